Context: an optimization exercise on an open-source flow, tuned for small area, a short achievable clock period and few clock cycles per item. The choices shown serve that exercise and are no tape-out recipe.
The RTL was checked by simulation tests, not by an equivalence proof against the original design.
The runs stand in the order in which they began. Some may have run side by side, so a run need not build on the results above it, and the first need not be the original design.
Not every run is shown, and edits may drop behaviour that the tests do not exercise.

[run.sh]
#!/bin/bash
# synth_recipe.tcl (not shown) runs the flow's synth.tcl, then flattens the netlist and writes it again
# the make line also repeats each setting of config.mk as NAME=value (left out here)
make -C /OpenROAD-flow-scripts/flow DESIGN_CONFIG=/design/flow/config.mk WORK_HOME=/design/flow/orfs CLKGATE_MAP_FILE= SYNTH_SCRIPT=/design/flow/synth_recipe.tcl finish
[config.mk]
export PLATFORM = sky130hd
export DESIGN_NAME = yrc_canny_px
export DESIGN_NICKNAME = yrc_canny_px
export VERILOG_FILES = /design/flow/design.v
export SDC_FILE = /design/flow/constraint.sdc
export NUM_CORES = 4
export LEC_CHECK = 0
export CAP_MARGIN = 20
export CORE_MARGIN = 2
export CORE_UTILIZATION = 40
export SLEW_MARGIN = 20
[constraint.sdc]
create_clock -name core_clock -period 17.0 [get_ports {clk}]
set_input_delay 3.4000 -clock core_clock [delete_from_list [all_inputs] [get_ports {clk}]]
set_output_delay 3.4000 -clock core_clock [all_outputs]
set_load 0.01 [all_outputs]
[design.v]
module yrc_sobel (
    input  wire [71:0]        w,
    output wire signed [10:0] dx,
    output wire signed [10:0] dy,
    output wire [10:0]        mag
);
    wire signed [11:0] p00 = {4'd0, w[ 7: 0]};
    wire signed [11:0] p10 = {4'd0, w[15: 8]};
    wire signed [11:0] p20 = {4'd0, w[23:16]};
    wire signed [11:0] p01 = {4'd0, w[31:24]};
    wire signed [11:0] p21 = {4'd0, w[47:40]};
    wire signed [11:0] p02 = {4'd0, w[55:48]};
    wire signed [11:0] p12 = {4'd0, w[63:56]};
    wire signed [11:0] p22 = {4'd0, w[71:64]};
    wire signed [11:0] gx = (p20 + 2 * p21 + p22) - (p00 + 2 * p01 + p02);
    wire signed [11:0] gy = (p02 + 2 * p12 + p22) - (p00 + 2 * p10 + p20);
    wire [10:0] ax = gx[11] ? -gx[10:0] : gx[10:0];
    wire [10:0] ay = gy[11] ? -gy[10:0] : gy[10:0];
    assign dx  = gx[10:0];
    assign dy  = gy[10:0];
    assign mag = ax + ay;
endmodule
module yrc_canny_px (
    input  wire         clk,
    input  wire         rst,          
    input  wire         in_valid,
    output wire         in_ready,
    input  wire [199:0] in_win,       
    input  wire [3:0]   in_border,    
    output reg          out_valid,
    input  wire         out_ready,
    output reg  [10:0]  out_mag,      
    output reg  [1:0]   out_sector,   
    output reg  [1:0]   out_class     
);
    localparam [1:0] HORIZ = 2'd0, VERT = 2'd1, DIAGP = 2'd2, DIAGN = 2'd3;
    localparam [1:0] NONEDGE = 2'd0, WEAK = 2'd1, STRONG = 2'd2;
    wire signed [10:0] dx [0:8];
    wire signed [10:0] dy [0:8];
    wire [10:0]        m  [0:8];
    genvar a, b;
    generate
        for (b = 0; b < 3; b = b + 1) begin : row
            for (a = 0; a < 3; a = a + 1) begin : col
                wire [71:0] w3 = {in_win[8*(5*(b+2)+a) +: 24],
                                  in_win[8*(5*(b+1)+a) +: 24],
                                  in_win[8*(5*b+a)     +: 24]};
                yrc_sobel u_sobel (.w(w3), .dx(dx[3*b+a]), .dy(dy[3*b+a]), .mag(m[3*b+a]));
            end
        end
    endgenerate
    wire at_left   = in_border[0];
    wire at_right  = in_border[1];
    wire at_top    = in_border[2];
    wire at_bottom = in_border[3];
    wire [10:0] m_l  = at_left                ? 11'd0 : m[3];
    wire [10:0] m_r  = at_right               ? 11'd0 : m[5];
    wire [10:0] m_u  = at_top                 ? 11'd0 : m[1];
    wire [10:0] m_d  = at_bottom              ? 11'd0 : m[7];
    wire [10:0] m_ul = (at_left  || at_top)    ? 11'd0 : m[0];
    wire [10:0] m_ur = (at_right || at_top)    ? 11'd0 : m[2];
    wire [10:0] m_dl = (at_left  || at_bottom) ? 11'd0 : m[6];
    wire [10:0] m_dr = (at_right || at_bottom) ? 11'd0 : m[8];
    wire signed [10:0] cdx = dx[4];
    wire signed [10:0] cdy = dy[4];
    wire [10:0] ax = cdx[10] ? -cdx : cdx;
    wire [10:0] ay = cdy[10] ? -cdy : cdy;
    wire [31:0] ay_s  = {21'd0, ay} * 32'd32768;
    wire [31:0] ax_lo = {21'd0, ax} * 32'd13573;
    wire [31:0] ax_hi = {21'd0, ax} * 32'd79109;
    reg [1:0] sector;
    always @(*) begin
        if (ay_s < ax_lo)       sector = HORIZ;
        else if (ay_s > ax_hi)  sector = VERT;
        else if (cdx[10] != cdy[10]) sector = DIAGN;
        else                    sector = DIAGP;
    end
    wire [10:0] mc = m[4];
    reg is_max;
    always @(*) begin
        case (sector)
            HORIZ:   is_max = (mc > m_l)  && (mc >= m_r);
            VERT:    is_max = (mc > m_u)  && (mc >= m_d);
            DIAGP:   is_max = (mc > m_ul) && (mc > m_dr);
            default: is_max = (mc > m_ur) && (mc > m_dl);
        endcase
    end
    wire [1:0] cls = (mc > 11'd50 && is_max) ? ((mc > 11'd150) ? STRONG : WEAK) : NONEDGE;
    assign in_ready = !out_valid || out_ready;
    always @(posedge clk) begin
        if (rst) begin
            out_valid <= 1'b0;
        end else if (in_ready) begin
            out_valid <= in_valid;
        end
    end
    always @(posedge clk) begin
        if (in_valid && in_ready) begin
            out_mag    <= mc;
            out_sector <= sector;
            out_class  <= cls;
        end
    end
endmodule
==> flow_metrics.env, run 1 <==
export IMPL_status="complete, no violations"
export IMPL_drt_wl_total_mm=125
export IMPL_mostFrequentLayoutCell="ha_1"
export IMPL_synth_comb_area_leader="adder cells"
export IMPL_dp_hpwl_mm=113
export IMPL_die_area_um2=94400
export IMPL_hp_class="register to register"
export IMPL_dr_pass1_iters=5
export IMPL_rsz0062_at_grt="false"
export IMPL_hold_start="out_valid"
export IMPL_io_pins=225
export IMPL_synth_simple_gate_area_frac=0.131
export IMPL_wire_per_inst_um=20.9
export IMPL_synth_avg_cell_area_um2=8.06
export IMPL_grt_start_max_net_pins=17
export IMPL_cts_resized=0
export IMPL_synth_edf_count=15
export IMPL_clock_path_buffers=2
export IMPL_syn_area_um2=36800
export IMPL_numPortBuffers=224
export IMPL_yosys_register_bits=16
export IMPL_max_slew_margin_rel=0.201
export IMPL_grt_pass1_vias=32100
export IMPL_drt_initial_drc_count=2586
export IMPL_numCtsBuffers=3
export IMPL_ctsHoldBuffers=0
export IMPL_worstPathRequired_ps=16970
export IMPL_yosys_area_top_type="ha_1"
export IMPL_dieHeight_um=307
export IMPL_cts_root_buf="clkbuf_16"
export IMPL_critPathBufInv=5
export IMPL_area_delta_synth_final_pct=11.0
export IMPL_drc=0
export IMPL_hold_viol_final=0
export IMPL_nNetsFinal=6121
export IMPL_synth_async_sr_flop_share=0
export IMPL_arrival_ps=14830
export IMPL_yosys_top_cells_area="ha_1, fa_1, xnor2_1"
export IMPL_worstSetupStartpoint="in_win[49]"
export IMPL_drv_slew=0
export IMPL_endpoint_kind="register"
export IMPL_synth_ff_type="edfxtp_1"
export IMPL_final_min_clock_period_ps=14860
export IMPL_start_util=0.402
export IMPL_ant_nets=0
export IMPL_grtUsageMet2=0.421
export IMPL_met3_usage=0.0289
export IMPL_cp_max_fo=13
export IMPL_reg2reg_slack_ps=15640
export IMPL_syn_num_nets=5880
export IMPL_yosys_warnings=1
export IMPL_setup_tns_ps=0
export IMPL_grt_pass1_wl_mm=188
export IMPL_layout_common_cells="ha_1, inv_1, xnor2_1, a21oi_1, nor2_1"
export IMPL_via_count=33200
export IMPL_die_width_um=307
export IMPL_synth_cell_type_count=93
export IMPL_coreArea_um2=91400
export IMPL_max_freq_mhz=67.3
export IMPL_num_rows=111
export IMPL_antenna_found_initial=12
export IMPL_grt_use_met1=0.380
export IMPL_yosys_area_share_adder=0.437
export IMPL_clock_skew_ps=1.83
export IMPL_gp_congestion=0.961
export IMPL_cts_setup_buffers=0
export IMPL_drt_vias_per_instance=5.54
export IMPL_crit_family="adder cells"
export IMPL_synthMuxAreaShare=0.00388
export IMPL_yosys_area_top_type_share=0.278
export IMPL_nFillCells=9126
export IMPL_grt_busiest_layer="met2"
export IMPL_cts_tree="done"
export IMPL_crit_type="input pin to register"
export IMPL_drive_gt1_frac=0.0185
export IMPL_max_stage_delay_ps=790
export IMPL_worstMarginPinSlew_ps=1190
export IMPL_clk_latency_ps=240
export IMPL_start_kind="input pin"
export IMPL_period_share=0.874
export IMPL_setup_viol=0
export IMPL_syn_inst=4563
export IMPL_cts_sinks=16
export IMPL_htreeDepth=1
export IMPL_grt_ovfl_total=0
export IMPL_path_clk_slew_ps=50
export IMPL_synth_xor_area_frac=0.144
export IMPL_grt_total_usage=0.264
export IMPL_yosysSeqAreaShare=0.0128
export IMPL_synth_compound_area_share=0.200
export IMPL_timing_rr_start="out_valid"
export IMPL_cap_viol_max_count=0
export IMPL_crit_slowest_cell="xnor2_1"
==> cells in the mapped netlist, types with 51 or more instances <==
cell	n
ha_1	817
inv_1	679
xnor2_1	427
a21oi_1	377
nor2_1	293
fa_1	292
nand2_1	223
xor2_1	169
o21ai_0	163
o21bai_1	133
a21o_1	118
nor3_1	96
nor2b_1	89
o21a_1	69
nand3_1	57
nand2b_1	56
a211oi_1	51
==> flip-flops by register name, indices dropped and copies added (netlist names) <==
| signal | count |
|---|---|
| out_class | 2 |
| out_mag | 11 |
| out_sector | 2 |
| out_valid | 1 |
==> worst min-delay path: cells and delay by family, from the launching register on <==
| kind | cells | cell delay [ps] |
|---|---|---|
| flops | 1 | 310 |
| simple gates | 1 | 100 |
| compound gates | 1 | 70 |
==> per-layer routing <==
layer | vias up | wire [µm]
li1 | 16300 | -
met1 | 15800 | 58600
met2 | 1023 | 53600
met3 | 136 | 9590
met4 | 8 | 3380
met5 | - | 48
==> cell type report <==
class	count	area [µm²]	area share
Timing Repair Buffer	259	2500	0.0614
Sequential cell	16	470	0.0115
Inverter	679	2550	0.0624
Clock inverter	1	3.75	0.0000920
Tap cell	1186	1480	0.0364
Antenna cell	3	7.51	0.000184
Multi-Input combinational cell	3845	33700	0.826
Clock buffer	3	75.1	0.00184
==> per-stage QoR <==
stage / area (µm²) / std cells / hold slack (ps) / worst slack, ps / utilization
after global placement: 40700 / 5985 / 506 / 2220 / 0.446
after CTS: 40800 / 5989 / 534 / 2230 / 0.447
after global routing: 40800 / 5990 / 571 / 1450 / 0.447
final: 40800 / 5992 / 527 / 2140 / 0.447
after detailed placement: 40700 / 5985 / 527 / 2000 / 0.446
after floorplan: 36800 / 4563 / 593 / 3910 / -
==> kinds of logic after synthesis <==
| family | count (synthesis) |
|---|---|
| adder cells (fa/ha/maj) | 1109 |
| AO/OA/AOI/OAI | 1132 |
| flip-flops | 16 |
| AND/OR/NAND/NOR | 991 |
| XOR/XNOR | 599 |
| buffers and inverters | 702 |
| multiplexers | 14 |
==> final timing paths <==
| kind | to | depth (start not counted) |
|---|---|---|
| min | out_valid | 2 |
| min reg2reg | out_valid | 2 |
| max | out_class[1] | 45 |
| max reg2reg | out_mag[3] | 2 |
Testbench counts, summed over its fixed seeds: cycles 12,004, items 12,000.
Power of run 1 is left out: the tool's default activity adds up to more than one toggle a clock period on the data nets, which glitch-free logic cannot reach.
==> run 2, diff against run 1 <==
==> design.v (replaced) <==
module yrc_rca #(parameter N = 8) (
    input  wire [N-1:0] a,
    input  wire [N-1:0] b,
    input  wire         ci,
    output wire [N-1:0] s,
    output wire         co
);
    wire [N:0] c;
    assign c[0] = ci;
    genvar k;
    generate
        for (k = 0; k < N; k = k + 1) begin : fa
            assign s[k]   = a[k] ^ b[k] ^ c[k];
            assign c[k+1] = (a[k] & b[k]) | (a[k] & c[k]) | (b[k] & c[k]);
        end
    endgenerate
    assign co = c[N];
endmodule
module yrc_cy #(parameter N = 8) (
    input  wire [N-1:0] a,
    input  wire [N-1:0] b,
    input  wire         ci,
    output wire         co
);
    wire [N:0] c;
    assign c[0] = ci;
    genvar k;
    generate
        for (k = 0; k < N; k = k + 1) begin : mj
            assign c[k+1] = (a[k] & b[k]) | (a[k] & c[k]) | (b[k] & c[k]);
        end
    endgenerate
    assign co = c[N];
endmodule
module yrc_inc #(parameter N = 8) (
    input  wire [N-1:0] a,
    input  wire         ci,
    output wire [N-1:0] s
);
    wire [N:0] c;
    assign c[0] = ci;
    genvar k;
    generate
        for (k = 0; k < N; k = k + 1) begin : ha
            assign s[k]   = a[k] ^ c[k];
            assign c[k+1] = a[k] & c[k];
        end
    endgenerate
endmodule
module yrc_csa #(parameter N = 8) (
    input  wire [N-1:0] a,
    input  wire [N-1:0] b,
    input  wire [N-1:0] c,
    output wire [N-1:0] s,
    output wire [N-1:0] y
);
    assign s = a ^ b ^ c;
    wire [N-1:0] m = (a & b) | (a & c) | (b & c);
    assign y = {m[N-2:0], 1'b0};
endmodule
module yrc_canny_px #(
    parameter IN_REG = 1
) (
    input  wire         clk,
    input  wire         rst,          
    input  wire         in_valid,
    output wire         in_ready,
    input  wire [199:0] in_win,       
    input  wire [3:0]   in_border,    
    output wire         out_valid,
    input  wire         out_ready,
    output wire [10:0]  out_mag,
    output wire [1:0]   out_sector,   
    output wire [1:0]   out_class     
);
    localparam integer NST   = IN_REG ? 3 : 2;    
    localparam integer DEPTH = NST + 2;           
    reg  rdy;
    wire acc = in_valid & rdy;
    assign in_ready = rdy;
    reg  [199:0] win_q;
    reg  [3:0]   bd0_q;
    reg          v0_q;
    wire [199:0] win;
    wire [3:0]   bd0;
    wire         v0;
    generate
        if (IN_REG) begin : g_in
            always @(posedge clk) begin
                win_q <= in_win;
                bd0_q <= in_border;
                v0_q  <= acc & ~rst;
            end
            assign win = win_q;
            assign bd0 = bd0_q;
            assign v0  = v0_q & ~rst;
        end else begin : g_noin
            assign win = in_win;
            assign bd0 = in_border;
            assign v0  = acc;
        end
    endgenerate
    wire [8:0] hp [0:19];
    wire [9:0] bx [0:15];
    genvar p, q;
    generate
        for (q = 0; q < 5; q = q + 1) begin : hrow
            for (p = 0; p < 4; p = p + 1) begin : hcol
                yrc_rca #(8) u_a (.a(win[8*(5*q+p) +: 8]), .b(win[8*(5*q+p+1) +: 8]),
                                  .ci(1'b0), .s(hp[4*q+p][7:0]), .co(hp[4*q+p][8]));
            end
        end
        for (q = 0; q < 4; q = q + 1) begin : brow
            for (p = 0; p < 4; p = p + 1) begin : bcol
                yrc_rca #(9) u_a (.a(hp[4*q+p]), .b(hp[4*(q+1)+p]),
                                  .ci(1'b0), .s(bx[4*q+p][8:0]), .co(bx[4*q+p][9]));
            end
        end
    endgenerate
    wire [10:0] u [0:8];
    wire [10:0] v [0:8];
    genvar a, b;
    generate
        for (b = 1; b < 4; b = b + 1) begin : prow
            for (a = 1; a < 4; a = a + 1) begin : pcol
                wire [9:0] up = (a == 2) ? bx[4*b+a]       : bx[4*(b-1)+a-1];
                wire [9:0] un = (a == 2) ? bx[4*(b-1)+a-1] : bx[4*b+a];
                wire [9:0] vp = (a == 2) ? bx[4*(b-1)+a]   : bx[4*b+a-1];
                wire [9:0] vn = (a == 2) ? bx[4*b+a-1]     : bx[4*(b-1)+a];
                wire cu, cv;
                yrc_rca #(10) u_u (.a(up), .b(~un), .ci(1'b1), .s(u[3*(b-1)+(a-1)][9:0]), .co(cu));
                yrc_rca #(10) u_v (.a(vp), .b(~vn), .ci(1'b1), .s(v[3*(b-1)+(a-1)][9:0]), .co(cv));
                assign u[3*(b-1)+(a-1)][10] = ~cu;
                assign v[3*(b-1)+(a-1)][10] = ~cv;
            end
        end
    endgenerate
    wire [9:0] nu, nv;
    yrc_rca #(10) u_nu (.a(bx[5]), .b(~bx[10]), .ci(1'b1), .s(nu), .co());
    yrc_rca #(10) u_nv (.a(bx[9]), .b(~bx[6]),  .ci(1'b1), .s(nv), .co());
    wire [9:0] au0 = u[4][10] ? nu : u[4][9:0];
    wire [9:0] av0 = v[4][10] ? nv : v[4][9:0];
    reg [10:0] u1 [0:8];
    reg [10:0] v1 [0:8];
    reg [9:0]  au1, av1;
    reg [3:0]  bd1;
    reg        v1_q;
    integer k;
    always @(posedge clk) begin
        for (k = 0; k < 9; k = k + 1) begin
            u1[k] <= u[k];
            v1[k] <= v[k];
        end
        au1  <= au0;
        av1  <= av0;
        bd1  <= bd0;
        v1_q <= v0 & ~rst;
    end
    wire [10:0] uc = u1[4];
    wire [10:0] vc = v1[4];
    wire su = uc[10], sv = vc[10];
    wire [9:0] au = au1;                            
    wire [9:0] av = av1;
    wire a_ge_b = (au >= av);
    wire [9:0] h  = a_ge_b ? au : av;
    wire [9:0] mn = a_ge_b ? av : au;
    wire [11:0] ho  = {2'b10, h};                   
    wire [11:0] hmo = {2'd0, h} + 12'd2047;         
    wire [8:0] gt, ge;
    genvar n;
    generate
        for (n = 0; n < 9; n = n + 1) begin : nb
            if (n != 4) begin : t
                wire [11:0] uo = {~u1[n][10], u1[n]};   
                wire [11:0] vo = {~v1[n][10], v1[n]};
                wire ci = (n == 5 || n == 7);           
                wire c1, c2, c3, c4;
                yrc_cy #(12) c_1 (.a(ho),  .b(~uo), .ci(ci), .co(c1));
                yrc_cy #(12) c_2 (.a(hmo), .b(uo),  .ci(ci), .co(c2));
                yrc_cy #(12) c_3 (.a(ho),  .b(~vo), .ci(ci), .co(c3));
                yrc_cy #(12) c_4 (.a(hmo), .b(vo),  .ci(ci), .co(c4));
                assign gt[n] = c1 & c2 & c3 & c4;
            end else begin : c
                assign gt[n] = 1'b0;
            end
        end
    endgenerate
    wire lf = bd1[0], rt = bd1[1], tp = bd1[2], bt = bd1[3];
    wire hnz = |h;
    wire [7:0] nt;
    assign nt[0] = lf          ? hnz  : gt[3];    
    assign nt[1] = rt          ? 1'b1 : gt[5];    
    assign nt[2] = tp          ? hnz  : gt[1];    
    assign nt[3] = bt          ? 1'b1 : gt[7];    
    assign nt[4] = (lf | tp)   ? hnz  : gt[0];    
    assign nt[5] = (rt | bt)   ? hnz  : gt[8];    
    assign nt[6] = (rt | tp)   ? hnz  : gt[2];    
    assign nt[7] = (lf | bt)   ? hnz  : gt[6];    
    reg [9:0] h2, mn2;
    reg [7:0] nt2;
    reg       ab2, su2, sv2, v2_q;
    always @(posedge clk) begin
        h2   <= h;
        mn2  <= mn;
        nt2  <= nt;
        ab2  <= a_ge_b;
        su2  <= su;
        sv2  <= sv;
        v2_q <= v1_q & ~rst;
    end
    wire [25:0] t0 = {16'd0, h2};
    wire [25:0] t1 = {14'd0, h2, 2'd0};
    wire [25:0] t2 = {8'd0, h2, 8'd0};
    wire [25:0] t3 = {6'd0, h2, 10'd0};
    wire [25:0] t4 = {4'd0, h2, 12'd0};
    wire [25:0] t5 = {3'd0, h2, 13'd0};
    wire [25:0] t6 = ~{1'b0, mn2, 15'd0};
    wire [25:0] s1, c1, s2, c2, s3, c3, s4, c4, s5, c5;
    yrc_csa #(26) u_c1 (.a(t0), .b(t1), .c(t2), .s(s1), .y(c1));
    yrc_csa #(26) u_c2 (.a(t3), .b(t4), .c(t5), .s(s2), .y(c2));
    yrc_csa #(26) u_c3 (.a(s1), .b(c1), .c(s2), .s(s3), .y(c3));
    yrc_csa #(26) u_c4 (.a(c2), .b(t6), .c(s3), .s(s4), .y(c4));
    yrc_csa #(26) u_c5 (.a(s4), .b(c4), .c(c3), .s(s5), .y(c5));
    wire [25:0] dif = s5 + c5 + 26'd1;
    wire diag = ~dif[25];
    wire [1:0] sector = diag ? (ab2 ? 2'd2 : 2'd3) : ((su2 == sv2) ? 2'd0 : 2'd1);
    reg is_max;
    always @(*) begin
        case (sector)
            2'd0:    is_max = nt2[0] & nt2[1];
            2'd1:    is_max = nt2[2] & nt2[3];
            2'd2:    is_max = nt2[4] & nt2[5];
            default: is_max = nt2[6] & nt2[7];
        endcase
    end
    wire [1:0] cls = (h2 > 10'd25 && is_max) ? ((h2 > 10'd75) ? 2'd2 : 2'd1) : 2'd0;
    reg  [13:0] fifo [0:DEPTH-1];
    reg  [2:0]  wp, rp, cnt, outst;
    wire        wr   = v2_q;
    wire        xfer = (cnt != 3'd0) & out_ready;
    always @(posedge clk) begin
        if (wr) fifo[wp] <= {cls, sector, h2};
    end
    wire [2:0] outst_n = outst + {2'd0, acc} - {2'd0, xfer};
    always @(posedge clk) begin
        if (rst) begin
            wp <= 3'd0; rp <= 3'd0; cnt <= 3'd0; outst <= 3'd0; rdy <= 1'b1;
        end else begin
            if (wr)   wp <= (wp == DEPTH-1) ? 3'd0 : wp + 3'd1;
            if (xfer) rp <= (rp == DEPTH-1) ? 3'd0 : rp + 3'd1;
            cnt   <= cnt + {2'd0, wr} - {2'd0, xfer};
            outst <= outst_n;
            rdy   <= (outst_n < DEPTH);
        end
    end
    wire [13:0] head = fifo[rp];
    assign out_valid  = (cnt != 3'd0);
    assign out_mag    = {head[9:0], 1'b0};
    assign out_sector = head[11:10];
    assign out_class  = head[13:12];
endmodule
==> run 2 against run 1 <==
Against the previous run: sequential cell count is 510 higher; non-clock buffer count is 16 lower; fmax is 120% higher; worst setup slack better by 8000 ps; critical path type is now register to register.
==> flow_metrics.env, run 2 <==
export IMPL_io_pins=225
export IMPL_nFillCells=7282
export IMPL_synth_cell_type_count=96
export IMPL_clock_skew_ps=37.9
export IMPL_n_antenna_cell=0
export IMPL_drv_slew=0
export IMPL_grt_total_usage=0.234
export IMPL_dp_hpwl_mm=77.9
export IMPL_synth_ff_type="dfxtp_1"
export IMPL_drt_wl_total_mm=95.1
export IMPL_clk_latency_ps=640
export IMPL_cts_tree="done"
export IMPL_worstPathRequired_ps=17500
export IMPL_crit_top_cell="fa_1"
export IMPL_status="complete, no violations"
export IMPL_numCtsBuffers=58
export IMPL_max_stage_delay_ps=720
export IMPL_syn_inst=2856
export IMPL_synth_edf_count=70
export IMPL_mostFrequentLayoutCell="inv_1"
export IMPL_rsz0062_at_grt="false"
export IMPL_die_width_um=288
export IMPL_cts_sinks=526
export IMPL_arrival_ps=7370
export IMPL_yosys_area_top_type_share=0.300
export IMPL_gp_congestion=0.946
export IMPL_ctsHoldBuffers=0
export IMPL_grt_pass1_vias=23100
export IMPL_final_min_clock_period_ps=6870
export IMPL_ant_nets=0
export IMPL_coreArea_um2=79300
export IMPL_crit_chain="ha_1, fa_1, fa_1, inv_1, fa_1, fa_1, fa_1, fa_1, fa_1, fa_1, fa_1, fa_1, fa_1, mux2i_1"
export IMPL_max_slew_margin_rel=0.336
export IMPL_cts_resized=0
export IMPL_syn_area_um2=32200
export IMPL_yosysMostFrequentCell="inv_1"
export IMPL_htreeDepth=2
export IMPL_cap_viol_max_count=0
export IMPL_layout_common_cells="inv_1, fa_1, dfxtp_1, clkdlybuf4s50_1, ha_1"
export IMPL_crit_slowest_cell="fa_1"
export IMPL_yosys_warnings=5
export IMPL_syn_num_nets=3681
export IMPL_yosys_register_bits=526
export IMPL_cts_root_buf="clkbuf_16"
export IMPL_clock_path_buffers=3
export IMPL_drc=0
export IMPL_area_delta_synth_final_pct=16.7
export IMPL_grt_ovfl_total=0
export IMPL_cts_setup_buffers=0
export IMPL_setup_tns_ps=0
export IMPL_max_freq_mhz=146
export IMPL_multi_input_area_um2=18200
export IMPL_numPortBuffers=223
export IMPL_ys_top_cells_by_count="inv_1, fa_1, dfxtp_1"
export IMPL_yosys_top_cells_area="fa_1, dfxtp_1, inv_1"
export IMPL_wire_per_inst_um=22.8
export IMPL_antenna_found_initial=3
export IMPL_drt_vias_per_instance=5.20
export IMPL_crit_type="register to register"
export IMPL_synth_avg_cell_area_um2=11.3
export IMPL_drt_initial_drc_count=1975
export IMPL_hp_class="register to register"
export IMPL_cp_max_fo=11
export IMPL_setup_viol=0
export IMPL_period_share=0.404
export IMPL_via_count=21700
export IMPL_worstMarginPinSlew_ps=994
export IMPL_die_area_um2=82700
export IMPL_endpoint_kind="register"
export IMPL_largest_reg_flops=200
export IMPL_dieHeight_um=288
export IMPL_nNetsFinal=3903
export IMPL_reg_top3="win_q (200), u1 (89), v1 (89)"
export IMPL_hold_viol_final=0
export IMPL_start_kind="register"
export IMPL_regMostFlops="win_q"
export IMPL_num_rows=103
export IMPL_start_util=0.406
export IMPL_synth_async_sr_flop_share=0
export IMPL_drive_gt1_frac=0.0697
export IMPL_yosys_area_top_type="fa_1"
export IMPL_dr_pass1_iters=6
export IMPL_seqCellArea_um2=11200
export IMPL_grt_start_max_net_pins=43
export IMPL_yosysSeqAreaShare=0.349
export IMPL_path_clk_slew_ps=70
export IMPL_grt_pass1_wl_mm=143
## run 2: cell types whose count changed after synthesis, sizes merged, moves of 165 or more
cell / change
dfxtp: +455
fa: +190
ha: -682
a21oi: -266
xor2: -165
xnor2: -409
nor2: -194
## run 2: critical path: cells and delay by family (launching register included)
family     cells  cell delay, ps
fa+ha+maj     12            5850
buf+inv        1             140
flops          1             320
mux            1             420
## run 2: final cells by class
cell class | count | share of cell area
well taps | 1050 | 0.0350
clock inverters | 33 | 0.0111
inverters | 620 | 0.0621
clock buffers | 75 | 0.0433
flip-flops and latches | 526 | 0.299
multi-input cells | 1629 | 0.486
repair buffers | 243 | 0.0635
## run 2: per-layer routing
metal,global-route usage,part of all wire,up-vias
met4,0.0668,0.031,2
met1,0.318,0.42,10800
met2,0.389,0.47,917
met5,0,0.00011,-
met3,0.0364,0.072,160
li1,-,-,9814
## run 2: path summary, 6_finish.rpt
check                  from      to  slack [ps]  cells past startpoint
setup / recovery  win_q[96]  av1[2]       10130                     14
hold / removal     bd0_q[3]  bd1[3]         320                      0
setup reg to reg  win_q[96]  av1[2]       10130                     14
hold reg to reg    bd0_q[3]  bd1[3]         320                      0
## run 2: metrics by stage
stage	instance area, µm²	util	hold slack (ps)	cells	setup WS [ps]
after floorplan	32200	-	310	2856	10750
after global placement	35500	0.448	312	4068	10170
after detailed placement	35500	0.448	313	4068	10200
after CTS	37500	0.474	328	4176	10160
after global routing	37500	0.474	338	4176	9940
final	37500	0.474	324	4176	10130
## run 2: logic make-up after synthesis
kind of cell	count (synthesis)	share of synthesized area
flops	526	0.349
fa+ha+maj	664	0.368
simple gates	358	0.0538
other cells	1	0.000117
xor+xnor	22	0.00658
mux	48	0.0210
compound gates	536	0.117
buf+inv	701	0.0846
Testbench counts for the RTL of run 2, summed over its fixed seeds: cycles 12,016, items 12,000.
Power of run 2 is left out for the same reason.
==> run 3, diff against run 2 <==
--- a/design.v
+++ b/design.v
@@ -1,61 +1,43 @@
-module yrc_rca #(parameter N = 8) (
+module yrc_fa (
+    input  wire a,
+    input  wire b,
+    input  wire c,
+    output wire s,
+    output wire co
+);
+    assign s  = a ^ b ^ c;
+    assign co = (a & b) | (a & c) | (b & c);
+endmodule
+module yrc_ha (
+    input  wire a,
+    input  wire b,
+    output wire s,
+    output wire co
+);
+    assign s  = a ^ b;
+    assign co = a & b;
+endmodule
+module yrc_rca #(parameter N = 8, parameter CI = 0) (
     input  wire [N-1:0] a,
     input  wire [N-1:0] b,
-    input  wire         ci,
     output wire [N-1:0] s,
     output wire         co
 );
     wire [N:0] c;
-    assign c[0] = ci;
+    generate
+        if (CI) begin : c1
+            assign s[0] = ~(a[0] ^ b[0]);
+            assign c[1] = a[0] | b[0];
+        end else begin : c0
+            yrc_ha u_ha (.a(a[0]), .b(b[0]), .s(s[0]), .co(c[1]));
+        end
+    endgenerate
     genvar k;
     generate
-        for (k = 0; k < N; k = k + 1) begin : fa
-            assign s[k]   = a[k] ^ b[k] ^ c[k];
-            assign c[k+1] = (a[k] & b[k]) | (a[k] & c[k]) | (b[k] & c[k]);
+        for (k = 1; k < N; k = k + 1) begin : fa
+            yrc_fa u_fa (.a(a[k]), .b(b[k]), .c(c[k]), .s(s[k]), .co(c[k+1]));
         end
     endgenerate
     assign co = c[N];
-endmodule
-module yrc_cy #(parameter N = 8) (
-    input  wire [N-1:0] a,
-    input  wire [N-1:0] b,
-    input  wire         ci,
-    output wire         co
-);
-    wire [N:0] c;
-    assign c[0] = ci;
-    genvar k;
-    generate
-        for (k = 0; k < N; k = k + 1) begin : mj
-            assign c[k+1] = (a[k] & b[k]) | (a[k] & c[k]) | (b[k] & c[k]);
-        end
-    endgenerate
-    assign co = c[N];
-endmodule
-module yrc_inc #(parameter N = 8) (
-    input  wire [N-1:0] a,
-    input  wire         ci,
-    output wire [N-1:0] s
-);
-    wire [N:0] c;
-    assign c[0] = ci;
-    genvar k;
-    generate
-        for (k = 0; k < N; k = k + 1) begin : ha
-            assign s[k]   = a[k] ^ c[k];
-            assign c[k+1] = a[k] & c[k];
-        end
-    endgenerate
-endmodule
-module yrc_csa #(parameter N = 8) (
-    input  wire [N-1:0] a,
-    input  wire [N-1:0] b,
-    input  wire [N-1:0] c,
-    output wire [N-1:0] s,
-    output wire [N-1:0] y
-);
-    assign s = a ^ b ^ c;
-    wire [N-1:0] m = (a & b) | (a & c) | (b & c);
-    assign y = {m[N-2:0], 1'b0};
 endmodule
 module yrc_canny_px #(
@@ -108,5 +90,5 @@
             for (p = 0; p < 4; p = p + 1) begin : hcol
                 yrc_rca #(8) u_a (.a(win[8*(5*q+p) +: 8]), .b(win[8*(5*q+p+1) +: 8]),
-                                  .ci(1'b0), .s(hp[4*q+p][7:0]), .co(hp[4*q+p][8]));
+                                  .s(hp[4*q+p][7:0]), .co(hp[4*q+p][8]));
             end
         end
@@ -114,5 +96,5 @@
             for (p = 0; p < 4; p = p + 1) begin : bcol
                 yrc_rca #(9) u_a (.a(hp[4*q+p]), .b(hp[4*(q+1)+p]),
-                                  .ci(1'b0), .s(bx[4*q+p][8:0]), .co(bx[4*q+p][9]));
+                                  .s(bx[4*q+p][8:0]), .co(bx[4*q+p][9]));
             end
         end
@@ -129,6 +111,6 @@
                 wire [9:0] vn = (a == 2) ? bx[4*b+a-1]     : bx[4*(b-1)+a];
                 wire cu, cv;
-                yrc_rca #(10) u_u (.a(up), .b(~un), .ci(1'b1), .s(u[3*(b-1)+(a-1)][9:0]), .co(cu));
-                yrc_rca #(10) u_v (.a(vp), .b(~vn), .ci(1'b1), .s(v[3*(b-1)+(a-1)][9:0]), .co(cv));
+                yrc_rca #(10, 1) u_u (.a(up), .b(~un), .s(u[3*(b-1)+(a-1)][9:0]), .co(cu));
+                yrc_rca #(10, 1) u_v (.a(vp), .b(~vn), .s(v[3*(b-1)+(a-1)][9:0]), .co(cv));
                 assign u[3*(b-1)+(a-1)][10] = ~cu;
                 assign v[3*(b-1)+(a-1)][10] = ~cv;
@@ -137,11 +119,9 @@
     endgenerate
     wire [9:0] nu, nv;
-    yrc_rca #(10) u_nu (.a(bx[5]), .b(~bx[10]), .ci(1'b1), .s(nu), .co());
-    yrc_rca #(10) u_nv (.a(bx[9]), .b(~bx[6]),  .ci(1'b1), .s(nv), .co());
-    wire [9:0] au0 = u[4][10] ? nu : u[4][9:0];
-    wire [9:0] av0 = v[4][10] ? nv : v[4][9:0];
+    yrc_rca #(10, 1) u_nu (.a(bx[5]), .b(~bx[10]), .s(nu), .co());
+    yrc_rca #(10, 1) u_nv (.a(bx[9]), .b(~bx[6]),  .s(nv), .co());
     reg [10:0] u1 [0:8];
     reg [10:0] v1 [0:8];
-    reg [9:0]  au1, av1;
+    reg [9:0]  nu1, nv1;
     reg [3:0]  bd1;
     reg        v1_q;
@@ -152,6 +132,6 @@
             v1[k] <= v[k];
         end
-        au1  <= au0;
-        av1  <= av0;
+        nu1  <= nu;
+        nv1  <= nv;
         bd1  <= bd0;
         v1_q <= v0 & ~rst;
@@ -160,13 +140,16 @@
     wire [10:0] vc = v1[4];
     wire su = uc[10], sv = vc[10];
-    wire [9:0] au = au1;                            
-    wire [9:0] av = av1;
+    wire [9:0] au = su ? nu1 : uc[9:0];             
+    wire [9:0] av = sv ? nv1 : vc[9:0];
     wire a_ge_b = (au >= av);
     wire [9:0] h  = a_ge_b ? au : av;
     wire [9:0] mn = a_ge_b ? av : au;
     wire [11:0] ho  = {2'b10, h};                   
-    wire [11:0] hmo = {2'd0, h} + 12'd2047;         
+    wire hnz = |h;
+    wire [9:0]  aum = au - 10'd1;
+    wire [9:0]  avm = av - 10'd1;
+    wire [11:0] hmo = {hnz, ~hnz, a_ge_b ? aum : avm};  
     wire [8:0] gt, ge;
-    genvar n;
+    genvar n, m;
     generate
         for (n = 0; n < 9; n = n + 1) begin : nb
@@ -175,10 +158,16 @@
                 wire [11:0] vo = {~v1[n][10], v1[n]};
                 wire ci = (n == 5 || n == 7);           
-                wire c1, c2, c3, c4;
-                yrc_cy #(12) c_1 (.a(ho),  .b(~uo), .ci(ci), .co(c1));
-                yrc_cy #(12) c_2 (.a(hmo), .b(uo),  .ci(ci), .co(c2));
-                yrc_cy #(12) c_3 (.a(ho),  .b(~vo), .ci(ci), .co(c3));
-                yrc_cy #(12) c_4 (.a(hmo), .b(vo),  .ci(ci), .co(c4));
-                assign gt[n] = c1 & c2 & c3 & c4;
+                wire [12:0] k1, k2, k3, k4;
+                assign k1[0] = ci;
+                assign k2[0] = ci;
+                assign k3[0] = ci;
+                assign k4[0] = ci;
+                for (m = 0; m < 12; m = m + 1) begin : cb
+                    assign k1[m+1] = (ho[m] & ~uo[m]) | (ho[m] & k1[m]) | (~uo[m] & k1[m]);
+                    assign k2[m+1] = (hmo[m] & uo[m]) | (hmo[m] & k2[m]) | (uo[m] & k2[m]);
+                    assign k3[m+1] = (ho[m] & ~vo[m]) | (ho[m] & k3[m]) | (~vo[m] & k3[m]);
+                    assign k4[m+1] = (hmo[m] & vo[m]) | (hmo[m] & k4[m]) | (vo[m] & k4[m]);
+                end
+                assign gt[n] = k1[12] & k2[12] & k3[12] & k4[12];
             end else begin : c
                 assign gt[n] = 1'b0;
@@ -187,5 +176,4 @@
     endgenerate
     wire lf = bd1[0], rt = bd1[1], tp = bd1[2], bt = bd1[3];
-    wire hnz = |h;
     wire [7:0] nt;
     assign nt[0] = lf          ? hnz  : gt[3];    
@@ -216,10 +204,14 @@
     wire [25:0] t5 = {3'd0, h2, 13'd0};
     wire [25:0] t6 = ~{1'b0, mn2, 15'd0};
+    function [51:0] csa;                            
+        input [25:0] x, y, z;
+        csa = {((x & y) | (x & z) | (y & z)) << 1, x ^ y ^ z};
+    endfunction
     wire [25:0] s1, c1, s2, c2, s3, c3, s4, c4, s5, c5;
-    yrc_csa #(26) u_c1 (.a(t0), .b(t1), .c(t2), .s(s1), .y(c1));
-    yrc_csa #(26) u_c2 (.a(t3), .b(t4), .c(t5), .s(s2), .y(c2));
-    yrc_csa #(26) u_c3 (.a(s1), .b(c1), .c(s2), .s(s3), .y(c3));
-    yrc_csa #(26) u_c4 (.a(c2), .b(t6), .c(s3), .s(s4), .y(c4));
-    yrc_csa #(26) u_c5 (.a(s4), .b(c4), .c(c3), .s(s5), .y(c5));
+    assign {c1, s1} = csa(t0, t1, t2);
+    assign {c2, s2} = csa(t3, t4, t5);
+    assign {c3, s3} = csa(s1, c1, s2);
+    assign {c4, s4} = csa(c2, t6, s3);
+    assign {c5, s5} = csa(s4, c4, c3);
     wire [25:0] dif = s5 + c5 + 26'd1;
     wire diag = ~dif[25];
@@ -251,5 +243,5 @@
             cnt   <= cnt + {2'd0, wr} - {2'd0, xfer};
             outst <= outst_n;
-            rdy   <= (outst_n < DEPTH);
+            rdy   <= xfer ? 1'b1 : acc ? (outst < DEPTH - 1) : (outst < DEPTH);
         end
     end
--- a/config.mk
+++ b/config.mk
@@ -6,6 +6,8 @@
 export NUM_CORES = 4
 export LEC_CHECK = 0
+export ABC_AREA = 1
 export CAP_MARGIN = 20
 export CORE_MARGIN = 2
 export CORE_UTILIZATION = 40
 export SLEW_MARGIN = 20
+export SYNTH_HIERARCHICAL = 1
==> run 3 against run 2 <==
Against the previous run: cell count is 8.0% higher; routed wire length shrank 4.3%; synthesized cell count up 11%; sequential cell count rose by 20; critical path depth decreased by 9; register-to-register slack better by 920 ps; clock-buffer cell count up 5; worst hold slack worse by 0.54 ps; sequential share of layout area increased by 1.2 points; via count fell by 1.2%.
==> flow_metrics.env, run 3 <==
export IMPL_status="complete, no violations"
export IMPL_yosysMostFrequentCell="inv_1"
export IMPL_drv_slew=0
export IMPL_numPortBuffers=223
export IMPL_ant_nets=0
export IMPL_htreeDepth=2
export IMPL_final_min_clock_period_ps=6410
export IMPL_fin_util=0.473
export IMPL_arrival_ps=3010
export IMPL_syn_num_nets=4009
export IMPL_yosys_area_top_type_share=0.304
export IMPL_via_count=21400
export IMPL_multi_input_area_um2=17300
export IMPL_worstPathRequired_ps=13600
export IMPL_path_clk_slew_ps=70
export IMPL_clock_path_buffers=3
export IMPL_antenna_found_initial=6
export IMPL_seqCellArea_um2=11600
export IMPL_die_width_um=286
export IMPL_io_pins=225
export IMPL_period_share=0.377
export IMPL_dr_pass1_iters=6
export IMPL_largest_reg_flops=200
export IMPL_start_util=0.404
export IMPL_setup_viol=0
export IMPL_worstHoldPathCells=0
export IMPL_grt_total_usage=0.227
export IMPL_layout_common_cells="inv_1, nand2_1, fa_1, dfxtp_1, clkdlybuf4s50_1"
export IMPL_cts_resized=0
export IMPL_highest_layer="met4"
export IMPL_synth_edf_count=70
export IMPL_cap_viol_max_count=0
export IMPL_die_area_um2=82000
export IMPL_grt_pass1_vias=23000
export IMPL_yosys_warnings=11
export IMPL_yosys_register_bits=546
export IMPL_cts_root_buf="clkbuf_16"
export IMPL_syn_inst=3183
export IMPL_regMostFlops="win_q"
export IMPL_dieHeight_um=286
export IMPL_hold_start="bd0_q[0]"
export IMPL_wl_met2_mm=44.2
export IMPL_min_delay_worst_endpoint="bd1[0]"
export IMPL_dp_hpwl_mm=75.3
export IMPL_yosys_top_cells_area="fa_1, dfxtp_1, inv_1"
export IMPL_ctsHoldBuffers=0
export IMPL_numCtsBuffers=60
export IMPL_drive_gt1_frac=0.0541
export IMPL_nNetsFinal=4238
export IMPL_yosys_area_top_type="fa_1"
export IMPL_mostFrequentLayoutCell="inv_1"
export IMPL_synth_async_sr_flop_share=0
export IMPL_drt_initial_drc_count=1597
export IMPL_cts_setup_buffers=0
export IMPL_ys_top_cells_by_count="inv_1, nand2_1, fa_1"
export IMPL_numPlacedInstances=4400
export IMPL_coreArea_um2=79000
export IMPL_clk_latency_ps=680
export IMPL_crit_type="register to output pin"
export IMPL_yosysSeqAreaShare=0.365
export IMPL_area_delta_synth_final_pct=17.2
export IMPL_reg2reg_slack_ps=11050
export IMPL_setup_tns_ps=0
export IMPL_r2r_cells=13
export IMPL_grt_ovfl_total=0
export IMPL_synth_cell_type_count=48
export IMPL_syn_area_um2=31900
export IMPL_gp_congestion=0.921
export IMPL_reg_top3="win_q (200), u1 (99), v1 (99)"
export IMPL_grt_start_max_net_pins=30
export IMPL_drc=0
export IMPL_drt_vias_per_instance=4.75
export IMPL_timing_rr_start="win_q[96]"
export IMPL_num_rows=103
export IMPL_cts_tree="done"
export IMPL_max_freq_mhz=156
export IMPL_wl_met3_mm=5.05
export IMPL_synth_avg_cell_area_um2=10.0
export IMPL_cp_max_fo=15
export IMPL_synth_ff_type="dfxtp_1"
export IMPL_drt_wl_total_mm=91.0
export IMPL_start_kind="register"
export IMPL_hp_class="register to register"
export IMPL_instances_no_fill=4510
export IMPL_nFillCells=7242
export IMPL_hold_viol_final=0
export IMPL_wire_per_inst_um=20.2
export IMPL_clock_skew_ps=70.0
export IMPL_cts_sinks=546
export IMPL_grt_pass1_wl_mm=137
export IMPL_rsz0062_at_grt="false"
export IMPL_wl_met1_mm=39.6
export IMPL_r2r_end="nu1[9]"
export IMPL_worstMarginPinSlew_ps=1070
export IMPL_endpoint_kind="output pin"
export IMPL_max_slew_margin_rel=0.285
[run 3: cell count changes in the layout (fill, tap and decap cells not counted), moves of 20 or more]
cell	before	now
maj3_1	32	0
nand2_1	99	578
nand2_2	2	23
inv_1	614	678
dfxtp_1	456	476
o22ai_1	38	130
nor3_1	38	4
nand3_1	26	99
a21oi_1	105	47
nor2_1	96	142
[run 3: routing by layer]
metal / up-vias / global-route usage
li1: 10200 / -
met1: 10500 / 0.301
met4: 0 / 0.0559
met5: - / 0
met2: 653 / 0.394
met3: 120 / 0.0285
[run 3: modules after synthesis (local to each module, per instance), a selection]
module	times used	cell area (µm²)	flip-flops and latches	cells
yrc_ha	36	12.5	0	1
yrc_canny_px	1	21900	546	2599
yrc_fa	448	20.0	0	1
[run 3: area by class of cell]
type	count	area share
sequential	546	0.311
clock buffer	80	0.0468
timing repair buffer	230	0.0611
inverter	702	0.0706
tap	1050	0.0351
antenna	1	0.0000669
clock inverter	29	0.0126
multi-input combinational	1872	0.463
[run 3: cell families (layout without fill, tap and decap cells)]
| family | Yosys count | in the layout | share of synthesized area |
|---|---|---|---|
| XOR/XNOR | 4 | 4 | 0.00110 |
| other | 1 | 2 | 0.000118 |
| buffers and inverters | 765 | 1041 | 0.0932 |
| flip-flops | 546 | 546 | 0.365 |
| adder cells (fa/ha/maj) | 618 | 618 | 0.356 |
| AND/OR/NAND/NOR | 891 | 891 | 0.118 |
| AO/OA/AOI/OAI | 352 | 352 | 0.0641 |
| multiplexers | 6 | 6 | 0.00188 |
[run 3: worst max path at each step]
stage / to / slack, ps / cells past startpoint
after CTS: out_mag[4] / 10530 / 5
final: out_mag[4] / 10590 / 5
after global routing: out_mag[4] / 10370 / 5
after detailed placement: nu1[9] / 11110 / 13
after global placement: u1[0][9] / 11140 / 13
after floorplan: nu1[9] / 11560 / 13
[run 3: critical path, stage by stage, from the launching register on]
cell	delay (ps)
dfxtp_1	720
inv_1	430
nor2_1	200
o21ai_0	100
a31oi_1	310
clkdlybuf4s50_1	590
[run 3: through the flow]
step / setup WS [ps] / hold slack, ps / cell area, µm²
2_1_floorplan: 11560 / 310 / 31900
3_3_place_gp: 11140 / 314 / 35200
3_5_place_dp: 11110 / 316 / 35200
4_1_cts: 10530 / 325 / 37400
5_1_grt: 10370 / 342 / 37400
6_report: 10590 / 324 / 37400
Testbench counts for the RTL of run 3, summed over its fixed seeds: cycles 12,016, items 12,000.
Power of run 3 is left out for the same reason.
==> run 4, diff against run 3 <==
--- a/config.mk
+++ b/config.mk
@@ -9,5 +9,7 @@
 export CAP_MARGIN = 20
 export CORE_MARGIN = 2
-export CORE_UTILIZATION = 40
+export CORE_UTILIZATION = 55
+export CTS_BUF_LIST = sky130_fd_sc_hd__clkbuf_8
+export CTS_CLUSTER_SIZE = 30
 export SLEW_MARGIN = 20
 export SYNTH_HIERARCHICAL = 1
==> run 4 against run 3 <==
Against the previous run: clock skew decreased by 26 ps; utilization increased by 17 points; critical path depth unchanged; non-clock buffer count increased by 1; synthesized area unchanged; critical path type unchanged; highest routed layer unchanged.
==> flow_metrics.env, run 4 <==
export IMPL_synth_xor_area_frac=0.00110
export IMPL_clock_path_buffers=3
export IMPL_io_pins=225
export IMPL_worstHoldPathCells=0
export IMPL_r2r_cells=21
export IMPL_area_delta_synth_final_pct=15.7
export IMPL_cts_setup_buffers=0
export IMPL_yosys_top_cells_area="fa_1, dfxtp_1, inv_1"
export IMPL_syn_num_nets=4009
export IMPL_cap_viol_max_count=0
export IMPL_synth_edf_count=70
export IMPL_dieHeight_um=245
export IMPL_syn_inst=3183
export IMPL_yosysSeqAreaShare=0.365
export IMPL_period_share=0.381
export IMPL_crit_type="register to output pin"
export IMPL_ant_nets=0
export IMPL_yosysMostFrequentCell="inv_1"
export IMPL_syn_area_um2=31900
export IMPL_cts_tree="done"
export IMPL_cts_sinks=546
export IMPL_crit_chain="inv_1, nor2_1, o21ai_0, a31oi_1, clkdlybuf4s50_1"
export IMPL_worstPathRequired_ps=13600
export IMPL_cts_resized=0
export IMPL_grt_ovfl_total=0
export IMPL_drt_initial_drc_count=2073
export IMPL_layout_common_cells="inv_1, nand2_1, fa_1, dfxtp_1, clkdlybuf4s50_1"
export IMPL_antenna_found_initial=6
export IMPL_arrival_ps=3080
export IMPL_worstMarginPinSlew_ps=1150
export IMPL_drv_slew=0
export IMPL_start_kind="register"
export IMPL_path_clk_slew_ps=60
export IMPL_cp_max_fo=15
export IMPL_setup_tns_ps=0
export IMPL_multi_input_area_um2=17300
export IMPL_die_area_um2=59900
export IMPL_die_width_um=245
export IMPL_clock_skew_ps=43.8
export IMPL_yosys_area_top_type_share=0.304
export IMPL_synth_cell_type_count=48
export IMPL_hold_viol_final=0
export IMPL_mostFrequentLayoutCell="inv_1"
export IMPL_numPortBuffers=223
export IMPL_synth_simple_gate_area_frac=0.118
export IMPL_drt_vias_per_instance=5.27
export IMPL_ctsHoldBuffers=0
export IMPL_num_rows=88
export IMPL_gp_congestion=0.984
export IMPL_reg_top3="win_q (200), u1 (99), v1 (99)"
export IMPL_synth_comb_area_leader="adder cells"
export IMPL_final_min_clock_period_ps=6480
export IMPL_dr_pass1_iters=5
export IMPL_regMostFlops="win_q"
export IMPL_hp_class="register to register"
export IMPL_clk_latency_ps=720
export IMPL_whs_ps=329
export IMPL_start_util=0.555
export IMPL_max_freq_mhz=154
export IMPL_wire_per_inst_um=22.4
export IMPL_rsz0062_at_grt="false"
export IMPL_coreArea_um2=57500
export IMPL_yosys_area_share_adder=0.356
export IMPL_max_slew_margin_rel=0.231
export IMPL_grt_total_usage=0.332
export IMPL_drc=0
export IMPL_htreeDepth=3
export IMPL_largest_reg_flops=200
export IMPL_yosys_register_bits=546
export IMPL_seqCellArea_um2=11600
export IMPL_grt_pass1_wl_mm=144
export IMPL_drt_wl_total_mm=96.2
export IMPL_synth_ff_type="dfxtp_1"
export IMPL_yosys_warnings=11
export IMPL_yosys_area_top_type="fa_1"
export IMPL_dp_hpwl_mm=79.6
export IMPL_numCtsBuffers=94
export IMPL_drive_gt1_frac=0.0662
export IMPL_grt_start_max_net_pins=30
export IMPL_crit_slowest_cell="dfxtp_1"
export IMPL_synthMuxAreaShare=0.00188
export IMPL_cts_root_buf="clkbuf_8"
export IMPL_synth_async_sr_flop_share=0
export IMPL_status="complete, no violations"
export IMPL_via_count=22600
export IMPL_grt_pass1_vias=24000
export IMPL_ys_top_cells_by_count="inv_1, nand2_1, fa_1"
export IMPL_setup_viol=0
export IMPL_max_stage_delay_ps=750
export IMPL_nNetsFinal=4273
export IMPL_nFillCells=4706
export IMPL_synth_compound_area_share=0.0641
export IMPL_endpoint_kind="output pin"
export IMPL_synth_avg_cell_area_um2=10.0
==> run 4: cell counts after synthesis <==
No cell type changed its count.
==> run 4: per-stage QoR <==
step | utilization | area [µm²] | setup slack [ps] | instances
global route | 0.642 | 36900 | 10290 | 4286
floorplan | - | 31900 | 11560 | 3183
finish | 0.642 | 36900 | 10520 | 4287
detailed placement | 0.606 | 34800 | 10940 | 4116
global placement | 0.606 | 34800 | 10950 | 4116
CTS | 0.642 | 36900 | 10460 | 4285
==> run 4: per-layer routing <==
metal,global-route usage,routed length (µm),vias to the layer above
li1,-,-,10300
met1,0.441,39800,11200
met2,0.559,46400,905
met3,0.0604,7180,163
met4,0.0979,2770,0
met5,0,0,-
==> run 4: cell type report <==
type                       instances  area share
inverter                         702      0.0716
clock inverter                    49      0.0113
antenna                            2    0.000136
sequential                       546       0.315
tap                              765      0.0259
multi-input combinational       1872       0.469
timing repair buffer             231      0.0621
clock buffer                     120      0.0448
==> run 4: final timing paths <==
check,startpoint,to,slack [ps]
worst max-delay path,register,out_mag[8],10520
worst max register to register,u1[4][10],nt2[6],10840
worst min-delay path,bd0_q[3],bd1[3],330
worst min register to register,bd0_q[3],bd1[3],330
==> run 4: modules after synthesis (local to each module, per instance), excerpt <==
module / cells inside / flops+latches / times used
yrc_canny_px: 2599 / 546 / 1
yrc_fa: 1 / 0 / 448
yrc_ha: 1 / 0 / 36
==> run 4: critical path, delay by kind of cell (launching register included) <==
kind / cells / cell delay (ps)
AO/OA/AOI/OAI: 2 / 340
buffers and inverters: 2 / 1070
flip-flops: 1 / 750
AND/OR/NAND/NOR: 1 / 200
==> run 4: logic make-up after synthesis <==
kind of cell / after synthesis
other: 1
adder cells (fa/ha/maj): 618
flip-flops: 546
AND/OR/NAND/NOR: 891
multiplexers: 6
AO/OA/AOI/OAI: 352
XOR/XNOR: 4
buffers and inverters: 765
Power of run 4 is left out for the same reason.
==> run 5, diff against run 4 <==
--- a/config.mk
+++ b/config.mk
@@ -9,7 +9,7 @@
 export CAP_MARGIN = 20
 export CORE_MARGIN = 2
-export CORE_UTILIZATION = 55
-export CTS_BUF_LIST = sky130_fd_sc_hd__clkbuf_8
-export CTS_CLUSTER_SIZE = 30
+export CORE_UTILIZATION = 40
+export CTS_CLUSTER_DIAMETER = 100
+export CTS_CLUSTER_SIZE = 20
 export SLEW_MARGIN = 20
 export SYNTH_HIERARCHICAL = 1
==> run 5 against run 4 <==
Against the previous run: fmax increased by 2.6%; clock-buffer cell count decreased by 78; cell count is 3.8% higher; non-clock buffer count decreased by 1; sequential cell count is the same; critical endpoint is now out_mag[4]; highest routed layer unchanged.
==> flow_metrics.env, run 5 <==
export IMPL_hold_viol_final=0
export IMPL_synth_comb_area_leader="adder cells"
export IMPL_worstPathRequired_ps=13600
export IMPL_max_slew_margin_rel=0.284
export IMPL_cts_sinks=546
export IMPL_period_share=0.371
export IMPL_yosys_warnings=11
export IMPL_gp_congestion=0.921
export IMPL_start_kind="register"
export IMPL_grt_pass1_wl_mm=135
export IMPL_syn_num_nets=4009
export IMPL_synth_edf_count=70
export IMPL_synth_compound_area_share=0.0641
export IMPL_io_pins=225
export IMPL_numCtsBuffers=34
export IMPL_status="complete, no violations"
export IMPL_cap_viol_max_count=0
export IMPL_dr_pass1_iters=6
export IMPL_yosysMostFrequentCell="inv_1"
export IMPL_drive_gt1_frac=0.0371
export IMPL_largest_reg_flops=200
export IMPL_dieHeight_um=286
export IMPL_dp_hpwl_mm=75.3
export IMPL_final_min_clock_period_ps=6310
export IMPL_die_width_um=286
export IMPL_clk_latency_ps=600
export IMPL_max_freq_mhz=158
export IMPL_grt_pass1_vias=22600
export IMPL_regMostFlops="win_q"
export IMPL_reg_top3="win_q (200), u1 (99), v1 (99)"
export IMPL_yosys_register_bits=546
export IMPL_setup_tns_ps=0
export IMPL_nNetsFinal=4212
export IMPL_cts_resized=0
export IMPL_syn_inst=3183
export IMPL_synth_cell_type_count=48
export IMPL_yosys_area_top_type="fa_1"
export IMPL_rsz0062_at_grt="false"
export IMPL_nFillCells=7383
export IMPL_cp_max_fo=15
export IMPL_clock_skew_ps=35.2
export IMPL_drc=0
export IMPL_synth_ff_type="dfxtp_1"
export IMPL_ant_nets=0
export IMPL_via_count=21200
export IMPL_synthMuxAreaShare=0.00188
export IMPL_arrival_ps=2910
export IMPL_yosys_area_share_adder=0.356
export IMPL_grt_ovfl_total=0
export IMPL_synth_async_sr_flop_share=0
export IMPL_mostFrequentLayoutCell="inv_1"
export IMPL_drt_vias_per_instance=4.77
export IMPL_cts_root_buf="clkbuf_16"
export IMPL_ctsHoldBuffers=0
export IMPL_wire_per_inst_um=20.2
export IMPL_timing_rr_start="win_q[96]"
export IMPL_coreArea_um2=79000
export IMPL_yosysSeqAreaShare=0.365
export IMPL_drt_wl_total_mm=90.0
export IMPL_cts_setup_buffers=0
export IMPL_cts_tree="done"
export IMPL_drv_slew=0
export IMPL_drt_initial_drc_count=1408
export IMPL_synth_avg_cell_area_um2=10.0
export IMPL_worstMarginPinSlew_ps=1070
export IMPL_htreeDepth=2
export IMPL_ys_top_cells_by_count="inv_1, nand2_1, fa_1"
export IMPL_grt_total_usage=0.224
export IMPL_setup_viol=0
export IMPL_yosys_top_cells_area="fa_1, dfxtp_1, inv_1"
export IMPL_hp_class="register to register"
export IMPL_synth_xor_area_frac=0.00110
export IMPL_clock_path_buffers=3
export IMPL_synth_simple_gate_area_frac=0.118
export IMPL_area_delta_synth_final_pct=13.4
export IMPL_numPortBuffers=223
export IMPL_die_area_um2=82000
export IMPL_layout_common_cells="inv_1, nand2_1, fa_1, dfxtp_1, clkdlybuf4s50_1"
export IMPL_grt_start_max_net_pins=30
export IMPL_start_util=0.404
export IMPL_yosys_area_top_type_share=0.304
export IMPL_crit_type="register to output pin"
export IMPL_antenna_found_initial=3
export IMPL_hold_start="bd0_q[2]"
export IMPL_whs_ps=335
export IMPL_path_clk_slew_ps=90
export IMPL_num_rows=103
export IMPL_syn_area_um2=31900
export IMPL_endpoint_kind="output pin"
==> run 5: changes by cell type in the layout (fill, tap and decap cells not counted), moves of 2 or more <==
cell | before | now
bufinv_16 | 6 | 0
clkbuf_1 | 0 | 7
clkbuf_16 | 0 | 34
clkbuf_8 | 120 | 1
clkinv_2 | 15 | 1
clkinvlp_4 | 2 | 0
inv_1 | 698 | 678
inv_8 | 2 | 0
==> run 5: final timing paths <==
| path | end | slack, ps | depth (start not counted) |
|---|---|---|---|
| setup reg to reg | nu1[9] | 11080 | 13 |
| hold reg to reg | bd1[2] | 340 | 0 |
| setup / recovery | out_mag[4] | 10690 | 5 |
| hold / removal | bd1[2] | 340 | 0 |
==> run 5: layout make-up <==
type	instances	area, µm²	share of cell area
timing repair buffer	230	2280	0.0632
antenna	1	2.50	0.0000692
clock inverter	7	101	0.00280
sequential	546	11600	0.322
multi-input combinational	1872	17300	0.478
tap	1050	1310	0.0363
inverter	702	2640	0.0730
clock buffer	42	891	0.0246
==> run 5: modules after synthesis, one instance, submodules excluded, a selection <==
module,area [µm²],copies in the design,flops+latches,cells inside
yrc_canny_px,21900,1,546,2599
yrc_ha,12.5,36,0,1
yrc_fa,20.0,448,0,1
==> run 5: cells by family after synthesis <==
group                      after synthesis
and+or+nand+nor                        891
other                                    1
muxes                                    6
xor gates and xnor gates                 4
AOI/OAI and AO/OA                      352
buffers and inverters                  765
adders and majority gates              618
DFF                                    546
==> run 5: routing by layer <==
metal | vias to the layer above | routed length, µm | GRT usage
li1 | 10100 | - | -
met1 | 10400 | 39200 | 0.299
met2 | 616 | 43300 | 0.385
met3 | 103 | 5310 | 0.0290
met4 | 0 | 2170 | 0.0556
met5 | - | 0 | 0
==> run 5: stage by stage <==
step	setup WS (ps)	cells	cell area, µm²	utilization
CTS	10580	4449	36200	0.458
global route	10420	4449	36200	0.458
detailed placement	11110	4400	35200	0.445
floorplan	11560	3183	31900	-
finish	10690	4450	36200	0.458
global placement	11140	4400	35200	0.445
==> run 5: critical path, stage by stage, from the launching register on <==
cell and delay, ps:
dfxtp_1 710, inv_1 430, nor2_1 200, o21ai_0 100
a31oi_1 300, clkdlybuf4s50_1 590
Power of run 5 is left out for the same reason.
==> run 6, diff against run 5 <==
==> flow/run.sh (new file) <==
#!/bin/bash
export SETUP_SLACK_MARGIN=11.5
export BUFFER_PORTS_ARGS="-buffer_cell sky130_fd_sc_hd__buf_1"
bash standard.sh > standard.log 2>&1
==> standard.sh (new file) <==
#!/bin/bash
# synth_recipe.tcl (not shown) runs the flow's synth.tcl, then flattens the netlist and writes it again
# the make line also repeats each setting of config.mk as NAME=value (left out here)
make -C /OpenROAD-flow-scripts/flow DESIGN_CONFIG=/design/flow/config.mk WORK_HOME=/design/flow/orfs CLKGATE_MAP_FILE= SYNTH_SCRIPT=/design/flow/synth_recipe.tcl "${@:-finish}"
removed: run.sh
==> run 6 against run 5 <==
Against the previous run: fmax increased by 16%; non-clock buffer count increased by 42; highest routed layer is now met5; critical endpoint is now u1[1][9]; clock-buffer cell count is 1 lower.
==> flow_metrics.env, run 6 <==
export IMPL_status="complete, no violations"
export IMPL_via_count=21600
export IMPL_synth_simple_gate_area_frac=0.118
export IMPL_numPortBuffers=223
export IMPL_hp_class="register to register"
export IMPL_grt_ovfl_total=0
export IMPL_final_min_clock_period_ps=5470
export IMPL_worstHoldPathCells=0
export IMPL_drc=0
export IMPL_clock_path_buffers=3
export IMPL_timing_rr_start="win_q[8]"
export IMPL_clock_skew_ps=26.3
export IMPL_synth_async_sr_flop_share=0
export IMPL_yosys_area_top_type_share=0.304
export IMPL_coreArea_um2=79000
export IMPL_seqCellArea_um2=11600
export IMPL_yosys_top_cells_area="fa_1, dfxtp_1, inv_1"
export IMPL_max_freq_mhz=183
export IMPL_n_antenna_cell=0
export IMPL_grt_start_max_net_pins=31
export IMPL_yosys_register_bits=546
export IMPL_cts_root_buf="clkbuf_16"
export IMPL_grt_total_usage=0.221
export IMPL_yosys_area_top_type="fa_1"
export IMPL_cts_tree="done"
export IMPL_drive_gt1_frac=0.148
export IMPL_numCtsBuffers=35
export IMPL_gp_congestion=0.933
export IMPL_cp_max_fo=2
export IMPL_rsz0062_at_grt="true"
export IMPL_grt_pass1_wl_mm=133
export IMPL_hold_viol_final=0
export IMPL_synth_xor_area_frac=0.00110
export IMPL_synth_comb_area_leader="adder cells"
export IMPL_die_area_um2=82000
export IMPL_clk_latency_ps=600
export IMPL_dr_pass1_iters=6
export IMPL_hold_start="bd0_q[3]"
export IMPL_regMostFlops="win_q"
export IMPL_synth_edf_count=70
export IMPL_nFillCells=7450
export IMPL_syn_area_um2=31900
export IMPL_r2r_cells=13
export IMPL_layout_common_cells="inv_1, nand2_1, dfxtp_1, fa_2, buf_1"
export IMPL_yosys_area_share_adder=0.356
export IMPL_r2r_end="u1[1][9]"
export IMPL_ys_top_cells_by_count="inv_1, nand2_1, fa_1"
export IMPL_syn_inst=3183
export IMPL_yosys_warnings=11
export IMPL_io_pins=225
export IMPL_dieHeight_um=286
export IMPL_synth_cell_type_count=48
export IMPL_worstPathRequired_ps=17460
export IMPL_nNetsFinal=4256
export IMPL_mostFrequentLayoutCell="inv_1"
export IMPL_path_clk_slew_ps=90
export IMPL_endpoint_kind="register"
export IMPL_max_stage_delay_ps=540
export IMPL_dp_hpwl_mm=74.5
export IMPL_setup_viol=0
export IMPL_area_delta_synth_final_pct=13.0
export IMPL_worstMarginPinSlew_ps=998
export IMPL_start_kind="register"
export IMPL_synth_compound_area_share=0.0641
export IMPL_multi_input_area_um2=18100
export IMPL_grt_pass1_vias=22400
export IMPL_yosysMostFrequentCell="inv_1"
export IMPL_drt_initial_drc_count=1580
export IMPL_antenna_found_initial=4
export IMPL_setup_tns_ps=0
export IMPL_synth_avg_cell_area_um2=10.0
export IMPL_start_util=0.404
export IMPL_min_delay_worst_endpoint="bd1[3]"
export IMPL_crit_top_cell="fa_1"
export IMPL_wire_per_inst_um=20.0
export IMPL_drt_vias_per_instance=4.81
export IMPL_reg_top3="win_q (200), u1 (99), v1 (99)"
export IMPL_die_width_um=286
export IMPL_htreeDepth=2
export IMPL_cap_viol_max_count=0
export IMPL_drv_slew=0
export IMPL_period_share=0.322
export IMPL_ant_nets=0
export IMPL_synth_ff_type="dfxtp_1"
export IMPL_cts_sinks=546
export IMPL_synthMuxAreaShare=0.00188
export IMPL_max_slew_margin_rel=0.328
export IMPL_crit_slowest_cell="fa_2"
export IMPL_num_rows=103
export IMPL_arrival_ps=5930
export IMPL_yosysSeqAreaShare=0.365
export IMPL_reg2reg_slack_ps=11530
export IMPL_crit_type="register to register"
export IMPL_largest_reg_flops=200
export IMPL_drt_wl_total_mm=89.7
export IMPL_syn_num_nets=4009
export IMPL_crit_chain="ha_1, fa_1, fa_1, fa_2, inv_1, fa_1, fa_1, fa_2, fa_2, fa_1, fa_2, fa_2, fa_1"
run 6: metal layers:
metal | part of all wire | wire (µm) | vias up | GRT usage
li1 | - | - | 10200 | -
met1 | 0.43 | 39000 | 10600 | 0.298
met2 | 0.48 | 43100 | 660 | 0.379
met3 | 0.058 | 5230 | 117 | 0.0262
met4 | 0.026 | 2370 | 2 | 0.0589
met5 | 0.00011 | 10 | - | 0
run 6: logic make-up after synthesis:
group / count (synthesis)
buf+inv: 765
simple gates: 891
compound gates: 352
mux: 6
other cells: 1
xor+xnor: 4
fa+ha+maj: 618
flops: 546
run 6: cell type report:
| cell class | count | area share |
|---|---|---|
| multi-input combinational | 1872 | 0.501 |
| sequential | 546 | 0.323 |
| inverter | 702 | 0.0740 |
| tap | 1050 | 0.0365 |
| timing repair buffer | 272 | 0.0361 |
| clock buffer | 41 | 0.0252 |
| clock inverter | 8 | 0.00333 |
| timing repair inverter | 1 | 0.000208 |
run 6: worst max path at each step:
stage | slack, ps | startpoint | end | depth (start not counted)
finish | 11530 | win_q[8] | u1[1][9] | 13
global route | 11440 | win_q[8] | u1[1][9] | 13
CTS | 11430 | win_q[96] | u1[4][9] | 14
detailed placement | 11090 | win_q[144] | nu1[9] | 13
global placement | 11170 | win_q[96] | nu1[9] | 13
floorplan | 11560 | win_q[96] | nu1[9] | 13
run 6: stage by stage:
| stage | cells | instance area, µm² | hold slack [ps] | utilization | setup WS (ps) |
|---|---|---|---|---|---|
| 2_1_floorplan | 3183 | 31900 | 310 | - | 11560 |
| 3_3_place_gp | 4400 | 33800 | 315 | 0.427 | 11170 |
| 3_5_place_dp | 4400 | 33800 | 317 | 0.427 | 11090 |
| 4_1_cts | 4484 | 35700 | 338 | 0.452 | 11430 |
| 5_1_grt | 4492 | 36000 | 346 | 0.456 | 11440 |
| 6_report | 4492 | 36000 | 335 | 0.456 | 11530 |
run 6: modules after synthesis, one instance, submodules excluded, a selection:
module / cell area, µm² / copies in the design / cells inside / flip-flops and latches
yrc_ha: 12.5 / 36 / 1 / 0
yrc_fa: 20.0 / 448 / 1 / 0
yrc_canny_px: 21900 / 1 / 2599 / 546
run 6: timing repair:
action | CTS | global route
hold buffers | 0 | 0
pin swaps | 45 | 24
endpoints found under the setup margin | 59 | 55
gates cloned | 1 | 1
setup buffers | 34 | 7
resized for setup | 267 | 90
run 6: worst max-delay path: cells and delay by family, from the launching register on:
kind	cells	cell delay, ps
adders and majority gates	12	4910
buffers and inverters	1	90
DFF	1	350
Power of run 6 is left out for the same reason.
==> run 7, diff against run 6 <==
--- a/config.mk
+++ b/config.mk
@@ -9,5 +9,5 @@
 export CAP_MARGIN = 20
 export CORE_MARGIN = 2
-export CORE_UTILIZATION = 40
+export CORE_UTILIZATION = 60
 export CTS_CLUSTER_DIAMETER = 100
 export CTS_CLUSTER_SIZE = 20
==> run 7 against run 6 <==
Against the previous run: highest routed layer unchanged; critical endpoint is now u1[3][9]; design area is 0.47% lower; utilization is 23 points higher; cell count is 7.5% lower; global-route usage is 14 points higher; fmax is 3.6% lower.
==> flow_metrics.env, run 7 <==
export IMPL_htreeDepth=1
export IMPL_area_delta_synth_final_pct=12.5
export IMPL_reg_top3="win_q (200), u1 (99), v1 (99)"
export IMPL_synth_simple_gate_area_frac=0.118
export IMPL_syn_num_nets=4009
export IMPL_dp_hpwl_mm=79.8
export IMPL_syn_inst=3183
export IMPL_wire_per_inst_um=23.4
export IMPL_layout_common_cells="inv_1, nand2_1, dfxtp_1, fa_2, buf_1"
export IMPL_yosys_warnings=11
export IMPL_mostFrequentLayoutCell="inv_1"
export IMPL_r2r_end="u1[3][9]"
export IMPL_hold_viol_final=0
export IMPL_numCtsBuffers=31
export IMPL_cts_root_buf="clkbuf_16"
export IMPL_yosys_top_cells_area="fa_1, dfxtp_1, inv_1"
export IMPL_clock_skew_ps=31.4
export IMPL_drt_initial_drc_count=2137
export IMPL_setup_viol=0
export IMPL_yosys_area_top_type_share=0.304
export IMPL_setup_tns_ps=0
export IMPL_synth_xor_area_frac=0.00110
export IMPL_final_min_clock_period_ps=5670
export IMPL_seqCellArea_um2=11700
export IMPL_cap_viol_max_count=0
export IMPL_dieHeight_um=235
export IMPL_synth_cell_type_count=48
export IMPL_gp_congestion=1.04
export IMPL_period_share=0.334
export IMPL_drv_slew=0
export IMPL_drt_wl_total_mm=97.4
export IMPL_drive_gt1_frac=0.180
export IMPL_coreArea_um2=52600
export IMPL_final_setup_worst_slack_ps=11330
export IMPL_yosys_area_top_type="fa_1"
export IMPL_grt_ovfl_total=0
export IMPL_synth_edf_count=70
export IMPL_clk_latency_ps=640
export IMPL_synth_compound_area_share=0.0641
export IMPL_grt_pass1_vias=23700
export IMPL_synth_avg_cell_area_um2=10.0
export IMPL_worstPathRequired_ps=17560
export IMPL_io_pins=225
export IMPL_die_area_um2=55000
export IMPL_cp_max_fo=4
export IMPL_rsz0062_at_grt="true"
export IMPL_nNetsFinal=4285
export IMPL_synthMuxAreaShare=0.00188
export IMPL_grt_total_usage=0.364
export IMPL_nFillCells=3973
export IMPL_r2r_cells=13
export IMPL_cts_sinks=546
export IMPL_ys_top_cells_by_count="inv_1, nand2_1, fa_1"
export IMPL_grt_pass1_wl_mm=144
export IMPL_synth_async_sr_flop_share=0
export IMPL_min_delay_worst_endpoint="bd1[2]"
export IMPL_synth_comb_area_leader="adder cells"
export IMPL_grt_start_max_net_pins=31
export IMPL_worstHoldPathCells=0
export IMPL_crit_type="register to register"
export IMPL_drt_vias_per_instance=5.47
export IMPL_yosysSeqAreaShare=0.365
export IMPL_hold_start="bd0_q[2]"
export IMPL_syn_area_um2=31900
export IMPL_die_width_um=235
export IMPL_multi_input_area_um2=18300
export IMPL_clock_path_buffers=3
export IMPL_endpoint_kind="register"
export IMPL_fin_util=0.683
export IMPL_arrival_ps=6240
export IMPL_num_rows=84
export IMPL_synth_ff_type="dfxtp_1"
export IMPL_via_count=22700
export IMPL_reg2reg_slack_ps=11330
export IMPL_max_freq_mhz=176
export IMPL_yosys_register_bits=546
export IMPL_start_util=0.607
export IMPL_antenna_found_initial=7
export IMPL_path_clk_slew_ps=90
export IMPL_status="complete, no violations"
export IMPL_ant_nets=0
export IMPL_dp_worst_setup_slack_ps=10790
export IMPL_timing_rr_start="win_q[88]"
export IMPL_regMostFlops="win_q"
export IMPL_cts_tree="done"
export IMPL_hp_class="register to register"
export IMPL_numPortBuffers=223
export IMPL_worstMarginPinSlew_ps=778
export IMPL_drc=0
export IMPL_start_kind="register"
export IMPL_max_slew_margin_rel=0.476
export IMPL_yosys_area_share_adder=0.356
export IMPL_yosysMostFrequentCell="inv_1"
export IMPL_largest_reg_flops=200
export IMPL_dr_pass1_iters=8
run 7: cell counts after synthesis:
Identical to the previous run, type by type.
run 7: how the worst max path moves through the flow:
stage	slack, ps	depth (start not counted)	end	from
floorplan	11560	13	nu1[9]	win_q[96]
global placement	10840	13	u1[0][9]	win_q[88]
detailed placement	10790	13	u1[0][9]	win_q[88]
CTS	11370	13	v1[4][9]	win_q[64]
global route	11300	13	u1[3][9]	win_q[96]
finish	11330	13	u1[3][9]	win_q[88]
run 7: final cells by class:
type | count | share of cell area
antenna | 2 | 0.000140
clock buffer | 37 | 0.0225
clock inverter | 3 | 0.000698
inverter | 702 | 0.0747
multi-input combinational | 1872 | 0.510
sequential | 546 | 0.325
tap | 688 | 0.0240
timing repair buffer | 305 | 0.0429
timing repair inverter | 1 | 0.000209
run 7: per-stage QoR:
step	area, µm²	instances	hold WS, ps
final	35900	4156	334
after floorplan	31900	3183	310
after CTS	35400	4128	335
after detailed placement	33300	4040	313
after global placement	33300	4040	310
after global routing	35900	4154	349
run 7: metal layers:
metal	track usage	up-vias	wire, µm
met2	0.587	1066	44900
met4	0.124	2	3890
met1	0.500	11200	39500
met5	0	-	10
met3	0.0673	219	9130
li1	-	10300	-
run 7: worst max-delay path: stages, from the launching register on:
cell and delay (ps):
dfxtp_4 380, ha_4 160, fa_2 520, fa_2 390, fa_2 640, clkinvlp_4 210, fa_2 470, fa_2 380
fa_2 450, fa_2 400, fa_2 380, fa_2 350, fa_2 350, fa_2 520
run 7: repair_timing:
action / CTS / global route
setup endpoints to repair: 76 / 60
gates resized for setup: 363 / 96
hold buffers: 0 / 0
pin swaps: 105 / 96
setup buffers: 47 / 26
cloned: 1 / 0
run 7: cell families after synthesis:
kind of cell / count (synthesis)
AOI/OAI and AO/OA: 352
xor gates and xnor gates: 4
DFF: 546
adders and majority gates: 618
muxes: 6
other: 1
buffers and inverters: 765
and+or+nand+nor: 891
run 7: Yosys stat by module, one instance, submodules excluded, a selection:
module	cells	area, µm²
yrc_canny_px	2599	21900
yrc_fa	1	20.0
yrc_ha	1	12.5
Power of run 7 is left out for the same reason.
==> run 8, diff against run 7 <==
==> flow/run.sh (replaced) <==
#!/bin/bash
export SETUP_SLACK_MARGIN=11.2
export BUFFER_PORTS_ARGS="-buffer_cell sky130_fd_sc_hd__buf_1"
bash standard.sh > standard.log 2>&1
--- a/config.mk
+++ b/config.mk
@@ -9,5 +9,5 @@
 export CAP_MARGIN = 20
 export CORE_MARGIN = 2
-export CORE_UTILIZATION = 60
+export CORE_UTILIZATION = 40
 export CTS_CLUSTER_DIAMETER = 100
 export CTS_CLUSTER_SIZE = 20
==> run 8 against run 7 <==
Against the previous run: still clean; fmax down 0.88%; worst hold slack better by 1.3 ps; die area up 49%; first-iteration DRC count down 25%; clock-buffer cell count up 4; register-to-register slack worse by 50 ps; clock skew down 7.7 ps; utilization down 24 points; largest cell class unchanged; highest routed layer is now met4.
==> flow_metrics.env, run 8 <==
export IMPL_status="complete, no violations"
export IMPL_cap_viol_max_count=0
export IMPL_instances_no_fill=4460
export IMPL_grt_pass1_vias=22300
export IMPL_setup_tns_ps=0
export IMPL_synth_edf_count=70
export IMPL_rsz0062_at_grt="false"
export IMPL_drt_wl_total_mm=89.1
export IMPL_yosys_register_bits=546
export IMPL_num_rows=103
export IMPL_synth_async_sr_flop_share=0
export IMPL_synth_ff_type="dfxtp_1"
export IMPL_setup_viol=0
export IMPL_nFillCells=7562
export IMPL_grt_total_usage=0.220
export IMPL_mostFrequentLayoutCell="inv_1"
export IMPL_io_pins=225
export IMPL_numCtsBuffers=35
export IMPL_antenna_found_initial=3
export IMPL_drt_vias_per_instance=4.81
export IMPL_largest_reg_flops=200
export IMPL_yosysSeqAreaShare=0.365
export IMPL_layout_common_cells="inv_1, nand2_1, dfxtp_1, fa_1, buf_1"
export IMPL_final_min_clock_period_ps=5720
export IMPL_dieHeight_um=286
export IMPL_numPortBuffers=223
export IMPL_grt_pass1_wl_mm=132
export IMPL_syn_inst=3183
export IMPL_area_delta_synth_final_pct=10.1
export IMPL_numPlacedInstances=4400
export IMPL_endpoint_kind="register"
export IMPL_nNetsFinal=4223
export IMPL_worstMarginPinSlew_ps=976
export IMPL_wire_per_inst_um=20.0
export IMPL_max_slew_margin_rel=0.343
export IMPL_yosys_area_top_type="fa_1"
export IMPL_drt_initial_drc_count=1599
export IMPL_die_area_um2=82000
export IMPL_crit_type="register to register"
export IMPL_drc=0
export IMPL_worstSetupStartpoint="win_q[88]"
export IMPL_clk_latency_ps=600
export IMPL_hp_class="register to register"
export IMPL_start_kind="register"
export IMPL_htreeDepth=2
export IMPL_cts_tree="done"
export IMPL_ys_top_cells_by_count="inv_1, nand2_1, fa_1"
export IMPL_syn_area_um2=31900
export IMPL_syn_num_nets=4009
export IMPL_gp_congestion=0.933
export IMPL_dr_pass1_iters=7
export IMPL_hold_start="bd0_q[3]"
export IMPL_clock_path_buffers=3
export IMPL_cts_sinks=546
export IMPL_dp_hpwl_mm=74.5
export IMPL_yosys_warnings=11
export IMPL_regMostFlops="win_q"
export IMPL_ant_nets=0
export IMPL_yosysMostFrequentCell="inv_1"
export IMPL_period_share=0.337
export IMPL_yosys_top_cells_area="fa_1, dfxtp_1, inv_1"
export IMPL_grt_ovfl_total=0
export IMPL_cts_root_buf="clkbuf_16"
export IMPL_path_clk_slew_ps=90
export IMPL_cp_max_fo=2
export IMPL_grt_start_max_net_pins=31
export IMPL_drv_slew=0
export IMPL_worstPathRequired_ps=17470
export IMPL_die_width_um=286
export IMPL_synth_cell_type_count=48
export IMPL_synth_avg_cell_area_um2=10.0
export IMPL_max_freq_mhz=175
export IMPL_clock_skew_ps=23.7
export IMPL_arrival_ps=6190
export IMPL_hold_viol_final=0
export IMPL_timing_rr_start="win_q[88]"
export IMPL_start_util=0.404
export IMPL_reg_top3="win_q (200), u1 (99), v1 (99)"
export IMPL_yosys_area_top_type_share=0.304
export IMPL_via_count=21500
export IMPL_drive_gt1_frac=0.0725
export IMPL_coreArea_um2=79000
[run 8: repair_timing]
action / in CTS / in global routing
gates resized for setup: 27 / 85
setup buffers: 0 / 9
hold buffers: 0 / 0
cloned: 1 / 0
pin swaps: 0 / 12
setup endpoints to repair: 27 / 44
[run 8: kinds of logic (layout without fill, tap and decap cells)]
group,Yosys count,after routing,synth area share
other,1,2,0.000118
xor gates and xnor gates,4,4,0.00110
DFF,546,546,0.365
AOI/OAI and AO/OA,352,352,0.0641
buffers and inverters,765,991,0.0932
muxes,6,6,0.00188
and+or+nand+nor,891,891,0.118
adders and majority gates,618,618,0.356
[run 8: metal layers]
layer	vias up	track usage	part of all wire
li1	10200	-	-
met1	10500	0.295	0.43
met2	695	0.371	0.47
met3	137	0.0299	0.062
met4	0	0.0678	0.032
met5	-	0	0
[run 8: worst paths after layout]
check	slack, ps	to	cells after the start
min	340	bd1[3]	0
min reg2reg	340	bd1[3]	0
max	11280	u1[6][9]	12
max reg2reg	11280	u1[6][9]	12
[run 8: per-stage QoR]
step	hold slack, ps	util	cell area [µm²]	setup slack [ps]
after global placement	315	0.427	33800	11170
after CTS	338	0.441	34800	11190
after global routing	346	0.444	35100	11200
final	335	0.444	35100	11280
after floorplan	310	-	31900	11560
after detailed placement	317	0.427	33800	11090
[run 8: critical path: stages, from the launching register on]
cell and delay [ps]:
dfxtp_1 330, ha_1 200, fa_1 380, fa_1 470
fa_1 410, fa_1 440, fa_1 410, fa_1 460
fa_1 530, fa_1 610, fa_1 480, fa_1 420
fa_1 440
[run 8: per-module statistics from Yosys (local to each module, per instance), excerpt]
module / area, µm² / cells inside
yrc_ha: 12.5 / 1
yrc_canny_px: 21900 / 2599
yrc_fa: 20.0 / 1
[run 8: area by class of cell]
type | instances | area [µm²] | area share
Timing Repair inverter | 1 | 7.51 | 0.000214
Clock buffer | 41 | 908 | 0.0259
Timing Repair Buffer | 239 | 957 | 0.0273
Multi-Input combinational cell | 1872 | 17500 | 0.499
Sequential cell | 546 | 11600 | 0.331
Inverter | 702 | 2640 | 0.0753
Tap cell | 1050 | 1310 | 0.0374
Clock inverter | 8 | 120 | 0.00342
Antenna cell | 1 | 2.50 | 0.0000713
Power of run 8 is left out for the same reason.
==> run 9, diff against run 8 <==
==> flow/run.sh (replaced) <==
#!/bin/bash
export SETUP_SLACK_MARGIN=11.8
export BUFFER_PORTS_ARGS="-buffer_cell sky130_fd_sc_hd__buf_1"
bash standard.sh > standard.log 2>&1
==> run 9 against run 8 <==
Against the previous run: critical endpoint is now v1[4][10]; fmax is 4.9% higher; utilization is 2.6 points higher; register-to-register slack better by 270 ps; critical path type unchanged; clock skew is 23 ps higher; clock-buffer cell count is 1 higher; still clean.
==> flow_metrics.env, run 9 <==
export IMPL_status="complete, no violations"
export IMPL_ys_top_cells_by_count="inv_1, nand2_1, fa_1"
export IMPL_numCtsBuffers=36
export IMPL_ctsHoldBuffers=0
export IMPL_clock_skew_ps=46.7
export IMPL_synth_cell_type_count=48
export IMPL_grt_ovfl_total=0
export IMPL_wire_per_inst_um=20.6
export IMPL_yosysMostFrequentCell="inv_1"
export IMPL_regMostFlops="win_q"
export IMPL_coreArea_um2=79000
export IMPL_reg_top3="win_q (200), u1 (99), v1 (99)"
export IMPL_hp_class="register to register"
export IMPL_antenna_found_initial=4
export IMPL_syn_area_um2=31900
export IMPL_clock_path_buffers=3
export IMPL_syn_inst=3183
export IMPL_drive_gt1_frac=0.206
export IMPL_synth_compound_area_share=0.0641
export IMPL_crit_slowest_cell="fa_2"
export IMPL_cap_viol_max_count=0
export IMPL_start_kind="register"
export IMPL_yosys_area_top_type_share=0.304
export IMPL_drt_wl_total_mm=93.4
export IMPL_mostFrequentLayoutCell="inv_1"
export IMPL_ant_nets=0
export IMPL_max_stage_delay_ps=540
export IMPL_n_antenna_cell=0
export IMPL_crit_chain="ha_4, fa_2, fa_2, fa_2, fa_2, fa_2, fa_2, fa_2, fa_2, fa_2, buf_6, fa_2, fa_1, inv_1"
export IMPL_nNetsFinal=4297
export IMPL_crit_family="adder cells"
export IMPL_reg2reg_slack_ps=11540
export IMPL_gp_congestion=0.961
export IMPL_cp_max_fo=3
export IMPL_synth_simple_gate_area_frac=0.118
export IMPL_htreeDepth=2
export IMPL_yosys_area_top_type="fa_1"
export IMPL_rsz0062_at_grt="true"
export IMPL_yosys_top_cells_area="fa_1, dfxtp_1, inv_1"
export IMPL_grt_total_usage=0.230
export IMPL_synth_ff_type="dfxtp_1"
export IMPL_whs_ps=332
export IMPL_cts_tree="done"
export IMPL_clk_latency_ps=610
export IMPL_yosys_warnings=11
export IMPL_die_width_um=286
export IMPL_layout_common_cells="inv_1, nand2_1, dfxtp_1, fa_2, buf_1"
export IMPL_drc=0
export IMPL_critPathBufInv=2
export IMPL_dieHeight_um=286
export IMPL_endpoint_kind="register"
export IMPL_via_count=22000
export IMPL_final_min_clock_period_ps=5460
export IMPL_max_slew_margin_rel=0.565
export IMPL_drv_slew=0
export IMPL_max_freq_mhz=183
export IMPL_grt_start_max_net_pins=29
export IMPL_numPortBuffers=223
export IMPL_io_pins=225
export IMPL_synth_xor_area_frac=0.00110
export IMPL_worstPathRequired_ps=17490
export IMPL_cts_root_buf="clkbuf_16"
export IMPL_drt_initial_drc_count=1720
export IMPL_setup_tns_ps=0
export IMPL_drt_vias_per_instance=4.85
export IMPL_yosys_area_share_adder=0.356
export IMPL_area_delta_synth_final_pct=16.4
export IMPL_worstMarginPinSlew_ps=652
export IMPL_synth_async_sr_flop_share=0
export IMPL_hold_viol_final=0
export IMPL_grt_pass1_wl_mm=139
export IMPL_period_share=0.321
export IMPL_num_rows=103
export IMPL_cts_sinks=546
export IMPL_yosys_register_bits=546
export IMPL_syn_num_nets=4009
export IMPL_synth_comb_area_leader="adder cells"
export IMPL_start_util=0.404
export IMPL_fin_util=0.470
export IMPL_crit_top_cell="fa_2"
export IMPL_dr_pass1_iters=5
export IMPL_largest_reg_flops=200
export IMPL_arrival_ps=5950
export IMPL_path_clk_slew_ps=80
export IMPL_dp_hpwl_mm=75.9
export IMPL_synth_avg_cell_area_um2=10.0
export IMPL_grt_pass1_vias=23000
export IMPL_setup_viol=0
export IMPL_yosysSeqAreaShare=0.365
export IMPL_die_area_um2=82000
export IMPL_synth_edf_count=70
export IMPL_crit_type="register to register"
export IMPL_nFillCells=7337
export IMPL_synthMuxAreaShare=0.00188
[run 9: metal layers]
layer | GRT usage | vias to the layer above | wire (µm)
li1 | - | 10300 | -
met1 | 0.314 | 10800 | 40300
met2 | 0.385 | 782 | 44300
met3 | 0.0324 | 131 | 6220
met4 | 0.0615 | 0 | 2590
met5 | 0 | - | 0
[run 9: final cells by class]
class / instances / area, µm² / area share
repair buffers: 311 / 1770 / 0.0477
repair inverters: 2 / 15.0 / 0.000404
inverters: 702 / 2680 / 0.0722
flip-flops and latches: 546 / 11700 / 0.314
clock inverters: 9 / 134 / 0.00361
multi-input cells: 1872 / 18600 / 0.500
clock buffers: 42 / 965 / 0.0260
well taps: 1050 / 1310 / 0.0354
[run 9: kinds of logic after synthesis]
kind of cell / count (synthesis)
adders and majority gates: 618
and+or+nand+nor: 891
buffers and inverters: 765
other: 1
muxes: 6
DFF: 546
AOI/OAI and AO/OA: 352
xor gates and xnor gates: 4
[run 9: modules after synthesis (local to each module, per instance), a selection]
module	times used	flops+latches	cells inside	area (µm²)
yrc_ha	36	0	1	12.5
yrc_canny_px	1	546	2599	21900
yrc_fa	448	0	1	20.0
[run 9: final timing paths]
kind,start,cells past startpoint,endpoint
setup / recovery,win_q[56],14,v1[4][10]
hold / removal,bd0_q[2],0,bd1[2]
setup reg to reg,win_q[56],14,v1[4][10]
hold reg to reg,bd0_q[2],0,bd1[2]
[run 9: repair_timing]
item | in CTS | in global routing
pin swaps | 115 | 82
setup buffers | 60 | 18
gates resized for setup | 346 | 129
endpoints found under the setup margin | 88 | 74
cloned | 4 | 1
[run 9: through the flow]
step | setup WS [ps] | instance area, µm² | cells
final | 11540 | 37100 | 4534
after global routing | 11490 | 37100 | 4534
after CTS | 11500 | 36600 | 4515
after detailed placement | 11260 | 34100 | 4400
after global placement | 11280 | 34100 | 4400
after floorplan | 11660 | 32200 | 3183
Power of run 9 is left out for the same reason.
==> run 10, diff against run 9 <==
==> flow/run.sh (replaced) <==
#!/bin/bash
export SETUP_SLACK_MARGIN=11.5
export BUFFER_PORTS_ARGS="-buffer_cell sky130_fd_sc_hd__buf_1"
bash standard.sh > standard.log 2>&1
--- a/config.mk
+++ b/config.mk
@@ -9,7 +9,7 @@
 export CAP_MARGIN = 20
 export CORE_MARGIN = 2
-export CORE_UTILIZATION = 40
+export CORE_UTILIZATION = 45
 export CTS_CLUSTER_DIAMETER = 100
-export CTS_CLUSTER_SIZE = 20
+export CTS_CLUSTER_SIZE = 25
 export SLEW_MARGIN = 20
 export SYNTH_HIERARCHICAL = 1
==> run 10 against run 9 <==
Against the previous run: via count shrank 1.8%; synthesized cell count is the same; clock skew shrank 2.5 ps; first-iteration DRC count grew 1.9%; register-to-register slack is essentially flat; die area shrank 11%; synthesized area is the same; critical endpoint is now nu1[9]; largest cell class unchanged.
==> flow_metrics.env, run 10 <==
export IMPL_io_pins=225
export IMPL_cts_sinks=546
export IMPL_regMostFlops="win_q"
export IMPL_period_share=0.322
export IMPL_cap_viol_max_count=0
export IMPL_path_clk_slew_ps=100
export IMPL_final_min_clock_period_ps=5470
export IMPL_max_slew_margin_rel=0.381
export IMPL_setup_viol=0
export IMPL_die_area_um2=73000
export IMPL_dp_hpwl_mm=74.9
export IMPL_drive_gt1_frac=0.158
export IMPL_yosys_area_share_adder=0.356
export IMPL_synth_compound_area_share=0.0641
export IMPL_drt_wl_total_mm=90.3
export IMPL_worstPathRequired_ps=17530
export IMPL_syn_inst=3183
export IMPL_clock_skew_ps=44.3
export IMPL_yosys_area_top_type="fa_1"
export IMPL_grt_start_max_net_pins=31
export IMPL_synth_simple_gate_area_frac=0.118
export IMPL_clk_latency_ps=650
export IMPL_synth_comb_area_leader="adder cells"
export IMPL_drt_initial_drc_count=1753
export IMPL_yosys_top_cells_area="fa_1, dfxtp_1, inv_1"
export IMPL_synth_cell_type_count=48
export IMPL_mostFrequentLayoutCell="inv_1"
export IMPL_synth_edf_count=70
export IMPL_antenna_found_initial=1
export IMPL_start_util=0.455
export IMPL_layout_common_cells="inv_1, nand2_1, dfxtp_1, fa_2, buf_1"
export IMPL_hp_class="register to register"
export IMPL_r2r_cells=13
export IMPL_synth_ff_type="dfxtp_1"
export IMPL_yosysSeqAreaShare=0.365
export IMPL_rsz0062_at_grt="true"
export IMPL_yosys_warnings=11
export IMPL_nNetsFinal=4266
export IMPL_ant_nets=0
export IMPL_num_rows=97
export IMPL_max_freq_mhz=183
export IMPL_r2r_end="nu1[9]"
export IMPL_crit_type="register to register"
export IMPL_start_kind="register"
export IMPL_grt_total_usage=0.249
export IMPL_gp_congestion=0.936
export IMPL_status="complete, no violations"
export IMPL_drc=0
export IMPL_grt_pass1_vias=22700
export IMPL_synth_avg_cell_area_um2=10.0
export IMPL_cts_tree="done"
export IMPL_yosysMostFrequentCell="inv_1"
export IMPL_dr_pass1_iters=5
export IMPL_hold_viol_final=0
export IMPL_area_delta_synth_final_pct=12.7
export IMPL_via_count=21600
export IMPL_cp_max_fo=2
export IMPL_numCtsBuffers=29
export IMPL_clock_path_buffers=3
export IMPL_coreArea_um2=70100
export IMPL_synth_xor_area_frac=0.00110
export IMPL_syn_area_um2=31900
export IMPL_setup_tns_ps=0
export IMPL_numPortBuffers=223
export IMPL_largest_reg_flops=200
export IMPL_hold_start="bd0_q[2]"
export IMPL_min_delay_worst_endpoint="bd1[2]"
export IMPL_drt_vias_per_instance=4.92
export IMPL_reg2reg_slack_ps=11530
export IMPL_cts_root_buf="clkbuf_16"
export IMPL_endpoint_kind="register"
export IMPL_worstMarginPinSlew_ps=926
export IMPL_arrival_ps=6000
export IMPL_die_width_um=270
export IMPL_yosys_area_top_type_share=0.304
export IMPL_htreeDepth=1
export IMPL_ys_top_cells_by_count="inv_1, nand2_1, fa_1"
export IMPL_dieHeight_um=270
export IMPL_synthMuxAreaShare=0.00188
export IMPL_timing_rr_start="win_q[48]"
export IMPL_drv_slew=0
export IMPL_synth_async_sr_flop_share=0
export IMPL_yosys_register_bits=546
export IMPL_reg_top3="win_q (200), u1 (99), v1 (99)"
export IMPL_worstHoldPathCells=0
export IMPL_syn_num_nets=4009
export IMPL_grt_ovfl_total=0
export IMPL_grt_pass1_wl_mm=136
export IMPL_wire_per_inst_um=20.6
[run 10: cell count changes in the layout (fill, tap and decap cells not counted), sizes merged]
cell / previous run / this run
diode: 0 / 1
bufinv: 0 / 1
buf: 310 / 285
clkbuf: 43 / 36
clkinvlp: 6 / 8
clkinv: 8 / 4
inv: 699 / 701
[run 10: worst max-delay path: stages, from the launching register on]
cell     delay [ps]
dfxtp_2         360
ha_1            220
fa_2            370
fa_2            380
fa_2            370
fa_2            380
fa_1            410
fa_2            370
fa_2            580
fa_2            460
buf_4           160
fa_1            440
fa_1            400
fa_1            450
[run 10: final cells by class]
| class | count | area, µm² |
|---|---|---|
| fill | 6471 | 34200 |
| timing repair buffer | 288 | 1440 |
| timing repair inverter | 1 | 7.51 |
| clock buffer | 33 | 751 |
| inverter | 702 | 2660 |
| sequential | 546 | 11700 |
| clock inverter | 11 | 159 |
| multi-input combinational | 1872 | 18100 |
| tap | 940 | 1180 |
| antenna | 1 | 2.50 |
[run 10: modules after synthesis (local to each module, per instance), a selection]
| module | cells inside | copies in the design | flip-flops and latches |
|---|---|---|---|
| yrc_fa | 1 | 448 | 0 |
| yrc_ha | 1 | 36 | 0 |
| yrc_canny_px | 2599 | 1 | 546 |
[run 10: worst max path at each step]
stage	startpoint	end	slack, ps	cells past startpoint
final	win_q[48]	nu1[9]	11530	13
after global routing	win_q[48]	nu1[9]	11450	13
after CTS	win_q[48]	u1[1][9]	11440	13
after detailed placement	win_q[96]	nu1[9]	11070	13
after global placement	win_q[48]	u1[0][9]	11130	13
after floorplan	win_q[96]	nu1[9]	11560	13
[run 10: metrics by stage]
stage	setup slack (ps)	area (µm²)	hold slack, ps	std cells	utilization
after floorplan	11560	31900	310	3183	-
after global placement	11130	33600	310	4292	0.480
after detailed placement	11070	33600	312	4292	0.480
after CTS	11440	35600	334	4382	0.507
after global routing	11450	35900	349	4393	0.512
final	11530	35900	334	4394	0.512
[run 10: logic make-up (layout without fill, tap and decap cells)]
group                      Yosys count  count (layout)
AOI/OAI and AO/OA                  352             352
xor gates and xnor gates             4               4
adders and majority gates          618             618
buffers and inverters              765            1035
DFF                                546             546
muxes                                6               6
other                                1               2
and+or+nand+nor                    891             891
[run 10: layer usage]
layer / global-route usage / vias to the layer above / wire [µm] / part of all wire
li1: - / 10200 / - / -
met1: 0.336 / 10600 / 38200 / 0.42
met2: 0.434 / 692 / 44100 / 0.49
met3: 0.0271 / 119 / 5650 / 0.063
met4: 0.0580 / 0 / 2400 / 0.027
met5: 0 / - / 0 / 0
[run 10: timing repair]
item / 4_1_cts / 5_1_grt
resized for setup: 266 / 115
setup buffers: 45 / 10
cloned: 1 / 1
setup endpoints to repair: 61 / 69
pin swaps: 56 / 55
hold buffers: 0 / 0
Power of run 10 is left out for the same reason.
==> run 11, diff against run 10 <==
--- a/config.mk
+++ b/config.mk
@@ -9,7 +9,7 @@
 export CAP_MARGIN = 20
 export CORE_MARGIN = 2
-export CORE_UTILIZATION = 45
+export CORE_UTILIZATION = 35
 export CTS_CLUSTER_DIAMETER = 100
-export CTS_CLUSTER_SIZE = 25
+export CTS_CLUSTER_SIZE = 20
 export SLEW_MARGIN = 20
 export SYNTH_HIERARCHICAL = 1
==> run 11 against run 10 <==
Against the previous run: synthesized cell count is the same; sequential cell count is the same; worst setup slack lost 82 ps; worst hold slack lost 5.2 ps; routed wire length grew 3.2%; non-clock buffer count grew 2; clock-buffer cell count grew 4; first-iteration DRC count grew 4.4%; global-route usage shrank 4.9 points; clock skew shrank 14 ps; critical path type unchanged.
==> flow_metrics.env, run 11 <==
export IMPL_status="complete, no violations"
export IMPL_dr_pass1_iters=5
export IMPL_mostFrequentLayoutCell="inv_1"
export IMPL_ant_nets=0
export IMPL_antenna_found_initial=6
export IMPL_drc=0
export IMPL_htreeDepth=2
export IMPL_setup_tns_ps=0
export IMPL_ctsHoldBuffers=0
export IMPL_reg_top3="win_q (200), u1 (99), v1 (99)"
export IMPL_largest_reg_flops=200
export IMPL_final_min_clock_period_ps=5550
export IMPL_ys_top_cells_by_count="inv_1, nand2_1, fa_1"
export IMPL_syn_inst=3183
export IMPL_nNetsFinal=4274
export IMPL_grt_pass1_vias=22900
export IMPL_timing_rr_start="win_q[144]"
export IMPL_yosys_top_cells_area="fa_1, dfxtp_1, inv_1"
export IMPL_numPlacedInstances=4527
export IMPL_drv_slew=0
export IMPL_cp_depth=12
export IMPL_worstSetupStartpoint="win_q[144]"
export IMPL_worstPathRequired_ps=17470
export IMPL_crit_type="register to register"
export IMPL_cp_max_fo=2
export IMPL_n_antenna_cell=0
export IMPL_period_share=0.327
export IMPL_numPortBuffers=223
export IMPL_cap_viol_max_count=0
export IMPL_grt_pass1_wl_mm=139
export IMPL_synth_edf_count=70
export IMPL_grt_ovfl_total=0
export IMPL_yosys_register_bits=546
export IMPL_synth_async_sr_flop_share=0
export IMPL_wire_per_inst_um=20.1
export IMPL_dieHeight_um=306
export IMPL_dp_hpwl_mm=77.1
export IMPL_hold_start="bd0_q[0]"
export IMPL_area_delta_synth_final_pct=13.8
export IMPL_via_count=22000
export IMPL_drt_initial_drc_count=1830
export IMPL_r2r_cells=12
export IMPL_io_pins=225
export IMPL_arrival_ps=6020
export IMPL_yosysSeqAreaShare=0.365
export IMPL_clk_latency_ps=590
export IMPL_numCtsBuffers=34
export IMPL_hp_class="register to register"
export IMPL_yosysMostFrequentCell="inv_1"
export IMPL_crit_chain="ha_4, fa_2, fa_2, fa_2, fa_2, fa_2, fa_2, fa_2, fa_2, fa_2, fa_2, fa_1"
export IMPL_layout_common_cells="inv_1, nand2_1, dfxtp_1, fa_2, buf_1"
export IMPL_start_util=0.354
export IMPL_clock_path_buffers=3
export IMPL_synth_cell_type_count=48
export IMPL_grt_start_max_net_pins=31
export IMPL_max_freq_mhz=180
export IMPL_clock_skew_ps=30.3
export IMPL_setup_viol=0
export IMPL_synth_ff_type="dfxtp_1"
export IMPL_drt_vias_per_instance=4.75
export IMPL_hold_viol_final=0
export IMPL_cts_sinks=546
export IMPL_worstHoldPathCells=0
export IMPL_syn_num_nets=4009
export IMPL_cts_tree="done"
export IMPL_crit_top_cell="fa_2"
export IMPL_endpoint_kind="register"
export IMPL_max_stage_delay_ps=620
export IMPL_rsz0062_at_grt="true"
export IMPL_num_rows=110
export IMPL_drt_wl_total_mm=93.3
export IMPL_path_clk_slew_ps=90
export IMPL_regMostFlops="win_q"
export IMPL_start_kind="register"
export IMPL_synth_avg_cell_area_um2=10.0
export IMPL_instances_no_fill=4631
export IMPL_die_area_um2=93500
export IMPL_yosys_warnings=11
export IMPL_die_width_um=306
export IMPL_cts_root_buf="clkbuf_16"
export IMPL_max_slew_margin_rel=0.480
export IMPL_gp_congestion=0.981
export IMPL_yosys_area_top_type_share=0.304
export IMPL_critPathBufInv=0
export IMPL_crit_slowest_cell="fa_2"
export IMPL_yosys_area_top_type="fa_1"
export IMPL_syn_area_um2=31900
export IMPL_coreArea_um2=90100
export IMPL_crit_family="adder cells"
export IMPL_worstMarginPinSlew_ps=772
export IMPL_drive_gt1_frac=0.159
export IMPL_grt_total_usage=0.200
## run 11: per-layer routing
metal  vias to the layer above  share of wire  track usage
met5                         -              0            0
li1                      10200              -            -
met1                     10800           0.44        0.277
met3                       131          0.066       0.0240
met2                       781           0.47        0.334
met4                         0          0.028       0.0519
## run 11: timing repair
item,in CTS,in global routing
pin swaps,31,58
gates cloned,1,1
setup endpoints to repair,67,66
setup buffers,31,28
gates resized for setup,246,150
## run 11: modules after synthesis, one instance, submodules excluded, a selection
module,area (µm²),cells
yrc_ha,12.5,1
yrc_canny_px,21900,2599
yrc_fa,20.0,1
## run 11: cell type report
type / count / area [µm²]
Sequential cell: 546 / 11700
Fill cell: 8628 / 53900
Clock buffer: 37 / 862
Clock inverter: 6 / 100
Timing Repair Buffer: 290 / 1400
Timing Repair inverter: 2 / 12.5
Inverter: 702 / 2670
Multi-Input combinational cell: 1872 / 18100
Tap cell: 1176 / 1470
## run 11: cells by family (layout without fill, tap and decap cells)
logic type                 Yosys count  count (layout)  synth area share
buffers and inverters              765            1037            0.0932
muxes                                6               6           0.00188
AOI/OAI and AO/OA                  352             352            0.0641
other                                1               1          0.000118
and+or+nand+nor                    891             891             0.118
adders and majority gates          618             618             0.356
xor gates and xnor gates             4               4           0.00110
DFF                                546             546             0.365
## run 11: stage by stage
stage	setup slack (ps)	hold WS, ps	area [µm²]	utilization
after global routing	11370	346	36300	0.403
final	11450	329	36300	0.403
after detailed placement	11100	314	33900	0.376
after floorplan	11560	310	31900	-
after CTS	11380	332	35700	0.396
after global placement	11140	314	33900	0.376
## run 11: worst reg2reg max path, stage by stage, from the launching register on
cell	delay (ps)
dfxtp_4	370
ha_4	160
fa_2	620
fa_2	500
fa_2	390
fa_2	410
fa_2	390
fa_2	390
fa_2	400
fa_2	430
fa_2	430
fa_2	430
fa_1	500
## run 11: final timing paths
| kind | endpoint | slack, ps |
|---|---|---|
| setup / recovery | v1[8][9] | 11450 |
| hold / removal | bd1[0] | 330 |
| setup reg to reg | v1[8][9] | 11450 |
| hold reg to reg | bd1[0] | 330 |
Power of run 11 is left out for the same reason.
==> run 12, diff against run 11 <==
--- a/design.v
+++ b/design.v
@@ -41,6 +41,23 @@
     assign co = c[N];
 endmodule
+module yrc_rcc #(parameter N = 4) (
+    input  wire [N-1:0] a,
+    input  wire [N-1:0] b,
+    input  wire         ci,
+    output wire [N-1:0] s,
+    output wire         co
+);
+    wire [N:0] c;
+    assign c[0] = ci;
+    genvar k;
+    generate
+        for (k = 0; k < N; k = k + 1) begin : fa
+            yrc_fa u_fa (.a(a[k]), .b(b[k]), .c(c[k]), .s(s[k]), .co(c[k+1]));
+        end
+    endgenerate
+    assign co = c[N];
+endmodule
 module yrc_canny_px #(
-    parameter IN_REG = 1
+    parameter LB = 4              
 ) (
     input  wire         clk,
@@ -56,39 +73,40 @@
     output wire [1:0]   out_class     
 );
-    localparam integer NST   = IN_REG ? 3 : 2;    
+    localparam integer NST   = 3;    
     localparam integer DEPTH = NST + 2;           
     reg  rdy;
     wire acc = in_valid & rdy;
     assign in_ready = rdy;
-    reg  [199:0] win_q;
-    reg  [3:0]   bd0_q;
-    reg          v0_q;
-    wire [199:0] win;
-    wire [3:0]   bd0;
-    wire         v0;
-    generate
-        if (IN_REG) begin : g_in
-            always @(posedge clk) begin
-                win_q <= in_win;
-                bd0_q <= in_border;
-                v0_q  <= acc & ~rst;
-            end
-            assign win = win_q;
-            assign bd0 = bd0_q;
-            assign v0  = v0_q & ~rst;
-        end else begin : g_noin
-            assign win = in_win;
-            assign bd0 = in_border;
-            assign v0  = acc;
-        end
-    endgenerate
+    wire [LB:0] lo [0:19];
+    genvar p, q;
+    generate
+        for (q = 0; q < 5; q = q + 1) begin : lrow
+            for (p = 0; p < 4; p = p + 1) begin : lcol
+                yrc_rca #(LB) u_a (.a(in_win[8*(5*q+p) +: LB]), .b(in_win[8*(5*q+p+1) +: LB]),
+                                  .s(lo[4*q+p][LB-1:0]), .co(lo[4*q+p][LB]));
+            end
+        end
+    endgenerate
+    reg  [LB:0] lo_q [0:19];
+    reg  [7-LB:0] hi_q [0:24];
+    reg  [3:0] bd0_q;
+    reg        v0_q;
+    integer k0;
+    always @(posedge clk) begin
+        for (k0 = 0; k0 < 20; k0 = k0 + 1) lo_q[k0] <= lo[k0];
+        for (k0 = 0; k0 < 25; k0 = k0 + 1) hi_q[k0] <= in_win[8*k0+LB +: 8-LB];
+        bd0_q <= in_border;
+        v0_q  <= acc & ~rst;
+    end
+    wire [3:0] bd0 = bd0_q;
+    wire       v0  = v0_q & ~rst;
     wire [8:0] hp [0:19];
     wire [9:0] bx [0:15];
-    genvar p, q;
     generate
         for (q = 0; q < 5; q = q + 1) begin : hrow
             for (p = 0; p < 4; p = p + 1) begin : hcol
-                yrc_rca #(8) u_a (.a(win[8*(5*q+p) +: 8]), .b(win[8*(5*q+p+1) +: 8]),
-                                  .s(hp[4*q+p][7:0]), .co(hp[4*q+p][8]));
+                assign hp[4*q+p][LB-1:0] = lo_q[4*q+p][LB-1:0];
+                yrc_rcc #(8-LB) u_a (.a(hi_q[5*q+p]), .b(hi_q[5*q+p+1]), .ci(lo_q[4*q+p][LB]),
+                                  .s(hp[4*q+p][7:LB]), .co(hp[4*q+p][8]));
             end
         end
==> flow/run.sh (replaced) <==
#!/bin/bash
export SETUP_SLACK_MARGIN=12
export BUFFER_PORTS_ARGS="-buffer_cell sky130_fd_sc_hd__buf_1"
bash standard.sh > standard.log 2>&1
--- a/config.mk
+++ b/config.mk
@@ -9,5 +9,5 @@
 export CAP_MARGIN = 20
 export CORE_MARGIN = 2
-export CORE_UTILIZATION = 35
+export CORE_UTILIZATION = 40
 export CTS_CLUSTER_DIAMETER = 100
 export CTS_CLUSTER_SIZE = 20
==> run 12 against run 11 <==
Against the previous run: still clean on timing, DRC and antenna; clock skew shrank 1.3 ps; die area shrank 12%; register-to-register slack gained 440 ps; worst hold slack lost 10 ps; worst setup slack gained 350 ps; critical path depth shrank 6; first-iteration DRC count shrank 9.3%; clock-buffer cell count grew 2; global-route usage grew 2.5 points; critical endpoint is now out_mag[8].
==> flow_metrics.env, run 12 <==
export IMPL_status="complete, no violations"
export IMPL_drv_slew=0
export IMPL_start_kind="register"
export IMPL_worstMarginPinSlew_ps=834
export IMPL_hold_viol_final=0
export IMPL_drc=0
export IMPL_endpoint_kind="output pin"
export IMPL_drt_vias_per_instance=4.84
export IMPL_worstPathRequired_ps=13600
export IMPL_yosys_register_bits=546
export IMPL_synth_edf_count=70
export IMPL_period_share=0.306
export IMPL_coreArea_um2=79000
export IMPL_yosys_top_cells_area="fa_1, dfxtp_1, inv_1"
export IMPL_crit_type="register to output pin"
export IMPL_synth_async_sr_flop_share=0
export IMPL_wire_per_inst_um=20.3
export IMPL_cts_sinks=546
export IMPL_dieHeight_um=286
export IMPL_syn_area_um2=31900
export IMPL_grt_ovfl_total=0
export IMPL_nNetsFinal=4249
export IMPL_numPlacedInstances=4396
export IMPL_drive_gt1_frac=0.121
export IMPL_grt_total_usage=0.225
export IMPL_worstHoldPathCells=0
export IMPL_yosysMostFrequentCell="inv_1"
export IMPL_r2r_cells=12
export IMPL_cts_tree="done"
export IMPL_rsz0062_at_grt="true"
export IMPL_hold_start="bd0_q[3]"
export IMPL_setup_tns_ps=0
export IMPL_die_width_um=286
export IMPL_min_delay_worst_endpoint="bd1[3]"
export IMPL_clock_skew_ps=29.0
export IMPL_io_pins=225
export IMPL_yosysSeqAreaShare=0.365
export IMPL_drt_initial_drc_count=1660
export IMPL_reg2reg_slack_ps=11890
export IMPL_dr_pass1_iters=6
export IMPL_die_area_um2=82000
export IMPL_r2r_end="nu1[9]"
export IMPL_syn_inst=3181
export IMPL_grt_pass1_wl_mm=136
export IMPL_clock_path_buffers=3
export IMPL_arrival_ps=1800
export IMPL_mostFrequentLayoutCell="inv_1"
export IMPL_final_setup_worst_slack_ps=11800
export IMPL_ys_top_cells_by_count="inv_1, nand2_1, fa_1"
export IMPL_reg_top3="hi_q (100), lo_q (100)"
export IMPL_num_rows=103
export IMPL_yosys_warnings=15
export IMPL_path_clk_slew_ps=90
export IMPL_dp_worst_setup_slack_ps=11610
export IMPL_timing_rr_start="lo_q[14][0]"
export IMPL_synth_avg_cell_area_um2=10.0
export IMPL_cap_viol_max_count=0
export IMPL_synth_ff_type="dfxtp_1"
export IMPL_cp_max_fo=14
export IMPL_start_util=0.404
export IMPL_final_min_clock_period_ps=5200
export IMPL_area_delta_synth_final_pct=12.3
export IMPL_yosys_area_top_type="fa_1"
export IMPL_numCtsBuffers=35
export IMPL_grt_pass1_vias=22700
export IMPL_max_freq_mhz=192
export IMPL_antenna_found_initial=3
export IMPL_ant_nets=0
export IMPL_numPortBuffers=223
export IMPL_nFillCells=7444
export IMPL_dp_hpwl_mm=75.7
export IMPL_max_slew_margin_rel=0.444
export IMPL_gp_congestion=0.986
export IMPL_htreeDepth=2
export IMPL_grt_start_max_net_pins=29
export IMPL_cts_root_buf="clkbuf_16"
export IMPL_drt_wl_total_mm=91.0
export IMPL_instances_no_fill=4486
export IMPL_layout_common_cells="inv_1, nand2_1, dfxtp_1, fa_1, buf_1"
export IMPL_via_count=21700
export IMPL_hp_class="register to register"
export IMPL_yosys_area_top_type_share=0.304
export IMPL_clk_latency_ps=600
export IMPL_ctsHoldBuffers=0
export IMPL_synth_cell_type_count=49
export IMPL_setup_viol=0
export IMPL_syn_num_nets=4007
==> run 12: stage by stage <==
stage,util,hold WS (ps),cell area (µm²)
2_1_floorplan,-,310,31900
4_1_cts,0.448,328,35400
6_report,0.453,318,35800
3_3_place_gp,0.427,312,33800
3_5_place_dp,0.427,314,33800
5_1_grt,0.453,325,35800
==> run 12: how the worst max path moves through the flow <==
| stage | startpoint | endpoint | slack, ps | cells after the start |
|---|---|---|---|---|
| 2_1_floorplan | out_ready | cnt[2] | 12050 | 10 |
| 3_3_place_gp | lo_q[14][0] | nu1[9] | 11650 | 12 |
| 3_5_place_dp | lo_q[14][0] | nu1[9] | 11610 | 12 |
| 4_1_cts | register | out_class[1] | 11780 | 7 |
| 5_1_grt | register | out_class[1] | 11740 | 7 |
| 6_report | register | out_mag[8] | 11800 | 6 |
==> run 12: cell families after synthesis <==
kind of cell | count (synthesis) | share of synthesized area
AO/OA/AOI/OAI | 353 | 0.0644
flip-flops | 546 | 0.365
AND/OR/NAND/NOR | 889 | 0.118
other | 1 | 0.000118
buffers and inverters | 764 | 0.0931
adder cells (fa/ha/maj) | 618 | 0.356
multiplexers | 6 | 0.00188
XOR/XNOR | 4 | 0.00110
==> run 12: layout make-up <==
class,count,area [µm²],area share
Sequential cell,546,11700,0.326
Timing Repair Buffer,267,1280,0.0358
Timing Repair inverter,1,7.51,0.000210
Clock buffer,39,891,0.0249
Inverter,701,2660,0.0743
Tap cell,1050,1310,0.0367
Clock inverter,10,151,0.00423
Antenna cell,1,2.50,0.0000699
Multi-Input combinational cell,1871,17800,0.498
==> run 12: Yosys stat by module, one instance, submodules excluded, a selection <==
module	copies in the design	cells inside	flip-flops and latches
yrc_fa	448	1	0
yrc_ha	36	1	0
yrc_canny_px	1	2597	546
==> run 12: metal layers <==
metal  track usage  vias up  part of all wire
li1              -    10200                 -
met1         0.292    10700              0.42
met2         0.394      698              0.49
met3        0.0324      133             0.061
met4        0.0599        4             0.026
met5       0.00581        -           0.00091
==> run 12: critical path, cell delays in order (launching register included) <==
cell and delay [ps]:
dfxtp_4 370, buf_12 140, clkinvlp_4 70, buf_12 150, o21ai_1 90, a31oi_1 210, buf_2 170
==> run 12: timing repair <==
action,CTS,global route
gates resized for setup,204,101
setup endpoints to repair,71,66
gates cloned,3,1
setup buffers,21,15
pin swaps,14,21
Testbench counts for the RTL of run 12, summed over its fixed seeds: cycles 12,016, items 12,000.
Power of run 12 is left out for the same reason.
==> run 13, diff against run 12 <==
--- a/design.v
+++ b/design.v
@@ -59,5 +59,6 @@
 endmodule
 module yrc_canny_px #(
-    parameter LB = 4              
+    parameter LB = 4,             
+    parameter BL = 2              
 ) (
     input  wire         clk,
@@ -88,5 +89,20 @@
         end
     endgenerate
-    reg  [LB:0] lo_q [0:19];
+    wire [BL-1:0] hpl [0:19];
+    wire [BL:0]   bl  [0:15];
+    generate
+        for (q = 0; q < 5; q = q + 1) begin : plrow
+            for (p = 0; p < 4; p = p + 1) begin : plcol
+                assign hpl[4*q+p] = (p % 2) ? ~lo[4*q+p][BL-1:0] : lo[4*q+p][BL-1:0];
+            end
+        end
+        for (q = 0; q < 4; q = q + 1) begin : blrow
+            for (p = 0; p < 4; p = p + 1) begin : blcol
+                assign bl[4*q+p] = {1'b0, hpl[4*q+p]} + {1'b0, hpl[4*(q+1)+p]} + (p % 2);
+            end
+        end
+    endgenerate
+    reg  [LB:BL]  lo_q [0:19];
+    reg  [BL:0]   bl_q [0:15];
     reg  [7-LB:0] hi_q [0:24];
     reg  [3:0] bd0_q;
@@ -94,5 +110,6 @@
     integer k0;
     always @(posedge clk) begin
-        for (k0 = 0; k0 < 20; k0 = k0 + 1) lo_q[k0] <= lo[k0];
+        for (k0 = 0; k0 < 20; k0 = k0 + 1) lo_q[k0] <= (k0 % 2) ? ~lo[k0][LB:BL] : lo[k0][LB:BL];
+        for (k0 = 0; k0 < 16; k0 = k0 + 1) bl_q[k0] <= bl[k0];
         for (k0 = 0; k0 < 25; k0 = k0 + 1) hi_q[k0] <= in_win[8*k0+LB +: 8-LB];
         bd0_q <= in_border;
@@ -101,11 +118,13 @@
     wire [3:0] bd0 = bd0_q;
     wire       v0  = v0_q & ~rst;
-    wire [8:0] hp [0:19];
-    wire [9:0] bx [0:15];
+    wire [8:BL] hp [0:19];
+    wire [9:0]  bx [0:15];
     generate
         for (q = 0; q < 5; q = q + 1) begin : hrow
             for (p = 0; p < 4; p = p + 1) begin : hcol
-                assign hp[4*q+p][LB-1:0] = lo_q[4*q+p][LB-1:0];
-                yrc_rcc #(8-LB) u_a (.a(hi_q[5*q+p]), .b(hi_q[5*q+p+1]), .ci(lo_q[4*q+p][LB]),
+                wire [7-LB:0] ha = (p % 2) ? ~hi_q[5*q+p]   : hi_q[5*q+p];
+                wire [7-LB:0] hb = (p % 2) ? ~hi_q[5*q+p+1] : hi_q[5*q+p+1];
+                assign hp[4*q+p][LB-1:BL] = lo_q[4*q+p][LB-1:BL];
+                yrc_rcc #(8-LB) u_a (.a(ha), .b(hb), .ci(lo_q[4*q+p][LB]),
                                   .s(hp[4*q+p][7:LB]), .co(hp[4*q+p][8]));
             end
@@ -113,6 +132,7 @@
         for (q = 0; q < 4; q = q + 1) begin : brow
             for (p = 0; p < 4; p = p + 1) begin : bcol
-                yrc_rca #(9) u_a (.a(hp[4*q+p]), .b(hp[4*(q+1)+p]),
-                                  .s(bx[4*q+p][8:0]), .co(bx[4*q+p][9]));
+                assign bx[4*q+p][BL-1:0] = bl_q[4*q+p][BL-1:0];
+                yrc_rcc #(9-BL) u_a (.a(hp[4*q+p]), .b(hp[4*(q+1)+p]), .ci(bl_q[4*q+p][BL]),
+                                  .s(bx[4*q+p][8:BL]), .co(bx[4*q+p][9]));
             end
         end
@@ -124,11 +144,11 @@
         for (b = 1; b < 4; b = b + 1) begin : prow
             for (a = 1; a < 4; a = a + 1) begin : pcol
-                wire [9:0] up = (a == 2) ? bx[4*b+a]       : bx[4*(b-1)+a-1];
-                wire [9:0] un = (a == 2) ? bx[4*(b-1)+a-1] : bx[4*b+a];
-                wire [9:0] vp = (a == 2) ? bx[4*(b-1)+a]   : bx[4*b+a-1];
-                wire [9:0] vn = (a == 2) ? bx[4*b+a-1]     : bx[4*(b-1)+a];
+                wire [9:0] up  = (a == 2) ? bx[4*b+a]       : bx[4*(b-1)+a-1];
+                wire [9:0] nun = (a == 2) ? bx[4*(b-1)+a-1] : bx[4*b+a];
+                wire [9:0] vp  = (a == 2) ? bx[4*(b-1)+a]   : bx[4*b+a-1];
+                wire [9:0] nvn = (a == 2) ? bx[4*b+a-1]     : bx[4*(b-1)+a];
                 wire cu, cv;
-                yrc_rca #(10, 1) u_u (.a(up), .b(~un), .s(u[3*(b-1)+(a-1)][9:0]), .co(cu));
-                yrc_rca #(10, 1) u_v (.a(vp), .b(~vn), .s(v[3*(b-1)+(a-1)][9:0]), .co(cv));
+                yrc_rca #(10, 1) u_u (.a(up), .b(nun), .s(u[3*(b-1)+(a-1)][9:0]), .co(cu));
+                yrc_rca #(10, 1) u_v (.a(vp), .b(nvn), .s(v[3*(b-1)+(a-1)][9:0]), .co(cv));
                 assign u[3*(b-1)+(a-1)][10] = ~cu;
                 assign v[3*(b-1)+(a-1)][10] = ~cv;
@@ -137,6 +157,6 @@
     endgenerate
     wire [9:0] nu, nv;
-    yrc_rca #(10, 1) u_nu (.a(bx[5]), .b(~bx[10]), .s(nu), .co());
-    yrc_rca #(10, 1) u_nv (.a(bx[9]), .b(~bx[6]),  .s(nv), .co());
+    yrc_rca #(10) u_nu (.a(bx[5]), .b(bx[10]), .s(nu), .co());
+    yrc_rca #(10) u_nv (.a(bx[9]), .b(bx[6]),  .s(nv), .co());
     reg [10:0] u1 [0:8];
     reg [10:0] v1 [0:8];
@@ -158,34 +178,31 @@
     wire [10:0] vc = v1[4];
     wire su = uc[10], sv = vc[10];
-    wire [9:0] au = su ? nu1 : uc[9:0];             
-    wire [9:0] av = sv ? nv1 : vc[9:0];
+    wire [9:0] au = su ? ~nu1 : uc[9:0];            
+    wire [9:0] av = sv ? ~nv1 : vc[9:0];
     wire a_ge_b = (au >= av);
     wire [9:0] h  = a_ge_b ? au : av;
     wire [9:0] mn = a_ge_b ? av : au;
-    wire [11:0] ho  = {2'b10, h};                   
     wire hnz = |h;
     wire [9:0]  aum = au - 10'd1;
     wire [9:0]  avm = av - 10'd1;
-    wire [11:0] hmo = {hnz, ~hnz, a_ge_b ? aum : avm};  
-    wire [8:0] gt, ge;
+    wire [9:0]  hm  = a_ge_b ? aum : avm;           
+    wire [8:0] gt;
     genvar n, m;
     generate
         for (n = 0; n < 9; n = n + 1) begin : nb
             if (n != 4) begin : t
-                wire [11:0] uo = {~u1[n][10], u1[n]};   
-                wire [11:0] vo = {~v1[n][10], v1[n]};
-                wire ci = (n == 5 || n == 7);           
-                wire [12:0] k1, k2, k3, k4;
-                assign k1[0] = ci;
-                assign k2[0] = ci;
-                assign k3[0] = ci;
-                assign k4[0] = ci;
-                for (m = 0; m < 12; m = m + 1) begin : cb
-                    assign k1[m+1] = (ho[m] & ~uo[m]) | (ho[m] & k1[m]) | (~uo[m] & k1[m]);
-                    assign k2[m+1] = (hmo[m] & uo[m]) | (hmo[m] & k2[m]) | (uo[m] & k2[m]);
-                    assign k3[m+1] = (ho[m] & ~vo[m]) | (ho[m] & k3[m]) | (~vo[m] & k3[m]);
-                    assign k4[m+1] = (hmo[m] & vo[m]) | (hmo[m] & k4[m]) | (vo[m] & k4[m]);
+                wire        ge = (n == 5 || n == 7);    
+                wire [9:0]  ha = ge ? h : hm;
+                wire        su_n = u1[n][10], sv_n = v1[n][10];
+                wire [9:0]  yu = u1[n][9:0] ^ {10{~su_n}};
+                wire [9:0]  yv = v1[n][9:0] ^ {10{~sv_n}};
+                wire [10:0] ku, kv;
+                assign ku[0] = ~su_n;
+                assign kv[0] = ~sv_n;
+                for (m = 0; m < 10; m = m + 1) begin : cb
+                    assign ku[m+1] = (ha[m] & yu[m]) | (ha[m] & ku[m]) | (yu[m] & ku[m]);
+                    assign kv[m+1] = (ha[m] & yv[m]) | (ha[m] & kv[m]) | (yv[m] & kv[m]);
                 end
-                assign gt[n] = k1[12] & k2[12] & k3[12] & k4[12];
+                assign gt[n] = ku[10] & kv[10] & (ge | hnz);
             end else begin : c
                 assign gt[n] = 1'b0;
@@ -245,27 +262,37 @@
     end
     wire [1:0] cls = (h2 > 10'd25 && is_max) ? ((h2 > 10'd75) ? 2'd2 : 2'd1) : 2'd0;
-    reg  [13:0] fifo [0:DEPTH-1];
-    reg  [2:0]  wp, rp, cnt, outst;
+    localparam integer FD = DEPTH - 1;
+    wire [13:0] wdat = {cls, sector, h2};
     wire        wr   = v2_q;
-    wire        xfer = (cnt != 3'd0) & out_ready;
-    always @(posedge clk) begin
-        if (wr) fifo[wp] <= {cls, sector, h2};
+    reg  [13:0] hd;
+    reg         hv;
+    reg  [13:0] fifo [0:FD-1];
+    reg  [1:0]  wp, rp;
+    reg  [2:0]  fc, outst;
+    wire        xfer = hv & out_ready;
+    wire        hfree = ~hv | out_ready;              
+    wire        fne   = (fc != 3'd0);
+    wire        fpush = wr & ~(hfree & ~fne);         
+    wire        fpop  = hfree & fne;
+    always @(posedge clk) begin
+        if (fpush) fifo[wp] <= wdat;
+        if (hfree) hd <= fne ? fifo[rp] : wdat;
     end
     wire [2:0] outst_n = outst + {2'd0, acc} - {2'd0, xfer};
     always @(posedge clk) begin
         if (rst) begin
-            wp <= 3'd0; rp <= 3'd0; cnt <= 3'd0; outst <= 3'd0; rdy <= 1'b1;
+            wp <= 2'd0; rp <= 2'd0; fc <= 3'd0; hv <= 1'b0; outst <= 3'd0; rdy <= 1'b1;
         end else begin
-            if (wr)   wp <= (wp == DEPTH-1) ? 3'd0 : wp + 3'd1;
-            if (xfer) rp <= (rp == DEPTH-1) ? 3'd0 : rp + 3'd1;
-            cnt   <= cnt + {2'd0, wr} - {2'd0, xfer};
+            if (fpush) wp <= wp + 2'd1;
+            if (fpop)  rp <= rp + 2'd1;
+            fc <= fc + {2'd0, fpush} - {2'd0, fpop};
+            if (hfree) hv <= fne | wr;
             outst <= outst_n;
             rdy   <= xfer ? 1'b1 : acc ? (outst < DEPTH - 1) : (outst < DEPTH);
         end
     end
-    wire [13:0] head = fifo[rp];
-    assign out_valid  = (cnt != 3'd0);
-    assign out_mag    = {head[9:0], 1'b0};
-    assign out_sector = head[11:10];
-    assign out_class  = head[13:12];
-endmodule
+    assign out_valid  = hv;
+    assign out_mag    = {hd[9:0], 1'b0};
+    assign out_sector = hd[11:10];
+    assign out_class  = hd[13:12];
+endmodule
==> flow/run.sh (replaced) <==
#!/bin/bash
export SETUP_SLACK_MARGIN=12.4
export BUFFER_PORTS_ARGS="-buffer_cell sky130_fd_sc_hd__buf_1"
bash standard.sh > standard.log 2>&1
==> run 13 against run 12 <==
Against the previous run: die area decreased by 4.2%; clock skew increased by 1.7 ps; utilization decreased by 0.15 points; register-to-register slack improved by 550 ps; via count decreased by 16%; fmax increased by 14%; critical path depth increased by 3; routed wire length decreased by 17%; worst hold slack improved by 19 ps; synthesized area decreased by 4.2%; clock-buffer cell count increased by 4; largest cell class unchanged; highest routed layer is now met4.
==> flow_metrics.env, run 13 <==
export IMPL_status="complete, no violations"
export IMPL_ctsHoldBuffers=0
export IMPL_nFillCells=7091
export IMPL_yosys_top_cells_area="fa_1, dfxtp_1, edfxtp_1"
export IMPL_dieHeight_um=280
export IMPL_crit_slowest_cell="fa_2"
export IMPL_nNetsFinal=3815
export IMPL_synth_edf_count=70
export IMPL_largest_reg_flops=100
export IMPL_cp_max_fo=5
export IMPL_dr_pass1_iters=5
export IMPL_layout_common_cells="inv_1, dfxtp_1, nand2_1, fa_1, buf_1"
export IMPL_cts_tree="done"
export IMPL_drive_gt1_frac=0.101
export IMPL_final_min_clock_period_ps=4560
export IMPL_max_slew_margin_rel=0.434
export IMPL_n_antenna_cell=0
export IMPL_die_area_um2=78600
export IMPL_numCtsBuffers=34
export IMPL_dp_hpwl_mm=63.9
export IMPL_grt_pass1_vias=19700
export IMPL_regMostFlops="hi_q"
export IMPL_die_width_um=280
export IMPL_drv_slew=0
export IMPL_max_freq_mhz=219
export IMPL_max_stage_delay_ps=620
export IMPL_endpoint_kind="register"
export IMPL_cts_root_buf="clkbuf_16"
export IMPL_crit_type="register to register"
export IMPL_grt_total_usage=0.200
export IMPL_synth_ff_type="dfxtp_1"
export IMPL_numPortBuffers=223
export IMPL_yosysMostFrequentCell="inv_1"
export IMPL_grt_start_max_net_pins=30
export IMPL_gp_congestion=0.881
export IMPL_worstMarginPinSlew_ps=848
export IMPL_yosys_area_top_type="fa_1"
export IMPL_cts_sinks=552
export IMPL_critPathBufInv=0
export IMPL_ys_top_cells_by_count="inv_1, fa_1, dfxtp_1"
export IMPL_yosys_warnings=17
export IMPL_setup_tns_ps=0
export IMPL_clock_skew_ps=30.7
export IMPL_grt_ovfl_total=0
export IMPL_met3_usage=0.0233
export IMPL_drt_initial_drc_count=1029
export IMPL_grt_use_met1=0.251
export IMPL_antenna_found_initial=0
export IMPL_syn_num_nets=3582
export IMPL_grt_busiest_layer="met2"
export IMPL_arrival_ps=5010
export IMPL_grtUsageMet2=0.368
export IMPL_syn_area_um2=30500
export IMPL_via_count=18200
export IMPL_htreeDepth=2
export IMPL_reg_top3="hi_q (100), u1 (99), v1 (99)"
export IMPL_num_rows=101
export IMPL_clock_path_buffers=3
export IMPL_drc=0
export IMPL_coreArea_um2=75800
export IMPL_crit_chain="fa_2, fa_1, fa_1, fa_1, fa_1, fa_1, fa_1, fa_1, fa_1"
export IMPL_hold_viol_final=0
export IMPL_rsz0062_at_grt="true"
export IMPL_syn_inst=2758
export IMPL_drt_wl_total_mm=75.4
export IMPL_mostFrequentLayoutCell="inv_1"
export IMPL_io_pins=225
export IMPL_yosysSeqAreaShare=0.385
export IMPL_ant_nets=0
export IMPL_wire_per_inst_um=18.9
export IMPL_start_kind="register"
export IMPL_area_delta_synth_final_pct=12.2
export IMPL_synth_avg_cell_area_um2=11.1
export IMPL_yosys_area_top_type_share=0.317
export IMPL_grt_pass1_wl_mm=116
export IMPL_clk_latency_ps=570
export IMPL_worstPathRequired_ps=17440
export IMPL_setup_viol=0
export IMPL_synth_async_sr_flop_share=0
export IMPL_start_util=0.403
export IMPL_synth_cell_type_count=48
export IMPL_period_share=0.268
export IMPL_crit_top_cell="fa_1"
export IMPL_yosys_register_bits=552
export IMPL_drt_vias_per_instance=4.57
export IMPL_path_clk_slew_ps=80
export IMPL_hp_class="register to register"
export IMPL_crit_family="adder cells"
export IMPL_cap_viol_max_count=0
run 13: changes by cell type after synthesis, sizes merged, moves of 15 or more:
cell and delta:
nand3 -65, a31oi -16, nor2 -63, nand2 -125, o22ai -105, o21ai +24, xnor2 +43, inv -174
a21oi -18, buf -15, xor2 +101
run 13: final timing paths:
check | depth (start not counted) | endpoint | start | slack [ps]
worst min-delay path | 0 | bd1[1] | bd0_q[1] | 340
worst max-delay path | 9 | u1[4][9] | lo_q[10][2] | 12440
worst min register to register | 0 | bd1[1] | bd0_q[1] | 340
worst max register to register | 9 | u1[4][9] | lo_q[10][2] | 12440
run 13: what timing repair did:
action / in CTS / in global routing
setup endpoints to repair: 55 / 45
resized for setup: 55 / 53
setup buffers: 3 / 20
pin swaps: 4 / 7
run 13: kinds of logic after synthesis:
| group | after synthesis | share of synthesized area |
|---|---|---|
| AND/OR/NAND/NOR | 636 | 0.0865 |
| other | 1 | 0.000123 |
| adder cells (fa/ha/maj) | 616 | 0.371 |
| AO/OA/AOI/OAI | 230 | 0.0415 |
| buffers and inverters | 575 | 0.0732 |
| XOR/XNOR | 148 | 0.0424 |
| flip-flops | 552 | 0.385 |
run 13: metrics by stage:
| step | cells | util | hold WS, ps | instance area [µm²] | worst slack, ps |
|---|---|---|---|---|---|
| final | 3980 | 0.452 | 337 | 34300 | 12440 |
| after global routing | 3980 | 0.452 | 352 | 34300 | 12350 |
| after global placement | 3910 | 0.433 | 317 | 32800 | 11640 |
| after CTS | 3960 | 0.448 | 345 | 33900 | 12400 |
| after floorplan | 2758 | - | 310 | 31000 | 12050 |
| after detailed placement | 3910 | 0.433 | 314 | 32800 | 11620 |
run 13: layout make-up:
cell class	instances	area, µm²	area share
multi-input cells	1631	17200	0.503
flip-flops and latches	552	11800	0.345
inverters	524	1980	0.0579
well taps	978	1220	0.0357
repair buffers	248	1050	0.0307
clock buffers	43	916	0.0267
clock inverters	4	40.0	0.00117
run 13: metal layers:
metal	vias to the layer above	wire [µm]
met5	-	0
met4	0	1740
met3	86	2870
met2	382	38900
met1	9000	31900
li1	8730	-
run 13: worst register-to-register path, stage by stage (launching register included):
cell	delay, ps
dfxtp_4	380
fa_2	620
fa_1	490
fa_1	420
fa_1	420
fa_1	400
fa_1	430
fa_1	420
fa_1	390
fa_1	450
run 13: Yosys stat by module (local to each module, per instance), a selection:
module        cell area (µm²)  flip-flops and latches  times used  cells inside
yrc_ha                   12.5                       0          22             1
yrc_fa                   20.0                       0         432             1
yrc_canny_px            21100                     552           1          2214
Testbench counts for the RTL of run 13, summed over its fixed seeds: cycles 12,016, items 12,000.
Power of run 13 is left out for the same reason.
==> run 14, diff against run 13 <==
--- a/design.v
+++ b/design.v
@@ -59,6 +59,5 @@
 endmodule
 module yrc_canny_px #(
-    parameter LB = 4,             
-    parameter BL = 2              
+    parameter LB = 4              
 ) (
     input  wire         clk,
@@ -89,20 +88,5 @@
         end
     endgenerate
-    wire [BL-1:0] hpl [0:19];
-    wire [BL:0]   bl  [0:15];
-    generate
-        for (q = 0; q < 5; q = q + 1) begin : plrow
-            for (p = 0; p < 4; p = p + 1) begin : plcol
-                assign hpl[4*q+p] = (p % 2) ? ~lo[4*q+p][BL-1:0] : lo[4*q+p][BL-1:0];
-            end
-        end
-        for (q = 0; q < 4; q = q + 1) begin : blrow
-            for (p = 0; p < 4; p = p + 1) begin : blcol
-                assign bl[4*q+p] = {1'b0, hpl[4*q+p]} + {1'b0, hpl[4*(q+1)+p]} + (p % 2);
-            end
-        end
-    endgenerate
-    reg  [LB:BL]  lo_q [0:19];
-    reg  [BL:0]   bl_q [0:15];
+    reg  [LB:0] lo_q [0:19];
     reg  [7-LB:0] hi_q [0:24];
     reg  [3:0] bd0_q;
@@ -110,6 +94,5 @@
     integer k0;
     always @(posedge clk) begin
-        for (k0 = 0; k0 < 20; k0 = k0 + 1) lo_q[k0] <= (k0 % 2) ? ~lo[k0][LB:BL] : lo[k0][LB:BL];
-        for (k0 = 0; k0 < 16; k0 = k0 + 1) bl_q[k0] <= bl[k0];
+        for (k0 = 0; k0 < 20; k0 = k0 + 1) lo_q[k0] <= (k0 % 2) ? ~lo[k0] : lo[k0];
         for (k0 = 0; k0 < 25; k0 = k0 + 1) hi_q[k0] <= in_win[8*k0+LB +: 8-LB];
         bd0_q <= in_border;
@@ -118,6 +101,6 @@
     wire [3:0] bd0 = bd0_q;
     wire       v0  = v0_q & ~rst;
-    wire [8:BL] hp [0:19];
-    wire [9:0]  bx [0:15];
+    wire [8:0] hp [0:19];
+    wire [9:0] bx [0:15];
     generate
         for (q = 0; q < 5; q = q + 1) begin : hrow
@@ -125,5 +108,5 @@
                 wire [7-LB:0] ha = (p % 2) ? ~hi_q[5*q+p]   : hi_q[5*q+p];
                 wire [7-LB:0] hb = (p % 2) ? ~hi_q[5*q+p+1] : hi_q[5*q+p+1];
-                assign hp[4*q+p][LB-1:BL] = lo_q[4*q+p][LB-1:BL];
+                assign hp[4*q+p][LB-1:0] = lo_q[4*q+p][LB-1:0];
                 yrc_rcc #(8-LB) u_a (.a(ha), .b(hb), .ci(lo_q[4*q+p][LB]),
                                   .s(hp[4*q+p][7:LB]), .co(hp[4*q+p][8]));
@@ -132,7 +115,6 @@
         for (q = 0; q < 4; q = q + 1) begin : brow
             for (p = 0; p < 4; p = p + 1) begin : bcol
-                assign bx[4*q+p][BL-1:0] = bl_q[4*q+p][BL-1:0];
-                yrc_rcc #(9-BL) u_a (.a(hp[4*q+p]), .b(hp[4*(q+1)+p]), .ci(bl_q[4*q+p][BL]),
-                                  .s(bx[4*q+p][8:BL]), .co(bx[4*q+p][9]));
+                yrc_rca #(9, p % 2) u_a (.a(hp[4*q+p]), .b(hp[4*(q+1)+p]),
+                                  .s(bx[4*q+p][8:0]), .co(bx[4*q+p][9]));
             end
         end
==> flow/run.sh (replaced) <==
#!/bin/bash
export SETUP_SLACK_MARGIN=12
export BUFFER_PORTS_ARGS="-buffer_cell sky130_fd_sc_hd__buf_1"
bash standard.sh > standard.log 2>&1
==> run 14 against run 13 <==
Against the previous run: worst setup slack got worse by 420 ps; via count up 0.92%; synthesized area up 0.43%; design area decreased by 0.35%; global-route usage up 0.18 points; critical path type unchanged; largest cell class unchanged.
==> flow_metrics.env, run 14 <==
export IMPL_status="complete, no violations"
export IMPL_dr_pass1_iters=5
export IMPL_die_width_um=281
export IMPL_crit_top_cell="fa_2"
export IMPL_numCtsBuffers=34
export IMPL_hold_viol_final=0
export IMPL_worstPathRequired_ps=17450
export IMPL_setup_viol=0
export IMPL_synth_cell_type_count=46
export IMPL_drt_initial_drc_count=1113
export IMPL_path_clk_slew_ps=80
export IMPL_yosysMostFrequentCell="inv_1"
export IMPL_nNetsFinal=3845
export IMPL_drc=0
export IMPL_critPathBufInv=1
export IMPL_start_kind="register"
export IMPL_layout_common_cells="inv_1, dfxtp_1, nand2_1, fa_1, buf_1"
export IMPL_crit_type="register to register"
export IMPL_yosys_warnings=15
export IMPL_endpoint_kind="register"
export IMPL_hp_class="register to register"
export IMPL_synth_ff_type="dfxtp_1"
export IMPL_timing_rr_start="lo_q[10][0]"
export IMPL_antenna_found_initial=0
export IMPL_reg2reg_slack_ps=12020
export IMPL_min_delay_worst_endpoint="bd1[1]"
export IMPL_area_delta_synth_final_pct=11.3
export IMPL_yosys_register_bits=544
export IMPL_rsz0062_at_grt="true"
export IMPL_worstMarginPinSlew_ps=932
export IMPL_yosys_area_top_type="fa_1"
export IMPL_crit_chain="ha_1, fa_2, fa_2, fa_2, fa_2, buf_4, fa_2, fa_2, fa_2, fa_1, fa_1, fa_1"
export IMPL_dieHeight_um=281
export IMPL_start_util=0.404
export IMPL_ys_top_cells_by_count="inv_1, fa_1, dfxtp_1"
export IMPL_worstHoldPathCells=0
export IMPL_via_count=18400
export IMPL_ctsHoldBuffers=0
export IMPL_synth_async_sr_flop_share=0
export IMPL_numPortBuffers=223
export IMPL_coreArea_um2=75900
export IMPL_num_rows=101
export IMPL_yosys_area_top_type_share=0.316
export IMPL_grt_pass1_vias=19800
export IMPL_grt_ovfl_total=0
export IMPL_syn_num_nets=3628
export IMPL_drive_gt1_frac=0.108
export IMPL_cap_viol_max_count=0
export IMPL_drt_wl_total_mm=76.1
export IMPL_final_min_clock_period_ps=4980
export IMPL_syn_inst=2803
export IMPL_mostFrequentLayoutCell="inv_1"
export IMPL_n_antenna_cell=0
export IMPL_max_slew_margin_rel=0.378
export IMPL_clock_skew_ps=39.4
export IMPL_cp_depth=12
export IMPL_grt_pass1_wl_mm=117
export IMPL_setup_tns_ps=0
export IMPL_cts_sinks=544
export IMPL_synth_edf_count=70
export IMPL_period_share=0.293
export IMPL_arrival_ps=5420
export IMPL_die_area_um2=78900
export IMPL_drt_vias_per_instance=4.52
export IMPL_grt_start_max_net_pins=33
export IMPL_clk_latency_ps=600
export IMPL_io_pins=225
export IMPL_cts_tree="done"
export IMPL_r2r_end="u1[4][9]"
export IMPL_synth_avg_cell_area_um2=10.9
export IMPL_htreeDepth=2
export IMPL_ant_nets=0
export IMPL_cp_max_fo=4
export IMPL_drv_slew=0
export IMPL_clock_path_buffers=3
export IMPL_max_freq_mhz=201
export IMPL_cts_root_buf="clkbuf_16"
export IMPL_yosysSeqAreaShare=0.378
export IMPL_crit_family="adder cells"
export IMPL_reg_top3="hi_q (100), lo_q (100)"
export IMPL_crit_slowest_cell="fa_2"
export IMPL_hold_start="bd0_q[1]"
export IMPL_wire_per_inst_um=18.7
export IMPL_yosys_top_cells_area="fa_1, dfxtp_1, edfxtp_1"
export IMPL_dp_hpwl_mm=64.3
export IMPL_grt_total_usage=0.202
export IMPL_gp_congestion=0.903
export IMPL_r2r_cells=12
export IMPL_syn_area_um2=30700
export IMPL_max_stage_delay_ps=550
-- run 14: changes by cell type after synthesis, sizes merged, moves of 7 or more --
| cell | previous run | this run |
|---|---|---|
| or2 | 21 | 28 |
| nor2 | 83 | 92 |
| nand3b | 2 | 10 |
| o21ai | 156 | 130 |
| nand3 | 41 | 65 |
| dfxtp | 482 | 474 |
| inv | 522 | 534 |
-- run 14: final cells by class --
type / instances / area, µm²
Multi-Input combinational cell: 1666 / 17300
Sequential cell: 544 / 11600
Tap cell: 1030 / 1290
Clock buffer: 40 / 873
Timing Repair Buffer: 236 / 963
Fill cell: 7124 / 41800
Clock inverter: 8 / 111
Inverter: 538 / 2020
-- run 14: metrics by stage --
step	cells	cell area (µm²)	hold WS (ps)	setup slack, ps	util
after floorplan	2803	30700	310	12020	-
after global placement	4004	32500	315	11630	0.428
after detailed placement	4004	32500	319	11640	0.428
after CTS	4055	33900	341	11960	0.446
after global routing	4062	34100	347	11930	0.449
final	4062	34100	336	12020	0.449
-- run 14: worst reg2reg max path: stages, from the launching register on --
cell	delay, ps
dfxtp_2	360
ha_1	220
fa_2	350
fa_2	370
fa_2	400
fa_2	550
buf_4	190
fa_2	400
fa_2	360
fa_2	360
fa_1	390
fa_1	390
fa_1	480
-- run 14: worst max path at each step --
stage,start,to,slack [ps]
final,lo_q[10][0],u1[4][9],12020
after global routing,lo_q[9][0],nv1[9],11930
after CTS,lo_q[9][0],u1[7][9],11960
after detailed placement,lo_q[10][0],v1[4][9],11640
after global placement,out_ready,fifo[0][5],11630
after floorplan,out_ready,fc[2],12020
-- run 14: kinds of logic after synthesis --
family          synth area share
xor+xnor                  0.0423
other cells             0.000122
fa+ha+maj                  0.370
buf+inv                   0.0759
flops                      0.378
simple gates              0.0948
compound gates            0.0388
-- run 14: per-module statistics from Yosys, one instance, submodules excluded, excerpt --
module,flops+latches,times used
yrc_ha,0,30
yrc_fa,0,448
yrc_canny_px,544,1
-- run 14: per-layer routing --
metal	GRT usage	routed length, µm
met1	0.257	32100
met2	0.366	39200
met3	0.0194	2840
met4	0.0529	1980
met5	0	0
-- run 14: what timing repair did --
action                                  in CTS  in global routing
pin swaps                                   17                 29
gates cloned                                 0                  0
endpoints found under the setup margin      48                 53
setup buffers                                3                  7
gates resized for setup                    132                 73
Testbench counts for the RTL of run 14, summed over its fixed seeds: cycles 12,016, items 12,000.
Power of run 14 is left out for the same reason.
==> run 15, diff against run 14 <==
--- a/design.v
+++ b/design.v
@@ -59,5 +59,6 @@
 endmodule
 module yrc_canny_px #(
-    parameter LB = 4              
+    parameter LB = 4,             
+    parameter BL = 2              
 ) (
     input  wire         clk,
@@ -88,5 +89,20 @@
         end
     endgenerate
-    reg  [LB:0] lo_q [0:19];
+    wire [BL-1:0] hpl [0:19];
+    wire [BL:0]   bl  [0:15];
+    generate
+        for (q = 0; q < 5; q = q + 1) begin : plrow
+            for (p = 0; p < 4; p = p + 1) begin : plcol
+                assign hpl[4*q+p] = (p % 2) ? ~lo[4*q+p][BL-1:0] : lo[4*q+p][BL-1:0];
+            end
+        end
+        for (q = 0; q < 4; q = q + 1) begin : blrow
+            for (p = 0; p < 4; p = p + 1) begin : blcol
+                assign bl[4*q+p] = {1'b0, hpl[4*q+p]} + {1'b0, hpl[4*(q+1)+p]} + (p % 2);
+            end
+        end
+    endgenerate
+    reg  [LB:BL]  lo_q [0:19];
+    reg  [BL:0]   bl_q [0:15];
     reg  [7-LB:0] hi_q [0:24];
     reg  [3:0] bd0_q;
@@ -94,5 +110,7 @@
     integer k0;
     always @(posedge clk) begin
-        for (k0 = 0; k0 < 20; k0 = k0 + 1) lo_q[k0] <= (k0 % 2) ? ~lo[k0] : lo[k0];
+        for (k0 = 0; k0 < 20; k0 = k0 + 1)       
+            lo_q[k0] <= (k0 % 2) ? {lo[k0][LB], ~lo[k0][LB-1:BL]} : lo[k0][LB:BL];
+        for (k0 = 0; k0 < 16; k0 = k0 + 1) bl_q[k0] <= bl[k0];
         for (k0 = 0; k0 < 25; k0 = k0 + 1) hi_q[k0] <= in_win[8*k0+LB +: 8-LB];
         bd0_q <= in_border;
@@ -101,20 +119,21 @@
     wire [3:0] bd0 = bd0_q;
     wire       v0  = v0_q & ~rst;
-    wire [8:0] hp [0:19];
-    wire [9:0] bx [0:15];
+    wire [8:BL] hp [0:19];
+    wire [9:0]  bx [0:15];
     generate
         for (q = 0; q < 5; q = q + 1) begin : hrow
             for (p = 0; p < 4; p = p + 1) begin : hcol
-                wire [7-LB:0] ha = (p % 2) ? ~hi_q[5*q+p]   : hi_q[5*q+p];
-                wire [7-LB:0] hb = (p % 2) ? ~hi_q[5*q+p+1] : hi_q[5*q+p+1];
-                assign hp[4*q+p][LB-1:0] = lo_q[4*q+p][LB-1:0];
-                yrc_rcc #(8-LB) u_a (.a(ha), .b(hb), .ci(lo_q[4*q+p][LB]),
-                                  .s(hp[4*q+p][7:LB]), .co(hp[4*q+p][8]));
+                wire [8:LB] hh;                         
+                assign hp[4*q+p][LB-1:BL] = lo_q[4*q+p][LB-1:BL];
+                yrc_rcc #(8-LB) u_a (.a(hi_q[5*q+p]), .b(hi_q[5*q+p+1]), .ci(lo_q[4*q+p][LB]),
+                                  .s(hh[7:LB]), .co(hh[8]));
+                assign hp[4*q+p][8:LB] = (p % 2) ? ~hh : hh;
             end
         end
         for (q = 0; q < 4; q = q + 1) begin : brow
             for (p = 0; p < 4; p = p + 1) begin : bcol
-                yrc_rca #(9, p % 2) u_a (.a(hp[4*q+p]), .b(hp[4*(q+1)+p]),
-                                  .s(bx[4*q+p][8:0]), .co(bx[4*q+p][9]));
+                assign bx[4*q+p][BL-1:0] = bl_q[4*q+p][BL-1:0];
+                yrc_rcc #(9-BL) u_a (.a(hp[4*q+p]), .b(hp[4*(q+1)+p]), .ci(bl_q[4*q+p][BL]),
+                                  .s(bx[4*q+p][8:BL]), .co(bx[4*q+p][9]));
             end
         end
@@ -152,6 +171,6 @@
             v1[k] <= v[k];
         end
-        nu1  <= nu;
-        nv1  <= nv;
+        nu1  <= u[4][10] ? ~nu : u[4][9:0];        
+        nv1  <= v[4][10] ? ~nv : v[4][9:0];        
         bd1  <= bd0;
         v1_q <= v0 & ~rst;
@@ -160,6 +179,6 @@
     wire [10:0] vc = v1[4];
     wire su = uc[10], sv = vc[10];
-    wire [9:0] au = su ? ~nu1 : uc[9:0];            
-    wire [9:0] av = sv ? ~nv1 : vc[9:0];
+    wire [9:0] au = nu1;                            
+    wire [9:0] av = nv1;
     wire a_ge_b = (au >= av);
     wire [9:0] h  = a_ge_b ? au : av;
==> flow/run.sh (replaced) <==
#!/bin/bash
export SETUP_SLACK_MARGIN=12.4
export BUFFER_PORTS_ARGS="-buffer_cell sky130_fd_sc_hd__buf_1"
export CTS_ARGS="-sink_clustering_enable -repair_clock_nets -sink_clustering_size 20 -sink_clustering_max_diameter 100 -dont_use_dummy_load"
bash standard.sh > standard.log 2>&1
==> run 15 against run 14 <==
Against the previous run: non-clock buffer count rose by 30; design area fell by 1.1%; synthesized cell count fell by 4.6%; critical path depth fell by 2; cell count fell by 4.2%; sequential share of layout area fell by 0.23 points; worst setup slack improved by 420 ps; global-route usage fell by 0.10 points; via count fell by 1.2%; synthesized area fell by 2.4%; first-iteration DRC count fell by 10%; critical path type unchanged; largest cell class unchanged.
==> flow_metrics.env, run 15 <==
export IMPL_highest_layer="met4"
export IMPL_hold_viol_final=0
export IMPL_worstMarginPinSlew_ps=1000
export IMPL_syn_area_um2=29900
export IMPL_dr_pass1_iters=5
export IMPL_start_util=0.403
export IMPL_yosys_register_bits=532
export IMPL_arrival_ps=5010
export IMPL_yosysMostFrequentCell="fa_1"
export IMPL_synth_cell_type_count=50
export IMPL_num_rows=100
export IMPL_crit_type="register to register"
export IMPL_timing_rr_start="lo_q[6][2]"
export IMPL_dieHeight_um=278
export IMPL_htreeDepth=1
export IMPL_die_area_um2=77100
export IMPL_synth_edf_count=70
export IMPL_numCtsBuffers=31
export IMPL_wire_per_inst_um=19.4
export IMPL_synth_async_sr_flop_share=0
export IMPL_worstPathRequired_ps=17460
export IMPL_start_kind="register"
export IMPL_reg_top3="hi_q (100), u1 (89), v1 (89)"
export IMPL_n_antenna_cell=0
export IMPL_wl_met1_mm=30.9
export IMPL_rsz0062_at_grt="true"
export IMPL_clock_path_buffers=3
export IMPL_coreArea_um2=74300
export IMPL_antenna_found_initial=0
export IMPL_multi_input_area_um2=17400
export IMPL_period_share=0.268
export IMPL_area_delta_synth_final_pct=12.7
export IMPL_final_setup_worst_slack_ps=12450
export IMPL_drv_slew=0
export IMPL_max_slew_margin_rel=0.328
export IMPL_setup_tns_ps=0
export IMPL_nNetsFinal=3752
export IMPL_drive_gt1_frac=0.118
export IMPL_cts_tree="done"
export IMPL_io_pins=225
export IMPL_cts_root_buf="clkbuf_16"
export IMPL_wl_met3_mm=2.62
export IMPL_fin_util=0.454
export IMPL_cp_max_fo=4
export IMPL_setup_viol=0
export IMPL_drc=0
export IMPL_seqCellArea_um2=11400
export IMPL_drt_wl_total_mm=75.7
export IMPL_wl_met2_mm=39.2
export IMPL_mostFrequentLayoutCell="inv_1"
export IMPL_drt_initial_drc_count=998
export IMPL_clk_latency_ps=640
export IMPL_gp_congestion=0.913
export IMPL_endpoint_kind="register"
export IMPL_synth_ff_type="dfxtp_1"
export IMPL_syn_num_nets=3502
export IMPL_clock_skew_ps=79.6
export IMPL_cap_viol_max_count=0
export IMPL_dp_hpwl_mm=63.5
export IMPL_grt_pass1_vias=19400
export IMPL_final_min_clock_period_ps=4550
export IMPL_yosys_area_top_type="fa_1"
export IMPL_dp_worst_setup_slack_ps=11620
export IMPL_max_freq_mhz=220
export IMPL_syn_inst=2675
export IMPL_cts_sinks=532
export IMPL_hp_class="register to register"
export IMPL_ant_nets=0
export IMPL_numPortBuffers=223
export IMPL_drt_vias_per_instance=4.66
export IMPL_synth_avg_cell_area_um2=11.2
export IMPL_status="complete, no violations"
export IMPL_yosys_top_cells_area="fa_1, dfxtp_1, edfxtp_1"
export IMPL_hold_start="v1[4][10]"
export IMPL_path_clk_slew_ps=90
export IMPL_layout_common_cells="inv_1, dfxtp_1, nand2_1, fa_1, buf_1"
export IMPL_grt_ovfl_total=0
export IMPL_ys_top_cells_by_count="fa_1, dfxtp_1, inv_1"
export IMPL_grt_total_usage=0.201
export IMPL_yosys_warnings=17
export IMPL_yosys_area_top_type_share=0.324
export IMPL_nFillCells=6922
export IMPL_largest_reg_flops=100
export IMPL_worstSetupStartpoint="lo_q[6][2]"
export IMPL_die_width_um=278
export IMPL_yosysSeqAreaShare=0.379
export IMPL_grt_start_max_net_pins=43
export IMPL_via_count=18100
export IMPL_grt_pass1_wl_mm=114
export IMPL_regMostFlops="hi_q"
[run 15: changes by cell type after synthesis, sizes merged, moves of 4 or more]
cell,previous run,this run
buf,28,19
clkbuf,27,32
dfxtp,474,462
inv,534,453
nand2,481,454
nand3,65,45
nand4,3,17
nor2,92,88
o21ai,130,144
o22ai,29,34
or2,28,20
xnor2,47,43
[run 15: metrics by stage]
stage          area, µm²  hold slack [ps]  cells
2_1_floorplan      30400              310   2675
3_3_place_gp       32300              312   3819
3_5_place_dp       32300              312   3819
4_1_cts            33400              333   3869
5_1_grt            33800              337   3892
6_report           33800              331   3892
[run 15: timing repair]
item                                    4_1_cts  5_1_grt
cloned                                        0        2
hold buffers                                  0        0
pin swaps                                    11       12
endpoints found under the setup margin       75       54
setup buffers                                19       21
gates resized for setup                      94       61
[run 15: final timing paths]
| kind | end | slack, ps | depth (start not counted) |
|---|---|---|---|
| max | u1[5][9] | 12450 | 10 |
| min | sv2 | 330 | 0 |
| max reg2reg | u1[5][9] | 12450 | 10 |
| min reg2reg | sv2 | 330 | 0 |
[run 15: logic make-up after synthesis]
kind of cell               share of synthesized area
AOI/OAI and AO/OA                             0.0438
xor gates and xnor gates                      0.0430
adders and majority gates                      0.380
buffers and inverters                         0.0651
DFF                                            0.379
other                                       0.000125
and+or+nand+nor                               0.0889
[run 15: area by class of cell]
class	count	share of cell area
multi-input combinational	1639	0.517
tap	969	0.0359
clock buffer	31	0.0230
sequential	532	0.338
inverter	455	0.0507
timing repair buffer	266	0.0356
[run 15: modules after synthesis (local to each module, per instance), excerpt]
module,flip-flops and latches,area [µm²],cells,copies in the design
yrc_canny_px,532,20500,2131,1
yrc_fa,0,20.0,1,432
yrc_ha,0,12.5,1,22
[run 15: routing by layer]
layer	track usage	vias up
li1	-	8641
met1	0.246	8958
met2	0.370	413
met3	0.0177	124
met4	0.0690	0
met5	0	-
[run 15: worst max-delay path, cell delays in order (launching register included)]
cell     delay (ps)
dfxtp_2         350
fa_2            530
buf_4           200
fa_1            450
fa_2            380
fa_2            370
fa_1            410
fa_1            400
fa_1            420
fa_1            410
fa_1            450
Testbench counts for the RTL of run 15, summed over its fixed seeds: cycles 12,016, items 12,000.
Power of run 15 is left out for the same reason.
==> run 16, diff against run 15 <==
--- a/config.mk
+++ b/config.mk
@@ -9,5 +9,5 @@
 export CAP_MARGIN = 20
 export CORE_MARGIN = 2
-export CORE_UTILIZATION = 40
+export CORE_UTILIZATION = 55
 export CTS_CLUSTER_DIAMETER = 100
 export CTS_CLUSTER_SIZE = 20
==> run 16 against run 15 <==
Against the previous run: utilization is 16 points higher; clock-buffer cell count stayed put; routed wire length is 2.1% higher; synthesized area stayed put; critical path depth is 1 lower; register-to-register slack hardly changed; still clean.
==> flow_metrics.env, run 16 <==
export IMPL_status="complete, no violations"
export IMPL_arrival_ps=5060
export IMPL_clock_path_buffers=3
export IMPL_synthMuxAreaShare=0
export IMPL_yosys_area_top_type="fa_1"
export IMPL_ys_top_cells_by_count="fa_1, dfxtp_1, inv_1"
export IMPL_cp_max_fo=2
export IMPL_largest_reg_flops=100
export IMPL_start_kind="register"
export IMPL_final_setup_worst_slack_ps=12440
export IMPL_cts_sinks=532
export IMPL_final_min_clock_period_ps=4560
export IMPL_r2r_cells=9
export IMPL_via_count=18300
export IMPL_coreArea_um2=53800
export IMPL_clk_latency_ps=630
export IMPL_yosys_area_top_type_share=0.324
export IMPL_yosysSeqAreaShare=0.379
export IMPL_synth_comb_area_leader="adder cells"
export IMPL_synth_async_sr_flop_share=0
export IMPL_ant_nets=0
export IMPL_dieHeight_um=237
export IMPL_critPathBufInv=0
export IMPL_synth_ff_type="dfxtp_1"
export IMPL_period_share=0.268
export IMPL_synth_cell_type_count=50
export IMPL_numCtsBuffers=31
export IMPL_hp_class="register to register"
export IMPL_synth_compound_area_share=0.0438
export IMPL_drive_gt1_frac=0.109
export IMPL_drt_wl_total_mm=77.2
export IMPL_crit_type="register to register"
export IMPL_grt_total_usage=0.284
export IMPL_cts_root_buf="clkbuf_16"
export IMPL_syn_inst=2675
export IMPL_cp_depth=9
export IMPL_endpoint_kind="register"
export IMPL_clock_skew_ps=49.3
export IMPL_reg_top3="hi_q (100), u1 (89), v1 (89)"
export IMPL_yosys_top_cells_area="fa_1, dfxtp_1, edfxtp_1"
export IMPL_dp_hpwl_mm=65.7
export IMPL_worstPathRequired_ps=17500
export IMPL_n_antenna_cell=0
export IMPL_numPortBuffers=223
export IMPL_drc=0
export IMPL_start_util=0.556
export IMPL_num_rows=85
export IMPL_crit_family="adder cells"
export IMPL_setup_viol=0
export IMPL_htreeDepth=1
export IMPL_gp_congestion=0.916
export IMPL_grt_start_max_net_pins=43
export IMPL_io_pins=225
export IMPL_worstHoldPathCells=0
export IMPL_crit_chain="fa_1, fa_1, fa_1, fa_1, fa_1, fa_1, fa_1, fa_1, fa_1"
export IMPL_syn_num_nets=3502
export IMPL_dr_pass1_iters=5
export IMPL_layout_common_cells="inv_1, dfxtp_1, nand2_1, fa_1, buf_1"
export IMPL_numPlacedInstances=3548
export IMPL_max_stage_delay_ps=570
export IMPL_area_delta_synth_final_pct=11.2
export IMPL_synth_edf_count=70
export IMPL_synth_xor_area_frac=0.0430
export IMPL_die_area_um2=56300
export IMPL_syn_area_um2=29900
export IMPL_synth_avg_cell_area_um2=11.2
export IMPL_max_freq_mhz=219
export IMPL_antenna_found_initial=1
export IMPL_rsz0062_at_grt="true"
export IMPL_crit_top_cell="fa_1"
export IMPL_instances_no_fill=3615
export IMPL_die_width_um=237
export IMPL_cts_tree="done"
export IMPL_grt_pass1_vias=20000
export IMPL_worstMarginPinSlew_ps=858
export IMPL_wire_per_inst_um=21.4
export IMPL_grt_ovfl_total=0
export IMPL_synth_simple_gate_area_frac=0.0889
export IMPL_yosys_area_share_adder=0.380
export IMPL_crit_slowest_cell="fa_1"
export IMPL_path_clk_slew_ps=80
export IMPL_yosys_warnings=17
export IMPL_yosys_register_bits=532
export IMPL_max_slew_margin_rel=0.428
export IMPL_dp_worst_setup_slack_ps=11590
export IMPL_nNetsFinal=3748
export IMPL_yosysMostFrequentCell="fa_1"
export IMPL_hold_viol_final=0
export IMPL_grt_pass1_wl_mm=116
export IMPL_setup_tns_ps=0
export IMPL_regMostFlops="hi_q"
export IMPL_mostFrequentLayoutCell="inv_1"
export IMPL_drv_slew=0
export IMPL_drt_initial_drc_count=853
export IMPL_cap_viol_max_count=0
export IMPL_drt_vias_per_instance=5.06
## run 16: cell type report
cell class	count	area, µm²
repair buffers	263	1170
well taps	696	871
inverters	455	1720
multi-input cells	1638	17400
flip-flops and latches	532	11400
fillers	4411	20500
clock buffers	31	776
## run 16: cell families (layout without fill, tap and decap cells)
logic type,after synthesis,after routing
xor+xnor,147,147
flops,532,532
compound gates,234,234
other cells,1,1
buf+inv,506,749
simple gates,636,637
fa+ha+maj,619,619
## run 16: path summary, 6_finish.rpt
path / from / end / slack, ps
worst max register to register: lo_q[2][2] / u1[2][9] / 12440
worst max-delay path: lo_q[2][2] / u1[2][9] / 12440
worst min register to register: bd0_q[0] / bd1[0] / 330
worst min-delay path: bd0_q[0] / bd1[0] / 330
## run 16: worst register-to-register path: stages (launching register included)
cell,delay (ps)
dfxtp_1,330
fa_1,440
fa_1,460
fa_1,440
fa_1,570
fa_1,520
fa_1,440
fa_1,410
fa_1,410
fa_1,430
## run 16: stage by stage
step	utilization	hold WS (ps)	instance area (µm²)
2_1_floorplan	-	310	30400
4_1_cts	0.613	332	33000
3_5_place_dp	0.593	312	31900
3_3_place_gp	0.593	310	31900
5_1_grt	0.619	338	33300
6_report	0.619	332	33300
## run 16: repair_timing
item,in CTS,in global routing
cloned,0,1
endpoints found under the setup margin,58,52
setup buffers,13,22
pin swaps,8,15
hold buffers,0,0
resized for setup,76,53
## run 16: modules after synthesis, one instance, submodules excluded, a selection
| module | flops+latches | cells | times used | cell area, µm² |
|---|---|---|---|---|
| yrc_canny_px | 532 | 2131 | 1 | 20500 |
| yrc_fa | 0 | 1 | 432 | 20.0 |
| yrc_ha | 0 | 1 | 22 | 12.5 |
## run 16: routing by layer
layer | track usage | wire, µm | up-vias
met3 | 0.0336 | 3580 | 109
met4 | 0.0783 | 2190 | 0
met2 | 0.518 | 39900 | 422
li1 | - | - | 8631
met5 | 0 | 0 | -
met1 | 0.357 | 31500 | 9135
Power of run 16 is left out for the same reason.
==> run 17, diff against run 16 <==
--- a/design.v
+++ b/design.v
@@ -222,13 +222,12 @@
     assign nt[7] = (lf | bt)   ? hnz  : gt[6];    
     reg [9:0] h2, mn2;
-    reg [7:0] nt2;
-    reg       ab2, su2, sv2, v2_q;
+    reg [3:0] nt2;                                  
+    reg       ab2, sx2, v2_q;
     always @(posedge clk) begin
         h2   <= h;
         mn2  <= mn;
-        nt2  <= nt;
+        nt2  <= {nt[7] & nt[6], nt[5] & nt[4], nt[3] & nt[2], nt[1] & nt[0]};
         ab2  <= a_ge_b;
-        su2  <= su;
-        sv2  <= sv;
+        sx2  <= su ^ sv;
         v2_q <= v1_q & ~rst;
     end
@@ -252,12 +251,12 @@
     wire [25:0] dif = s5 + c5 + 26'd1;
     wire diag = ~dif[25];
-    wire [1:0] sector = diag ? (ab2 ? 2'd2 : 2'd3) : ((su2 == sv2) ? 2'd0 : 2'd1);
+    wire [1:0] sector = diag ? (ab2 ? 2'd2 : 2'd3) : (sx2 ? 2'd1 : 2'd0);
     reg is_max;
     always @(*) begin
         case (sector)
-            2'd0:    is_max = nt2[0] & nt2[1];
-            2'd1:    is_max = nt2[2] & nt2[3];
-            2'd2:    is_max = nt2[4] & nt2[5];
-            default: is_max = nt2[6] & nt2[7];
+            2'd0:    is_max = nt2[0];
+            2'd1:    is_max = nt2[1];
+            2'd2:    is_max = nt2[2];
+            default: is_max = nt2[3];
         endcase
     end
==> run 17 against run 16 <==
Against the previous run: design area about the same; routed wire length decreased by 0.53%; cell count hardly changed; critical path depth is 1 higher; non-clock buffer count shrank 7; fmax fell by 0.36%; utilization is essentially flat; synthesized area grew 0.11%; register-to-register slack worse by 20 ps; die area increased by 0.11%; via count decreased by 0.86%.
==> flow_metrics.env, run 17 <==
export IMPL_clock_path_buffers=3
export IMPL_yosys_warnings=17
export IMPL_period_share=0.269
export IMPL_num_rows=85
export IMPL_cp_max_fo=4
export IMPL_grt_ovfl_total=0
export IMPL_io_pins=225
export IMPL_setup_tns_ps=0
export IMPL_syn_area_um2=30000
export IMPL_n_antenna_cell=0
export IMPL_drv_slew=0
export IMPL_yosys_area_top_type="fa_1"
export IMPL_worstPathRequired_ps=17540
export IMPL_path_clk_slew_ps=80
export IMPL_start_util=0.557
export IMPL_drt_vias_per_instance=5.02
export IMPL_ant_nets=0
export IMPL_regMostFlops="hi_q"
export IMPL_critPathBufInv=1
export IMPL_synth_cell_type_count=44
export IMPL_yosys_register_bits=527
export IMPL_arrival_ps=5110
export IMPL_yosysSeqAreaShare=0.375
export IMPL_area_delta_synth_final_pct=11.0
export IMPL_layout_common_cells="nand2_1, inv_1, dfxtp_1, fa_1, buf_1"
export IMPL_drc=0
export IMPL_synth_avg_cell_area_um2=11.2
export IMPL_grt_pass1_wl_mm=115
export IMPL_syn_num_nets=3515
export IMPL_numPortBuffers=223
export IMPL_crit_top_cell="fa_2"
export IMPL_worstMarginPinSlew_ps=949
export IMPL_max_stage_delay_ps=630
export IMPL_synth_ff_type="dfxtp_1"
export IMPL_numCtsBuffers=30
export IMPL_drt_wl_total_mm=76.8
export IMPL_crit_type="register to register"
export IMPL_dr_pass1_iters=7
export IMPL_via_count=18100
export IMPL_max_freq_mhz=219
export IMPL_max_slew_margin_rel=0.367
export IMPL_instances_no_fill=3617
export IMPL_cts_tree="done"
export IMPL_hp_class="register to register"
export IMPL_dp_hpwl_mm=65.2
export IMPL_endpoint_kind="register"
export IMPL_die_area_um2=56400
export IMPL_syn_inst=2688
export IMPL_rsz0062_at_grt="true"
export IMPL_grt_pass1_vias=19700
export IMPL_cap_viol_max_count=0
export IMPL_numPlacedInstances=3556
export IMPL_status="complete, no violations"
export IMPL_die_width_um=237
export IMPL_htreeDepth=1
export IMPL_crit_family="adder cells"
export IMPL_drt_initial_drc_count=951
export IMPL_synth_edf_count=70
export IMPL_antenna_found_initial=2
export IMPL_crit_chain="fa_2, buf_4, fa_1, fa_2, fa_1, fa_2, fa_1, fa_1, fa_2, fa_2"
export IMPL_grt_start_max_net_pins=43
export IMPL_nNetsFinal=3750
export IMPL_wire_per_inst_um=21.2
export IMPL_gp_congestion=0.924
export IMPL_coreArea_um2=53800
export IMPL_ys_top_cells_by_count="fa_1, dfxtp_1, nand2_1"
export IMPL_final_setup_worst_slack_ps=12420
export IMPL_cts_sinks=527
export IMPL_mostFrequentLayoutCell="nand2_1"
export IMPL_start_kind="register"
export IMPL_yosys_area_top_type_share=0.323
export IMPL_yosys_top_cells_area="fa_1, dfxtp_1, edfxtp_1"
export IMPL_synth_async_sr_flop_share=0
export IMPL_clock_skew_ps=29.9
export IMPL_dieHeight_um=237
export IMPL_largest_reg_flops=100
export IMPL_yosysMostFrequentCell="fa_1"
export IMPL_final_min_clock_period_ps=4580
export IMPL_grt_total_usage=0.281
export IMPL_drive_gt1_frac=0.119
export IMPL_dp_worst_setup_slack_ps=11630
export IMPL_cts_root_buf="clkbuf_16"
export IMPL_crit_slowest_cell="fa_2"
export IMPL_setup_viol=0
export IMPL_clk_latency_ps=610
export IMPL_hold_viol_final=0
export IMPL_reg_top3="hi_q (100), u1 (89), v1 (89)"
[run 17: cell types whose count changed after synthesis, moves of 6 or more]
cell | previous run | this run
inv_2 | 6 | 12
xnor2_1 | 43 | 34
nor2_1 | 85 | 72
o21ai_0 | 131 | 119
o21ai_1 | 8 | 24
xor2_1 | 104 | 114
o22ai_1 | 34 | 28
nand2_2 | 10 | 17
nand3_1 | 42 | 53
o21bai_1 | 6 | 0
[run 17: through the flow]
| stage | utilization | area, µm² | hold WS [ps] |
|---|---|---|---|
| after global placement | 0.593 | 31900 | 315 |
| after CTS | 0.613 | 33000 | 333 |
| final | 0.618 | 33300 | 332 |
| after detailed placement | 0.593 | 31900 | 313 |
| after floorplan | - | 30500 | 310 |
| after global routing | 0.618 | 33300 | 332 |
[run 17: final cells by class]
type | count | area [µm²]
multi-input cells | 1647 | 17500
well taps | 696 | 871
inverters | 461 | 1740
repair buffers | 256 | 1130
fillers | 4412 | 20500
flip-flops and latches | 527 | 11300
clock buffers | 30 | 751
[run 17: routing by layer]
layer,vias up,GRT usage,share of wire
met5,-,0,0
met4,0,0.0608,0.023
met3,89,0.0308,0.046
met2,485,0.506,0.51
met1,8957,0.367,0.42
li1,8609,-,-
[run 17: path summary, 6_finish.rpt]
kind | start | endpoint | slack (ps) | depth (start not counted)
max | lo_q[14][2] | v1[7][9] | 12420 | 10
min | bd0_q[0] | bd1[0] | 330 | 0
max reg2reg | lo_q[14][2] | v1[7][9] | 12420 | 10
min reg2reg | bd0_q[0] | bd1[0] | 330 | 0
[run 17: per-module statistics from Yosys (local to each module, per instance), a selection]
module        cells  times used  cell area, µm²  flops+latches
yrc_fa            1         432            20.0              0
yrc_canny_px   2144           1           20600            527
yrc_ha            1          22            12.5              0
[run 17: cells by family (layout without fill, tap and decap cells)]
family,Yosys count,in the layout,share of synthesized area
AND/OR/NAND/NOR,654,656,0.0933
adder cells (fa/ha/maj),619,619,0.380
flip-flops,527,527,0.375
buffers and inverters,516,747,0.0678
AO/OA/AOI/OAI,222,222,0.0401
XOR/XNOR,149,149,0.0438
other,1,1,0.000125
[run 17: timing repair]
action                                  CTS  global route
endpoints found under the setup margin   49            57
pin swaps                                13            18
setup buffers                            15            14
gates cloned                              0             2
hold buffers                              0             0
resized for setup                        82            64
Testbench counts for the RTL of run 17, summed over its fixed seeds: cycles 12,016, items 12,000.
Power of run 17 is left out for the same reason.
==> run 18, diff against run 17 <==
==> flow/run.sh (replaced) <==
#!/bin/bash
export SETUP_SLACK_MARGIN=12.3
export BUFFER_PORTS_ARGS="-buffer_cell sky130_fd_sc_hd__buf_1"
export CTS_ARGS="-sink_clustering_enable -repair_clock_nets -sink_clustering_size 20 -sink_clustering_max_diameter 100 -dont_use_dummy_load"
bash standard.sh > standard.log 2>&1
==> run 18 against run 17 <==
Against the previous run: critical endpoint is now v1[5][9]; synthesized cell count unchanged; clock-buffer cell count up 1; highest routed layer unchanged; sequential share of layout area up 0.23 points; via count up 0.58%; critical path depth down 1; still clean on timing, DRC and antenna; first-iteration DRC count up 3.5%; critical path type unchanged.
==> flow_metrics.env, run 18 <==
export IMPL_max_stage_delay_ps=590
export IMPL_drc=0
export IMPL_worstMarginPinSlew_ps=958
export IMPL_area_delta_synth_final_pct=10.1
export IMPL_critPathBufInv=0
export IMPL_drt_vias_per_instance=5.05
export IMPL_synth_cell_type_count=44
export IMPL_crit_type="register to register"
export IMPL_worstPathRequired_ps=17530
export IMPL_hold_start="bd0_q[3]"
export IMPL_yosys_area_top_type_share=0.323
export IMPL_yosys_area_top_type="fa_1"
export IMPL_dr_pass1_iters=5
export IMPL_yosysSeqAreaShare=0.375
export IMPL_via_count=18200
export IMPL_yosysMostFrequentCell="fa_1"
export IMPL_numCtsBuffers=31
export IMPL_yosys_register_bits=527
export IMPL_status="complete, no violations"
export IMPL_grt_total_usage=0.286
export IMPL_io_pins=225
export IMPL_wire_per_inst_um=21.6
export IMPL_path_clk_slew_ps=90
export IMPL_syn_inst=2688
export IMPL_crit_family="adder cells"
export IMPL_drive_gt1_frac=0.102
export IMPL_num_rows=85
export IMPL_setup_viol=0
export IMPL_clock_skew_ps=57.2
export IMPL_syn_area_um2=30000
export IMPL_crit_top_cell="fa_1"
export IMPL_grt_pass1_vias=19700
export IMPL_syn_num_nets=3515
export IMPL_hp_class="register to register"
export IMPL_drv_slew=0
export IMPL_coreArea_um2=53800
export IMPL_grt_start_max_net_pins=43
export IMPL_layout_common_cells="nand2_1, inv_1, dfxtp_1, fa_1, buf_1"
export IMPL_clock_path_buffers=3
export IMPL_cts_sinks=527
export IMPL_reg2reg_slack_ps=12340
export IMPL_nFillCells=4469
export IMPL_reg_top3="hi_q (100), u1 (89), v1 (89)"
export IMPL_htreeDepth=1
export IMPL_final_min_clock_period_ps=4660
export IMPL_grt_pass1_wl_mm=117
export IMPL_synth_edf_count=70
export IMPL_synth_avg_cell_area_um2=11.2
export IMPL_gp_congestion=0.934
export IMPL_cts_tree="done"
export IMPL_hold_viol_final=0
export IMPL_crit_slowest_cell="fa_2"
export IMPL_rsz0062_at_grt="false"
export IMPL_grt_ovfl_total=0
export IMPL_drt_initial_drc_count=984
export IMPL_cp_max_fo=2
export IMPL_n_antenna_cell=0
export IMPL_period_share=0.274
export IMPL_max_freq_mhz=215
export IMPL_start_util=0.557
export IMPL_ys_top_cells_by_count="fa_1, dfxtp_1, nand2_1"
export IMPL_drt_wl_total_mm=78.2
export IMPL_regMostFlops="hi_q"
export IMPL_yosys_top_cells_area="fa_1, dfxtp_1, edfxtp_1"
export IMPL_setup_tns_ps=0
export IMPL_dp_worst_setup_slack_ps=11720
export IMPL_dieHeight_um=237
export IMPL_ant_nets=0
export IMPL_die_area_um2=56400
export IMPL_die_width_um=237
export IMPL_fin_util=0.613
export IMPL_numPortBuffers=223
export IMPL_clk_latency_ps=620
export IMPL_arrival_ps=5180
export IMPL_synth_async_sr_flop_share=0
export IMPL_dp_hpwl_mm=67.1
export IMPL_synth_ff_type="dfxtp_1"
export IMPL_largest_reg_flops=100
export IMPL_start_kind="register"
export IMPL_timing_rr_start="lo_q[11][2]"
export IMPL_ctsHoldBuffers=0
export IMPL_nNetsFinal=3747
export IMPL_worstSetupStartpoint="lo_q[11][2]"
export IMPL_max_slew_margin_rel=0.361
export IMPL_final_setup_worst_slack_ps=12340
export IMPL_endpoint_kind="register"
export IMPL_crit_chain="fa_1, fa_1, fa_1, fa_1, fa_2, fa_1, fa_1, fa_1, fa_2"
export IMPL_cts_root_buf="clkbuf_16"
export IMPL_cap_viol_max_count=0
export IMPL_yosys_warnings=17
export IMPL_antenna_found_initial=5
export IMPL_mostFrequentLayoutCell="nand2_1"
-- run 18: cell counts after synthesis --
Identical to the previous run, type by type.
-- run 18: per-stage QoR --
stage,hold WS (ps),std cells,area [µm²]
floorplan,310,2688,30300
global placement,313,3558,31800
detailed placement,312,3558,31800
CTS,334,3601,32800
global route,341,3614,33000
finish,333,3614,33000
-- run 18: worst paths after layout --
check	cells after the start	end
max	9	v1[5][9]
min	0	bd1[3]
max reg2reg	9	v1[5][9]
min reg2reg	0	bd1[3]
-- run 18: per-layer routing --
metal / track usage / share of wire / wire [µm] / vias to the layer above
li1: - / - / - / 8603
met1: 0.369 / 0.42 / 32700 / 9018
met2: 0.503 / 0.50 / 38900 / 515
met3: 0.0427 / 0.050 / 3940 / 109
met4: 0.0831 / 0.034 / 2630 / 0
met5: 0 / 0 / 0 / -
-- run 18: layout make-up --
type,count,area (µm²),area share
clock buffer,31,776,0.0235
inverter,461,1740,0.0527
multi-input combinational,1646,17300,0.523
sequential,527,11300,0.342
tap,696,871,0.0264
timing repair buffer,253,1090,0.0331
-- run 18: modules after synthesis, one instance, submodules excluded, a selection --
| module | flip-flops and latches | cells inside | cell area (µm²) |
|---|---|---|---|
| yrc_fa | 0 | 1 | 20.0 |
| yrc_ha | 0 | 1 | 12.5 |
| yrc_canny_px | 527 | 2144 | 20600 |
-- run 18: cell families after synthesis --
group                      count (synthesis)  share of synthesized area
AOI/OAI and AO/OA                        222                     0.0401
adders and majority gates                619                      0.380
other                                      1                   0.000125
xor gates and xnor gates                 149                     0.0438
DFF                                      527                      0.375
buffers and inverters                    516                     0.0678
and+or+nand+nor                          654                     0.0933
-- run 18: repair_timing --
action,4_1_cts,5_1_grt
gates cloned,0,1
resized for setup,44,47
setup buffers,12,12
pin swaps,5,8
hold endpoints to repair,0,0
setup endpoints to repair,40,49
Power of run 18 is left out for the same reason.
==> run 19, diff against run 18 <==
==> flow/run.sh (replaced) <==
#!/bin/bash
export SETUP_SLACK_MARGIN=12.5
export BUFFER_PORTS_ARGS="-buffer_cell sky130_fd_sc_hd__buf_1"
export CTS_ARGS="-sink_clustering_enable -repair_clock_nets -sink_clustering_size 20 -sink_clustering_max_diameter 100 -dont_use_dummy_load"
bash standard.sh > standard.log 2>&1
==> run 19 against run 18 <==
Against the previous run: still clean on timing, DRC and antenna; first-iteration DRC count up 11%; fmax up 3.1%; worst setup slack improved by 140 ps; via count grew 0.71%; die area is the same; critical endpoint is now out_sector[1].
==> flow_metrics.env, run 19 <==
export IMPL_yosys_top_cells_area="fa_1, dfxtp_1, edfxtp_1"
export IMPL_dr_pass1_iters=5
export IMPL_numCtsBuffers=31
export IMPL_cp_depth=1
export IMPL_drt_wl_total_mm=78.9
export IMPL_hp_class="register to register"
export IMPL_drv_slew=0
export IMPL_drive_gt1_frac=0.162
export IMPL_r2r_cells=10
export IMPL_arrival_ps=1120
export IMPL_max_slew_margin_rel=0.357
export IMPL_synth_edf_count=70
export IMPL_rsz0062_at_grt="true"
export IMPL_regMostFlops="hi_q"
export IMPL_fin_util=0.630
export IMPL_period_share=0.266
export IMPL_grt_pass1_wl_mm=117
export IMPL_dieHeight_um=237
export IMPL_instances_no_fill=3647
export IMPL_yosys_register_bits=527
export IMPL_synth_async_sr_flop_share=0
export IMPL_syn_num_nets=3515
export IMPL_reg_top3="hi_q (100), u1 (89), v1 (89)"
export IMPL_crit_type="register to output pin"
export IMPL_dp_hpwl_mm=66.5
export IMPL_yosys_area_top_type_share=0.323
export IMPL_max_stage_delay_ps=370
export IMPL_yosys_warnings=17
export IMPL_setup_tns_ps=0
export IMPL_drt_initial_drc_count=1088
export IMPL_worstMarginPinSlew_ps=964
export IMPL_cts_tree="done"
export IMPL_grt_pass1_vias=19800
export IMPL_path_clk_slew_ps=80
export IMPL_n_antenna_cell=0
export IMPL_layout_common_cells="nand2_1, inv_1, dfxtp_1, fa_1, fa_2"
export IMPL_gp_congestion=0.935
export IMPL_start_util=0.557
export IMPL_numPortBuffers=223
export IMPL_setup_viol=0
export IMPL_synth_avg_cell_area_um2=11.2
export IMPL_die_area_um2=56400
export IMPL_mostFrequentLayoutCell="nand2_1"
export IMPL_clock_path_buffers=3
export IMPL_htreeDepth=1
export IMPL_cp_max_fo=1
export IMPL_synth_cell_type_count=44
export IMPL_antenna_found_initial=1
export IMPL_crit_slowest_cell="edfxtp_1"
export IMPL_ctsHoldBuffers=0
export IMPL_grt_total_usage=0.287
export IMPL_synth_ff_type="dfxtp_1"
export IMPL_yosys_area_top_type="fa_1"
export IMPL_worstPathRequired_ps=13600
export IMPL_clk_latency_ps=610
export IMPL_worstHoldPathCells=0
export IMPL_numPlacedInstances=3555
export IMPL_final_min_clock_period_ps=4520
export IMPL_crit_family="flip-flops"
export IMPL_max_freq_mhz=221
export IMPL_wire_per_inst_um=21.6
export IMPL_ys_top_cells_by_count="fa_1, dfxtp_1, nand2_1"
export IMPL_ant_nets=0
export IMPL_drc=0
export IMPL_syn_area_um2=30000
export IMPL_start_kind="register"
export IMPL_die_width_um=237
export IMPL_endpoint_kind="output pin"
export IMPL_grt_start_max_net_pins=30
export IMPL_drt_vias_per_instance=5.04
export IMPL_via_count=18400
export IMPL_hold_viol_final=0
export IMPL_clock_skew_ps=23.7
export IMPL_coreArea_um2=53800
export IMPL_cts_root_buf="clkbuf_16"
export IMPL_cap_viol_max_count=0
export IMPL_yosysMostFrequentCell="fa_1"
export IMPL_status="complete, no violations"
export IMPL_crit_chain="clkbuf_2"
export IMPL_area_delta_synth_final_pct=13.0
export IMPL_nNetsFinal=3780
export IMPL_io_pins=225
export IMPL_cts_sinks=527
export IMPL_syn_inst=2688
export IMPL_num_rows=85
export IMPL_critPathBufInv=1
export IMPL_yosysSeqAreaShare=0.375
export IMPL_largest_reg_flops=100
export IMPL_grt_ovfl_total=0
==> run 19: logic make-up (layout without fill, tap and decap cells) <==
group / Yosys count / count (layout) / synth area share
other: 1 / 1 / 0.000125
buffers and inverters: 516 / 777 / 0.0678
AO/OA/AOI/OAI: 222 / 222 / 0.0401
XOR/XNOR: 149 / 149 / 0.0438
adder cells (fa/ha/maj): 619 / 619 / 0.380
flip-flops: 527 / 527 / 0.375
AND/OR/NAND/NOR: 654 / 656 / 0.0933
==> run 19: final timing paths <==
check	start	endpoint	slack [ps]
max	hd[11]	out_sector[1]	12480
min	bd0_q[2]	bd1[2]	330
max reg2reg	lo_q[14][2]	v1[7][9]	12510
min reg2reg	bd0_q[2]	bd1[2]	330
==> run 19: routing by layer <==
metal  up-vias  global-route usage  part of all wire
li1       8671                   -                 -
met1      9054               0.367              0.41
met2       515               0.506              0.50
met3       135              0.0456             0.053
met4         0              0.0804             0.033
met5         -                   0                 0
==> run 19: cell type report <==
cell class / count / area [µm²]
Inverter: 461 / 1740
Multi-Input combinational cell: 1647 / 17700
Clock buffer: 31 / 776
Fill cell: 4321 / 19900
Timing Repair Buffer: 285 / 1500
Sequential cell: 527 / 11300
Tap cell: 696 / 871
==> run 19: metrics by stage <==
stage                     setup WS (ps)  cell area (µm²)  hold slack (ps)
after global routing              12430            33900              344
after CTS                         12450            33400              336
after detailed placement          11620            31900              313
after global placement            11510            31900              313
final                             12480            33900              332
after floorplan                   12050            30500              310
==> run 19: Yosys stat by module (local to each module, per instance), excerpt <==
module	flops+latches	cells inside	area, µm²	copies in the design
yrc_canny_px	527	2144	20600	1
yrc_fa	0	1	20.0	432
yrc_ha	0	1	12.5	22
==> run 19: what timing repair did <==
item / CTS / global route
pin swaps: 25 / 43
setup endpoints to repair: 90 / 118
setup buffers: 31 / 28
gates cloned: 1 / 1
gates resized for setup: 150 / 119
Power of run 19 is left out for the same reason.

[static timing again, ports no longer ideal]
In the flow no input, the clock included, has a driving cell. The finished layouts below were timed again as built, in two steps.
Step 1: set_driving_cell puts a clkbuf_16 on clk and a buf_2 on each other input, an assumption about the parent block.
Step 2 also shifts input and output timing later by t, the mid clock arrival at the registers, as if the neighbouring blocks saw the same clock.
Three values: ideal, step 1, step 2; two values: the first two.
run | t, ns | setup slack, ns | hold slack, ns | worst register clock-pin slew, ns
run 1 | 0.274 | 2.139 / 2.145 / 1.871 | 0.527 / 0.527 / 0.527 | 0.05 / 0.05
run 2 | 0.681 | 10.129 / 10.129 / 10.129 | 0.324 / 0.324 / 0.324 | 0.07 / 0.07
run 3 | 0.708 | 10.589 / 10.529 / 11.051 | 0.324 / 0.324 / 0.324 | 0.07 / 0.07
run 4 | 0.764 | 10.523 / 10.461 / 10.840 | 0.329 / 0.329 / 0.329 | 0.07 / 0.07
run 5 | 0.639 | 10.685 / 10.625 / 11.078 | 0.335 / 0.335 / 0.335 | 0.09 / 0.09
run 6 | 0.639 | 11.533 / 11.533 / 11.533 | 0.335 / 0.335 / 0.335 | 0.09 / 0.09
run 7 | 0.688 | 11.326 / 11.326 / 11.326 | 0.334 / 0.334 / 0.334 | 0.09 / 0.09
run 8 | 0.637 | 11.276 / 11.276 / 11.276 | 0.335 / 0.335 / 0.335 | 0.09 / 0.09
run 9 | 0.649 | 11.544 / 11.544 / 11.544 | 0.332 / 0.332 / 0.332 | 0.09 / 0.09
run 10 | 0.692 | 11.529 / 11.516 / 11.529 | 0.334 / 0.334 / 0.334 | 0.10 / 0.10
run 11 | 0.639 | 11.447 / 11.447 / 11.447 | 0.329 / 0.329 / 0.329 | 0.09 / 0.09
run 12 | 0.654 | 11.798 / 11.734 / 11.813 | 0.318 / 0.318 / 0.318 | 0.09 / 0.09
run 13 | 0.621 | 12.438 / 12.408 / 11.877 | 0.337 / 0.337 / 0.337 | 0.09 / 0.09
run 14 | 0.642 | 12.023 / 12.023 / 11.762 | 0.336 / 0.336 / 0.336 | 0.09 / 0.09
run 15 | 0.660 | 12.447 / 12.389 / 11.826 | 0.331 / 0.331 / 0.331 | 0.09 / 0.09
run 16 | 0.667 | 12.441 / 12.396 / 11.836 | 0.332 / 0.332 / 0.332 | 0.09 / 0.09
run 17 | 0.657 | 12.424 / 12.400 / 11.855 | 0.332 / 0.332 / 0.332 | 0.09 / 0.09
run 18 | 0.657 | 12.343 / 12.343 / 11.764 | 0.333 / 0.333 / 0.333 | 0.09 / 0.09
run 19 | 0.663 | 12.485 / 12.422 / 11.850 | 0.332 / 0.332 / 0.332 | 0.09 / 0.09
After both steps setup and hold are still met in every run listed. The setup slack of run 19, which loses most, moves by -0.063 ns with the drivers and by -0.635 ns with both steps.
